Background: an optimization exercise with open tools, aiming at small area. Do not read the settings as production practice. At most, simulation tests tie the RTL to the original design; equivalence was not proved. The runs stand in the order in which they began. Some may have run side by side, so a run need not build on the results above it, and the first need not be the original design. Some runs may be left out. An edit can pass the tests and still lose a function that they never use. Only the layout flow was run in run 4; the RTL was not checked for function there.

**run.sh**
```bash
#!/bin/bash
# synth_recipe.tcl (not shown) runs the flow's synth.tcl, then flattens the netlist and writes it again
# the make line also repeats each setting of config.mk as NAME=value (left out here)
make -C /OpenROAD-flow-scripts/flow DESIGN_CONFIG=/design/flow/config.mk WORK_HOME=/design/flow/orfs CLKGATE_MAP_FILE= SYNTH_SCRIPT=/design/flow/synth_recipe.tcl finish
```
**config.mk**
```make
export PLATFORM = sky130hd
export DESIGN_NAME = wmbus_rx
export DESIGN_NICKNAME = wmbus_rx
export VERILOG_FILES = /design/flow/design.v
export SDC_FILE = /design/flow/constraint.sdc
export NUM_CORES = 4
export LEC_CHECK = 0
export CAP_MARGIN = 20
export CORE_MARGIN = 2
export CORE_UTILIZATION = 40
export SLEW_MARGIN = 20
```
**constraint.sdc**
```tcl
create_clock -name core_clock -period 8.0 [get_ports {clk}]
set_input_delay 1.6000 -clock core_clock [delete_from_list [all_inputs] [get_ports {clk}]]
set_output_delay 1.6000 -clock core_clock [all_outputs]
set_load 0.01 [all_outputs]
```
**design.v**
```verilog
module wmbus_rx (
    input  wire        clk,
    input  wire        rst,           
    input  wire        sync_det,      
    input  wire        overflow,      
    input  wire        in_valid,      
    input  wire [7:0]  in_data,
    input  wire [15:0] now_ms,        
    input  wire [7:0]  rssi,          
    output reg         out_valid,     
    output reg  [7:0]  out_data,
    output reg         ev_valid,      
    output reg  [2:0]  ev_kind,
    output reg         frame_mode,    
    output reg  [1:0]  frame_block,   
    output reg  [8:0]  frame_len,     
    output reg  [7:0]  frame_rssi,
    output reg  [15:0] frame_time     
);
    localparam [2:0] EV_READY    = 3'd1;
    localparam [2:0] EV_OVERFLOW = 3'd2;
    localparam [2:0] EV_TIMEOUT  = 3'd3;
    localparam [2:0] EV_DECFAIL  = 3'd4;
    localparam [2:0] EV_UNCLASS  = 3'd5;
    localparam [1:0] S_IDLE = 2'd0;   
    localparam [1:0] S_HDR  = 2'd1;   
    localparam [1:0] S_DATA = 2'd2;   
    localparam [15:0] SYNC_TIMEOUT_MS = 16'd50;
    localparam [95:0] CODEBOOK = {
        6'h29, 6'h32, 6'h31, 6'h34, 6'h23, 6'h26, 6'h25, 6'h2C,
        6'h13, 6'h1A, 6'h19, 6'h1C, 6'h0B, 6'h0E, 6'h0D, 6'h16
    };
    function [3:0] dec_val;
        input [5:0] s;
        integer v;
        begin
            dec_val = 4'h0;
            for (v = 0; v < 16; v = v + 1)
                if (s == CODEBOOK[6*v +: 6])
                    dec_val = v[3:0];
        end
    endfunction
    function dec_ok;
        input [5:0] s;
        integer v;
        begin
            dec_ok = 1'b0;
            for (v = 0; v < 16; v = v + 1)
                if (s == CODEBOOK[6*v +: 6])
                    dec_ok = 1'b1;
        end
    endfunction
    function [8:0] mode_t_packet_size;
        input [7:0] l;
        reg [8:0] blocks;
        begin
            blocks = ({1'b0, l} + 9'd15) >> 4;
            mode_t_packet_size = {1'b0, l} + (blocks << 1) + 9'd1;
        end
    endfunction
    function [8:0] encoded_size;
        input [8:0] k;
        reg [10:0] t;
        begin
            t = 11'd3 * {2'b00, k} + 11'd1;
            encoded_size = t[9:1];
        end
    endfunction
    reg [1:0]  state;
    reg [1:0]  hdr_cnt;       
    reg [7:0]  h0, h1;
    reg [15:0] sync_time;
    reg        mode_t;
    reg [1:0]  block;
    reg [8:0]  expected;
    reg [8:0]  counter;
    reg [8:0]  pkt_len;
    reg [1:0]  phase;         
    reg [7:0]  prev;          
    reg        dec_fail;      
    reg [10:0] q_mem [0:7];
    reg [2:0]  q_rd;
    reg [3:0]  q_cnt;
    reg [10:0] push0, push1, push2, push3;
    reg [2:0]  push_n;
    wire [5:0] hs0 = h0[7:2];
    wire [5:0] hs1 = {h0[1:0], h1[7:4]};
    wire [5:0] hs2 = {h1[3:0], in_data[7:6]};
    wire [5:0] hs3 = in_data[5:0];
    wire       hdr_dec_ok = dec_ok(hs0) & dec_ok(hs1) & dec_ok(hs2) & dec_ok(hs3);
    wire [7:0] hd0 = {dec_val(hs0), dec_val(hs1)};
    wire [7:0] hd1 = {dec_val(hs2), dec_val(hs3)};
    wire       is_c   = (h0 == 8'h54);
    wire       is_ca  = is_c && (h1 == 8'hCD);
    wire       is_cb  = is_c && (h1 == 8'h3D);
    wire       is_t   = !is_c && hdr_dec_ok;
    wire [7:0] len_field = is_c ? in_data : hd0;
    wire [8:0] mtps      = mode_t_packet_size(len_field);
    wire [8:0] exp_ca    = mtps + 9'd2;
    wire [8:0] exp_cb    = {1'b0, in_data} + 9'd3;
    wire [8:0] exp_t     = encoded_size(mtps);
    wire [8:0] exp_hdr   = is_ca ? exp_ca : (is_cb ? exp_cb : exp_t);
    wire [8:0] len_hdr   = is_t ? mtps : exp_hdr;
    wire [5:0] ds_a = (phase == 2'd1) ? prev[7:2]               : {prev[3:0], in_data[7:6]};
    wire [5:0] ds_b = (phase == 2'd1) ? {prev[1:0], in_data[7:4]} : in_data[5:0];
    wire [7:0] dbyte = {dec_val(ds_a), dec_val(ds_b)};
    wire       dbyte_ok = dec_ok(ds_a) & dec_ok(ds_b);
    wire       timeout = (now_ms - sync_time) > SYNC_TIMEOUT_MS;
    wire       last_byte = (counter + 9'd1) == expected;
    integer i;
    always @(posedge clk) begin
        if (rst) begin
            state      <= S_IDLE;
            hdr_cnt    <= 2'd0;
            h0         <= 8'd0;
            h1         <= 8'd0;
            sync_time  <= 16'd0;
            mode_t     <= 1'b0;
            block      <= 2'd0;
            expected   <= 9'd0;
            counter    <= 9'd0;
            pkt_len    <= 9'd0;
            phase      <= 2'd0;
            prev       <= 8'd0;
            dec_fail   <= 1'b0;
            q_rd       <= 3'd0;
            q_cnt      <= 4'd0;
            out_valid  <= 1'b0;
            out_data   <= 8'd0;
            ev_valid   <= 1'b0;
            ev_kind    <= 3'd0;
            frame_mode <= 1'b0;
            frame_block<= 2'd0;
            frame_len  <= 9'd0;
            frame_rssi <= 8'd0;
            frame_time <= 16'd0;
            for (i = 0; i < 8; i = i + 1)
                q_mem[i] <= 11'd0;
        end else begin
            push0  = 11'd0;
            push1  = 11'd0;
            push2  = 11'd0;
            push3  = 11'd0;
            push_n = 3'd0;
            case (state)
                S_IDLE: begin
                    if (!overflow && sync_det) begin
                        sync_time <= now_ms;
                        hdr_cnt   <= 2'd0;
                        state     <= S_HDR;
                    end
                end
                S_HDR: begin
                    if (timeout) begin
                        push0  = {EV_TIMEOUT, 8'd0};
                        push_n = 3'd1;
                        state  <= S_IDLE;
                    end else if (overflow) begin
                        push0  = {EV_OVERFLOW, 8'd0};
                        push_n = 3'd1;
                        state  <= S_IDLE;
                    end else if (in_valid) begin
                        if (hdr_cnt == 2'd0) begin
                            h0      <= in_data;
                            hdr_cnt <= 2'd1;
                        end else if (hdr_cnt == 2'd1) begin
                            h1      <= in_data;
                            hdr_cnt <= 2'd2;
                        end else begin
                            hdr_cnt <= 2'd0;
                            if (is_ca || is_cb) begin
                                mode_t   <= 1'b0;
                                block    <= is_ca ? 2'd1 : 2'd2;
                                expected <= exp_hdr;
                                counter  <= 9'd3;
                                pkt_len  <= len_hdr;
                                push0    = {3'd0, h0};
                                push1    = {3'd0, h1};
                                push2    = {3'd0, in_data};
                                if (exp_hdr <= 9'd3) begin
                                    push3  = {EV_READY, 8'd0};
                                    push_n = 3'd4;
                                    frame_mode  <= 1'b0;
                                    frame_block <= is_ca ? 2'd1 : 2'd2;
                                    frame_len   <= len_hdr;
                                    frame_rssi  <= rssi;
                                    frame_time  <= sync_time;
                                    state <= S_IDLE;
                                end else begin
                                    push_n = 3'd3;
                                    state <= S_DATA;
                                end
                            end else if (is_t) begin
                                mode_t   <= 1'b1;
                                block    <= 2'd0;
                                expected <= exp_hdr;
                                counter  <= 9'd3;
                                pkt_len  <= len_hdr;
                                phase    <= 2'd0;
                                dec_fail <= 1'b0;
                                push0    = {3'd0, hd0};
                                if (exp_hdr <= 9'd3) begin
                                    push1  = {EV_READY, 8'd0};
                                    push_n = 3'd2;
                                    frame_mode  <= 1'b1;
                                    frame_block <= 2'd0;
                                    frame_len   <= len_hdr;
                                    frame_rssi  <= rssi;
                                    frame_time  <= sync_time;
                                    state <= S_IDLE;
                                end else begin
                                    push1  = {3'd0, hd1};
                                    push_n = 3'd2;
                                    state <= S_DATA;
                                end
                            end else begin
                                push0  = {EV_UNCLASS, 8'd0};
                                push_n = 3'd1;
                            end
                        end
                    end
                end
                S_DATA: begin
                    if (overflow) begin
                        push0  = {EV_OVERFLOW, 8'd0};
                        push_n = 3'd1;
                        state  <= S_IDLE;
                    end else if (in_valid) begin
                        counter <= counter + 9'd1;
                        if (!mode_t) begin
                            push0  = {3'd0, in_data};
                            push_n = 3'd1;
                            if (last_byte) begin
                                push1  = {EV_READY, 8'd0};
                                push_n = 3'd2;
                                frame_mode  <= 1'b0;
                                frame_block <= block;
                                frame_len   <= pkt_len;
                                frame_rssi  <= rssi;
                                frame_time  <= sync_time;
                                state <= S_IDLE;
                            end
                        end else begin
                            prev  <= in_data;
                            phase <= (phase == 2'd2) ? 2'd0 : phase + 2'd1;
                            if (phase != 2'd0) begin
                                push0  = {3'd0, dbyte};
                                push_n = 3'd1;
                                if (!dbyte_ok)
                                    dec_fail <= 1'b1;
                            end
                            if (last_byte) begin
                                if (dec_fail || !dbyte_ok) begin
                                    push1 = {EV_DECFAIL, 8'd0};
                                end else begin
                                    push1 = {EV_READY, 8'd0};
                                    frame_mode  <= 1'b1;
                                    frame_block <= 2'd0;
                                    frame_len   <= pkt_len;
                                    frame_rssi  <= rssi;
                                    frame_time  <= sync_time;
                                end
                                push_n = 3'd2;
                                state <= S_IDLE;
                            end
                        end
                    end
                end
                default: state <= S_IDLE;
            endcase
            if (q_cnt != 4'd0) begin
                out_valid <= (q_mem[q_rd][10:8] == 3'd0);
                out_data  <= q_mem[q_rd][7:0];
                ev_valid  <= (q_mem[q_rd][10:8] != 3'd0);
                ev_kind   <= q_mem[q_rd][10:8];
                q_rd      <= q_rd + 3'd1;
            end else begin
                out_valid <= 1'b0;
                ev_valid  <= 1'b0;
            end
            if (push_n > 3'd0) q_mem[q_rd + q_cnt[2:0]]         <= push0;
            if (push_n > 3'd1) q_mem[q_rd + q_cnt[2:0] + 3'd1] <= push1;
            if (push_n > 3'd2) q_mem[q_rd + q_cnt[2:0] + 3'd2] <= push2;
            if (push_n > 3'd3) q_mem[q_rd + q_cnt[2:0] + 3'd3] <= push3;
            q_cnt <= q_cnt + {1'b0, push_n} - ((q_cnt != 4'd0) ? 4'd1 : 4'd0);
        end
    end
endmodule
```
==> report_table.html, run 1 <==
<table>
<tr><th>Metric</th><th>Value</th></tr>
<tr><th colspan="2">Die</th></tr>
<tr><td>Area of the die</td><td>between 0.04 and 0.05 mm2</td></tr>
<tr><td>X dimension of the die</td><td>between 200 and 250 um</td></tr>
<tr><td>Placeable core region</td><td>between 0.03 and 0.04 mm2</td></tr>
<tr><td>Die outline height</td><td>between 200 and 250 um</td></tr>
<tr><td>Starting density of the core</td><td>0.403</td></tr>
<tr><td>Num ports</td><td>86</td></tr>
<tr><td>Site row count</td><td>73</td></tr>
<tr><th colspan="2">Global route</th></tr>
<tr><td>Overall Global Routing Usage</td><td>0.260</td></tr>
<tr><td>Wire length of the first global-routing pass</td><td>between 80000 and 90000 um</td></tr>
<tr><td>Remaining global-route overflow</td><td>0</td></tr>
<tr><td>Number of antenna violations at the first check in global routing</td><td>0</td></tr>
<tr><td>Via count of the first global-routing pass</td><td>between 15000 and 20000</td></tr>
<tr><td>Maximum number of pins on one net before global-route repair</td><td>74</td></tr>
<tr><th colspan="2">CTS</th></tr>
<tr><td>Clock-pin slew reported for the worst setup and hold paths after clock tree synthesis</td><td>0.06 ns</td></tr>
<tr><td>Number of buffers inserted by hold repair at cts</td><td>0</td></tr>
<tr><td>Number of setup buffers added after CTS</td><td>0</td></tr>
<tr><td>CTS H-tree depth</td><td>1</td></tr>
<tr><td>Gates resized, CTS repair</td><td>0</td></tr>
<tr><td>Number of sinks driven by the clock tree</td><td>about 220</td></tr>
<tr><td>Later-pin clock latency in the skew report</td><td>between 0.5 and 0.6 ns</td></tr>
<tr><td>Cts bufs inserted</td><td>28</td></tr>
<tr><td>Clock root buffer</td><td>sky130_fd_sc_hd__clkbuf_16</td></tr>
<tr><td>Max Buffers Root-to-Sink</td><td>3</td></tr>
<tr><td>TritonCTS clock tree</td><td>done</td></tr>
<tr><th colspan="2">Yosys</th></tr>
<tr><td>FF+latch count, synth</td><td>roughly 220</td></tr>
<tr><td>Sequential fraction of the synthesis area</td><td>0.287</td></tr>
<tr><td>Net count of the mapped netlist</td><td>~2100</td></tr>
<tr><td>Largest area contributor in the netlist</td><td>sky130_fd_sc_hd__dfxtp_1</td></tr>
<tr><td>Average cell area after synthesis</td><td>7.83 um2</td></tr>
<tr><td>Top cell type's share of synthesized area</td><td>0.272</td></tr>
<tr><td>Number of standard cells after synthesis</td><td>between 2000 and 2500</td></tr>
<tr><td>Async SR Flop Fraction</td><td>0</td></tr>
<tr><td>Most instantiated cells after synthesis</td><td>sky130_fd_sc_hd__nor2_1, sky130_fd_sc_hd__nand2_1, sky130_fd_sc_hd__dfxtp_1</td></tr>
<tr><td>Most frequent cell after synthesis</td><td>sky130_fd_sc_hd__nor2_1</td></tr>
<tr><td>Synth area leaders</td><td>sky130_fd_sc_hd__dfxtp_1, sky130_fd_sc_hd__nor2_1, sky130_fd_sc_hd__mux2i_1, sky130_fd_sc_hd__nand2_1, sky130_fd_sc_hd__a21oi_1</td></tr>
<tr><td>Area of the mapped netlist</td><td>between 0.015 and 0.02 mm2</td></tr>
<tr><td>Dominant synthesized flop cell</td><td>sky130_fd_sc_hd__dfxtp_1</td></tr>
<tr><td>Synth warnings</td><td>1</td></tr>
<tr><td>Number of flops mapped to enable cells by yosys</td><td>8</td></tr>
<tr><td>Number of distinct library cell variants in the gate-level netlist after synthesis</td><td>105</td></tr>
<tr><th colspan="2">Worst setup path</th></tr>
<tr><td>Critical Path Most Common Cell</td><td>sky130_fd_sc_hd__a21oi_1</td></tr>
<tr><td>Setup crit end kind</td><td>flip-flop</td></tr>
<tr><td>Critical Path Start Type</td><td>flip-flop</td></tr>
<tr><td>CP peak stage delay</td><td>about 0.63 ns</td></tr>
<tr><td>WS Path Type</td><td>flip-flop to flip-flop</td></tr>
<tr><td>Largest driver fanout on the critical path</td><td>23</td></tr>
<tr><td>Critical-path top delay cell</td><td>sky130_fd_sc_hd__dfxtp_1</td></tr>
<tr><td>Required arrival time at the worst endpoint</td><td>8.42 ns</td></tr>
<tr><td>Data arrival time of the critical path</td><td>around 7.7 ns</td></tr>
<tr><th colspan="2">Drt</th></tr>
<tr><td>Post-route ant nets</td><td>0</td></tr>
<tr><td>Final wirelength</td><td>roughly 55000 um</td></tr>
<tr><td>Length of the first detailed-routing pass in iterations</td><td>6</td></tr>
<tr><td>Wire length per cell</td><td>~21 um</td></tr>
<tr><td>DRC violation count after routing</td><td>0</td></tr>
<tr><td>Number of DRC markers in iteration 0</td><td>~1400</td></tr>
<tr><td>Via count of the routed design</td><td>between 15000 and 20000</td></tr>
<tr><td>Vias per cell</td><td>slightly above 6</td></tr>
<tr><th colspan="2">STA</th></tr>
<tr><td>Accumulated negative setup slack</td><td>0 ns</td></tr>
<tr><td>Slew at the pin with the worst max-slew slack</td><td>1.13 ns</td></tr>
<tr><td>Final setup violation count</td><td>0</td></tr>
<tr><td>Largest clock skew in the final design</td><td>about 0.014 ns</td></tr>
<tr><td>Unrepaired setup endpoints after global routing</td><td>no</td></tr>
<tr><td>Share of the clock period used by the worst path after layout</td><td>0.907</td></tr>
<tr><td>Number of max-slew violations in the final report</td><td>0</td></tr>
<tr><td>Max Freq</td><td>between 100 and 150 MHz</td></tr>
<tr><td>Worst hold margin</td><td>approximately 0.44 ns</td></tr>
<tr><td>Slew margin rel.</td><td>0.240</td></tr>
<tr><td>Shortest period the worst path allows</td><td>7.25 ns</td></tr>
<tr><td>Final hold violation count</td><td>0</td></tr>
<tr><th colspan="2">Placement</th></tr>
<tr><td>Placed wire-length estimate after detailed placement</td><td>~40000 um</td></tr>
<tr><td>Count of buffers from port buffering</td><td>85</td></tr>
<tr><td>GP Congestion</td><td>between 0.9 and 1</td></tr>
<tr><td>Placed cell count</td><td>between 2000 and 3000</td></tr>
<tr><th colspan="2">Finish</th></tr>
<tr><td>Number of nets in the layout</td><td>between 2000 and 2500</td></tr>
<tr><td>Layout cell share with drive strength beyond 1</td><td>0.0883</td></tr>
<tr><td>Inserted Diodes</td><td>0</td></tr>
<tr><td>Layout overhead on the synthesized area</td><td>14.7%</td></tr>
<tr><td>Non-filler instance count after layout</td><td>around 2600</td></tr>
<tr><th colspan="2">Outcome</th></tr>
<tr><td>Run status</td><td>timing/DRC/antenna clean</td></tr>
<tr><th colspan="2">Run</th></tr>
<tr><td>Count of max-cap constraint violations</td><td>0</td></tr>
<tr><th colspan="2">Min path</th></tr>
<tr><td>Path category of the worst min-delay check</td><td>flip-flop to flip-flop</td></tr>
</table>
## through the flow
stage | instance area, um2 | utilization | worst slack, ns
floorplan | 15900 | - | 0.657
global placement | 17200 | 0.437 | 0.396
detailed placement | 17200 | 0.437 | 0.238
CTS | 18200 | 0.462 | 0.785
global route | 18300 | 0.463 | 0.0987
finish | 18300 | 0.463 | 0.746
## layout by cell type, fill, tap and decap left out, drive strengths merged, types with 8 or more instances in the layout
master	n
nor2	260
nand2	222
dfxtp	216
a21oi	163
mux2i	96
o21ai	94
clkdlybuf4s50	84
nor3	74
inv	69
xnor2	51
buf	48
nand3	47
ha	43
clkbuf	37
and2	35
o22ai	34
a21o	30
xor2	30
a31oi	30
a211oi	30
mux4	22
a221oi	21
o221ai	21
a22oi	20
nor4	19
o211ai	18
nand2b	16
and3	14
nand4	12
or3	12
nor2b	12
clkinv	10
mux2	9
nor4bb	9
or2	9
edfxtp	8
nor3b	8
a2111oi	8
## cells by family (layout without fill, tap and decap cells)
| family | count (synthesis) | after routing | synth area share |
|---|---|---|---|
| AND/OR/NAND/NOR | 786 | 786 | 0.241 |
| AO/OA/AOI/OAI | 564 | 564 | 0.238 |
| flip-flops | 224 | 224 | 0.287 |
| buffers and inverters | 203 | 254 | 0.0525 |
| multiplexers | 127 | 127 | 0.0979 |
| XOR/XNOR | 81 | 81 | 0.0446 |
| adder cells (fa/ha/maj) | 47 | 47 | 0.0388 |
## routing by layer
metal  GRT usage  routed length, um  vias up
li1            -                  -     7499
met1       0.338              23500     7504
met2       0.426              24900      686
met3      0.0484               4380      138
met4      0.0993               2010        0
met5           0                  0        -
## final timing paths
kind | startpoint | end | slack (ns) | cells after the start
worst max-delay path | h1[6] | frame_rssi[4] | 0.75 | 29
worst min-delay path | q_mem[2][1] | q_mem[2][1] | 0.44 | 2
worst max register to register | h1[6] | frame_rssi[4] | 0.75 | 29
worst min register to register | q_mem[2][1] | q_mem[2][1] | 0.44 | 2
## final cells by class
| cell class | instances | area, um2 |
|---|---|---|
| Sequential cell | 224 | 4560 |
| Timing Repair Buffer | 132 | 1200 |
| Fill cell | 3973 | 21200 |
| Clock inverter | 15 | 189 |
| Multi-Input combinational cell | 1605 | 10600 |
| Inverter | 70 | 263 |
| Tap cell | 525 | 657 |
| Clock buffer | 37 | 826 |
## state kept, by name, summed over array words and instances (netlist names), 3 cells and up, named ones only
name and flops:
q_mem 88, frame_time 16, sync_time 16, counter 9, expected 9, frame_len 9, pkt_len 9, frame_rssi 8
h0 8, h1 8, out_data 8, prev 8, q_cnt 4, ev_kind 3, q_rd 3
## worst max-delay path, delay by kind of cell (launching register included)
kind / cells / cell delay [ns]
buf+inv: 3 / 0.53
xor+xnor: 3 / 0.38
flops: 1 / 0.63
compound gates: 10 / 2.72
fa+ha+maj: 2 / 0.62
mux: 1 / 0.16
simple gates: 10 / 2.04
Power of run 1 is not shown: the default activity estimate is doubtful for this run.
==> run 2: changes to the inputs <==
==> design.v (replaced) <==
module wmbus_rx (
    input  wire        clk,
    input  wire        rst,           
    input  wire        sync_det,      
    input  wire        overflow,      
    input  wire        in_valid,      
    input  wire [7:0]  in_data,
    input  wire [15:0] now_ms,        
    input  wire [7:0]  rssi,          
    output reg         out_valid,     
    output reg  [7:0]  out_data,
    output wire        ev_valid,      
    output reg  [2:0]  ev_kind,
    output wire        frame_mode,    
    output wire [1:0]  frame_block,   
    output wire [8:0]  frame_len,     
    output reg  [7:0]  frame_rssi,
    output wire [15:0] frame_time     
);
    localparam [2:0] EV_NONE     = 3'd0;
    localparam [2:0] EV_READY    = 3'd1;
    localparam [2:0] EV_OVERFLOW = 3'd2;
    localparam [2:0] EV_TIMEOUT  = 3'd3;
    localparam [2:0] EV_DECFAIL  = 3'd4;
    localparam [2:0] EV_UNCLASS  = 3'd5;
    function [4:0] dec;
        input [5:0] s;
        begin
            case (s)
                6'h16: dec = 5'h10; 6'h0D: dec = 5'h11; 6'h0E: dec = 5'h12; 6'h0B: dec = 5'h13;
                6'h1C: dec = 5'h14; 6'h19: dec = 5'h15; 6'h1A: dec = 5'h16; 6'h13: dec = 5'h17;
                6'h2C: dec = 5'h18; 6'h25: dec = 5'h19; 6'h26: dec = 5'h1A; 6'h23: dec = 5'h1B;
                6'h34: dec = 5'h1C; 6'h31: dec = 5'h1D; 6'h32: dec = 5'h1E; 6'h29: dec = 5'h1F;
                default: dec = 5'h00;
            endcase
        end
    endfunction
    reg        st_hdr;        
    reg        st_data;       
    reg [1:0]  ph;            
    reg [1:0]  blk;           
    reg        bad;           
    reg [3:0]  sv;            
    reg [7:0]  len;           
    reg [8:0]  cnt;           
    reg [15:0] sync_time;
    wire modet = (blk == 2'd0);
    assign ev_valid    = |ev_kind;
    assign frame_mode  = modet;
    assign frame_block = blk;
    assign frame_len   = cnt;
    assign frame_time  = sync_time;
    wire       p1 = ph[0];
    wire [4:0] dx = dec(p1 ? out_data[7:2]               : {sv, in_data[7:6]});
    wire [4:0] dy = dec(p1 ? {out_data[1:0], in_data[7:4]} : in_data[5:0]);
    wire       sym_ok = dx[4] & dy[4];
    wire [7:0] tbyte  = {dx[3:0], dy[3:0]};
    wire       nz = |len[3:0];
    wire [4:0] k  = (blk == 2'd2) ? 5'd1 :
                    ({1'b0, len[7:4]} + {4'd0, nz} + {4'd0, blk == 2'd1});
    wire [7:0] half = {1'b0, len[7:1]} + {3'd0, k};
    wire       len_hit = (cnt == {half, len[0]});
    wire [15:0] elapsed = now_ms - sync_time;
    wire        timeout = elapsed > 16'd50;
    wire        is54 = (in_data == 8'h54);
    reg        n_hdr, n_data;
    reg [1:0]  n_ph, n_blk;
    reg        n_bad;
    reg [3:0]  n_sv;
    reg [7:0]  n_len;
    reg [8:0]  n_cnt;
    reg        n_ov;
    reg [7:0]  n_od;
    reg [2:0]  n_ev;
    always @(*) begin
        n_hdr  = st_hdr;
        n_data = st_data;
        n_ph   = ph;
        n_blk  = blk;
        n_bad  = bad;
        n_sv   = sv;
        n_len  = len;
        n_cnt  = cnt;
        n_ov   = 1'b0;
        n_od   = out_data;
        n_ev   = EV_NONE;
        if (st_hdr) begin
            if (timeout) begin
                n_ev  = EV_TIMEOUT;
                n_hdr = 1'b0;
            end else if (overflow) begin
                n_ev  = EV_OVERFLOW;
                n_hdr = 1'b0;
            end else if (in_valid) begin
                n_ph = (ph == 2'd2) ? 2'd0 : ph + 2'd1;
                case (ph)
                    2'd0: begin
                        n_blk = is54 ? 2'd3 : 2'd0;
                        n_ov  = is54;
                        n_od  = in_data;
                        n_cnt = {8'd0, is54};
                    end
                    2'd1: begin
                        n_ov = 1'b1;
                        n_sv = in_data[3:0];
                        if (blk == 2'd3) begin
                            n_blk = (in_data == 8'hCD) ? 2'd1 :
                                    (in_data == 8'h3D) ? 2'd2 : 2'd3;
                            n_od  = in_data;
                            n_cnt = 9'd2;
                        end else begin
                            n_od  = tbyte;
                            n_len = tbyte;
                            n_bad = ~sym_ok;
                        end
                    end
                    default: begin
                        if (blk == 2'd3 || (modet && (bad || !sym_ok))) begin
                            n_ev = EV_UNCLASS;
                        end else if (modet) begin
                            n_hdr = 1'b0;
                            if (len_hit) begin
                                n_ev  = EV_READY;
                                n_cnt = 9'd1;
                            end else begin
                                n_ov   = 1'b1;
                                n_od   = tbyte;
                                n_cnt  = 9'd2;
                                n_data = 1'b1;
                            end
                        end else begin
                            n_ov  = 1'b1;
                            n_od  = in_data;
                            n_len = in_data;
                            n_cnt = 9'd3;
                            n_hdr = 1'b0;
                            if (in_data == 8'd0)
                                n_ev = EV_READY;
                            else
                                n_data = 1'b1;
                        end
                    end
                endcase
            end
        end else if (st_data) begin
            if (overflow) begin
                n_ev   = EV_OVERFLOW;
                n_data = 1'b0;
            end else if (in_valid) begin
                if (!modet) begin
                    n_ov  = 1'b1;
                    n_od  = in_data;
                    n_cnt = cnt + 9'd1;
                    if (len_hit) begin
                        n_ev   = EV_READY;
                        n_data = 1'b0;
                    end
                end else begin
                    n_ph = (ph == 2'd2) ? 2'd0 : ph + 2'd1;
                    if (ph == 2'd0) begin
                        n_od = in_data;
                    end else begin
                        n_sv  = in_data[3:0];
                        n_bad = bad | ~sym_ok;
                        n_ov  = 1'b1;
                        n_od  = tbyte;
                        n_cnt = cnt + 9'd1;
                        if (len_hit) begin
                            n_ev   = (bad | ~sym_ok) ? EV_DECFAIL : EV_READY;
                            n_data = 1'b0;
                        end
                    end
                end
            end
        end else begin
            if (!overflow && sync_det) begin
                n_hdr = 1'b1;
                n_ph  = 2'd0;
            end
        end
        if (rst) begin
            n_hdr  = 1'b0;
            n_data = 1'b0;
            n_ov   = 1'b0;
            n_ev   = EV_NONE;
        end
    end
    always @(posedge clk) begin
        st_hdr     <= n_hdr;
        st_data    <= n_data;
        ph         <= n_ph;
        blk        <= n_blk;
        bad        <= n_bad;
        sv         <= n_sv;
        len        <= n_len;
        cnt        <= n_cnt;
        out_valid  <= n_ov;
        out_data   <= n_od;
        ev_kind    <= n_ev;
        frame_rssi <= rssi;
        if (!st_hdr && !st_data && !overflow && sync_det)
            sync_time <= now_ms;
    end
endmodule
==> run 2 against run 1 <==
First-iteration DRC count shrank 81%. Synthesized area shrank 68%. Sequential share of layout area grew 2.7 points. Utilization grew 5.1 points. Final cell count shrank 69%. Clock-buffer cell count shrank 26. Critical path depth shrank 16. Via count shrank 71%. Critical path type is now input pin to flip-flop. Largest cell class unchanged.
==> report_table.html, run 2 <==
<table>
<tr><th>Metric</th><th>Value</th></tr>
<tr><th colspan="2">Outcome</th></tr>
<tr><td>Run status</td><td>timing/DRC/antenna clean</td></tr>
<tr><th colspan="2">CTS</th></tr>
<tr><td>Gates resized, CTS repair</td><td>0</td></tr>
<tr><td>Number of setup buffers added after CTS</td><td>0</td></tr>
<tr><td>Clock root buffer</td><td>sky130_fd_sc_hd__clkbuf_16</td></tr>
<tr><td>Max Buffers Root-to-Sink</td><td>2</td></tr>
<tr><td>Number of sinks driven by the clock tree</td><td>64</td></tr>
<tr><td>CTS H-tree depth</td><td>3</td></tr>
<tr><td>Clock-pin slew reported for the worst setup and hold paths after clock tree synthesis</td><td>~0.06 ns</td></tr>
<tr><td>Number of buffers inserted by hold repair at cts</td><td>0</td></tr>
<tr><td>TritonCTS clock tree</td><td>done</td></tr>
<tr><td>Later-pin clock latency in the skew report</td><td>around 0.34 ns</td></tr>
<tr><td>Cts bufs inserted</td><td>9</td></tr>
<tr><th colspan="2">Finish</th></tr>
<tr><td>Final instance area</td><td>between 0.006 and 0.007 mm2</td></tr>
<tr><td>Layout cell share with drive strength beyond 1</td><td>0.0678</td></tr>
<tr><td>Multi-input logic area</td><td>around 0.0030 mm2</td></tr>
<tr><td>Largest register by flop count</td><td>sync_time</td></tr>
<tr><td>Largest registers</td><td>sync_time x16, cnt x9</td></tr>
<tr><td>Number of nets in the layout</td><td>roughly 700</td></tr>
<tr><td>Final core utilization</td><td>0.514</td></tr>
<tr><td>Highest-count cells in the layout ignoring fill and taps</td><td>sky130_fd_sc_hd__clkdlybuf4s50_1, sky130_fd_sc_hd__edfxtp_1, sky130_fd_sc_hd__nor2_1, sky130_fd_sc_hd__inv_1, sky130_fd_sc_hd__nand2_1</td></tr>
<tr><td>Inserted Diodes</td><td>0</td></tr>
<tr><td>Commonest non-fill, non-tap cell in the layout</td><td>sky130_fd_sc_hd__clkdlybuf4s50_1</td></tr>
<tr><td>Layout overhead on the synthesized area</td><td>26.1%</td></tr>
<tr><td>Number of flip-flops under the largest register name</td><td>16</td></tr>
<tr><td>Storage cell area</td><td>0.00178 mm2</td></tr>
<tr><td>Number of inserted filler cells in the final layout</td><td>~1200</td></tr>
<tr><th colspan="2">Yosys</th></tr>
<tr><td>Most instantiated cells after synthesis</td><td>sky130_fd_sc_hd__edfxtp_1, sky130_fd_sc_hd__nor2_1, sky130_fd_sc_hd__inv_1, sky130_fd_sc_hd__nand2_1, sky130_fd_sc_hd__a21oi_1</td></tr>
<tr><td>FF+latch count, synth</td><td>64</td></tr>
<tr><td>Number of standard cells after synthesis</td><td>555</td></tr>
<tr><td>Async SR Flop Fraction</td><td>0</td></tr>
<tr><td>Average cell area after synthesis</td><td>approximately 9.2 um2</td></tr>
<tr><td>Synthesized-area fraction occupied by ao, oa, aoi and oai cells</td><td>0.215</td></tr>
<tr><td>Synthesized-area fraction occupied by adder cells</td><td>0.0893</td></tr>
<tr><td>Area of the mapped netlist</td><td>roughly 0.0051 mm2</td></tr>
<tr><td>Largest area contributor in the netlist</td><td>sky130_fd_sc_hd__edfxtp_1</td></tr>
<tr><td>Synth warnings</td><td>1</td></tr>
<tr><td>Number of distinct library cell variants in the gate-level netlist after synthesis</td><td>79</td></tr>
<tr><td>Net count of the mapped netlist</td><td>~630</td></tr>
<tr><td>Most frequent cell after synthesis</td><td>sky130_fd_sc_hd__edfxtp_1</td></tr>
<tr><td>Sequential fraction of the synthesis area</td><td>0.349</td></tr>
<tr><td>Dominant synthesized flop cell</td><td>sky130_fd_sc_hd__edfxtp_1</td></tr>
<tr><td>Synth area leaders</td><td>sky130_fd_sc_hd__edfxtp_1, sky130_fd_sc_hd__ha_1, sky130_fd_sc_hd__dfxtp_1, sky130_fd_sc_hd__xnor2_1, sky130_fd_sc_hd__nor2_1</td></tr>
<tr><td>Top cell type's share of synthesized area</td><td>0.294</td></tr>
<tr><td>Main combinational cell family by area after synthesis</td><td>compound AO/OA/AOI/OAI gates</td></tr>
<tr><td>Share of synthesized area spent on multiplexers</td><td>0.0631</td></tr>
<tr><td>Fraction of synthesized cell area in xor and xnor cells</td><td>0.0481</td></tr>
<tr><td>Area share of and/or/nand/nor cells after synthesis</td><td>0.180</td></tr>
<tr><td>Number of flops mapped to enable cells by yosys</td><td>50</td></tr>
<tr><th colspan="2">Drt</th></tr>
<tr><td>Final wirelength</td><td>13500 um</td></tr>
<tr><td>Vias per cell</td><td>5.67</td></tr>
<tr><td>Length of the first detailed-routing pass in iterations</td><td>5</td></tr>
<tr><td>Wire length per cell</td><td>~17 um</td></tr>
<tr><td>Post-route ant nets</td><td>0</td></tr>
<tr><td>Via count of the routed design</td><td>4571</td></tr>
<tr><td>DRC violation count after routing</td><td>0</td></tr>
<tr><td>Number of DRC markers in iteration 0</td><td>approximately 280</td></tr>
<tr><th colspan="2">Worst setup path</th></tr>
<tr><td>Largest driver fanout on the critical path</td><td>8</td></tr>
<tr><td>Worst R2R Path Depth</td><td>14</td></tr>
<tr><td>Setup crit end kind</td><td>flip-flop</td></tr>
<tr><td>Critical register-to-register path startpoint</td><td>len[2]</td></tr>
<tr><td>Data arrival time of the critical path</td><td>about 5.3 ns</td></tr>
<tr><td>Worst flop-to-flop path endpoint</td><td>out_data[0]</td></tr>
<tr><td>Required arrival time at the worst endpoint</td><td>7.96 ns</td></tr>
<tr><td>Minimum setup slack among reg-to-reg paths</td><td>between 3 and 4 ns</td></tr>
<tr><td>Critical Path Start Type</td><td>input pin</td></tr>
<tr><td>WS Path Type</td><td>input pin to flip-flop</td></tr>
<tr><th colspan="2">STA</th></tr>
<tr><td>Unrepaired setup endpoints after global routing</td><td>no</td></tr>
<tr><td>Accumulated negative setup slack</td><td>0 ns</td></tr>
<tr><td>Share of the clock period used by the worst path after layout</td><td>0.664</td></tr>
<tr><td>Shortest period the worst path allows</td><td>approximately 5.3 ns</td></tr>
<tr><td>Max Freq</td><td>between 150 and 200 MHz</td></tr>
<tr><td>Final hold violation count</td><td>0</td></tr>
<tr><td>Largest clock skew in the final design</td><td>0.00678 ns</td></tr>
<tr><td>Slew at the pin with the worst max-slew slack</td><td>about 0.94 ns</td></tr>
<tr><td>Final setup violation count</td><td>0</td></tr>
<tr><td>Slew margin rel.</td><td>0.368</td></tr>
<tr><td>Number of max-slew violations in the final report</td><td>0</td></tr>
<tr><th colspan="2">Min path</th></tr>
<tr><td>Min-Delay Endpoint</td><td>ev_kind[1]</td></tr>
<tr><td>WHS Path Cells</td><td>2</td></tr>
<tr><td>Path category of the worst min-delay check</td><td>flip-flop to flip-flop</td></tr>
<tr><td>Hold path startpoint</td><td>st_data</td></tr>
<tr><th colspan="2">Die</th></tr>
<tr><td>Num ports</td><td>86</td></tr>
<tr><td>X dimension of the die</td><td>117 um</td></tr>
<tr><td>Die outline height</td><td>~120 um</td></tr>
<tr><td>Site row count</td><td>just over 40</td></tr>
<tr><td>Placeable core region</td><td>around 0.013 mm2</td></tr>
<tr><td>Area of the die</td><td>0.0137 mm2</td></tr>
<tr><td>Starting density of the core</td><td>0.407</td></tr>
<tr><th colspan="2">Placement</th></tr>
<tr><td>Count of buffers from port buffering</td><td>85</td></tr>
<tr><td>Placed wire-length estimate after detailed placement</td><td>between 10000 and 15000 um</td></tr>
<tr><td>GP Congestion</td><td>between 0.8 and 0.9</td></tr>
<tr><td>Area after detailed placement</td><td>roughly 0.006 mm2</td></tr>
<tr><th colspan="2">Global route</th></tr>
<tr><td>Remaining global-route overflow</td><td>0</td></tr>
<tr><td>Overall Global Routing Usage</td><td>0.202</td></tr>
<tr><td>Via count of the first global-routing pass</td><td>4404</td></tr>
<tr><td>Number of antenna violations at the first check in global routing</td><td>0</td></tr>
<tr><td>Maximum number of pins on one net before global-route repair</td><td>26</td></tr>
<tr><td>Wire length of the first global-routing pass</td><td>roughly 21000 um</td></tr>
<tr><th colspan="2">Run</th></tr>
<tr><td>Count of max-cap constraint violations</td><td>0</td></tr>
</table>
## run 2: cell types whose count changed after synthesis, sizes merged, moves of 29 or more
cell | previous run | this run
a21oi | 163 | 33
and2 | 35 | 5
buf | 37 | 8
clkbuf | 96 | 15
dfxtp | 216 | 14
edfxtp | 8 | 50
mux2i | 96 | 15
nand2 | 222 | 43
nand3 | 47 | 16
nor2 | 260 | 44
nor3 | 74 | 17
o21ai | 94 | 30
xnor2 | 51 | 19
## run 2: worst max path at each step
stage               startpoint           to
floorplan            now_ms[0]       cnt[0]
global placement     now_ms[0]       cnt[3]
detailed placement   now_ms[0]       cnt[3]
CTS                  now_ms[0]       cnt[6]
global route         now_ms[0]  out_data[0]
finish               now_ms[0]  out_data[0]
## run 2: per-stage QoR
step                instances  hold slack (ns)  setup WS [ns]
floorplan                 555            0.506           3.05
global route              806            0.595           2.41
CTS                       806            0.573           2.47
global placement          790            0.555           2.22
finish                    806            0.571           2.69
detailed placement        790            0.557           2.12
## run 2: worst max-delay path: stages
cell                              delay, ns
sky130_fd_sc_hd__clkdlybuf4s50_1       0.42
sky130_fd_sc_hd__inv_1                 0.07
sky130_fd_sc_hd__ha_1                  0.16
sky130_fd_sc_hd__inv_1                 0.05
sky130_fd_sc_hd__fa_1                  0.46
sky130_fd_sc_hd__a211oi_4              0.30
sky130_fd_sc_hd__o21ba_1               0.25
sky130_fd_sc_hd__o21ai_1               0.11
sky130_fd_sc_hd__a221o_1               0.37
sky130_fd_sc_hd__a2111oi_2             0.26
sky130_fd_sc_hd__and4bb_2              0.34
sky130_fd_sc_hd__nand2_1               0.11
sky130_fd_sc_hd__o31ai_2               0.78
## run 2: layout make-up
class | instances | area share
well taps | 172 | 0.0335
clock inverters | 5 | 0.0200
flip-flops and latches | 64 | 0.277
inverters | 44 | 0.0257
repair buffers | 86 | 0.134
clock buffers | 11 | 0.0362
multi-input cells | 424 | 0.474
## run 2: routing by layer
| metal | routed length (um) | part of all wire | vias up | track usage |
|---|---|---|---|---|
| li1 | - | - | 2228 | - |
| met1 | 5900 | 0.44 | 2167 | 0.257 |
| met2 | 6660 | 0.49 | 151 | 0.336 |
| met3 | 652 | 0.048 | 25 | 0.0396 |
| met4 | 320 | 0.024 | 0 | 0.0847 |
| met5 | 0 | 0 | - | 0 |
## run 2: logic make-up after synthesis
group                    Yosys count
flip-flops                        64
buffers and inverters             67
AND/OR/NAND/NOR                  180
adder cells (fa/ha/maj)           35
XOR/XNOR                          28
AO/OA/AOI/OAI                    156
multiplexers                      25
Power of run 2 is not shown: the default activity estimate is doubtful for this run.
==> run 3: changes to the inputs <==
--- a/config.mk
+++ b/config.mk
@@ -8,4 +8,7 @@
 export CAP_MARGIN = 20
 export CORE_MARGIN = 2
 export CORE_UTILIZATION = 40
+export CTS_BUF_LIST = sky130_fd_sc_hd__clkbuf_4
+export CTS_CLUSTER_DIAMETER = 100
+export CTS_CLUSTER_SIZE = 32
 export SLEW_MARGIN = 20
==> run 3 against run 2 <==
Clock-buffer cell count did not move. First-iteration DRC count rose by 13%. Synthesized cell count did not move. Still clean. Critical endpoint is now out_data[4].
==> report_table.html, run 3 <==
<table>
<tr><th>Metric</th><th>Value</th></tr>
<tr><th colspan="2">Die</th></tr>
<tr><td>X dimension of the die</td><td>between 100 and 150 um</td></tr>
<tr><td>Die outline height</td><td>between 100 and 150 um</td></tr>
<tr><td>Site row count</td><td>41</td></tr>
<tr><td>Num ports</td><td>86</td></tr>
<tr><td>Area of the die</td><td>about 0.014 mm2</td></tr>
<tr><td>Starting density of the core</td><td>0.407</td></tr>
<tr><td>Placeable core region</td><td>0.0125 mm2</td></tr>
<tr><th colspan="2">CTS</th></tr>
<tr><td>Number of buffers inserted by hold repair at cts</td><td>0</td></tr>
<tr><td>Max Buffers Root-to-Sink</td><td>2</td></tr>
<tr><td>Clock-pin slew reported for the worst setup and hold paths after clock tree synthesis</td><td>between 0.1 and 0.15 ns</td></tr>
<tr><td>Number of sinks driven by the clock tree</td><td>64</td></tr>
<tr><td>Clock root buffer</td><td>sky130_fd_sc_hd__clkbuf_4</td></tr>
<tr><td>Number of setup buffers added after CTS</td><td>0</td></tr>
<tr><td>Later-pin clock latency in the skew report</td><td>about 0.43 ns</td></tr>
<tr><td>CTS H-tree depth</td><td>3</td></tr>
<tr><td>Cts bufs inserted</td><td>9</td></tr>
<tr><td>Gates resized, CTS repair</td><td>0</td></tr>
<tr><td>TritonCTS clock tree</td><td>done</td></tr>
<tr><th colspan="2">Finish</th></tr>
<tr><td>Largest register by flop count</td><td>sync_time</td></tr>
<tr><td>Largest registers</td><td>sync_time x16, cnt x9</td></tr>
<tr><td>Commonest non-fill, non-tap cell in the layout</td><td>sky130_fd_sc_hd__clkdlybuf4s50_1</td></tr>
<tr><td>Number of nets in the layout</td><td>~700</td></tr>
<tr><td>Highest-count cells in the layout ignoring fill and taps</td><td>sky130_fd_sc_hd__clkdlybuf4s50_1, sky130_fd_sc_hd__edfxtp_1, sky130_fd_sc_hd__nor2_1, sky130_fd_sc_hd__inv_1, sky130_fd_sc_hd__nand2_1</td></tr>
<tr><td>Number of flip-flops under the largest register name</td><td>16</td></tr>
<tr><td>Inserted Diodes</td><td>0</td></tr>
<tr><td>Layout cell share with drive strength beyond 1</td><td>0.0710</td></tr>
<tr><td>Layout overhead on the synthesized area</td><td>23.1%</td></tr>
<tr><th colspan="2">Yosys</th></tr>
<tr><td>Net count of the mapped netlist</td><td>625</td></tr>
<tr><td>Largest area contributor in the netlist</td><td>sky130_fd_sc_hd__edfxtp_1</td></tr>
<tr><td>Number of flops mapped to enable cells by yosys</td><td>50</td></tr>
<tr><td>Most frequent cell after synthesis</td><td>sky130_fd_sc_hd__edfxtp_1</td></tr>
<tr><td>Number of distinct library cell variants in the gate-level netlist after synthesis</td><td>just under 80</td></tr>
<tr><td>Dominant synthesized flop cell</td><td>sky130_fd_sc_hd__edfxtp_1</td></tr>
<tr><td>Top cell type's share of synthesized area</td><td>0.294</td></tr>
<tr><td>Synth area leaders</td><td>sky130_fd_sc_hd__edfxtp_1, sky130_fd_sc_hd__ha_1, sky130_fd_sc_hd__dfxtp_1, sky130_fd_sc_hd__xnor2_1, sky130_fd_sc_hd__nor2_1</td></tr>
<tr><td>Sequential fraction of the synthesis area</td><td>0.349</td></tr>
<tr><td>Area of the mapped netlist</td><td>slightly above 0.005 mm2</td></tr>
<tr><td>FF+latch count, synth</td><td>64</td></tr>
<tr><td>Synth warnings</td><td>1</td></tr>
<tr><td>Most instantiated cells after synthesis</td><td>sky130_fd_sc_hd__edfxtp_1, sky130_fd_sc_hd__nor2_1, sky130_fd_sc_hd__inv_1, sky130_fd_sc_hd__nand2_1, sky130_fd_sc_hd__a21oi_1</td></tr>
<tr><td>Async SR Flop Fraction</td><td>0</td></tr>
<tr><td>Number of standard cells after synthesis</td><td>between 500 and 600</td></tr>
<tr><td>Average cell area after synthesis</td><td>between 9 and 10 um2</td></tr>
<tr><th colspan="2">Global route</th></tr>
<tr><td>Maximum number of pins on one net before global-route repair</td><td>26</td></tr>
<tr><td>Routing usage on met2</td><td>0.332</td></tr>
<tr><td>GR peak layer</td><td>met2</td></tr>
<tr><td>Fraction of met1 tracks used by global routing</td><td>0.256</td></tr>
<tr><td>Met3 track demand over resource</td><td>0.0407</td></tr>
<tr><td>Number of antenna violations at the first check in global routing</td><td>0</td></tr>
<tr><td>Wire length of the first global-routing pass</td><td>approximately 21000 um</td></tr>
<tr><td>Via count of the first global-routing pass</td><td>approximately 4400</td></tr>
<tr><td>Remaining global-route overflow</td><td>0</td></tr>
<tr><td>Overall Global Routing Usage</td><td>0.200</td></tr>
<tr><th colspan="2">Min path</th></tr>
<tr><td>Min-Delay Endpoint</td><td>ev_kind[1]</td></tr>
<tr><td>WHS Path Cells</td><td>2</td></tr>
<tr><td>Hold path startpoint</td><td>st_data</td></tr>
<tr><td>Path category of the worst min-delay check</td><td>flip-flop to flip-flop</td></tr>
<tr><th colspan="2">Placement</th></tr>
<tr><td>Count of buffers from port buffering</td><td>85</td></tr>
<tr><td>Placed wire-length estimate after detailed placement</td><td>10400 um</td></tr>
<tr><td>GP Congestion</td><td>0.890</td></tr>
<tr><td>Dpl ws</td><td>between 2 and 2.5 ns</td></tr>
<tr><th colspan="2">Drt</th></tr>
<tr><td>Length of the first detailed-routing pass in iterations</td><td>5</td></tr>
<tr><td>Wire length per cell</td><td>16.7 um</td></tr>
<tr><td>Vias per cell</td><td>5.67</td></tr>
<tr><td>Number of DRC markers in iteration 0</td><td>slightly above 300</td></tr>
<tr><td>Final wirelength</td><td>~13000 um</td></tr>
<tr><td>Via count of the routed design</td><td>about 4600</td></tr>
<tr><td>Post-route ant nets</td><td>0</td></tr>
<tr><td>DRC violation count after routing</td><td>0</td></tr>
<tr><th colspan="2">Worst setup path</th></tr>
<tr><td>Critical Path Start Type</td><td>input pin</td></tr>
<tr><td>Data arrival time of the critical path</td><td>between 5 and 6 ns</td></tr>
<tr><td>Critical path, cell by cell</td><td>clkdlybuf4s50_1, inv_1, ha_1, inv_1, fa_1, a211oi_4, o21ba_1, o21ai_1, a221o_1, a2111oi_2, and4bb_2, nand2_1, o31ai_2</td></tr>
<tr><td>Buffers plus inverters on the worst setup path</td><td>3</td></tr>
<tr><td>Largest driver fanout on the critical path</td><td>8</td></tr>
<tr><td>WS Path Type</td><td>input pin to flip-flop</td></tr>
<tr><td>Critical register-to-register path startpoint</td><td>len[2]</td></tr>
<tr><td>Worst flop-to-flop path endpoint</td><td>out_data[4]</td></tr>
<tr><td>Minimum setup slack among reg-to-reg paths</td><td>roughly 3.3 ns</td></tr>
<tr><td>Critical Path Most Common Cell</td><td>sky130_fd_sc_hd__inv_1</td></tr>
<tr><td>Setup crit end kind</td><td>flip-flop</td></tr>
<tr><td>Critical-path top delay cell</td><td>sky130_fd_sc_hd__o31ai_2</td></tr>
<tr><td>Top cell family by delay on the critical path</td><td>compound AO/OA/AOI/OAI gates</td></tr>
<tr><td>CP peak stage delay</td><td>a little over 0.8 ns</td></tr>
<tr><td>Worst R2R Path Depth</td><td>14</td></tr>
<tr><td>Required arrival time at the worst endpoint</td><td>about 8 ns</td></tr>
<tr><th colspan="2">STA</th></tr>
<tr><td>Share of the clock period used by the worst path after layout</td><td>0.655</td></tr>
<tr><td>Shortest period the worst path allows</td><td>~5.2 ns</td></tr>
<tr><td>Slew at the pin with the worst max-slew slack</td><td>0.955 ns</td></tr>
<tr><td>Slew margin rel.</td><td>0.359</td></tr>
<tr><td>Final setup violation count</td><td>0</td></tr>
<tr><td>Number of max-slew violations in the final report</td><td>0</td></tr>
<tr><td>Largest clock skew in the final design</td><td>approximately 0.015 ns</td></tr>
<tr><td>Max Freq</td><td>191 MHz</td></tr>
<tr><td>Worst hold margin</td><td>~0.6 ns</td></tr>
<tr><td>Smallest setup slack after layout</td><td>between 2 and 3 ns</td></tr>
<tr><td>Unrepaired setup endpoints after global routing</td><td>no</td></tr>
<tr><td>Final hold violation count</td><td>0</td></tr>
<tr><td>Accumulated negative setup slack</td><td>0 ns</td></tr>
<tr><th colspan="2">Outcome</th></tr>
<tr><td>Run status</td><td>timing/DRC/antenna clean</td></tr>
<tr><th colspan="2">Run</th></tr>
<tr><td>Count of max-cap constraint violations</td><td>0</td></tr>
</table>
-- run 3: changes by cell type in the layout (fill, tap and decap cells not counted) --
cell | previous run | this run
sky130_fd_sc_hd__clkbuf_4 | 0 | 11
sky130_fd_sc_hd__clkbuf_16 | 9 | 0
sky130_fd_sc_hd__clkbuf_1 | 2 | 0
-- run 3: stage by stage --
stage | cells | utilization | instance area [um2]
after floorplan | 555 | - | 5100
after global placement | 790 | 0.484 | 6060
after detailed placement | 790 | 0.484 | 6060
after CTS | 806 | 0.501 | 6270
after global routing | 806 | 0.502 | 6280
final | 806 | 0.502 | 6280
-- run 3: cell type report --
class | count | area, um2
multi-input cells | 424 | 3050
repair buffers | 86 | 858
clock inverters | 5 | 129
clock buffers | 11 | 82.6
inverters | 44 | 165
well taps | 172 | 215
flip-flops and latches | 64 | 1780
fillers | 1194 | 6240
-- run 3: worst max path at each step --
stage / start / to / depth (start not counted)
final: now_ms[0] / out_data[4] / 13
after global routing: now_ms[0] / out_data[3] / 13
after CTS: now_ms[0] / cnt[6] / 13
after detailed placement: now_ms[0] / cnt[3] / 13
after global placement: now_ms[0] / cnt[3] / 13
after floorplan: now_ms[0] / cnt[0] / 12
-- run 3: per-layer routing --
layer / wire length (um) / part of all wire / up-vias
li1: - / - / 2232
met1: 5910 / 0.44 / 2171
met2: 6580 / 0.49 / 140
met3: 683 / 0.051 / 25
met4: 324 / 0.024 / 0
met5: 0 / 0 / -
-- run 3: logic make-up after synthesis --
family                     after synthesis  synth area share
and+or+nand+nor                        180             0.180
muxes                                   25            0.0631
xor gates and xnor gates                28            0.0481
adders and majority gates               35            0.0893
AOI/OAI and AO/OA                      156             0.215
buffers and inverters                   67            0.0552
DFF                                     64             0.349
-- run 3: worst reg2reg max path: stages (launching register included) --
cell and delay, ns:
sky130_fd_sc_hd__edfxtp_1 0.44, sky130_fd_sc_hd__or4_1 0.56, sky130_fd_sc_hd__fa_1 0.43, sky130_fd_sc_hd__ha_1 0.23
sky130_fd_sc_hd__xnor2_1 0.17, sky130_fd_sc_hd__nor2_1 0.06, sky130_fd_sc_hd__ha_1 0.35, sky130_fd_sc_hd__a21oi_1 0.10
sky130_fd_sc_hd__a21oi_1 0.34, sky130_fd_sc_hd__nor3_1 0.09, sky130_fd_sc_hd__nor3_1 0.19, sky130_fd_sc_hd__o31a_1 0.28
sky130_fd_sc_hd__nor2_1 0.13, sky130_fd_sc_hd__o211a_1 0.26, sky130_fd_sc_hd__o31ai_2 0.73
Power of run 3 is not shown: the default activity estimate is doubtful for this run.
==> run 4: changes to the inputs <==
--- a/design.v
+++ b/design.v
@@ -25,14 +25,27 @@
     localparam [2:0] EV_UNCLASS  = 3'd5;
     function [4:0] dec;
         input [5:0] s;
+        reg x, e, h0, h1, l0, l1;
         begin
-            case (s)
-                6'h16: dec = 5'h10; 6'h0D: dec = 5'h11; 6'h0E: dec = 5'h12; 6'h0B: dec = 5'h13;
-                6'h1C: dec = 5'h14; 6'h19: dec = 5'h15; 6'h1A: dec = 5'h16; 6'h13: dec = 5'h17;
-                6'h2C: dec = 5'h18; 6'h25: dec = 5'h19; 6'h26: dec = 5'h1A; 6'h23: dec = 5'h1B;
-                6'h34: dec = 5'h1C; 6'h31: dec = 5'h1D; 6'h32: dec = 5'h1E; 6'h29: dec = 5'h1F;
-                default: dec = 5'h00;
-            endcase
+            x  = (s[0] == s[3]) & (s[3] == s[5]);
+            h0 = s[5] ^ s[4] ^ s[3];
+            h1 = (s[5] & s[4]) | (s[5] & s[3]) | (s[4] & s[3]);
+            l0 = s[2] ^ s[1] ^ s[0];
+            l1 = (s[2] & s[1]) | (s[2] & s[0]) | (s[1] & s[0]);
+            e  = (s[0] == s[2]) & (s[3] == s[5]) & (s[0] ^ s[5]);
+            dec = {(h0 ^ l0) & (h1 ^ l1) & ~e, s[5], s[4] ^ x, s[1] ^ x, s[0]};
+        end
+    endfunction
+    function [8:0] inc9;
+        input [8:0] a;
+        integer i;
+        reg c;
+        begin
+            c = 1'b1;
+            for (i = 0; i < 9; i = i + 1) begin
+                inc9[i] = a[i] ^ c;
+                c = a[i] & c;
+            end
         end
     endfunction
     reg        st_hdr;        
@@ -55,13 +68,40 @@
     wire [4:0] dy = dec(p1 ? {out_data[1:0], in_data[7:4]} : in_data[5:0]);
     wire       sym_ok = dx[4] & dy[4];
     wire [7:0] tbyte  = {dx[3:0], dy[3:0]};
-    wire       nz = |len[3:0];
-    wire [4:0] k  = (blk == 2'd2) ? 5'd1 :
-                    ({1'b0, len[7:4]} + {4'd0, nz} + {4'd0, blk == 2'd1});
-    wire [7:0] half = {1'b0, len[7:1]} + {3'd0, k};
+    wire       nz  = |len[3:0];
+    wire       isa = (blk == 2'd1);
+    wire       isb = (blk == 2'd2);
+    wire [3:0] kk  = isb ? 4'd0 : len[7:4];
+    reg  [7:0] half;
+    reg  [7:0] half0;
+    always @(*) begin : len_add
+        integer i;
+        reg c;
+        c = nz | isb;
+        for (i = 0; i < 8; i = i + 1) begin
+            half0[i] = (i < 7 ? len[i+1] : 1'b0) ^ (i < 4 ? kk[i] : 1'b0) ^ c;
+            c = ((i < 7 ? len[i+1] : 1'b0) & (i < 4 ? kk[i] : 1'b0)) |
+                (((i < 7 ? len[i+1] : 1'b0) ^ (i < 4 ? kk[i] : 1'b0)) & c);
+        end
+        c = isa;
+        for (i = 0; i < 8; i = i + 1) begin
+            half[i] = half0[i] ^ c;
+            c = half0[i] & c;
+        end
+    end
     wire       len_hit = (cnt == {half, len[0]});
-    wire [15:0] elapsed = now_ms - sync_time;
-    wire        timeout = elapsed > 16'd50;
+    reg         timeout;
+    always @(*) begin : to_sub
+        integer i;
+        reg b;
+        reg [15:0] d;
+        b = 1'b0;
+        for (i = 0; i < 16; i = i + 1) begin
+            d[i] = now_ms[i] ^ sync_time[i] ^ b;
+            b = (~now_ms[i] & sync_time[i]) | (~(now_ms[i] ^ sync_time[i]) & b);
+        end
+        timeout = (|d[15:6]) | (d[5] & d[4] & (d[3] | d[2] | (d[1] & d[0])));
+    end
     wire        is54 = (in_data == 8'h54);
     reg        n_hdr, n_data;
     reg [1:0]  n_ph, n_blk;
@@ -150,7 +190,7 @@
                 if (!modet) begin
                     n_ov  = 1'b1;
                     n_od  = in_data;
-                    n_cnt = cnt + 9'd1;
+                    n_cnt = inc9(cnt);
                     if (len_hit) begin
                         n_ev   = EV_READY;
                         n_data = 1'b0;
@@ -164,7 +204,7 @@
                         n_bad = bad | ~sym_ok;
                         n_ov  = 1'b1;
                         n_od  = tbyte;
-                        n_cnt = cnt + 9'd1;
+                        n_cnt = inc9(cnt);
                         if (len_hit) begin
                             n_ev   = (bad | ~sym_ok) ? EV_DECFAIL : EV_READY;
                             n_data = 1'b0;
==> flow/run.sh (new file) <==
#!/bin/bash
set -euo pipefail
export BUFFER_PORTS_ARGS="-buffer_cell sky130_fd_sc_hd__buf_1"
export CTS_ARGS="-sink_clustering_enable -repair_clock_nets -dont_use_dummy_load -buf_list sky130_fd_sc_hd__clkbuf_4"
bash standard.sh > flow_make.log 2>&1
==> standard.sh (new file) <==
#!/bin/bash
# synth_recipe.tcl (not shown) runs the flow's synth.tcl, then flattens the netlist and writes it again
# the make line also repeats each setting of config.mk as NAME=value (left out here)
make -C /OpenROAD-flow-scripts/flow DESIGN_CONFIG=/design/flow/config.mk WORK_HOME=/design/flow/orfs CLKGATE_MAP_FILE= SYNTH_SCRIPT=/design/flow/synth_recipe.tcl "${@:-finish}"
--- a/config.mk
+++ b/config.mk
@@ -8,7 +8,4 @@
 export CAP_MARGIN = 20
 export CORE_MARGIN = 2
 export CORE_UTILIZATION = 40
-export CTS_BUF_LIST = sky130_fd_sc_hd__clkbuf_4
-export CTS_CLUSTER_DIAMETER = 100
-export CTS_CLUSTER_SIZE = 32
 export SLEW_MARGIN = 20
removed: run.sh
==> run 4 against run 3 <==
Still clean. Clock-buffer cell count decreased by 2. Synthesized cell count decreased by 35%. First-iteration DRC count decreased by 39%. Synthesized area decreased by 19%. Hold slack improved by 0.024 ns. Non-clock buffer count increased by 11. Final area decreased by 22%. Critical path type unchanged. Critical endpoint is now out_data[1]. Highest routed layer unchanged.
==> report_table.html, run 4 <==
<table>
<tr><th>Metric</th><th>Value</th></tr>
<tr><th colspan="2">STA</th></tr>
<tr><td>Accumulated negative setup slack</td><td>0 ns</td></tr>
<tr><td>Slew margin rel.</td><td>0.332</td></tr>
<tr><td>Share of the clock period used by the worst path after layout</td><td>0.969</td></tr>
<tr><td>Slew at the pin with the worst max-slew slack</td><td>slightly below 1 ns</td></tr>
<tr><td>Largest clock skew in the final design</td><td>~0.035 ns</td></tr>
<tr><td>Max Freq</td><td>129 MHz</td></tr>
<tr><td>Final setup violation count</td><td>0</td></tr>
<tr><td>Shortest period the worst path allows</td><td>about 7.8 ns</td></tr>
<tr><td>Number of max-slew violations in the final report</td><td>0</td></tr>
<tr><td>Smallest setup slack after layout</td><td>between 0.2 and 0.25 ns</td></tr>
<tr><td>Final hold violation count</td><td>0</td></tr>
<tr><th colspan="2">Global route</th></tr>
<tr><td>Via count of the first global-routing pass</td><td>3116</td></tr>
<tr><td>Number of antenna violations at the first check in global routing</td><td>0</td></tr>
<tr><td>Overall Global Routing Usage</td><td>0.173</td></tr>
<tr><td>Remaining global-route overflow</td><td>0</td></tr>
<tr><td>Maximum number of pins on one net before global-route repair</td><td>29</td></tr>
<tr><td>Wire length of the first global-routing pass</td><td>15000 um</td></tr>
<tr><th colspan="2">Die</th></tr>
<tr><td>Die outline height</td><td>around 110 um</td></tr>
<tr><td>Num ports</td><td>86</td></tr>
<tr><td>X dimension of the die</td><td>105 um</td></tr>
<tr><td>Placeable core region</td><td>0.0101 mm2</td></tr>
<tr><td>Site row count</td><td>37</td></tr>
<tr><td>Starting density of the core</td><td>0.406</td></tr>
<tr><td>Area of the die</td><td>0.0111 mm2</td></tr>
<tr><th colspan="2">Yosys</th></tr>
<tr><td>Dominant synthesized flop cell</td><td>sky130_fd_sc_hd__edfxtp_1</td></tr>
<tr><td>Synth area leaders</td><td>sky130_fd_sc_hd__edfxtp_1, sky130_fd_sc_hd__fa_1, sky130_fd_sc_hd__dfxtp_1, sky130_fd_sc_hd__ha_1, sky130_fd_sc_hd__mux2_2</td></tr>
<tr><td>Sequential fraction of the synthesis area</td><td>0.433</td></tr>
<tr><td>Number of standard cells after synthesis</td><td>360</td></tr>
<tr><td>Top cell type's share of synthesized area</td><td>0.365</td></tr>
<tr><td>Most instantiated cells after synthesis</td><td>sky130_fd_sc_hd__edfxtp_1, sky130_fd_sc_hd__inv_1, sky130_fd_sc_hd__fa_1</td></tr>
<tr><td>Async SR Flop Fraction</td><td>0</td></tr>
<tr><td>Net count of the mapped netlist</td><td>440</td></tr>
<tr><td>Average cell area after synthesis</td><td>approximately 11 um2</td></tr>
<tr><td>Most frequent cell after synthesis</td><td>sky130_fd_sc_hd__edfxtp_1</td></tr>
<tr><td>Area of the mapped netlist</td><td>~0.0041 mm2</td></tr>
<tr><td>Largest area contributor in the netlist</td><td>sky130_fd_sc_hd__edfxtp_1</td></tr>
<tr><td>Number of distinct library cell variants in the gate-level netlist after synthesis</td><td>58</td></tr>
<tr><td>FF+latch count, synth</td><td>64</td></tr>
<tr><td>Number of flops mapped to enable cells by yosys</td><td>50</td></tr>
<tr><td>Synth warnings</td><td>1</td></tr>
<tr><th colspan="2">Finish</th></tr>
<tr><td>Inserted Diodes</td><td>0</td></tr>
<tr><td>Largest registers</td><td>sync_time x16, cnt x9</td></tr>
<tr><td>Highest-count cells in the layout ignoring fill and taps</td><td>sky130_fd_sc_hd__buf_1, sky130_fd_sc_hd__edfxtp_1, sky130_fd_sc_hd__inv_1, sky130_fd_sc_hd__ha_1</td></tr>
<tr><td>Layout overhead on the synthesized area</td><td>19.3%</td></tr>
<tr><td>Commonest non-fill, non-tap cell in the layout</td><td>sky130_fd_sc_hd__buf_1</td></tr>
<tr><td>Number of flip-flops under the largest register name</td><td>16</td></tr>
<tr><td>Layout cell share with drive strength beyond 1</td><td>0.159</td></tr>
<tr><td>Largest register by flop count</td><td>sync_time</td></tr>
<tr><td>Final instance area</td><td>about 0.005 mm2</td></tr>
<tr><td>Number of nets in the layout</td><td>534</td></tr>
<tr><td>Non-filler instance count after layout</td><td>about 590</td></tr>
<tr><th colspan="2">CTS</th></tr>
<tr><td>Number of buffers inserted by hold repair at cts</td><td>0</td></tr>
<tr><td>Clock root buffer</td><td>sky130_fd_sc_hd__clkbuf_4</td></tr>
<tr><td>Later-pin clock latency in the skew report</td><td>between 0.4 and 0.5 ns</td></tr>
<tr><td>Max Buffers Root-to-Sink</td><td>2</td></tr>
<tr><td>Cts bufs inserted</td><td>9</td></tr>
<tr><td>Number of sinks driven by the clock tree</td><td>64</td></tr>
<tr><td>Clock-pin slew reported for the worst setup and hold paths after clock tree synthesis</td><td>0.09 ns</td></tr>
<tr><td>TritonCTS clock tree</td><td>done</td></tr>
<tr><td>CTS H-tree depth</td><td>3</td></tr>
<tr><th colspan="2">Drt</th></tr>
<tr><td>Met3 WL post-DR</td><td>~420 um</td></tr>
<tr><td>Wire length per cell</td><td>15.6 um</td></tr>
<tr><td>Routed met2 length</td><td>between 4000 and 5000 um</td></tr>
<tr><td>Routed met1 length</td><td>slightly above 4000 um</td></tr>
<tr><td>Final wirelength</td><td>9190 um</td></tr>
<tr><td>Post-route ant nets</td><td>0</td></tr>
<tr><td>Vias per cell</td><td>5.14</td></tr>
<tr><td>DRC violation count after routing</td><td>0</td></tr>
<tr><td>Number of DRC markers in iteration 0</td><td>189</td></tr>
<tr><td>Length of the first detailed-routing pass in iterations</td><td>5</td></tr>
<tr><td>Via count of the routed design</td><td>a little over 3000</td></tr>
<tr><td>Highest routed layer</td><td>met4</td></tr>
<tr><th colspan="2">Min path</th></tr>
<tr><td>Path category of the worst min-delay check</td><td>flip-flop to flip-flop</td></tr>
<tr><th colspan="2">Worst setup path</th></tr>
<tr><td>Critical Path Most Common Cell</td><td>sky130_fd_sc_hd__fa_2</td></tr>
<tr><td>Data arrival time of the critical path</td><td>between 7 and 8 ns</td></tr>
<tr><td>CP peak stage delay</td><td>between 0.3 and 0.4 ns</td></tr>
<tr><td>Largest driver fanout on the critical path</td><td>8</td></tr>
<tr><td>Top cell family by delay on the critical path</td><td>adder cells</td></tr>
<tr><td>Critical Path Start Type</td><td>input pin</td></tr>
<tr><td>Buffers plus inverters on the worst setup path</td><td>8</td></tr>
<tr><td>Setup crit end kind</td><td>flip-flop</td></tr>
<tr><td>Required arrival time at the worst endpoint</td><td>~8.1 ns</td></tr>
<tr><td>WS Path Type</td><td>input pin to flip-flop</td></tr>
<tr><td>Critical-path top delay cell</td><td>sky130_fd_sc_hd__fa_2</td></tr>
<tr><th colspan="2">Run</th></tr>
<tr><td>Count of max-cap constraint violations</td><td>0</td></tr>
<tr><th colspan="2">Outcome</th></tr>
<tr><td>Run status</td><td>timing/DRC/antenna clean</td></tr>
<tr><th colspan="2">Placement</th></tr>
<tr><td>GP Congestion</td><td>0.893</td></tr>
<tr><td>Placed wire-length estimate after detailed placement</td><td>6950 um</td></tr>
<tr><td>Placed cell count</td><td>around 580</td></tr>
<tr><td>Area after detailed placement</td><td>0.00472 mm2</td></tr>
<tr><td>Dpl ws</td><td>-0.449 ns</td></tr>
<tr><td>Count of buffers from port buffering</td><td>85</td></tr>
</table>
## run 4: final cells by class
class | count | area [um2]
well taps | 136 | 170
flip-flops and latches | 64 | 1780
inverters | 40 | 150
fillers | 963 | 5230
repair buffers | 97 | 464
clock buffers | 9 | 67.6
multi-input cells | 242 | 2270
## run 4: final timing paths
kind	cells past startpoint	startpoint	end	slack, ns
hold reg to reg	1	st_data	st_data	0.61
setup reg to reg	26	sync_time[0]	out_data[1]	1.20
hold / removal	1	st_data	st_data	0.61
setup / recovery	28	now_ms[0]	out_data[1]	0.25
## run 4: per-stage QoR
step                 util  hold WS (ns)
global route        0.484         0.636
floorplan               -         0.529
finish              0.484         0.609
CTS                 0.476         0.605
detailed placement  0.465         0.586
global placement    0.465         0.597
## run 4: what timing repair did
action / CTS / global route
cloned: 0 / 1
pin swaps: 3 / 3
endpoints found under the hold margin: 0 / 0
gates resized for setup: 4 / 11
endpoints found under the setup margin: 8 / 37
setup buffers: 1 / 1
## run 4: cells by family (layout without fill, tap and decap cells)
| group | count (synthesis) | in the layout | share of synthesized area |
|---|---|---|---|
| multiplexers | 28 | 28 | 0.0736 |
| flip-flops | 64 | 64 | 0.433 |
| AO/OA/AOI/OAI | 41 | 41 | 0.0758 |
| adder cells (fa/ha/maj) | 44 | 44 | 0.175 |
| AND/OR/NAND/NOR | 101 | 101 | 0.131 |
| XOR/XNOR | 28 | 28 | 0.0596 |
| buffers and inverters | 54 | 146 | 0.0511 |
## run 4: worst reg2reg max path, cell delays in order, from the launching register on
cell	delay (ns)
sky130_fd_sc_hd__edfxtp_1	0.40
sky130_fd_sc_hd__ha_1	0.21
sky130_fd_sc_hd__fa_2	0.34
sky130_fd_sc_hd__fa_2	0.35
sky130_fd_sc_hd__inv_2	0.06
sky130_fd_sc_hd__fa_2	0.18
sky130_fd_sc_hd__fa_2	0.17
sky130_fd_sc_hd__inv_1	0.05
sky130_fd_sc_hd__fa_2	0.32
sky130_fd_sc_hd__inv_1	0.07
sky130_fd_sc_hd__fa_1	0.16
sky130_fd_sc_hd__inv_1	0.05
sky130_fd_sc_hd__fa_2	0.34
sky130_fd_sc_hd__fa_2	0.35
sky130_fd_sc_hd__fa_2	0.35
sky130_fd_sc_hd__fa_2	0.34
sky130_fd_sc_hd__fa_2	0.34
sky130_fd_sc_hd__fa_2	0.34
sky130_fd_sc_hd__fa_2	0.35
sky130_fd_sc_hd__fa_2	0.37
sky130_fd_sc_hd__xnor2_2	0.16
sky130_fd_sc_hd__xnor2_2	0.18
sky130_fd_sc_hd__nor4_4	0.29
sky130_fd_sc_hd__a31oi_4	0.17
sky130_fd_sc_hd__buf_12	0.21
sky130_fd_sc_hd__nor3_4	0.21
sky130_fd_sc_hd__buf_12	0.15
## run 4: metal layers
layer  global-route usage  up-vias
met3               0.0451       13
met1                0.222     1478
met5                    0        -
li1                     -     1460
met4               0.0524        0
met2                0.287       72
Power of run 4 is not shown: the default activity estimate is doubtful for this run.
==> run 5: changes to the inputs <==
--- a/design.v
+++ b/design.v
@@ -112,27 +112,20 @@
     reg        n_ov;
     reg [7:0]  n_od;
     reg [2:0]  n_ev;
+    wire       ph2  = ph[1];
+    wire       last = st_data ? len_hit : (modet ? len_hit : (in_data == 8'd0));
     always @(*) begin
-        n_hdr  = st_hdr;
-        n_data = st_data;
-        n_ph   = ph;
-        n_blk  = blk;
-        n_bad  = bad;
-        n_sv   = sv;
-        n_len  = len;
-        n_cnt  = cnt;
-        n_ov   = 1'b0;
-        n_od   = out_data;
-        n_ev   = EV_NONE;
-        if (st_hdr) begin
-            if (timeout) begin
-                n_ev  = EV_TIMEOUT;
-                n_hdr = 1'b0;
-            end else if (overflow) begin
-                n_ev  = EV_OVERFLOW;
-                n_hdr = 1'b0;
-            end else if (in_valid) begin
-                n_ph = (ph == 2'd2) ? 2'd0 : ph + 2'd1;
+        n_ph  = ph;
+        n_blk = blk;
+        n_bad = bad;
+        n_sv  = sv;
+        n_len = len;
+        n_cnt = cnt;
+        n_od  = out_data;
+        n_ov  = 1'b0;
+        if (in_valid) begin
+            n_ph = ph2 ? 2'd0 : {1'b0, ph[0]} + 2'd1;
+            if (!st_data) begin
                 case (ph)
                     2'd0: begin
                         n_blk = is54 ? 2'd3 : 2'd0;
@@ -143,7 +136,7 @@
                     2'd1: begin
                         n_ov = 1'b1;
                         n_sv = in_data[3:0];
-                        if (blk == 2'd3) begin
+                        if (!modet) begin
                             n_blk = (in_data == 8'hCD) ? 2'd1 :
                                     (in_data == 8'h3D) ? 2'd2 : 2'd3;
                             n_od  = in_data;
@@ -155,73 +148,75 @@
                         end
                     end
                     default: begin
-                        if (blk == 2'd3 || (modet && (bad || !sym_ok))) begin
-                            n_ev = EV_UNCLASS;
-                        end else if (modet) begin
-                            n_hdr = 1'b0;
-                            if (len_hit) begin
-                                n_ev  = EV_READY;
-                                n_cnt = 9'd1;
-                            end else begin
-                                n_ov   = 1'b1;
-                                n_od   = tbyte;
-                                n_cnt  = 9'd2;
-                                n_data = 1'b1;
-                            end
+                        if (modet) begin
+                            n_ov  = ~len_hit;
+                            n_od  = tbyte;
+                            n_cnt = len_hit ? 9'd1 : 9'd2;
                         end else begin
                             n_ov  = 1'b1;
                             n_od  = in_data;
                             n_len = in_data;
                             n_cnt = 9'd3;
-                            n_hdr = 1'b0;
-                            if (in_data == 8'd0)
-                                n_ev = EV_READY;
-                            else
-                                n_data = 1'b1;
                         end
                     end
                 endcase
+            end else if (!modet) begin
+                n_ov  = 1'b1;
+                n_od  = in_data;
+                n_cnt = inc9(cnt);
+            end else if (ph == 2'd0) begin
+                n_od = in_data;
+            end else begin
+                n_sv  = in_data[3:0];
+                n_bad = bad | ~sym_ok;
+                n_ov  = 1'b1;
+                n_od  = tbyte;
+                n_cnt = inc9(cnt);
+            end
+        end
+        if (!st_hdr && !st_data) begin
+            n_ov = 1'b0;
+            n_ph = 2'd0;
+        end
+        if (rst)
+            n_ov = 1'b0;
+    end
+    always @(*) begin
+        n_hdr  = st_hdr;
+        n_data = st_data;
+        n_ev   = EV_NONE;
+        if (st_hdr) begin
+            if (timeout) begin
+                n_ev  = EV_TIMEOUT;
+                n_hdr = 1'b0;
+            end else if (overflow) begin
+                n_ev  = EV_OVERFLOW;
+                n_hdr = 1'b0;
+            end else if (in_valid && ph2) begin
+                if (blk == 2'd3 || (modet && (bad || !sym_ok))) begin
+                    n_ev = EV_UNCLASS;
+                end else begin
+                    n_hdr = 1'b0;
+                    if (last)
+                        n_ev = EV_READY;
+                    else
+                        n_data = 1'b1;
+                end
             end
         end else if (st_data) begin
             if (overflow) begin
                 n_ev   = EV_OVERFLOW;
                 n_data = 1'b0;
-            end else if (in_valid) begin
-                if (!modet) begin
-                    n_ov  = 1'b1;
-                    n_od  = in_data;
-                    n_cnt = inc9(cnt);
-                    if (len_hit) begin
-                        n_ev   = EV_READY;
-                        n_data = 1'b0;
-                    end
-                end else begin
-                    n_ph = (ph == 2'd2) ? 2'd0 : ph + 2'd1;
-                    if (ph == 2'd0) begin
-                        n_od = in_data;
-                    end else begin
-                        n_sv  = in_data[3:0];
-                        n_bad = bad | ~sym_ok;
-                        n_ov  = 1'b1;
-                        n_od  = tbyte;
-                        n_cnt = inc9(cnt);
-                        if (len_hit) begin
-                            n_ev   = (bad | ~sym_ok) ? EV_DECFAIL : EV_READY;
-                            n_data = 1'b0;
-                        end
-                    end
-                end
+            end else if (in_valid && (!modet || ph != 2'd0) && last) begin
+                n_ev   = (modet && (bad || !sym_ok)) ? EV_DECFAIL : EV_READY;
+                n_data = 1'b0;
             end
         end else begin
-            if (!overflow && sync_det) begin
-                n_hdr = 1'b1;
-                n_ph  = 2'd0;
-            end
+            n_hdr = !overflow && sync_det;
         end
         if (rst) begin
             n_hdr  = 1'b0;
             n_data = 1'b0;
-            n_ov   = 1'b0;
             n_ev   = EV_NONE;
         end
     end
@@ -238,7 +233,7 @@
         out_data   <= n_od;
         ev_kind    <= n_ev;
         frame_rssi <= rssi;
-        if (!st_hdr && !st_data && !overflow && sync_det)
+        if (!st_hdr && !st_data)
             sync_time <= now_ms;
     end
 endmodule
==> run 5 against run 4 <==
Maximum frequency grew 0.71%. Critical path depth fell by 4. Sequential share of layout area up 3.6 points. Flip-flop and latch count is the same. Synthesized cell count down 5.3%. Largest cell class unchanged. Global-route usage fell by 1.1 points. Final area decreased by 10%. Register-to-register slack better by 0.03 ns.
==> report_table.html, run 5 <==
<table>
<tr><th>Metric</th><th>Value</th></tr>
<tr><th colspan="2">STA</th></tr>
<tr><td>Max Freq</td><td>between 100 and 150 MHz</td></tr>
<tr><td>Number of max-slew violations in the final report</td><td>0</td></tr>
<tr><td>Final setup violation count</td><td>0</td></tr>
<tr><td>Final hold violation count</td><td>0</td></tr>
<tr><td>Shortest period the worst path allows</td><td>approximately 7.7 ns</td></tr>
<tr><td>Slew margin rel.</td><td>0.316</td></tr>
<tr><td>Slew at the pin with the worst max-slew slack</td><td>~1.0 ns</td></tr>
<tr><td>Largest clock skew in the final design</td><td>around 0.034 ns</td></tr>
<tr><td>Unrepaired setup endpoints after global routing</td><td>no</td></tr>
<tr><td>Share of the clock period used by the worst path after layout</td><td>0.962</td></tr>
<tr><th colspan="2">Worst setup path</th></tr>
<tr><td>Critical path, cell by cell</td><td>buf_1, inv_1, ha_1, fa_1, fa_1, inv_1, fa_1, fa_1, inv_1, fa_1, inv_1, fa_1, inv_1, fa_1, fa_1, fa_1, fa_1, fa_1, fa_1, fa_1, fa_1, xnor2_1, or4_1, a221o_1</td></tr>
<tr><td>Largest driver fanout on the critical path</td><td>5</td></tr>
<tr><td>Setup crit end kind</td><td>flip-flop</td></tr>
<tr><td>CP peak stage delay</td><td>between 0.6 and 0.7 ns</td></tr>
<tr><td>Critical-path top delay cell</td><td>sky130_fd_sc_hd__or4_1</td></tr>
<tr><td>Critical register-to-register path startpoint</td><td>sync_time[0]</td></tr>
<tr><td>Worst R2R Path Depth</td><td>22</td></tr>
<tr><td>Buffers plus inverters on the worst setup path</td><td>6</td></tr>
<tr><td>Required arrival time at the worst endpoint</td><td>between 8 and 9 ns</td></tr>
<tr><td>WS Path Type</td><td>input pin to flip-flop</td></tr>
<tr><td>Critical Path Start Type</td><td>input pin</td></tr>
<tr><td>Worst flop-to-flop path endpoint</td><td>ev_kind[0]</td></tr>
<tr><td>Top cell family by delay on the critical path</td><td>adder cells</td></tr>
<tr><td>Minimum setup slack among reg-to-reg paths</td><td>roughly 1.2 ns</td></tr>
<tr><td>Critical Path Most Common Cell</td><td>sky130_fd_sc_hd__fa_1</td></tr>
<tr><td>Data arrival time of the critical path</td><td>7.98 ns</td></tr>
<tr><th colspan="2">Finish</th></tr>
<tr><td>Non-filler instance count after layout</td><td>approximately 560</td></tr>
<tr><td>Commonest non-fill, non-tap cell in the layout</td><td>sky130_fd_sc_hd__buf_1</td></tr>
<tr><td>Largest registers</td><td>sync_time x16, cnt x9</td></tr>
<tr><td>Layout overhead on the synthesized area</td><td>12.4%</td></tr>
<tr><td>Highest-count cells in the layout ignoring fill and taps</td><td>sky130_fd_sc_hd__buf_1, sky130_fd_sc_hd__edfxtp_1, sky130_fd_sc_hd__inv_1, sky130_fd_sc_hd__nand2_1, sky130_fd_sc_hd__fa_1</td></tr>
<tr><td>Number of flip-flops under the largest register name</td><td>16</td></tr>
<tr><td>Number of nets in the layout</td><td>~500</td></tr>
<tr><td>Inserted Diodes</td><td>0</td></tr>
<tr><td>Largest register by flop count</td><td>sync_time</td></tr>
<tr><td>Layout cell share with drive strength beyond 1</td><td>0.0825</td></tr>
<tr><th colspan="2">Global route</th></tr>
<tr><td>Wire length of the first global-routing pass</td><td>about 13000 um</td></tr>
<tr><td>Maximum number of pins on one net before global-route repair</td><td>26</td></tr>
<tr><td>Via count of the first global-routing pass</td><td>2756</td></tr>
<tr><td>Number of antenna violations at the first check in global routing</td><td>0</td></tr>
<tr><td>Overall Global Routing Usage</td><td>0.162</td></tr>
<tr><td>Remaining global-route overflow</td><td>0</td></tr>
<tr><th colspan="2">Drt</th></tr>
<tr><td>Final wirelength</td><td>between 8000 and 9000 um</td></tr>
<tr><td>Wire length per cell</td><td>~15 um</td></tr>
<tr><td>Length of the first detailed-routing pass in iterations</td><td>4</td></tr>
<tr><td>Post-route ant nets</td><td>0</td></tr>
<tr><td>Vias per cell</td><td>4.90</td></tr>
<tr><td>Number of DRC markers in iteration 0</td><td>about 170</td></tr>
<tr><td>DRC violation count after routing</td><td>0</td></tr>
<tr><td>Via count of the routed design</td><td>~2700</td></tr>
<tr><th colspan="2">Placement</th></tr>
<tr><td>Placed cell count</td><td>548</td></tr>
<tr><td>Count of buffers from port buffering</td><td>85</td></tr>
<tr><td>Placed wire-length estimate after detailed placement</td><td>6320 um</td></tr>
<tr><td>GP Congestion</td><td>~0.76</td></tr>
<tr><th colspan="2">Die</th></tr>
<tr><td>Placeable core region</td><td>a little under 0.01 mm2</td></tr>
<tr><td>Num ports</td><td>86</td></tr>
<tr><td>Die outline height</td><td>about 100 um</td></tr>
<tr><td>X dimension of the die</td><td>slightly above 100 um</td></tr>
<tr><td>Starting density of the core</td><td>0.407</td></tr>
<tr><td>Site row count</td><td>36</td></tr>
<tr><td>Area of the die</td><td>0.0106 mm2</td></tr>
<tr><th colspan="2">Yosys</th></tr>
<tr><td>Number of flops mapped to enable cells by yosys</td><td>between 40 and 50</td></tr>
<tr><td>Async SR Flop Fraction</td><td>0</td></tr>
<tr><td>Synth warnings</td><td>1</td></tr>
<tr><td>Largest area contributor in the netlist</td><td>sky130_fd_sc_hd__edfxtp_1</td></tr>
<tr><td>Dominant synthesized flop cell</td><td>sky130_fd_sc_hd__edfxtp_1</td></tr>
<tr><td>Number of distinct library cell variants in the gate-level netlist after synthesis</td><td>55</td></tr>
<tr><td>Sequential fraction of the synthesis area</td><td>0.449</td></tr>
<tr><td>Net count of the mapped netlist</td><td>421</td></tr>
<tr><td>Average cell area after synthesis</td><td>roughly 12 um2</td></tr>
<tr><td>FF+latch count, synth</td><td>64</td></tr>
<tr><td>Most frequent cell after synthesis</td><td>sky130_fd_sc_hd__edfxtp_1</td></tr>
<tr><td>Top cell type's share of synthesized area</td><td>0.367</td></tr>
<tr><td>Number of standard cells after synthesis</td><td>approximately 340</td></tr>
<tr><td>Synth area leaders</td><td>sky130_fd_sc_hd__edfxtp_1, sky130_fd_sc_hd__fa_1, sky130_fd_sc_hd__dfxtp_1, sky130_fd_sc_hd__ha_1, sky130_fd_sc_hd__xnor2_1</td></tr>
<tr><td>Most instantiated cells after synthesis</td><td>sky130_fd_sc_hd__edfxtp_1, sky130_fd_sc_hd__inv_1, sky130_fd_sc_hd__nand2_1</td></tr>
<tr><td>Area of the mapped netlist</td><td>0.00392 mm2</td></tr>
<tr><th colspan="2">CTS</th></tr>
<tr><td>Clock root buffer</td><td>sky130_fd_sc_hd__clkbuf_4</td></tr>
<tr><td>Gates resized, CTS repair</td><td>0</td></tr>
<tr><td>Clock-pin slew reported for the worst setup and hold paths after clock tree synthesis</td><td>~0.11 ns</td></tr>
<tr><td>CTS H-tree depth</td><td>3</td></tr>
<tr><td>Number of buffers inserted by hold repair at cts</td><td>0</td></tr>
<tr><td>Later-pin clock latency in the skew report</td><td>approximately 0.4 ns</td></tr>
<tr><td>Number of setup buffers added after CTS</td><td>0</td></tr>
<tr><td>TritonCTS clock tree</td><td>done</td></tr>
<tr><td>Number of sinks driven by the clock tree</td><td>64</td></tr>
<tr><td>Max Buffers Root-to-Sink</td><td>2</td></tr>
<tr><td>Cts bufs inserted</td><td>9</td></tr>
<tr><th colspan="2">Run</th></tr>
<tr><td>Count of max-cap constraint violations</td><td>0</td></tr>
<tr><th colspan="2">Min path</th></tr>
<tr><td>Hold path startpoint</td><td>st_hdr</td></tr>
<tr><td>Min-Delay Endpoint</td><td>ev_kind[1]</td></tr>
<tr><td>WHS Path Cells</td><td>2</td></tr>
<tr><td>Path category of the worst min-delay check</td><td>flip-flop to flip-flop</td></tr>
<tr><th colspan="2">Outcome</th></tr>
<tr><td>Run status</td><td>timing/DRC/antenna clean</td></tr>
</table>
## run 5: area by class of cell
cell class                      count  area, um2
Timing Repair Buffer               87        334
Sequential cell                    64       1760
Fill cell                         931       5230
Clock buffer                        9       67.6
Inverter                           37        151
Multi-Input combinational cell    227       1930
Tap cell                          133        166
## run 5: worst min-delay path: cells and delay by family, from the launching register on
family             cells  cell delay, ns
DFF                    1            0.37
AOI/OAI and AO/OA      2            0.15
## run 5: per-layer routing
layer  vias to the layer above  share of wire  global-route usage
met5                         -              0                   0
met4                         0          0.020              0.0678
met3                        14          0.036              0.0325
met2                        72           0.50               0.277
met1                      1300           0.44               0.200
li1                       1341              -                   -
## run 5: through the flow
stage	hold slack, ns	setup TNS [ns]	setup WS (ns)	area (um2)	utilization
finish	0.578	0	0.305	4410	0.458
global route	0.616	0	0.0628	4410	0.458
CTS	0.575	0	0.327	4410	0.458
detailed placement	0.544	-0.227	-0.112	4340	0.451
global placement	0.545	-0.0314	-0.0314	4340	0.451
floorplan	0.491	0	0.269	3920	-
## run 5: cell families after synthesis
kind of cell	after synthesis	share of synthesized area
and+or+nand+nor	100	0.131
buffers and inverters	50	0.0590
muxes	16	0.0453
AOI/OAI and AO/OA	41	0.0740
xor gates and xnor gates	27	0.0603
adders and majority gates	43	0.181
DFF	64	0.449
## run 5: how the worst max path moves through the flow
stage               depth (start not counted)    endpoint  slack, ns      start
finish                                     24  ev_kind[0]       0.30  now_ms[0]
global route                               24  ev_kind[0]       0.06  now_ms[0]
CTS                                        24  ev_kind[0]       0.33  now_ms[0]
detailed placement                         24  ev_kind[0]      -0.11  now_ms[0]
global placement                           24  ev_kind[0]      -0.03  now_ms[0]
floorplan                                  23  ev_kind[0]       0.27  now_ms[0]
Power of run 5 is not shown: the default activity estimate is doubtful for this run.
==> run 6: changes to the inputs <==
==> run.sh (new file) <==
#!/bin/bash
# synth_recipe.tcl (not shown) runs the flow's synth.tcl, then flattens the netlist and writes it again
# the make line also repeats each setting of config.mk as NAME=value (left out here)
make -C /OpenROAD-flow-scripts/flow DESIGN_CONFIG=/design/flow/config.mk WORK_HOME=/design/flow/orfs CLKGATE_MAP_FILE= SYNTH_SCRIPT=/design/flow/synth_recipe.tcl finish
removed: flow/run.sh
removed: standard.sh
==> run 6 against run 5 <==
Critical path type unchanged. Clock-buffer cell count rose by 1. Routed wire length rose by 4.5%. Synthesized area did not move. Utilization rose by 7.4 points. Sequential share of layout area fell by 5.5 points. Setup slack got worse by 0.076 ns. Still clean on timing, DRC and antenna. Maximum frequency fell by 0.98%. Die area did not move. Non-clock buffer count rose by 1. Clock skew fell by 0.025 ns. Flip-flop and latch count did not move.
==> report_table.html, run 6 <==
<table>
<tr><th>Metric</th><th>Value</th></tr>
<tr><th colspan="2">Outcome</th></tr>
<tr><td>Run status</td><td>timing/DRC/antenna clean</td></tr>
<tr><th colspan="2">Finish</th></tr>
<tr><td>Layout cell share with drive strength beyond 1</td><td>0.118</td></tr>
<tr><td>Number of nets in the layout</td><td>just over 500</td></tr>
<tr><td>Inserted Diodes</td><td>0</td></tr>
<tr><td>Largest registers</td><td>sync_time x16, cnt x9</td></tr>
<tr><td>Non-filler instance count after layout</td><td>around 570</td></tr>
<tr><td>Highest-count cells in the layout ignoring fill and taps</td><td>sky130_fd_sc_hd__clkdlybuf4s50_1, sky130_fd_sc_hd__edfxtp_1, sky130_fd_sc_hd__inv_1, sky130_fd_sc_hd__nand2_1, sky130_fd_sc_hd__xnor2_1</td></tr>
<tr><td>Commonest non-fill, non-tap cell in the layout</td><td>sky130_fd_sc_hd__clkdlybuf4s50_1</td></tr>
<tr><td>Largest register by flop count</td><td>sync_time</td></tr>
<tr><td>Layout overhead on the synthesized area</td><td>30.6%</td></tr>
<tr><td>Number of flip-flops under the largest register name</td><td>16</td></tr>
<tr><th colspan="2">Placement</th></tr>
<tr><td>Placed cell count</td><td>approximately 550</td></tr>
<tr><td>GP Congestion</td><td>about 0.85</td></tr>
<tr><td>Placed wire-length estimate after detailed placement</td><td>6520 um</td></tr>
<tr><td>Count of buffers from port buffering</td><td>85</td></tr>
<tr><th colspan="2">Yosys</th></tr>
<tr><td>Number of flops mapped to enable cells by yosys</td><td>48</td></tr>
<tr><td>Async SR Flop Fraction</td><td>0</td></tr>
<tr><td>Average cell area after synthesis</td><td>roughly 12 um2</td></tr>
<tr><td>Most frequent cell after synthesis</td><td>sky130_fd_sc_hd__edfxtp_1</td></tr>
<tr><td>FF+latch count, synth</td><td>64</td></tr>
<tr><td>Synth area leaders</td><td>sky130_fd_sc_hd__edfxtp_1, sky130_fd_sc_hd__fa_1, sky130_fd_sc_hd__dfxtp_1, sky130_fd_sc_hd__ha_1, sky130_fd_sc_hd__xnor2_1</td></tr>
<tr><td>Top cell type's share of synthesized area</td><td>0.367</td></tr>
<tr><td>Number of distinct library cell variants in the gate-level netlist after synthesis</td><td>55</td></tr>
<tr><td>Net count of the mapped netlist</td><td>roughly 420</td></tr>
<tr><td>Number of standard cells after synthesis</td><td>approximately 340</td></tr>
<tr><td>Area of the mapped netlist</td><td>just under 0.004 mm2</td></tr>
<tr><td>Dominant synthesized flop cell</td><td>sky130_fd_sc_hd__edfxtp_1</td></tr>
<tr><td>Synth warnings</td><td>1</td></tr>
<tr><td>Sequential fraction of the synthesis area</td><td>0.449</td></tr>
<tr><td>Most instantiated cells after synthesis</td><td>sky130_fd_sc_hd__edfxtp_1, sky130_fd_sc_hd__inv_1, sky130_fd_sc_hd__nand2_1</td></tr>
<tr><td>Largest area contributor in the netlist</td><td>sky130_fd_sc_hd__edfxtp_1</td></tr>
<tr><th colspan="2">CTS</th></tr>
<tr><td>Clock-pin slew reported for the worst setup and hold paths after clock tree synthesis</td><td>0.07 ns</td></tr>
<tr><td>Number of setup buffers added after CTS</td><td>0</td></tr>
<tr><td>Max Buffers Root-to-Sink</td><td>2</td></tr>
<tr><td>Clock root buffer</td><td>sky130_fd_sc_hd__clkbuf_8</td></tr>
<tr><td>CTS H-tree depth</td><td>3</td></tr>
<tr><td>TritonCTS clock tree</td><td>done</td></tr>
<tr><td>Cts bufs inserted</td><td>9</td></tr>
<tr><td>Later-pin clock latency in the skew report</td><td>~0.34 ns</td></tr>
<tr><td>Number of sinks driven by the clock tree</td><td>between 60 and 70</td></tr>
<tr><th colspan="2">Worst setup path</th></tr>
<tr><td>Critical Path Most Common Cell</td><td>sky130_fd_sc_hd__fa_2</td></tr>
<tr><td>Top cell family by delay on the critical path</td><td>adder cells</td></tr>
<tr><td>CP peak stage delay</td><td>about 0.56 ns</td></tr>
<tr><td>Critical-path top delay cell</td><td>sky130_fd_sc_hd__or4_4</td></tr>
<tr><td>Worst flop-to-flop path endpoint</td><td>ev_kind[2]</td></tr>
<tr><td>Startpoint of the worst setup timing path</td><td>now_ms[0]</td></tr>
<tr><td>Required arrival time at the worst endpoint</td><td>just over 8 ns</td></tr>
<tr><td>Largest driver fanout on the critical path</td><td>4</td></tr>
<tr><td>Setup crit end kind</td><td>flip-flop</td></tr>
<tr><td>Worst R2R Path Depth</td><td>24</td></tr>
<tr><td>Data arrival time of the critical path</td><td>between 8 and 9 ns</td></tr>
<tr><td>Critical register-to-register path startpoint</td><td>sync_time[0]</td></tr>
<tr><td>Critical Path Start Type</td><td>input pin</td></tr>
<tr><td>Buffers plus inverters on the worst setup path</td><td>7</td></tr>
<tr><td>CP Capture Point</td><td>ev_kind[2]</td></tr>
<tr><td>Logic depth of the worst setup path including buffers</td><td>26</td></tr>
<tr><td>WS Path Type</td><td>input pin to flip-flop</td></tr>
<tr><td>Minimum setup slack among reg-to-reg paths</td><td>roughly 1.6 ns</td></tr>
<tr><th colspan="2">STA</th></tr>
<tr><td>Final setup violation count</td><td>0</td></tr>
<tr><td>Accumulated negative setup slack</td><td>0 ns</td></tr>
<tr><td>Final hold violation count</td><td>0</td></tr>
<tr><td>Slew margin rel.</td><td>0.292</td></tr>
<tr><td>Worst hold margin</td><td>0.573 ns</td></tr>
<tr><td>Slew at the pin with the worst max-slew slack</td><td>1.05 ns</td></tr>
<tr><td>Number of max-slew violations in the final report</td><td>0</td></tr>
<tr><td>Share of the clock period used by the worst path after layout</td><td>0.971</td></tr>
<tr><td>Largest clock skew in the final design</td><td>0.00941 ns</td></tr>
<tr><td>Max Freq</td><td>~130 MHz</td></tr>
<tr><td>Shortest period the worst path allows</td><td>roughly 7.8 ns</td></tr>
<tr><th colspan="2">Drt</th></tr>
<tr><td>Number of DRC markers in iteration 0</td><td>roughly 110</td></tr>
<tr><td>Length of the first detailed-routing pass in iterations</td><td>4</td></tr>
<tr><td>Final wirelength</td><td>8540 um</td></tr>
<tr><td>Via count of the routed design</td><td>roughly 2700</td></tr>
<tr><td>DRC violation count after routing</td><td>0</td></tr>
<tr><td>Wire length per cell</td><td>15.1 um</td></tr>
<tr><td>Vias per cell</td><td>roughly 4.9</td></tr>
<tr><td>Post-route ant nets</td><td>0</td></tr>
<tr><th colspan="2">Die</th></tr>
<tr><td>Placeable core region</td><td>0.00964 mm2</td></tr>
<tr><td>Num ports</td><td>86</td></tr>
<tr><td>Die outline height</td><td>approximately 100 um</td></tr>
<tr><td>Starting density of the core</td><td>0.407</td></tr>
<tr><td>Area of the die</td><td>between 0.01 and 0.015 mm2</td></tr>
<tr><td>X dimension of the die</td><td>~100 um</td></tr>
<tr><td>Site row count</td><td>36</td></tr>
<tr><th colspan="2">Global route</th></tr>
<tr><td>Overall Global Routing Usage</td><td>0.173</td></tr>
<tr><td>Maximum number of pins on one net before global-route repair</td><td>26</td></tr>
<tr><td>Remaining global-route overflow</td><td>0</td></tr>
<tr><td>Via count of the first global-routing pass</td><td>2808</td></tr>
<tr><td>Number of antenna violations at the first check in global routing</td><td>0</td></tr>
<tr><td>Wire length of the first global-routing pass</td><td>roughly 14000 um</td></tr>
<tr><th colspan="2">Run</th></tr>
<tr><td>Count of max-cap constraint violations</td><td>0</td></tr>
<tr><th colspan="2">Min path</th></tr>
<tr><td>Path category of the worst min-delay check</td><td>flip-flop to flip-flop</td></tr>
</table>
run 6: cell types whose count changed in the layout (fill, tap and decap cells not counted), sizes merged:
cell           before  now
clkdlybuf4s50       0   85
buf                87    3
bufinv              0    2
clkinv              1    3
clkinvlp            0    2
clkbuf              9   10
run 6: per-stage QoR:
stage / util / worst slack, ns / instance area, um2
global placement: 0.507 / -0.421 / 4880
global route: 0.532 / -0.00551 / 5120
finish: 0.532 / 0.228 / 5120
floorplan: - / 0.269 / 3920
CTS: 0.530 / 0.0432 / 5110
detailed placement: 0.507 / -0.546 / 4880
run 6: worst register-to-register path, delay by kind of cell (launching register included):
| kind | cells | cell delay, ns |
|---|---|---|
| fa+ha+maj | 15 | 4.61 |
| xor+xnor | 1 | 0.13 |
| simple gates | 2 | 0.65 |
| buf+inv | 5 | 0.40 |
| compound gates | 1 | 0.14 |
| flops | 1 | 0.40 |
run 6: logic make-up after synthesis:
logic type	synth area share
AND/OR/NAND/NOR	0.131
AO/OA/AOI/OAI	0.0740
XOR/XNOR	0.0603
buffers and inverters	0.0590
flip-flops	0.449
multiplexers	0.0453
adder cells (fa/ha/maj)	0.181
run 6: worst min-delay path by stage:
stage	start	end	slack, ns	cells after the start
after global placement	st_hdr	ev_kind[1]	0.55	2
after floorplan	st_hdr	ev_kind[1]	0.49	2
final	st_hdr	ev_kind[1]	0.57	2
after global routing	st_hdr	ev_kind[1]	0.62	2
after CTS	st_hdr	ev_kind[1]	0.57	2
after detailed placement	st_hdr	ev_kind[1]	0.56	2
run 6: per-layer routing:
| layer | routed length [um] | track usage | vias up |
|---|---|---|---|
| li1 | - | - | 1347 |
| met4 | 111 | 0.0698 | 0 |
| met5 | 0 | 0 | - |
| met1 | 3770 | 0.223 | 1316 |
| met3 | 401 | 0.0366 | 11 |
| met2 | 4260 | 0.285 | 70 |
run 6: final cells by class:
type,instances,area [um2]
clock buffer,10,128
clock inverter,6,83.8
fill,885,4520
inverter,37,151
multi-input combinational,227,1960
sequential,64,1760
tap,133,166
timing repair buffer,88,873
run 6: timing repair:
action | CTS | global route
gates resized for setup | 5 | 5
hold buffers | 0 | 0
setup endpoints to repair | 5 | 5
Power of run 6 is not shown: the default activity estimate is doubtful for this run.
==> run 7: changes to the inputs <==
--- a/design.v
+++ b/design.v
@@ -113,7 +113,8 @@
     reg [7:0]  n_od;
     reg [2:0]  n_ev;
     wire       ph2  = ph[1];
-    wire       last = st_data ? len_hit : (modet ? len_hit : (in_data == 8'd0));
+    reg        lcopy;         
+    wire       last = st_data ? len_hit : (modet ? (len == 8'd0) : (in_data == 8'd0));
     always @(*) begin
         n_ph  = ph;
         n_blk = blk;
@@ -131,7 +132,6 @@
                         n_blk = is54 ? 2'd3 : 2'd0;
                         n_ov  = is54;
                         n_od  = in_data;
-                        n_cnt = {8'd0, is54};
                     end
                     2'd1: begin
                         n_ov = 1'b1;
@@ -140,30 +140,24 @@
                             n_blk = (in_data == 8'hCD) ? 2'd1 :
                                     (in_data == 8'h3D) ? 2'd2 : 2'd3;
                             n_od  = in_data;
-                            n_cnt = 9'd2;
                         end else begin
                             n_od  = tbyte;
-                            n_len = tbyte;
                             n_bad = ~sym_ok;
                         end
                     end
                     default: begin
                         if (modet) begin
-                            n_ov  = ~len_hit;
+                            n_ov  = ~last;
                             n_od  = tbyte;
-                            n_cnt = len_hit ? 9'd1 : 9'd2;
                         end else begin
                             n_ov  = 1'b1;
                             n_od  = in_data;
-                            n_len = in_data;
-                            n_cnt = 9'd3;
                         end
                     end
                 endcase
             end else if (!modet) begin
                 n_ov  = 1'b1;
                 n_od  = in_data;
-                n_cnt = inc9(cnt);
             end else if (ph == 2'd0) begin
                 n_od = in_data;
             end else begin
@@ -171,9 +165,14 @@
                 n_bad = bad | ~sym_ok;
                 n_ov  = 1'b1;
                 n_od  = tbyte;
-                n_cnt = inc9(cnt);
-            end
-        end
+            end
+        end
+        if (in_valid && !st_data && ph == 2'd0)
+            n_cnt = {8'd0, is54};
+        else if (n_ov)
+            n_cnt = inc9(cnt);
+        if (lcopy)
+            n_len = out_data;
         if (!st_hdr && !st_data) begin
             n_ov = 1'b0;
             n_ph = 2'd0;
@@ -230,6 +229,7 @@
         len        <= n_len;
         cnt        <= n_cnt;
         out_valid  <= n_ov;
+        lcopy      <= in_valid & ~st_data & (modet ? ph[0] : ph2);
         out_data   <= n_od;
         ev_kind    <= n_ev;
         frame_rssi <= rssi;
==> flow/run.sh (new file) <==
#!/bin/bash
set -euo pipefail
export BUFFER_PORTS_ARGS="-buffer_cell sky130_fd_sc_hd__buf_1"
export CTS_ARGS="-sink_clustering_enable -repair_clock_nets -dont_use_dummy_load -buf_list sky130_fd_sc_hd__clkbuf_4"
bash standard.sh > flow_make.log 2>&1
==> standard.sh (new file) <==
#!/bin/bash
# synth_recipe.tcl (not shown) runs the flow's synth.tcl, then flattens the netlist and writes it again
# the make line also repeats each setting of config.mk as NAME=value (left out here)
make -C /OpenROAD-flow-scripts/flow DESIGN_CONFIG=/design/flow/config.mk WORK_HOME=/design/flow/orfs CLKGATE_MAP_FILE= SYNTH_SCRIPT=/design/flow/synth_recipe.tcl "${@:-finish}"
removed: run.sh
==> run 7 against run 6 <==
Still clean. Die area shrank 3.8%. Final area shrank 17%. Routed wire length shrank 7.9%. Global-route usage shrank 0.93 points. Final cell count shrank 8.1%. Synthesized cell count shrank 5.9%. Register-to-register slack lost 0.46 ns. Clock skew grew 0.032 ns. Critical path depth is the same. Setup slack gained 0.025 ns. Hold slack lost 0.082 ns. Maximum frequency grew 0.32%. Critical endpoint is now st_data. Highest routed layer unchanged.
==> report_table.html, run 7 <==
<table>
<tr><th>Metric</th><th>Value</th></tr>
<tr><th colspan="2">Drt</th></tr>
<tr><td>Final wirelength</td><td>7870 um</td></tr>
<tr><td>Wire length per cell</td><td>around 15 um</td></tr>
<tr><td>Length of the first detailed-routing pass in iterations</td><td>5</td></tr>
<tr><td>Vias per cell</td><td>about 5.2</td></tr>
<tr><td>DRC violation count after routing</td><td>0</td></tr>
<tr><td>Number of DRC markers in iteration 0</td><td>170</td></tr>
<tr><td>Via count of the routed design</td><td>~2700</td></tr>
<tr><td>Post-route ant nets</td><td>0</td></tr>
<tr><th colspan="2">STA</th></tr>
<tr><td>Largest clock skew in the final design</td><td>~0.042 ns</td></tr>
<tr><td>Slew at the pin with the worst max-slew slack</td><td>1.01 ns</td></tr>
<tr><td>Unrepaired setup endpoints after global routing</td><td>no</td></tr>
<tr><td>Max Freq</td><td>between 100 and 150 MHz</td></tr>
<tr><td>Accumulated negative setup slack</td><td>0 ns</td></tr>
<tr><td>Final setup violation count</td><td>0</td></tr>
<tr><td>Number of max-slew violations in the final report</td><td>0</td></tr>
<tr><td>Shortest period the worst path allows</td><td>7.75 ns</td></tr>
<tr><td>Slew margin rel.</td><td>0.327</td></tr>
<tr><td>Share of the clock period used by the worst path after layout</td><td>0.968</td></tr>
<tr><td>Smallest setup slack after layout</td><td>about 0.25 ns</td></tr>
<tr><td>Final hold violation count</td><td>0</td></tr>
<tr><th colspan="2">Yosys</th></tr>
<tr><td>Area of the mapped netlist</td><td>~0.0038 mm2</td></tr>
<tr><td>FF+latch count, synth</td><td>65</td></tr>
<tr><td>Synth area leaders</td><td>sky130_fd_sc_hd__edfxtp_1, sky130_fd_sc_hd__dfxtp_1, sky130_fd_sc_hd__fa_1, sky130_fd_sc_hd__ha_1, sky130_fd_sc_hd__xnor2_1</td></tr>
<tr><td>Sequential fraction of the synthesis area</td><td>0.452</td></tr>
<tr><td>Most frequent cell after synthesis</td><td>sky130_fd_sc_hd__edfxtp_1</td></tr>
<tr><td>Number of standard cells after synthesis</td><td>about 320</td></tr>
<tr><td>Top cell type's share of synthesized area</td><td>0.319</td></tr>
<tr><td>Synthesized-area fraction occupied by adder cells</td><td>0.189</td></tr>
<tr><td>Largest area contributor in the netlist</td><td>sky130_fd_sc_hd__edfxtp_1</td></tr>
<tr><td>Synthesized-area fraction occupied by ao, oa, aoi and oai cells</td><td>0.0661</td></tr>
<tr><td>Share of synthesized area spent on multiplexers</td><td>0.0628</td></tr>
<tr><td>Net count of the mapped netlist</td><td>401</td></tr>
<tr><td>Dominant synthesized flop cell</td><td>sky130_fd_sc_hd__edfxtp_1</td></tr>
<tr><td>Number of flops mapped to enable cells by yosys</td><td>40</td></tr>
<tr><td>Most instantiated cells after synthesis</td><td>sky130_fd_sc_hd__edfxtp_1, sky130_fd_sc_hd__inv_1, sky130_fd_sc_hd__dfxtp_1</td></tr>
<tr><td>Async SR Flop Fraction</td><td>0</td></tr>
<tr><td>Fraction of synthesized cell area in xor and xnor cells</td><td>0.0571</td></tr>
<tr><td>Average cell area after synthesis</td><td>between 10 and 15 um2</td></tr>
<tr><td>Number of distinct library cell variants in the gate-level netlist after synthesis</td><td>51</td></tr>
<tr><td>Synth warnings</td><td>1</td></tr>
<tr><td>Area share of and/or/nand/nor cells after synthesis</td><td>0.123</td></tr>
<tr><td>Main combinational cell family by area after synthesis</td><td>adder cells</td></tr>
<tr><th colspan="2">Finish</th></tr>
<tr><td>Number of inserted filler cells in the final layout</td><td>900</td></tr>
<tr><td>Layout overhead on the synthesized area</td><td>13.5%</td></tr>
<tr><td>Number of flip-flops under the largest register name</td><td>16</td></tr>
<tr><td>Largest register by flop count</td><td>sync_time</td></tr>
<tr><td>Highest-count cells in the layout ignoring fill and taps</td><td>sky130_fd_sc_hd__buf_1, sky130_fd_sc_hd__edfxtp_1, sky130_fd_sc_hd__inv_1, sky130_fd_sc_hd__dfxtp_1, sky130_fd_sc_hd__fa_1</td></tr>
<tr><td>Largest registers</td><td>sync_time x16, cnt x9</td></tr>
<tr><td>Number of nets in the layout</td><td>about 500</td></tr>
<tr><td>Final instance area</td><td>0.00427 mm2</td></tr>
<tr><td>Storage cell area</td><td>around 0.0017 mm2</td></tr>
<tr><td>Layout cell share with drive strength beyond 1</td><td>0.0907</td></tr>
<tr><td>Inserted Diodes</td><td>0</td></tr>
<tr><td>Commonest non-fill, non-tap cell in the layout</td><td>sky130_fd_sc_hd__buf_1</td></tr>
<tr><td>Multi-input logic area</td><td>0.00189 mm2</td></tr>
<tr><th colspan="2">Placement</th></tr>
<tr><td>Dpl ws</td><td>-0.274 ns</td></tr>
<tr><td>Area after detailed placement</td><td>around 0.0042 mm2</td></tr>
<tr><td>Count of buffers from port buffering</td><td>85</td></tr>
<tr><td>GP Congestion</td><td>around 0.85</td></tr>
<tr><td>Placed wire-length estimate after detailed placement</td><td>about 6200 um</td></tr>
<tr><th colspan="2">CTS</th></tr>
<tr><td>Max Buffers Root-to-Sink</td><td>2</td></tr>
<tr><td>Cts bufs inserted</td><td>9</td></tr>
<tr><td>Number of setup buffers added after CTS</td><td>0</td></tr>
<tr><td>Clock-pin slew reported for the worst setup and hold paths after clock tree synthesis</td><td>0.09 ns</td></tr>
<tr><td>CTS H-tree depth</td><td>3</td></tr>
<tr><td>Number of buffers inserted by hold repair at cts</td><td>0</td></tr>
<tr><td>TritonCTS clock tree</td><td>done</td></tr>
<tr><td>Clock root buffer</td><td>sky130_fd_sc_hd__clkbuf_4</td></tr>
<tr><td>Number of sinks driven by the clock tree</td><td>65</td></tr>
<tr><td>Later-pin clock latency in the skew report</td><td>around 0.4 ns</td></tr>
<tr><th colspan="2">Die</th></tr>
<tr><td>X dimension of the die</td><td>about 100 um</td></tr>
<tr><td>Num ports</td><td>86</td></tr>
<tr><td>Area of the die</td><td>a little over 0.01 mm2</td></tr>
<tr><td>Site row count</td><td>35</td></tr>
<tr><td>Placeable core region</td><td>0.00920 mm2</td></tr>
<tr><td>Starting density of the core</td><td>0.410</td></tr>
<tr><td>Die outline height</td><td>roughly 100 um</td></tr>
<tr><th colspan="2">Worst setup path</th></tr>
<tr><td>Critical Path Start Type</td><td>input pin</td></tr>
<tr><td>Required arrival time at the worst endpoint</td><td>approximately 8.3 ns</td></tr>
<tr><td>Setup crit end kind</td><td>flip-flop</td></tr>
<tr><td>Data arrival time of the critical path</td><td>approximately 8.1 ns</td></tr>
<tr><td>Largest driver fanout on the critical path</td><td>3</td></tr>
<tr><td>WS Path Type</td><td>input pin to flip-flop</td></tr>
<tr><th colspan="2">Run</th></tr>
<tr><td>Count of max-cap constraint violations</td><td>0</td></tr>
<tr><th colspan="2">Global route</th></tr>
<tr><td>Remaining global-route overflow</td><td>0</td></tr>
<tr><td>Via count of the first global-routing pass</td><td>2620</td></tr>
<tr><td>Number of antenna violations at the first check in global routing</td><td>0</td></tr>
<tr><td>Overall Global Routing Usage</td><td>0.164</td></tr>
<tr><td>Wire length of the first global-routing pass</td><td>12800 um</td></tr>
<tr><td>Maximum number of pins on one net before global-route repair</td><td>29</td></tr>
<tr><th colspan="2">Outcome</th></tr>
<tr><td>Run status</td><td>timing/DRC/antenna clean</td></tr>
<tr><th colspan="2">Min path</th></tr>
<tr><td>Path category of the worst min-delay check</td><td>flip-flop to flip-flop</td></tr>
</table>
## run 7: final cells by class
class / instances / area share
multi-input cells: 209 / 0.442
flip-flops and latches: 65 / 0.398
repair buffers: 88 / 0.0793
inverters: 37 / 0.0325
well taps: 111 / 0.0325
clock buffers: 9 / 0.0158
## run 7: kinds of logic after synthesis
kind of cell / after synthesis
flip-flops: 65
buffers and inverters: 47
AND/OR/NAND/NOR: 86
multiplexers: 22
AO/OA/AOI/OAI: 35
XOR/XNOR: 23
adder cells (fa/ha/maj): 43
## run 7: routing by layer
layer,vias up,global-route usage,part of all wire
met5,-,0,0
met4,0,0.0530,0.012
met1,1308,0.211,0.44
met3,10,0.0368,0.040
met2,69,0.273,0.51
li1,1288,-,-
## run 7: critical path: stages
cell and delay (ns):
sky130_fd_sc_hd__buf_1 0.09, sky130_fd_sc_hd__inv_1 0.05, sky130_fd_sc_hd__ha_1 0.20, sky130_fd_sc_hd__fa_1 0.38, sky130_fd_sc_hd__fa_1 0.36, sky130_fd_sc_hd__inv_1 0.07, sky130_fd_sc_hd__fa_1 0.18, sky130_fd_sc_hd__fa_1 0.17
sky130_fd_sc_hd__inv_1 0.05, sky130_fd_sc_hd__fa_1 0.36, sky130_fd_sc_hd__inv_1 0.07, sky130_fd_sc_hd__fa_1 0.15, sky130_fd_sc_hd__inv_1 0.05, sky130_fd_sc_hd__fa_1 0.37, sky130_fd_sc_hd__fa_1 0.40, sky130_fd_sc_hd__fa_1 0.39
sky130_fd_sc_hd__fa_1 0.40, sky130_fd_sc_hd__fa_2 0.35, sky130_fd_sc_hd__fa_1 0.39, sky130_fd_sc_hd__fa_2 0.35, sky130_fd_sc_hd__fa_1 0.39, sky130_fd_sc_hd__xnor3_1 0.21, sky130_fd_sc_hd__and4_1 0.23, sky130_fd_sc_hd__nand3_2 0.11
sky130_fd_sc_hd__or4_4 0.56, sky130_fd_sc_hd__o22ai_2 0.13
## run 7: what timing repair did
action	4_1_cts	5_1_grt
hold endpoints to repair	0	0
resized for setup	0	2
setup endpoints to repair	0	2
## run 7: path summary, 6_finish.rpt
check	start	endpoint	slack (ns)	cells after the start
worst min register to register	out_data[5]	len[5]	0.49	0
worst max register to register	sync_time[0]	st_data	1.14	24
worst max-delay path	now_ms[0]	st_data	0.25	26
worst min-delay path	out_data[5]	len[5]	0.49	0
## run 7: through the flow
stage	hold slack, ns	std cells	utilization
global placement	0.478	509	0.456
floorplan	0.499	321	-
global route	0.519	519	0.465
finish	0.491	519	0.465
detailed placement	0.480	510	0.456
CTS	0.501	519	0.464
Power of run 7 is not shown: the default activity estimate is doubtful for this run.
==> run 8: changes to the inputs <==
==> flow/run.sh (replaced) <==
#!/bin/bash
set -euo pipefail
export BUFFER_PORTS_ARGS="-buffer_cell sky130_fd_sc_hd__buf_1"
export CTS_ARGS="-sink_clustering_enable -repair_clock_nets -dont_use_dummy_load -buf_list sky130_fd_sc_hd__clkbuf_8 -sink_clustering_size 32 -sink_clustering_max_diameter 200"
bash standard.sh > flow_make.log 2>&1
==> run 8 against run 7 <==
Still clean on timing, DRC and antenna. Flip-flop and latch count did not move. Synthesized area did not move. Final area rose by 1.4%. Critical endpoint unchanged.
==> report_table.html, run 8 <==
<table>
<tr><th>Metric</th><th>Value</th></tr>
<tr><th colspan="2">Die</th></tr>
<tr><td>Site row count</td><td>35</td></tr>
<tr><td>Die outline height</td><td>101 um</td></tr>
<tr><td>Placeable core region</td><td>about 0.0092 mm2</td></tr>
<tr><td>X dimension of the die</td><td>about 100 um</td></tr>
<tr><td>Area of the die</td><td>0.0102 mm2</td></tr>
<tr><td>Starting density of the core</td><td>0.410</td></tr>
<tr><td>Num ports</td><td>86</td></tr>
<tr><th colspan="2">Finish</th></tr>
<tr><td>Multi-input logic area</td><td>between 0.0015 and 0.002 mm2</td></tr>
<tr><td>Final core utilization</td><td>0.471</td></tr>
<tr><td>Largest register by flop count</td><td>sync_time</td></tr>
<tr><td>Storage cell area</td><td>0.00170 mm2</td></tr>
<tr><td>Number of nets in the layout</td><td>between 400 and 500</td></tr>
<tr><td>Layout overhead on the synthesized area</td><td>15.1%</td></tr>
<tr><td>Number of flip-flops under the largest register name</td><td>16</td></tr>
<tr><td>Highest-count cells in the layout ignoring fill and taps</td><td>sky130_fd_sc_hd__buf_1, sky130_fd_sc_hd__edfxtp_1, sky130_fd_sc_hd__inv_1, sky130_fd_sc_hd__dfxtp_1, sky130_fd_sc_hd__ha_1</td></tr>
<tr><td>Commonest non-fill, non-tap cell in the layout</td><td>sky130_fd_sc_hd__buf_1</td></tr>
<tr><td>Inserted Diodes</td><td>0</td></tr>
<tr><td>Largest registers</td><td>sync_time x16, cnt x9</td></tr>
<tr><td>Layout cell share with drive strength beyond 1</td><td>0.0956</td></tr>
<tr><td>Number of inserted filler cells in the final layout</td><td>886</td></tr>
<tr><th colspan="2">Yosys</th></tr>
<tr><td>Synth warnings</td><td>1</td></tr>
<tr><td>Top cell type's share of synthesized area</td><td>0.319</td></tr>
<tr><td>Async SR Flop Fraction</td><td>0</td></tr>
<tr><td>Number of standard cells after synthesis</td><td>321</td></tr>
<tr><td>Number of flops mapped to enable cells by yosys</td><td>40</td></tr>
<tr><td>Most frequent cell after synthesis</td><td>sky130_fd_sc_hd__edfxtp_1</td></tr>
<tr><td>Number of distinct library cell variants in the gate-level netlist after synthesis</td><td>slightly above 50</td></tr>
<tr><td>Average cell area after synthesis</td><td>between 10 and 15 um2</td></tr>
<tr><td>FF+latch count, synth</td><td>between 60 and 70</td></tr>
<tr><td>Largest area contributor in the netlist</td><td>sky130_fd_sc_hd__edfxtp_1</td></tr>
<tr><td>Most instantiated cells after synthesis</td><td>sky130_fd_sc_hd__edfxtp_1, sky130_fd_sc_hd__inv_1, sky130_fd_sc_hd__dfxtp_1</td></tr>
<tr><td>Dominant synthesized flop cell</td><td>sky130_fd_sc_hd__edfxtp_1</td></tr>
<tr><td>Net count of the mapped netlist</td><td>401</td></tr>
<tr><td>Sequential fraction of the synthesis area</td><td>0.452</td></tr>
<tr><td>Area of the mapped netlist</td><td>around 0.0038 mm2</td></tr>
<tr><td>Synth area leaders</td><td>sky130_fd_sc_hd__edfxtp_1, sky130_fd_sc_hd__dfxtp_1, sky130_fd_sc_hd__fa_1, sky130_fd_sc_hd__ha_1, sky130_fd_sc_hd__xnor2_1</td></tr>
<tr><th colspan="2">STA</th></tr>
<tr><td>Shortest period the worst path allows</td><td>7.72 ns</td></tr>
<tr><td>Share of the clock period used by the worst path after layout</td><td>0.966</td></tr>
<tr><td>Number of max-slew violations in the final report</td><td>0</td></tr>
<tr><td>Final hold violation count</td><td>0</td></tr>
<tr><td>Largest clock skew in the final design</td><td>around 0.028 ns</td></tr>
<tr><td>Slew at the pin with the worst max-slew slack</td><td>just under 1 ns</td></tr>
<tr><td>Max Freq</td><td>between 100 and 150 MHz</td></tr>
<tr><td>Final setup violation count</td><td>0</td></tr>
<tr><td>Unrepaired setup endpoints after global routing</td><td>no</td></tr>
<tr><td>Slew margin rel.</td><td>0.338</td></tr>
<tr><th colspan="2">Worst setup path</th></tr>
<tr><td>WS Path Type</td><td>input pin to flip-flop</td></tr>
<tr><td>Critical-path top delay cell</td><td>sky130_fd_sc_hd__or4_4</td></tr>
<tr><td>Buffers plus inverters on the worst setup path</td><td>6</td></tr>
<tr><td>CP peak stage delay</td><td>approximately 0.56 ns</td></tr>
<tr><td>Largest driver fanout on the critical path</td><td>3</td></tr>
<tr><td>Setup crit end kind</td><td>flip-flop</td></tr>
<tr><td>Data arrival time of the critical path</td><td>about 8.0 ns</td></tr>
<tr><td>Top cell family by delay on the critical path</td><td>adder cells</td></tr>
<tr><td>Critical Path Start Type</td><td>input pin</td></tr>
<tr><td>Critical Path Most Common Cell</td><td>sky130_fd_sc_hd__fa_1</td></tr>
<tr><td>Required arrival time at the worst endpoint</td><td>about 8.3 ns</td></tr>
<tr><th colspan="2">CTS</th></tr>
<tr><td>Cts bufs inserted</td><td>9</td></tr>
<tr><td>Max Buffers Root-to-Sink</td><td>2</td></tr>
<tr><td>TritonCTS clock tree</td><td>done</td></tr>
<tr><td>Number of sinks driven by the clock tree</td><td>65</td></tr>
<tr><td>Later-pin clock latency in the skew report</td><td>0.34 ns</td></tr>
<tr><td>CTS H-tree depth</td><td>3</td></tr>
<tr><td>Clock root buffer</td><td>sky130_fd_sc_hd__clkbuf_8</td></tr>
<tr><td>Clock-pin slew reported for the worst setup and hold paths after clock tree synthesis</td><td>about 0.060 ns</td></tr>
<tr><td>Number of buffers inserted by hold repair at cts</td><td>0</td></tr>
<tr><th colspan="2">Run</th></tr>
<tr><td>Count of max-cap constraint violations</td><td>0</td></tr>
<tr><th colspan="2">Drt</th></tr>
<tr><td>Routed met2 length</td><td>about 4000 um</td></tr>
<tr><td>DRC violation count after routing</td><td>0</td></tr>
<tr><td>Via count of the routed design</td><td>2679</td></tr>
<tr><td>Vias per cell</td><td>a little over 5</td></tr>
<tr><td>Highest routed layer</td><td>met4</td></tr>
<tr><td>Wire length per cell</td><td>15.2 um</td></tr>
<tr><td>Post-route ant nets</td><td>0</td></tr>
<tr><td>Final wirelength</td><td>7900 um</td></tr>
<tr><td>Met3 WL post-DR</td><td>approximately 320 um</td></tr>
<tr><td>Routed met1 length</td><td>3440 um</td></tr>
<tr><td>Number of DRC markers in iteration 0</td><td>about 210</td></tr>
<tr><td>Length of the first detailed-routing pass in iterations</td><td>4</td></tr>
<tr><th colspan="2">Placement</th></tr>
<tr><td>Count of buffers from port buffering</td><td>85</td></tr>
<tr><td>Placed wire-length estimate after detailed placement</td><td>around 6200 um</td></tr>
<tr><td>GP Congestion</td><td>about 0.85</td></tr>
<tr><th colspan="2">Global route</th></tr>
<tr><td>Via count of the first global-routing pass</td><td>~2600</td></tr>
<tr><td>Number of antenna violations at the first check in global routing</td><td>0</td></tr>
<tr><td>Maximum number of pins on one net before global-route repair</td><td>29</td></tr>
<tr><td>Remaining global-route overflow</td><td>0</td></tr>
<tr><td>Overall Global Routing Usage</td><td>0.164</td></tr>
<tr><td>Wire length of the first global-routing pass</td><td>12800 um</td></tr>
<tr><th colspan="2">Outcome</th></tr>
<tr><td>Run status</td><td>timing/DRC/antenna clean</td></tr>
<tr><th colspan="2">Min path</th></tr>
<tr><td>Path category of the worst min-delay check</td><td>flip-flop to flip-flop</td></tr>
</table>
## run 8: cell types whose count changed in the layout (fill, tap and decap cells not counted)
cell / change
sky130_fd_sc_hd__fa_2: +2
sky130_fd_sc_hd__fa_1: -2
sky130_fd_sc_hd__clkbuf_8: +9
sky130_fd_sc_hd__clkbuf_4: -9
## run 8: kinds of logic after synthesis
logic type | share of synthesized area
mux | 0.0628
buf+inv | 0.0505
flops | 0.452
simple gates | 0.123
fa+ha+maj | 0.189
xor+xnor | 0.0571
compound gates | 0.0661
## run 8: layout make-up
type,count,share of cell area
repair buffers,88,0.0782
clock buffers,9,0.0286
well taps,111,0.0320
inverters,37,0.0320
multi-input cells,209,0.437
flip-flops and latches,65,0.392
## run 8: path summary, 6_finish.rpt
path / cells after the start / start / slack, ns / to
worst max register to register: 24 / sync_time[0] / 1.24 / st_data
worst max-delay path: 26 / now_ms[0] / 0.28 / st_data
worst min register to register: 0 / out_data[4] / 0.49 / len[4]
worst min-delay path: 0 / out_data[4] / 0.49 / len[4]
## run 8: timing repair
action | 4_1_cts | 5_1_grt
setup buffers | 0 | 0
endpoints found under the setup margin | 0 | 2
gates resized for setup | 0 | 4
## run 8: routing by layer
metal  up-vias  track usage
met5         -            0
li1       1288            -
met2        71        0.274
met4         0       0.0499
met3         4       0.0409
met1      1316        0.211
## run 8: per-stage QoR
step	worst slack [ns]	TNS, ns	instances	hold WS (ns)	area (um2)
finish	0.276	0	519	0.487	4340
global route	0.0477	0	519	0.510	4340
CTS	0.0604	0	519	0.494	4320
detailed placement	-0.274	-0.527	510	0.480	4200
global placement	-0.0486	-0.0944	509	0.478	4190
floorplan	0.209	0	321	0.499	3770
Power of run 8 is not shown: the default activity estimate is doubtful for this run.
==> run 9: changes to the inputs <==
--- a/design.v
+++ b/design.v
@@ -53,7 +53,6 @@
     reg [1:0]  ph;            
     reg [1:0]  blk;           
     reg        bad;           
-    reg [3:0]  sv;            
     reg [7:0]  len;           
     reg [8:0]  cnt;           
     reg [15:0] sync_time;
@@ -64,7 +63,7 @@
     assign frame_len   = cnt;
     assign frame_time  = sync_time;
     wire       p1 = ph[0];
-    wire [4:0] dx = dec(p1 ? out_data[7:2]               : {sv, in_data[7:6]});
+    wire [4:0] dx = dec(p1 ? out_data[7:2]               : {frame_rssi[3:0], in_data[7:6]});
     wire [4:0] dy = dec(p1 ? {out_data[1:0], in_data[7:4]} : in_data[5:0]);
     wire       sym_ok = dx[4] & dy[4];
     wire [7:0] tbyte  = {dx[3:0], dy[3:0]};
@@ -106,7 +105,6 @@
     reg        n_hdr, n_data;
     reg [1:0]  n_ph, n_blk;
     reg        n_bad;
-    reg [3:0]  n_sv;
     reg [7:0]  n_len;
     reg [8:0]  n_cnt;
     reg        n_ov;
@@ -119,7 +117,6 @@
         n_ph  = ph;
         n_blk = blk;
         n_bad = bad;
-        n_sv  = sv;
         n_len = len;
         n_cnt = cnt;
         n_od  = out_data;
@@ -135,7 +132,6 @@
                     end
                     2'd1: begin
                         n_ov = 1'b1;
-                        n_sv = in_data[3:0];
                         if (!modet) begin
                             n_blk = (in_data == 8'hCD) ? 2'd1 :
                                     (in_data == 8'h3D) ? 2'd2 : 2'd3;
@@ -161,7 +157,6 @@
             end else if (ph == 2'd0) begin
                 n_od = in_data;
             end else begin
-                n_sv  = in_data[3:0];
                 n_bad = bad | ~sym_ok;
                 n_ov  = 1'b1;
                 n_od  = tbyte;
@@ -225,14 +220,16 @@
         ph         <= n_ph;
         blk        <= n_blk;
         bad        <= n_bad;
-        sv         <= n_sv;
         len        <= n_len;
         cnt        <= n_cnt;
         out_valid  <= n_ov;
         lcopy      <= in_valid & ~st_data & (modet ? ph[0] : ph2);
         out_data   <= n_od;
         ev_kind    <= n_ev;
-        frame_rssi <= rssi;
+        frame_rssi[7:4] <= rssi[7:4];
+        if (!(modet && ph == 2'd2 && !in_valid))
+            frame_rssi[3:0] <= (in_valid && modet && ph == 2'd1 && !(st_data && last)) ?
+                               in_data[3:0] : rssi[3:0];
         if (!st_hdr && !st_data)
             sync_time <= now_ms;
     end
==> flow/run.sh (replaced) <==
#!/bin/bash
set -euo pipefail
export BUFFER_PORTS_ARGS="-buffer_cell sky130_fd_sc_hd__buf_1"
export CTS_ARGS="-sink_clustering_enable -repair_clock_nets -dont_use_dummy_load -buf_list sky130_fd_sc_hd__clkbuf_4"
bash standard.sh > flow_make.log 2>&1
==> run 9 against run 8 <==
Clock skew up 0.0086 ns. Clock-buffer cell count stayed put. Utilization shrank 0.92 points. Setup slack better by 0.22 ns. Global-route usage rose by 0.61 points. Final area decreased by 3.3%. Hold slack improved by 0.016 ns. Routed wire length is 0.37% higher. First-iteration DRC count decreased by 53%. Register-to-register slack improved by 0.16 ns. Maximum frequency is 2.9% higher. Critical endpoint is now ev_kind[2].
==> report_table.html, run 9 <==
<table>
<tr><th>Metric</th><th>Value</th></tr>
<tr><th colspan="2">Drt</th></tr>
<tr><td>Wire length per cell</td><td>15.2 um</td></tr>
<tr><td>Length of the first detailed-routing pass in iterations</td><td>4</td></tr>
<tr><td>Final wirelength</td><td>between 7000 and 8000 um</td></tr>
<tr><td>Via count of the routed design</td><td>around 2700</td></tr>
<tr><td>Post-route ant nets</td><td>0</td></tr>
<tr><td>Vias per cell</td><td>between 5 and 6</td></tr>
<tr><td>DRC violation count after routing</td><td>0</td></tr>
<tr><td>Number of DRC markers in iteration 0</td><td>100</td></tr>
<tr><th colspan="2">STA</th></tr>
<tr><td>Largest clock skew in the final design</td><td>around 0.036 ns</td></tr>
<tr><td>Final setup violation count</td><td>0</td></tr>
<tr><td>Unrepaired setup endpoints after global routing</td><td>no</td></tr>
<tr><td>Shortest period the worst path allows</td><td>7.51 ns</td></tr>
<tr><td>Slew at the pin with the worst max-slew slack</td><td>approximately 0.97 ns</td></tr>
<tr><td>Worst hold margin</td><td>about 0.5 ns</td></tr>
<tr><td>Max Freq</td><td>~130 MHz</td></tr>
<tr><td>Number of max-slew violations in the final report</td><td>0</td></tr>
<tr><td>Final hold violation count</td><td>0</td></tr>
<tr><td>Share of the clock period used by the worst path after layout</td><td>0.938</td></tr>
<tr><td>Slew margin rel.</td><td>0.354</td></tr>
<tr><td>Accumulated negative setup slack</td><td>0 ns</td></tr>
<tr><td>Smallest setup slack after layout</td><td>~0.5 ns</td></tr>
<tr><th colspan="2">Worst setup path</th></tr>
<tr><td>Largest driver fanout on the critical path</td><td>3</td></tr>
<tr><td>Buffers plus inverters on the worst setup path</td><td>6</td></tr>
<tr><td>Critical register-to-register path startpoint</td><td>sync_time[0]</td></tr>
<tr><td>Minimum setup slack among reg-to-reg paths</td><td>~1.4 ns</td></tr>
<tr><td>Required arrival time at the worst endpoint</td><td>~8.4 ns</td></tr>
<tr><td>Critical-path top delay cell</td><td>sky130_fd_sc_hd__fa_1</td></tr>
<tr><td>WS Path Type</td><td>input pin to flip-flop</td></tr>
<tr><td>Top cell family by delay on the critical path</td><td>adder cells</td></tr>
<tr><td>Critical Path Start Type</td><td>input pin</td></tr>
<tr><td>Worst flop-to-flop path endpoint</td><td>ev_kind[2]</td></tr>
<tr><td>Worst R2R Path Depth</td><td>24</td></tr>
<tr><td>Setup crit end kind</td><td>flip-flop</td></tr>
<tr><td>Data arrival time of the critical path</td><td>around 7.9 ns</td></tr>
<tr><td>CP peak stage delay</td><td>~0.50 ns</td></tr>
<tr><td>Critical Path Most Common Cell</td><td>sky130_fd_sc_hd__fa_1</td></tr>
<tr><th colspan="2">Die</th></tr>
<tr><td>Site row count</td><td>35</td></tr>
<tr><td>Area of the die</td><td>roughly 0.010 mm2</td></tr>
<tr><td>Starting density of the core</td><td>0.406</td></tr>
<tr><td>X dimension of the die</td><td>100 um</td></tr>
<tr><td>Num ports</td><td>86</td></tr>
<tr><td>Placeable core region</td><td>around 0.0091 mm2</td></tr>
<tr><td>Die outline height</td><td>100 um</td></tr>
<tr><th colspan="2">Yosys</th></tr>
<tr><td>Sequential fraction of the synthesis area</td><td>0.440</td></tr>
<tr><td>Most frequent cell after synthesis</td><td>sky130_fd_sc_hd__edfxtp_1</td></tr>
<tr><td>Synth area leaders</td><td>sky130_fd_sc_hd__edfxtp_1, sky130_fd_sc_hd__fa_1, sky130_fd_sc_hd__dfxtp_1, sky130_fd_sc_hd__ha_1, sky130_fd_sc_hd__mux2_2</td></tr>
<tr><td>Dominant synthesized flop cell</td><td>sky130_fd_sc_hd__edfxtp_1</td></tr>
<tr><td>Largest area contributor in the netlist</td><td>sky130_fd_sc_hd__edfxtp_1</td></tr>
<tr><td>Most instantiated cells after synthesis</td><td>sky130_fd_sc_hd__edfxtp_1, sky130_fd_sc_hd__inv_1, sky130_fd_sc_hd__fa_1</td></tr>
<tr><td>Top cell type's share of synthesized area</td><td>0.326</td></tr>
<tr><td>Async SR Flop Fraction</td><td>0</td></tr>
<tr><td>FF+latch count, synth</td><td>61</td></tr>
<tr><td>Net count of the mapped netlist</td><td>402</td></tr>
<tr><td>Synth warnings</td><td>1</td></tr>
<tr><td>Number of flops mapped to enable cells by yosys</td><td>40</td></tr>
<tr><td>Number of standard cells after synthesis</td><td>between 300 and 400</td></tr>
<tr><td>Area of the mapped netlist</td><td>approximately 0.0037 mm2</td></tr>
<tr><td>Number of distinct library cell variants in the gate-level netlist after synthesis</td><td>a little over 40</td></tr>
<tr><td>Average cell area after synthesis</td><td>approximately 11 um2</td></tr>
<tr><th colspan="2">Finish</th></tr>
<tr><td>Layout overhead on the synthesized area</td><td>13.8%</td></tr>
<tr><td>Largest registers</td><td>sync_time x16, cnt x9</td></tr>
<tr><td>Highest-count cells in the layout ignoring fill and taps</td><td>sky130_fd_sc_hd__buf_1, sky130_fd_sc_hd__edfxtp_1, sky130_fd_sc_hd__inv_1, sky130_fd_sc_hd__fa_1, sky130_fd_sc_hd__nand2_1</td></tr>
<tr><td>Final core utilization</td><td>0.462</td></tr>
<tr><td>Number of nets in the layout</td><td>between 400 and 500</td></tr>
<tr><td>Largest register by flop count</td><td>sync_time</td></tr>
<tr><td>Layout cell share with drive strength beyond 1</td><td>0.0758</td></tr>
<tr><td>Inserted Diodes</td><td>0</td></tr>
<tr><td>Number of flip-flops under the largest register name</td><td>16</td></tr>
<tr><td>Commonest non-fill, non-tap cell in the layout</td><td>sky130_fd_sc_hd__buf_1</td></tr>
<tr><th colspan="2">CTS</th></tr>
<tr><td>Number of buffers inserted by hold repair at cts</td><td>0</td></tr>
<tr><td>Cts bufs inserted</td><td>9</td></tr>
<tr><td>Clock root buffer</td><td>sky130_fd_sc_hd__clkbuf_4</td></tr>
<tr><td>TritonCTS clock tree</td><td>done</td></tr>
<tr><td>Max Buffers Root-to-Sink</td><td>2</td></tr>
<tr><td>Clock-pin slew reported for the worst setup and hold paths after clock tree synthesis</td><td>0.10 ns</td></tr>
<tr><td>Number of setup buffers added after CTS</td><td>0</td></tr>
<tr><td>Number of sinks driven by the clock tree</td><td>61</td></tr>
<tr><td>CTS H-tree depth</td><td>3</td></tr>
<tr><td>Later-pin clock latency in the skew report</td><td>0.42 ns</td></tr>
<tr><td>Gates resized, CTS repair</td><td>0</td></tr>
<tr><th colspan="2">Global route</th></tr>
<tr><td>Overall Global Routing Usage</td><td>0.170</td></tr>
<tr><td>Remaining global-route overflow</td><td>0</td></tr>
<tr><td>Number of antenna violations at the first check in global routing</td><td>0</td></tr>
<tr><td>Maximum number of pins on one net before global-route repair</td><td>27</td></tr>
<tr><td>Wire length of the first global-routing pass</td><td>13000 um</td></tr>
<tr><td>Via count of the first global-routing pass</td><td>2618</td></tr>
<tr><th colspan="2">Run</th></tr>
<tr><td>Count of max-cap constraint violations</td><td>0</td></tr>
<tr><th colspan="2">Placement</th></tr>
<tr><td>Dpl ws</td><td>around 0.014 ns</td></tr>
<tr><td>Count of buffers from port buffering</td><td>between 80 and 90</td></tr>
<tr><td>Placed wire-length estimate after detailed placement</td><td>between 6000 and 7000 um</td></tr>
<tr><td>GP Congestion</td><td>0.814</td></tr>
<tr><th colspan="2">Min path</th></tr>
<tr><td>WHS Path Cells</td><td>0</td></tr>
<tr><td>Hold path startpoint</td><td>out_data[6]</td></tr>
<tr><td>Path category of the worst min-delay check</td><td>flip-flop to flip-flop</td></tr>
<tr><td>Min-Delay Endpoint</td><td>len[6]</td></tr>
<tr><th colspan="2">Outcome</th></tr>
<tr><td>Run status</td><td>timing/DRC/antenna clean</td></tr>
</table>
==> run 9: cell types whose count changed in the layout (fill, tap and decap cells not counted), moves of 3 or more <==
cell and delta:
sky130_fd_sc_hd__fa_2 -4, sky130_fd_sc_hd__clkbuf_4 +9, sky130_fd_sc_hd__mux2_2 +5, sky130_fd_sc_hd__dfxtp_1 -4, sky130_fd_sc_hd__fa_1 +4, sky130_fd_sc_hd__nand2_1 +3, sky130_fd_sc_hd__clkbuf_8 -9
==> run 9: cell families (layout without fill, tap and decap cells) <==
logic type | after synthesis | after routing | share of synthesized area
multiplexers | 27 | 27 | 0.0795
AO/OA/AOI/OAI | 30 | 30 | 0.0516
XOR/XNOR | 25 | 25 | 0.0594
AND/OR/NAND/NOR | 91 | 91 | 0.129
adder cells (fa/ha/maj) | 43 | 43 | 0.193
buffers and inverters | 45 | 132 | 0.0469
flip-flops | 61 | 61 | 0.440
==> run 9: worst max path at each step <==
stage | startpoint | to | slack [ns] | cells after the start
global placement | now_ms[0] | ev_kind[2] | 0.29 | 26
CTS | now_ms[0] | ev_kind[2] | 0.48 | 26
floorplan | now_ms[0] | ev_kind[2] | 0.55 | 25
finish | now_ms[0] | ev_kind[2] | 0.49 | 26
global route | now_ms[0] | ev_kind[2] | 0.08 | 26
detailed placement | now_ms[0] | ev_kind[2] | 0.01 | 26
==> run 9: area by class of cell <==
| class | instances | area (um2) |
|---|---|---|
| fill | 878 | 4870 |
| multi-input combinational | 216 | 1890 |
| sequential | 61 | 1620 |
| timing repair buffer | 88 | 342 |
| tap | 111 | 139 |
| inverter | 35 | 131 |
| clock buffer | 9 | 67.6 |
==> run 9: layer usage <==
layer	global-route usage	part of all wire	vias up
met5	0	0	-
met4	0.0664	0.013	0
met1	0.237	0.48	1295
met3	0.0362	0.036	7
li1	-	-	1293
met2	0.262	0.47	57
==> run 9: stage by stage <==
stage | cells | instance area (um2)
3_5_place_dp | 511 | 4120
6_report | 520 | 4190
3_3_place_gp | 511 | 4120
4_1_cts | 520 | 4190
2_1_floorplan | 322 | 3680
5_1_grt | 520 | 4190
Power of run 9 is not shown: the default activity estimate is doubtful for this run.
==> run 10: changes to the inputs <==
==> flow/run.sh (replaced) <==
#!/bin/bash
# The standard layout (standard.sh), with three changes:
#  - synthesis maps the logic with an area-oriented ABC script (flow/abc_map.script)
#    in place of ORFS's delay-oriented one; everything else in synthesis, and so
#    every register, is as in the standard synthesis;
#  - port buffers are sky130_fd_sc_hd__buf_1;
#  - the clock tree uses clkbuf_4 and no dummy loads.
set -euo pipefail
W=$(pwd)
rm -rf "$W/scripts_local"
cp -r "$FLOW_HOME/scripts" "$W/scripts_local"
cp "$W/flow/abc_map.script" "$W/scripts_local/abc_speed.script"
export SCRIPTS_DIR="$W/scripts_local"
export BUFFER_PORTS_ARGS="-buffer_cell sky130_fd_sc_hd__buf_1"
export CTS_ARGS="-sink_clustering_enable -repair_clock_nets -dont_use_dummy_load -buf_list sky130_fd_sc_hd__clkbuf_4"
bash standard.sh > flow_make.log 2>&1
==> flow/abc_map.script (new file) <==
strash
dch -f
amap
topo
==> run 10 against run 9 <==
Routed wire length rose by 0.13%. First-iteration DRC count rose by 110%. Via count up 6.4%. Sequential share of layout area grew 1.2 points. Maximum frequency decreased by 1.6%. Register-to-register slack lost 0.06 ns. Hold slack better by 0.014 ns. Global-route usage increased by 0.58 points. Critical path depth rose by 4. Largest cell class unchanged.
==> report_table.html, run 10 <==
<table>
<tr><th>Metric</th><th>Value</th></tr>
<tr><th colspan="2">Worst setup path</th></tr>
<tr><td>Critical-path top delay cell</td><td>sky130_fd_sc_hd__fa_1</td></tr>
<tr><td>Startpoint of the worst setup timing path</td><td>now_ms[0]</td></tr>
<tr><td>Setup crit end kind</td><td>flip-flop</td></tr>
<tr><td>WS Path Type</td><td>input pin to flip-flop</td></tr>
<tr><td>Critical Path Start Type</td><td>input pin</td></tr>
<tr><td>Buffers plus inverters on the worst setup path</td><td>7</td></tr>
<tr><td>Top cell family by delay on the critical path</td><td>adder cells</td></tr>
<tr><td>Largest driver fanout on the critical path</td><td>3</td></tr>
<tr><td>Critical Path Most Common Cell</td><td>sky130_fd_sc_hd__fa_1</td></tr>
<tr><td>Required arrival time at the worst endpoint</td><td>8.33 ns</td></tr>
<tr><td>Critical register-to-register path startpoint</td><td>sync_time[0]</td></tr>
<tr><td>Data arrival time of the critical path</td><td>7.96 ns</td></tr>
<tr><td>CP peak stage delay</td><td>0.40 ns</td></tr>
<tr><th colspan="2">Die</th></tr>
<tr><td>Area of the die</td><td>roughly 0.0096 mm2</td></tr>
<tr><td>Num ports</td><td>86</td></tr>
<tr><td>Placeable core region</td><td>roughly 0.0086 mm2</td></tr>
<tr><td>X dimension of the die</td><td>between 90 and 100 um</td></tr>
<tr><td>Starting density of the core</td><td>0.408</td></tr>
<tr><td>Die outline height</td><td>~100 um</td></tr>
<tr><td>Site row count</td><td>34</td></tr>
<tr><th colspan="2">Min path</th></tr>
<tr><td>Path category of the worst min-delay check</td><td>flip-flop to flip-flop</td></tr>
<tr><td>Hold path startpoint</td><td>out_data[1]</td></tr>
<tr><th colspan="2">Drt</th></tr>
<tr><td>Via count of the routed design</td><td>between 2000 and 3000</td></tr>
<tr><td>Vias per cell</td><td>5.29</td></tr>
<tr><td>Wire length per cell</td><td>roughly 15 um</td></tr>
<tr><td>Final wirelength</td><td>a little under 8000 um</td></tr>
<tr><td>DRC violation count after routing</td><td>0</td></tr>
<tr><td>Length of the first detailed-routing pass in iterations</td><td>4</td></tr>
<tr><td>Number of DRC markers in iteration 0</td><td>212</td></tr>
<tr><td>Post-route ant nets</td><td>0</td></tr>
<tr><th colspan="2">CTS</th></tr>
<tr><td>Number of sinks driven by the clock tree</td><td>61</td></tr>
<tr><td>Number of buffers inserted by hold repair at cts</td><td>0</td></tr>
<tr><td>TritonCTS clock tree</td><td>done</td></tr>
<tr><td>Clock-pin slew reported for the worst setup and hold paths after clock tree synthesis</td><td>around 0.09 ns</td></tr>
<tr><td>Later-pin clock latency in the skew report</td><td>approximately 0.4 ns</td></tr>
<tr><td>Cts bufs inserted</td><td>9</td></tr>
<tr><td>Max Buffers Root-to-Sink</td><td>2</td></tr>
<tr><td>CTS H-tree depth</td><td>3</td></tr>
<tr><td>Clock root buffer</td><td>sky130_fd_sc_hd__clkbuf_4</td></tr>
<tr><th colspan="2">Yosys</th></tr>
<tr><td>Most frequent cell after synthesis</td><td>sky130_fd_sc_hd__clkinv_1</td></tr>
<tr><td>Sequential fraction of the synthesis area</td><td>0.461</td></tr>
<tr><td>Synth area leaders</td><td>sky130_fd_sc_hd__edfxtp_1, sky130_fd_sc_hd__fa_1, sky130_fd_sc_hd__dfxtp_1, sky130_fd_sc_hd__clkinv_1, sky130_fd_sc_hd__ha_1</td></tr>
<tr><td>Area of the mapped netlist</td><td>0.00352 mm2</td></tr>
<tr><td>Top cell type's share of synthesized area</td><td>0.341</td></tr>
<tr><td>Number of standard cells after synthesis</td><td>330</td></tr>
<tr><td>Average cell area after synthesis</td><td>10.7 um2</td></tr>
<tr><td>FF+latch count, synth</td><td>61</td></tr>
<tr><td>Number of distinct library cell variants in the gate-level netlist after synthesis</td><td>34</td></tr>
<tr><td>Most instantiated cells after synthesis</td><td>sky130_fd_sc_hd__clkinv_1, sky130_fd_sc_hd__edfxtp_1, sky130_fd_sc_hd__nor2_1</td></tr>
<tr><td>Dominant synthesized flop cell</td><td>sky130_fd_sc_hd__edfxtp_1</td></tr>
<tr><td>Net count of the mapped netlist</td><td>just over 400</td></tr>
<tr><td>Number of flops mapped to enable cells by yosys</td><td>40</td></tr>
<tr><td>Largest area contributor in the netlist</td><td>sky130_fd_sc_hd__edfxtp_1</td></tr>
<tr><td>Async SR Flop Fraction</td><td>0</td></tr>
<tr><td>Synth warnings</td><td>1</td></tr>
<tr><th colspan="2">Placement</th></tr>
<tr><td>GP Congestion</td><td>roughly 0.84</td></tr>
<tr><td>Placed cell count</td><td>524</td></tr>
<tr><td>Placed wire-length estimate after detailed placement</td><td>between 6000 and 7000 um</td></tr>
<tr><td>Count of buffers from port buffering</td><td>85</td></tr>
<tr><th colspan="2">Finish</th></tr>
<tr><td>Final core utilization</td><td>0.471</td></tr>
<tr><td>Largest registers</td><td>sync_time x16, cnt x9</td></tr>
<tr><td>Non-filler instance count after layout</td><td>~530</td></tr>
<tr><td>Layout overhead on the synthesized area</td><td>15.5%</td></tr>
<tr><td>Number of inserted filler cells in the final layout</td><td>between 800 and 900</td></tr>
<tr><td>Number of nets in the layout</td><td>roughly 510</td></tr>
<tr><td>Largest register by flop count</td><td>sync_time</td></tr>
<tr><td>Inserted Diodes</td><td>0</td></tr>
<tr><td>Layout cell share with drive strength beyond 1</td><td>0.0352</td></tr>
<tr><td>Number of flip-flops under the largest register name</td><td>16</td></tr>
<tr><td>Commonest non-fill, non-tap cell in the layout</td><td>sky130_fd_sc_hd__buf_1</td></tr>
<tr><td>Highest-count cells in the layout ignoring fill and taps</td><td>sky130_fd_sc_hd__buf_1, sky130_fd_sc_hd__clkinv_1, sky130_fd_sc_hd__edfxtp_1, sky130_fd_sc_hd__nor2_1, sky130_fd_sc_hd__dfxtp_1</td></tr>
<tr><th colspan="2">STA</th></tr>
<tr><td>Number of max-slew violations in the final report</td><td>0</td></tr>
<tr><td>Final setup violation count</td><td>0</td></tr>
<tr><td>Share of the clock period used by the worst path after layout</td><td>0.954</td></tr>
<tr><td>Slew at the pin with the worst max-slew slack</td><td>roughly 1 ns</td></tr>
<tr><td>Final hold violation count</td><td>0</td></tr>
<tr><td>Slew margin rel.</td><td>0.329</td></tr>
<tr><td>Max Freq</td><td>around 130 MHz</td></tr>
<tr><td>Unrepaired setup endpoints after global routing</td><td>no</td></tr>
<tr><td>Shortest period the worst path allows</td><td>about 7.6 ns</td></tr>
<tr><td>Worst hold margin</td><td>a little over 0.5 ns</td></tr>
<tr><td>Largest clock skew in the final design</td><td>0.0293 ns</td></tr>
<tr><th colspan="2">Global route</th></tr>
<tr><td>Remaining global-route overflow</td><td>0</td></tr>
<tr><td>Wire length of the first global-routing pass</td><td>roughly 13000 um</td></tr>
<tr><td>Overall Global Routing Usage</td><td>0.176</td></tr>
<tr><td>Via count of the first global-routing pass</td><td>around 2700</td></tr>
<tr><td>Number of antenna violations at the first check in global routing</td><td>0</td></tr>
<tr><td>Maximum number of pins on one net before global-route repair</td><td>21</td></tr>
<tr><th colspan="2">Outcome</th></tr>
<tr><td>Run status</td><td>timing/DRC/antenna clean</td></tr>
<tr><th colspan="2">Run</th></tr>
<tr><td>Count of max-cap constraint violations</td><td>0</td></tr>
</table>
run 10: cells by family (layout without fill, tap and decap cells):
group | Yosys count | count (layout) | share of synthesized area
adders and majority gates | 43 | 43 | 0.202
xor gates and xnor gates | 5 | 5 | 0.0124
AOI/OAI and AO/OA | 76 | 76 | 0.150
buffers and inverters | 70 | 166 | 0.0747
and+or+nand+nor | 75 | 75 | 0.100
DFF | 61 | 61 | 0.461
run 10: what timing repair did:
action	4_1_cts	5_1_grt
setup buffers	0	1
resized for setup	0	3
endpoints found under the setup margin	0	2
run 10: final cells by class:
cell class	instances	area [um2]	share of cell area
Tap cell	108	135	0.0332
Clock buffer	9	67.6	0.0166
Timing Repair Buffer	87	334	0.0822
Inverter	70	263	0.0646
Sequential cell	61	1620	0.399
Multi-Input combinational cell	199	1650	0.405
run 10: per-layer routing:
layer / wire [um] / track usage
met1: 3780 / 0.253
met2: 3630 / 0.266
met3: 367 / 0.0336
met4: 165 / 0.0705
met5: 0 / 0
run 10: worst register-to-register path: cells and delay by family (launching register included):
kind / cells / cell delay [ns]
fa+ha+maj: 15 / 4.80
compound gates: 2 / 0.11
buf+inv: 5 / 0.44
flops: 1 / 0.40
simple gates: 5 / 0.68
xor+xnor: 1 / 0.16
run 10: through the flow:
step	setup TNS (ns)	instance area [um2]	worst slack [ns]
final	0	4070	0.370
after global routing	0	4070	0.0363
after CTS	0	4050	0.333
after detailed placement	-0.199	3980	-0.0835
after global placement	0	3980	0.0392
after floorplan	0	3520	0.269
run 10: path summary, 6_finish.rpt:
check,slack (ns),end,cells after the start
worst max-delay path,0.37,st_hdr,30
worst min-delay path,0.52,len[1],0
worst max register to register,1.34,st_hdr,28
worst min register to register,0.52,len[1],0
Power of run 10 is not shown: the default activity estimate is doubtful for this run.
==> run 11: changes to the inputs <==
==> flow/run.sh (replaced) <==
#!/bin/bash
# The standard layout (standard.sh), with these changes:
#  - synthesis maps all the logic with an area-oriented ABC script
#    (flow/abc_map.script) in place of ORFS's delay-oriented one, and leaves
#    adders to ABC too (no full/half-adder cell extraction); everything else
#    in synthesis, and so every register, is as in the standard synthesis;
#  - port buffers are sky130_fd_sc_hd__buf_1;
#  - the clock tree uses clkbuf_4 and no dummy loads.
# make's output goes to flow_make.log; each ORFS step logs under orfs/logs.
set -euo pipefail
W=$(pwd)
rm -rf "$W/scripts_local"
cp -r "$FLOW_HOME/scripts" "$W/scripts_local"
cp "$W/flow/abc_map.script" "$W/scripts_local/abc_speed.script"
export SCRIPTS_DIR="$W/scripts_local"
export ADDER_MAP_FILE=
export BUFFER_PORTS_ARGS="-buffer_cell sky130_fd_sc_hd__buf_1"
export CTS_ARGS="-sink_clustering_enable -repair_clock_nets -dont_use_dummy_load -buf_list sky130_fd_sc_hd__clkbuf_4"
bash standard.sh > flow_make.log 2>&1
==> flow/abc_map.script (replaced) <==
strash
dch -f
amap
strash
dch -f
amap
strash
dch -f
amap
topo
==> run 11 against run 10 <==
Utilization up 0.88 points. Hold slack worse by 0.022 ns. Synthesized area down 2.9%. Clock skew up 0.0050 ns. Setup slack better by 1.7 ns. Non-clock buffer count unchanged. Clock-buffer cell count unchanged. Final area down 2.6%. Flip-flop and latch count unchanged. First-iteration DRC count down 36%. Critical path type unchanged.
==> report_table.html, run 11 <==
<table>
<tr><th>Metric</th><th>Value</th></tr>
<tr><th colspan="2">Outcome</th></tr>
<tr><td>Run status</td><td>timing/DRC/antenna clean</td></tr>
<tr><th colspan="2">Drt</th></tr>
<tr><td>Length of the first detailed-routing pass in iterations</td><td>8</td></tr>
<tr><td>Wire length per cell</td><td>~13 um</td></tr>
<tr><td>Vias per cell</td><td>between 5 and 6</td></tr>
<tr><td>Number of DRC markers in iteration 0</td><td>between 100 and 150</td></tr>
<tr><td>Final wirelength</td><td>8300 um</td></tr>
<tr><td>DRC violation count after routing</td><td>0</td></tr>
<tr><td>Post-route ant nets</td><td>0</td></tr>
<tr><td>Via count of the routed design</td><td>roughly 3300</td></tr>
<tr><th colspan="2">Finish</th></tr>
<tr><td>Commonest non-fill, non-tap cell in the layout</td><td>sky130_fd_sc_hd__buf_1</td></tr>
<tr><td>Layout cell share with drive strength beyond 1</td><td>0.0229</td></tr>
<tr><td>Inserted Diodes</td><td>0</td></tr>
<tr><td>Number of nets in the layout</td><td>about 560</td></tr>
<tr><td>Layout overhead on the synthesized area</td><td>15.9%</td></tr>
<tr><td>Highest-count cells in the layout ignoring fill and taps</td><td>sky130_fd_sc_hd__buf_1, sky130_fd_sc_hd__nor2_1, sky130_fd_sc_hd__clkinv_1, sky130_fd_sc_hd__edfxtp_1</td></tr>
<tr><td>Number of flip-flops under the largest register name</td><td>16</td></tr>
<tr><td>Largest registers</td><td>sync_time x16, cnt x9</td></tr>
<tr><td>Largest register by flop count</td><td>sync_time</td></tr>
<tr><th colspan="2">Global route</th></tr>
<tr><td>Overall Global Routing Usage</td><td>0.183</td></tr>
<tr><td>Wire length of the first global-routing pass</td><td>roughly 13000 um</td></tr>
<tr><td>Number of antenna violations at the first check in global routing</td><td>0</td></tr>
<tr><td>Remaining global-route overflow</td><td>0</td></tr>
<tr><td>Via count of the first global-routing pass</td><td>2969</td></tr>
<tr><td>Maximum number of pins on one net before global-route repair</td><td>22</td></tr>
<tr><th colspan="2">Die</th></tr>
<tr><td>Num ports</td><td>86</td></tr>
<tr><td>Die outline height</td><td>slightly below 100 um</td></tr>
<tr><td>Area of the die</td><td>approximately 0.0093 mm2</td></tr>
<tr><td>Starting density of the core</td><td>0.414</td></tr>
<tr><td>X dimension of the die</td><td>about 96 um</td></tr>
<tr><td>Placeable core region</td><td>roughly 0.0083 mm2</td></tr>
<tr><td>Site row count</td><td>33</td></tr>
<tr><th colspan="2">Yosys</th></tr>
<tr><td>Number of standard cells after synthesis</td><td>between 400 and 500</td></tr>
<tr><td>Synth warnings</td><td>1</td></tr>
<tr><td>Sequential fraction of the synthesis area</td><td>0.474</td></tr>
<tr><td>Most frequent cell after synthesis</td><td>sky130_fd_sc_hd__nor2_1</td></tr>
<tr><td>Number of flops mapped to enable cells by yosys</td><td>40</td></tr>
<tr><td>Area of the mapped netlist</td><td>~0.0034 mm2</td></tr>
<tr><td>Dominant synthesized flop cell</td><td>sky130_fd_sc_hd__edfxtp_1</td></tr>
<tr><td>FF+latch count, synth</td><td>a little over 60</td></tr>
<tr><td>Number of distinct library cell variants in the gate-level netlist after synthesis</td><td>39</td></tr>
<tr><td>Synth area leaders</td><td>sky130_fd_sc_hd__edfxtp_1, sky130_fd_sc_hd__dfxtp_1, sky130_fd_sc_hd__nor2_1, sky130_fd_sc_hd__clkinv_1, sky130_fd_sc_hd__a21oi_1</td></tr>
<tr><td>Top cell type's share of synthesized area</td><td>0.351</td></tr>
<tr><td>Largest area contributor in the netlist</td><td>sky130_fd_sc_hd__edfxtp_1</td></tr>
<tr><td>Average cell area after synthesis</td><td>7.97 um2</td></tr>
<tr><td>Net count of the mapped netlist</td><td>between 400 and 500</td></tr>
<tr><td>Most instantiated cells after synthesis</td><td>sky130_fd_sc_hd__nor2_1, sky130_fd_sc_hd__clkinv_1, sky130_fd_sc_hd__edfxtp_1</td></tr>
<tr><td>Async SR Flop Fraction</td><td>0</td></tr>
<tr><th colspan="2">Placement</th></tr>
<tr><td>GP Congestion</td><td>0.874</td></tr>
<tr><td>Count of buffers from port buffering</td><td>85</td></tr>
<tr><td>Placed wire-length estimate after detailed placement</td><td>~6500 um</td></tr>
<tr><th colspan="2">Run</th></tr>
<tr><td>Count of max-cap constraint violations</td><td>0</td></tr>
<tr><th colspan="2">Worst setup path</th></tr>
<tr><td>Critical Path Start Type</td><td>input pin</td></tr>
<tr><td>Required arrival time at the worst endpoint</td><td>roughly 8.3 ns</td></tr>
<tr><td>WS Path Type</td><td>input pin to flip-flop</td></tr>
<tr><td>Data arrival time of the critical path</td><td>~6.3 ns</td></tr>
<tr><td>Largest driver fanout on the critical path</td><td>4</td></tr>
<tr><td>Setup crit end kind</td><td>flip-flop</td></tr>
<tr><td>Minimum setup slack among reg-to-reg paths</td><td>approximately 2.8 ns</td></tr>
<tr><td>CP peak stage delay</td><td>~0.22 ns</td></tr>
<tr><td>Critical Path Most Common Cell</td><td>sky130_fd_sc_hd__o21ai_0</td></tr>
<tr><td>Top cell family by delay on the critical path</td><td>simple AND/OR/NAND/NOR gates</td></tr>
<tr><td>Buffers plus inverters on the worst setup path</td><td>3</td></tr>
<tr><td>Critical-path top delay cell</td><td>sky130_fd_sc_hd__or2_0</td></tr>
<tr><th colspan="2">CTS</th></tr>
<tr><td>Number of buffers inserted by hold repair at cts</td><td>0</td></tr>
<tr><td>Gates resized, CTS repair</td><td>0</td></tr>
<tr><td>Later-pin clock latency in the skew report</td><td>~0.40 ns</td></tr>
<tr><td>Number of sinks driven by the clock tree</td><td>between 60 and 70</td></tr>
<tr><td>Max Buffers Root-to-Sink</td><td>2</td></tr>
<tr><td>CTS H-tree depth</td><td>3</td></tr>
<tr><td>TritonCTS clock tree</td><td>done</td></tr>
<tr><td>Cts bufs inserted</td><td>9</td></tr>
<tr><td>Clock root buffer</td><td>sky130_fd_sc_hd__clkbuf_4</td></tr>
<tr><td>Clock-pin slew reported for the worst setup and hold paths after clock tree synthesis</td><td>approximately 0.12 ns</td></tr>
<tr><td>Number of setup buffers added after CTS</td><td>0</td></tr>
<tr><th colspan="2">STA</th></tr>
<tr><td>Max Freq</td><td>about 170 MHz</td></tr>
<tr><td>Share of the clock period used by the worst path after layout</td><td>0.744</td></tr>
<tr><td>Slew at the pin with the worst max-slew slack</td><td>slightly below 0.8 ns</td></tr>
<tr><td>Number of max-slew violations in the final report</td><td>0</td></tr>
<tr><td>Shortest period the worst path allows</td><td>about 6.0 ns</td></tr>
<tr><td>Unrepaired setup endpoints after global routing</td><td>no</td></tr>
<tr><td>Accumulated negative setup slack</td><td>0 ns</td></tr>
<tr><td>Final hold violation count</td><td>0</td></tr>
<tr><td>Largest clock skew in the final design</td><td>between 0.03 and 0.04 ns</td></tr>
<tr><td>Slew margin rel.</td><td>0.477</td></tr>
<tr><td>Final setup violation count</td><td>0</td></tr>
<tr><th colspan="2">Min path</th></tr>
<tr><td>Path category of the worst min-delay check</td><td>flip-flop to flip-flop</td></tr>
</table>
[run 11: cell types whose count changed after synthesis, moves of 4 or more]
cell | previous run | this run
sky130_fd_sc_hd__ha_1 | 20 | 0
sky130_fd_sc_hd__fa_1 | 23 | 0
sky130_fd_sc_hd__o221a_1 | 7 | 0
sky130_fd_sc_hd__nor2_1 | 33 | 85
sky130_fd_sc_hd__nand2_1 | 12 | 26
sky130_fd_sc_hd__o22ai_1 | 17 | 27
sky130_fd_sc_hd__a211oi_1 | 0 | 6
sky130_fd_sc_hd__and2_0 | 0 | 7
sky130_fd_sc_hd__a21oi_1 | 14 | 39
sky130_fd_sc_hd__o21ai_0 | 12 | 39
sky130_fd_sc_hd__nand3_1 | 0 | 4
[run 11: final cells by class]
type                            count  area (um2)
Inverter                           71         267
Tap cell                          105         131
Timing Repair Buffer               87         342
Sequential cell                    61        1620
Multi-Input combinational cell    297        1530
Fill cell                         886        4300
Clock buffer                        9        67.6
[run 11: kinds of logic (layout without fill, tap and decap cells)]
family                    after synthesis  count (layout)  synth area share
DFF                                    61              61             0.474
AOI/OAI and AO/OA                     141             141             0.247
xor gates and xnor gates                1               1           0.00256
buffers and inverters                  71             167            0.0780
and+or+nand+nor                       155             155             0.198
[run 11: routing by layer]
metal  global-route usage  part of all wire
met3               0.0326             0.046
met4               0.0704             0.018
met5                    0                 0
met2                0.295              0.47
met1                0.246              0.47
[run 11: stage by stage]
| stage | util | instances | cell area [um2] | hold WS [ns] | worst slack, ns |
|---|---|---|---|---|---|
| floorplan | - | 429 | 3420 | 0.508 | 2.24 |
| global placement | 0.470 | 620 | 3880 | 0.479 | 1.84 |
| detailed placement | 0.470 | 620 | 3880 | 0.480 | 1.65 |
| CTS | 0.478 | 629 | 3950 | 0.502 | 2.07 |
| global route | 0.480 | 630 | 3960 | 0.529 | 1.40 |
| finish | 0.480 | 630 | 3960 | 0.495 | 2.05 |
[run 11: worst paths after layout]
check | cells past startpoint | to | start
setup reg to reg | 33 | cnt[8] | len[0]
hold / removal | 2 | cnt[4] | cnt[4]
setup / recovery | 35 | st_hdr | now_ms[1]
hold reg to reg | 2 | cnt[4] | cnt[4]
[run 11: worst register-to-register path: cells and delay by family, from the launching register on]
family,cells,cell delay (ns)
flops,1,0.42
compound gates,6,0.83
buf+inv,5,0.54
simple gates,22,3.36
Power of run 11 is not shown: the default activity estimate is doubtful for this run.
==> run 12: changes to the inputs <==
--- a/design.v
+++ b/design.v
@@ -36,18 +36,6 @@
             dec = {(h0 ^ l0) & (h1 ^ l1) & ~e, s[5], s[4] ^ x, s[1] ^ x, s[0]};
         end
     endfunction
-    function [8:0] inc9;
-        input [8:0] a;
-        integer i;
-        reg c;
-        begin
-            c = 1'b1;
-            for (i = 0; i < 9; i = i + 1) begin
-                inc9[i] = a[i] ^ c;
-                c = a[i] & c;
-            end
-        end
-    endfunction
     reg        st_hdr;        
     reg        st_data;       
     reg [1:0]  ph;            
@@ -70,37 +58,11 @@
     wire       nz  = |len[3:0];
     wire       isa = (blk == 2'd1);
     wire       isb = (blk == 2'd2);
-    wire [3:0] kk  = isb ? 4'd0 : len[7:4];
-    reg  [7:0] half;
-    reg  [7:0] half0;
-    always @(*) begin : len_add
-        integer i;
-        reg c;
-        c = nz | isb;
-        for (i = 0; i < 8; i = i + 1) begin
-            half0[i] = (i < 7 ? len[i+1] : 1'b0) ^ (i < 4 ? kk[i] : 1'b0) ^ c;
-            c = ((i < 7 ? len[i+1] : 1'b0) & (i < 4 ? kk[i] : 1'b0)) |
-                (((i < 7 ? len[i+1] : 1'b0) ^ (i < 4 ? kk[i] : 1'b0)) & c);
-        end
-        c = isa;
-        for (i = 0; i < 8; i = i + 1) begin
-            half[i] = half0[i] ^ c;
-            c = half0[i] & c;
-        end
-    end
+    wire [4:0] k   = isb ? 5'd1 : ({1'b0, len[7:4]} + {4'd0, nz} + {4'd0, isa});
+    wire [7:0] half = {1'b0, len[7:1]} + {3'd0, k};
     wire       len_hit = (cnt == {half, len[0]});
-    reg         timeout;
-    always @(*) begin : to_sub
-        integer i;
-        reg b;
-        reg [15:0] d;
-        b = 1'b0;
-        for (i = 0; i < 16; i = i + 1) begin
-            d[i] = now_ms[i] ^ sync_time[i] ^ b;
-            b = (~now_ms[i] & sync_time[i]) | (~(now_ms[i] ^ sync_time[i]) & b);
-        end
-        timeout = (|d[15:6]) | (d[5] & d[4] & (d[3] | d[2] | (d[1] & d[0])));
-    end
+    wire [15:0] elapsed = now_ms - sync_time;
+    wire        timeout = elapsed > 16'd50;
     wire        is54 = (in_data == 8'h54);
     reg        n_hdr, n_data;
     reg [1:0]  n_ph, n_blk;
@@ -165,7 +127,7 @@
         if (in_valid && !st_data && ph == 2'd0)
             n_cnt = {8'd0, is54};
         else if (n_ov)
-            n_cnt = inc9(cnt);
+            n_cnt = cnt + 9'd1;
         if (lcopy)
             n_len = out_data;
         if (!st_hdr && !st_data) begin
==> run 12 against run 11 <==
Hold slack better by 0.015 ns. Sequential share of layout area up 0.66 points. Maximum frequency up 8.2%. Critical path depth down 6. Synthesized cell count down 3.5%. Die area down 1.8%. Critical endpoint unchanged. Setup slack better by 0.45 ns. Final cell count down 2.2%.
==> report_table.html, run 12 <==
<table>
<tr><th>Metric</th><th>Value</th></tr>
<tr><th colspan="2">Drt</th></tr>
<tr><td>Length of the first detailed-routing pass in iterations</td><td>5</td></tr>
<tr><td>Post-route ant nets</td><td>0</td></tr>
<tr><td>Number of DRC markers in iteration 0</td><td>120</td></tr>
<tr><td>Vias per cell</td><td>5.34</td></tr>
<tr><td>Via count of the routed design</td><td>3291</td></tr>
<tr><td>DRC violation count after routing</td><td>0</td></tr>
<tr><td>Final wirelength</td><td>about 8500 um</td></tr>
<tr><td>Wire length per cell</td><td>13.9 um</td></tr>
<tr><th colspan="2">Placement</th></tr>
<tr><td>GP Congestion</td><td>~0.90</td></tr>
<tr><td>Count of buffers from port buffering</td><td>85</td></tr>
<tr><td>Placed wire-length estimate after detailed placement</td><td>6540 um</td></tr>
<tr><th colspan="2">Finish</th></tr>
<tr><td>Multi-input logic area</td><td>0.00154 mm2</td></tr>
<tr><td>Final core utilization</td><td>0.477</td></tr>
<tr><td>Storage cell area</td><td>0.00162 mm2</td></tr>
<tr><td>Layout overhead on the synthesized area</td><td>16.2%</td></tr>
<tr><td>Largest register by flop count</td><td>sync_time</td></tr>
<tr><td>Number of nets in the layout</td><td>550</td></tr>
<tr><td>Number of flip-flops under the largest register name</td><td>16</td></tr>
<tr><td>Largest registers</td><td>sync_time x16, cnt x9</td></tr>
<tr><td>Number of inserted filler cells in the final layout</td><td>between 800 and 900</td></tr>
<tr><td>Inserted Diodes</td><td>0</td></tr>
<tr><td>Commonest non-fill, non-tap cell in the layout</td><td>sky130_fd_sc_hd__buf_1</td></tr>
<tr><td>Layout cell share with drive strength beyond 1</td><td>0.0254</td></tr>
<tr><td>Highest-count cells in the layout ignoring fill and taps</td><td>sky130_fd_sc_hd__buf_1, sky130_fd_sc_hd__nor2_1, sky130_fd_sc_hd__clkinv_1, sky130_fd_sc_hd__nand2_1, sky130_fd_sc_hd__edfxtp_1</td></tr>
<tr><th colspan="2">Yosys</th></tr>
<tr><td>FF+latch count, synth</td><td>61</td></tr>
<tr><td>Most frequent cell after synthesis</td><td>sky130_fd_sc_hd__nor2_1</td></tr>
<tr><td>Async SR Flop Fraction</td><td>0</td></tr>
<tr><td>Number of distinct library cell variants in the gate-level netlist after synthesis</td><td>34</td></tr>
<tr><td>Largest area contributor in the netlist</td><td>sky130_fd_sc_hd__edfxtp_1</td></tr>
<tr><td>Dominant synthesized flop cell</td><td>sky130_fd_sc_hd__edfxtp_1</td></tr>
<tr><td>Area of the mapped netlist</td><td>~0.0034 mm2</td></tr>
<tr><td>Number of standard cells after synthesis</td><td>between 400 and 500</td></tr>
<tr><td>Synth warnings</td><td>1</td></tr>
<tr><td>Number of flops mapped to enable cells by yosys</td><td>40</td></tr>
<tr><td>Average cell area after synthesis</td><td>about 8.1 um2</td></tr>
<tr><td>Top cell type's share of synthesized area</td><td>0.358</td></tr>
<tr><td>Net count of the mapped netlist</td><td>around 450</td></tr>
<tr><td>Most instantiated cells after synthesis</td><td>sky130_fd_sc_hd__nor2_1, sky130_fd_sc_hd__clkinv_1, sky130_fd_sc_hd__edfxtp_1, sky130_fd_sc_hd__nand2_1, sky130_fd_sc_hd__o21ai_0</td></tr>
<tr><td>Sequential fraction of the synthesis area</td><td>0.483</td></tr>
<tr><td>Synth area leaders</td><td>sky130_fd_sc_hd__edfxtp_1, sky130_fd_sc_hd__dfxtp_1, sky130_fd_sc_hd__nor2_1, sky130_fd_sc_hd__o22ai_1, sky130_fd_sc_hd__clkinv_1</td></tr>
<tr><th colspan="2">CTS</th></tr>
<tr><td>Max Buffers Root-to-Sink</td><td>2</td></tr>
<tr><td>Cts bufs inserted</td><td>9</td></tr>
<tr><td>CTS H-tree depth</td><td>3</td></tr>
<tr><td>Clock-pin slew reported for the worst setup and hold paths after clock tree synthesis</td><td>between 0.1 and 0.15 ns</td></tr>
<tr><td>Number of buffers inserted by hold repair at cts</td><td>0</td></tr>
<tr><td>Number of setup buffers added after CTS</td><td>0</td></tr>
<tr><td>Gates resized, CTS repair</td><td>0</td></tr>
<tr><td>Number of sinks driven by the clock tree</td><td>61</td></tr>
<tr><td>Later-pin clock latency in the skew report</td><td>0.41 ns</td></tr>
<tr><td>TritonCTS clock tree</td><td>done</td></tr>
<tr><td>Clock root buffer</td><td>sky130_fd_sc_hd__clkbuf_4</td></tr>
<tr><th colspan="2">STA</th></tr>
<tr><td>Shortest period the worst path allows</td><td>roughly 5.5 ns</td></tr>
<tr><td>Largest clock skew in the final design</td><td>0.0324 ns</td></tr>
<tr><td>Number of max-slew violations in the final report</td><td>0</td></tr>
<tr><td>Final hold violation count</td><td>0</td></tr>
<tr><td>Share of the clock period used by the worst path after layout</td><td>0.688</td></tr>
<tr><td>Final setup violation count</td><td>0</td></tr>
<tr><td>Slew margin rel.</td><td>0.289</td></tr>
<tr><td>Accumulated negative setup slack</td><td>0 ns</td></tr>
<tr><td>Unrepaired setup endpoints after global routing</td><td>no</td></tr>
<tr><td>Slew at the pin with the worst max-slew slack</td><td>roughly 1.1 ns</td></tr>
<tr><td>Max Freq</td><td>between 150 and 200 MHz</td></tr>
<tr><th colspan="2">Die</th></tr>
<tr><td>Area of the die</td><td>around 0.0091 mm2</td></tr>
<tr><td>X dimension of the die</td><td>95.6 um</td></tr>
<tr><td>Starting density of the core</td><td>0.410</td></tr>
<tr><td>Die outline height</td><td>between 90 and 100 um</td></tr>
<tr><td>Num ports</td><td>86</td></tr>
<tr><td>Placeable core region</td><td>around 0.0082 mm2</td></tr>
<tr><td>Site row count</td><td>33</td></tr>
<tr><th colspan="2">Outcome</th></tr>
<tr><td>Run status</td><td>timing/DRC/antenna clean</td></tr>
<tr><th colspan="2">Run</th></tr>
<tr><td>Count of max-cap constraint violations</td><td>0</td></tr>
<tr><th colspan="2">Worst setup path</th></tr>
<tr><td>Buffers plus inverters on the worst setup path</td><td>4</td></tr>
<tr><td>Critical Path Most Common Cell</td><td>sky130_fd_sc_hd__o21ai_0</td></tr>
<tr><td>Startpoint of the worst setup timing path</td><td>now_ms[1]</td></tr>
<tr><td>Critical register-to-register path startpoint</td><td>len[1]</td></tr>
<tr><td>CP peak stage delay</td><td>~0.38 ns</td></tr>
<tr><td>Critical Path Start Type</td><td>input pin</td></tr>
<tr><td>Required arrival time at the worst endpoint</td><td>8.34 ns</td></tr>
<tr><td>Setup crit end kind</td><td>flip-flop</td></tr>
<tr><td>Critical-path top delay cell</td><td>sky130_fd_sc_hd__a2111oi_0</td></tr>
<tr><td>Top cell family by delay on the critical path</td><td>compound AO/OA/AOI/OAI gates</td></tr>
<tr><td>Data arrival time of the critical path</td><td>5.85 ns</td></tr>
<tr><td>WS Path Type</td><td>input pin to flip-flop</td></tr>
<tr><td>Minimum setup slack among reg-to-reg paths</td><td>about 3.4 ns</td></tr>
<tr><td>Largest driver fanout on the critical path</td><td>3</td></tr>
<tr><th colspan="2">Global route</th></tr>
<tr><td>Maximum number of pins on one net before global-route repair</td><td>21</td></tr>
<tr><td>Routing usage on met2</td><td>0.293</td></tr>
<tr><td>Wire length of the first global-routing pass</td><td>13300 um</td></tr>
<tr><td>Overall Global Routing Usage</td><td>0.190</td></tr>
<tr><td>Met3 track demand over resource</td><td>0.0538</td></tr>
<tr><td>Remaining global-route overflow</td><td>0</td></tr>
<tr><td>Number of antenna violations at the first check in global routing</td><td>0</td></tr>
<tr><td>Fraction of met1 tracks used by global routing</td><td>0.257</td></tr>
<tr><td>GR peak layer</td><td>met2</td></tr>
<tr><td>Via count of the first global-routing pass</td><td>roughly 2900</td></tr>
<tr><th colspan="2">Min path</th></tr>
<tr><td>Hold path startpoint</td><td>out_data[3]</td></tr>
<tr><td>Path category of the worst min-delay check</td><td>flip-flop to flip-flop</td></tr>
</table>
==> run 12: changes by cell type in the layout (fill, tap and decap cells not counted), sizes merged, moves of 3 or more <==
cell    previous run  this run
or2                5         1
nand2             26        40
a21oi             39        29
o22ai             27        32
a22oi              4         0
and2               7         2
a221oi             1         4
o21ai             39        36
nor2b              3        15
clkinv            71        52
==> run 12: logic make-up after synthesis <==
logic type	after synthesis	synth area share
compound gates	133	0.241
simple gates	167	0.214
xor+xnor	1	0.00261
buf+inv	52	0.0582
flops	61	0.483
==> run 12: routing by layer <==
layer,up-vias,routed length (um)
met2,115,3870
li1,1694,-
met1,1468,3980
met3,14,560
met5,-,0
met4,0,130
==> run 12: layout make-up <==
class | instances | share of cell area
clock buffers | 9 | 0.0173
multi-input cells | 301 | 0.395
flip-flops and latches | 61 | 0.416
well taps | 105 | 0.0337
repair buffers | 88 | 0.0876
inverters | 52 | 0.0501
==> run 12: through the flow <==
step	hold slack [ns]	cells	worst slack (ns)	cell area, um2
after floorplan	0.505	414	2.84	3350
after global placement	0.491	607	2.43	3830
after detailed placement	0.491	607	2.19	3830
after CTS	0.512	616	2.58	3900
after global routing	0.510	616	1.87	3900
final	0.509	616	2.50	3900
==> run 12: final timing paths <==
check | to | depth (start not counted)
setup / recovery | st_hdr | 29
hold / removal | len[3] | 0
setup reg to reg | frame_rssi[3] | 24
hold reg to reg | len[3] | 0
Power of run 12 is not shown: the default activity estimate is doubtful for this run.
==> run 13: changes to the inputs <==
--- a/config.mk
+++ b/config.mk
@@ -7,5 +7,5 @@
 export LEC_CHECK = 0
 export CAP_MARGIN = 20
 export CORE_MARGIN = 2
-export CORE_UTILIZATION = 40
+export CORE_UTILIZATION = 60
 export SLEW_MARGIN = 20
==> run 13 against run 12 <==
Synthesized cell count is the same. Global-route usage grew 8.7 points. Final area shrank 0.93%. Clock-buffer cell count is the same. Non-clock buffer count grew 1. Register-to-register slack gained 0.06 ns. Final cell count shrank 5.2%. Critical path type unchanged. Highest routed layer unchanged.
==> report_table.html, run 13 <==
<table>
<tr><th>Metric</th><th>Value</th></tr>
<tr><th colspan="2">STA</th></tr>
<tr><td>Largest clock skew in the final design</td><td>0.0303 ns</td></tr>
<tr><td>Smallest setup slack after layout</td><td>between 2 and 2.5 ns</td></tr>
<tr><td>Shortest period the worst path allows</td><td>between 5 and 6 ns</td></tr>
<tr><td>Final setup violation count</td><td>0</td></tr>
<tr><td>Number of max-slew violations in the final report</td><td>0</td></tr>
<tr><td>Final hold violation count</td><td>0</td></tr>
<tr><td>Accumulated negative setup slack</td><td>0 ns</td></tr>
<tr><td>Slew margin rel.</td><td>0.469</td></tr>
<tr><td>Max Freq</td><td>around 180 MHz</td></tr>
<tr><td>Unrepaired setup endpoints after global routing</td><td>no</td></tr>
<tr><td>Share of the clock period used by the worst path after layout</td><td>0.690</td></tr>
<tr><td>Slew at the pin with the worst max-slew slack</td><td>0.794 ns</td></tr>
<tr><td>Worst hold margin</td><td>roughly 0.50 ns</td></tr>
<tr><th colspan="2">Worst setup path</th></tr>
<tr><td>Required arrival time at the worst endpoint</td><td>approximately 8.3 ns</td></tr>
<tr><td>Worst flop-to-flop path endpoint</td><td>st_hdr</td></tr>
<tr><td>Worst R2R Path Depth</td><td>27</td></tr>
<tr><td>Critical Path Most Common Cell</td><td>sky130_fd_sc_hd__o21ai_0</td></tr>
<tr><td>Critical-path top delay cell</td><td>sky130_fd_sc_hd__a2111oi_0</td></tr>
<tr><td>Critical Path Start Type</td><td>input pin</td></tr>
<tr><td>Largest driver fanout on the critical path</td><td>3</td></tr>
<tr><td>Data arrival time of the critical path</td><td>approximately 6 ns</td></tr>
<tr><td>Setup crit end kind</td><td>flip-flop</td></tr>
<tr><td>CP Capture Point</td><td>st_hdr</td></tr>
<tr><td>CP peak stage delay</td><td>0.36 ns</td></tr>
<tr><td>Minimum setup slack among reg-to-reg paths</td><td>approximately 3.4 ns</td></tr>
<tr><td>WS Path Type</td><td>input pin to flip-flop</td></tr>
<tr><td>Startpoint of the worst setup timing path</td><td>now_ms[1]</td></tr>
<tr><td>Critical register-to-register path startpoint</td><td>sync_time[1]</td></tr>
<tr><th colspan="2">Min path</th></tr>
<tr><td>Path category of the worst min-delay check</td><td>flip-flop to flip-flop</td></tr>
<tr><th colspan="2">Die</th></tr>
<tr><td>Placeable core region</td><td>~0.0054 mm2</td></tr>
<tr><td>Num ports</td><td>between 80 and 90</td></tr>
<tr><td>Area of the die</td><td>0.00620 mm2</td></tr>
<tr><td>X dimension of the die</td><td>about 80 um</td></tr>
<tr><td>Die outline height</td><td>around 79 um</td></tr>
<tr><td>Starting density of the core</td><td>0.617</td></tr>
<tr><td>Site row count</td><td>27</td></tr>
<tr><th colspan="2">CTS</th></tr>
<tr><td>Later-pin clock latency in the skew report</td><td>roughly 0.4 ns</td></tr>
<tr><td>Cts bufs inserted</td><td>9</td></tr>
<tr><td>Number of sinks driven by the clock tree</td><td>61</td></tr>
<tr><td>TritonCTS clock tree</td><td>done</td></tr>
<tr><td>Gates resized, CTS repair</td><td>0</td></tr>
<tr><td>Max Buffers Root-to-Sink</td><td>2</td></tr>
<tr><td>Clock-pin slew reported for the worst setup and hold paths after clock tree synthesis</td><td>about 0.1 ns</td></tr>
<tr><td>Number of setup buffers added after CTS</td><td>0</td></tr>
<tr><td>CTS H-tree depth</td><td>3</td></tr>
<tr><td>Clock root buffer</td><td>sky130_fd_sc_hd__clkbuf_4</td></tr>
<tr><td>Number of buffers inserted by hold repair at cts</td><td>0</td></tr>
<tr><th colspan="2">Yosys</th></tr>
<tr><td>Largest area contributor in the netlist</td><td>sky130_fd_sc_hd__edfxtp_1</td></tr>
<tr><td>Synthesized-area fraction occupied by adder cells</td><td>0</td></tr>
<tr><td>Number of distinct library cell variants in the gate-level netlist after synthesis</td><td>34</td></tr>
<tr><td>Net count of the mapped netlist</td><td>between 400 and 500</td></tr>
<tr><td>Most instantiated cells after synthesis</td><td>sky130_fd_sc_hd__nor2_1, sky130_fd_sc_hd__clkinv_1, sky130_fd_sc_hd__edfxtp_1, sky130_fd_sc_hd__nand2_1, sky130_fd_sc_hd__o21ai_0</td></tr>
<tr><td>Main combinational cell family by area after synthesis</td><td>compound AO/OA/AOI/OAI gates</td></tr>
<tr><td>Number of standard cells after synthesis</td><td>roughly 410</td></tr>
<tr><td>Most frequent cell after synthesis</td><td>sky130_fd_sc_hd__nor2_1</td></tr>
<tr><td>Number of flops mapped to enable cells by yosys</td><td>40</td></tr>
<tr><td>Async SR Flop Fraction</td><td>0</td></tr>
<tr><td>FF+latch count, synth</td><td>61</td></tr>
<tr><td>Share of synthesized area spent on multiplexers</td><td>0</td></tr>
<tr><td>Average cell area after synthesis</td><td>roughly 8.1 um2</td></tr>
<tr><td>Dominant synthesized flop cell</td><td>sky130_fd_sc_hd__edfxtp_1</td></tr>
<tr><td>Area of the mapped netlist</td><td>around 0.0034 mm2</td></tr>
<tr><td>Area share of and/or/nand/nor cells after synthesis</td><td>0.214</td></tr>
<tr><td>Fraction of synthesized cell area in xor and xnor cells</td><td>0.00261</td></tr>
<tr><td>Synthesized-area fraction occupied by ao, oa, aoi and oai cells</td><td>0.241</td></tr>
<tr><td>Synth area leaders</td><td>sky130_fd_sc_hd__edfxtp_1, sky130_fd_sc_hd__dfxtp_1, sky130_fd_sc_hd__nor2_1, sky130_fd_sc_hd__o22ai_1, sky130_fd_sc_hd__clkinv_1</td></tr>
<tr><td>Top cell type's share of synthesized area</td><td>0.358</td></tr>
<tr><td>Sequential fraction of the synthesis area</td><td>0.483</td></tr>
<tr><td>Synth warnings</td><td>1</td></tr>
<tr><th colspan="2">Placement</th></tr>
<tr><td>Placed wire-length estimate after detailed placement</td><td>about 6300 um</td></tr>
<tr><td>Dpl ws</td><td>around 2.2 ns</td></tr>
<tr><td>GP Congestion</td><td>around 0.99</td></tr>
<tr><td>Count of buffers from port buffering</td><td>between 80 and 90</td></tr>
<tr><th colspan="2">Drt</th></tr>
<tr><td>Post-route ant nets</td><td>0</td></tr>
<tr><td>Via count of the routed design</td><td>around 3400</td></tr>
<tr><td>Vias per cell</td><td>~5.9</td></tr>
<tr><td>Final wirelength</td><td>8210 um</td></tr>
<tr><td>DRC violation count after routing</td><td>0</td></tr>
<tr><td>Number of DRC markers in iteration 0</td><td>209</td></tr>
<tr><td>Length of the first detailed-routing pass in iterations</td><td>4</td></tr>
<tr><td>Wire length per cell</td><td>14.1 um</td></tr>
<tr><th colspan="2">Finish</th></tr>
<tr><td>Inserted Diodes</td><td>0</td></tr>
<tr><td>Commonest non-fill, non-tap cell in the layout</td><td>sky130_fd_sc_hd__buf_1</td></tr>
<tr><td>Number of flip-flops under the largest register name</td><td>16</td></tr>
<tr><td>Largest registers</td><td>sync_time x16, cnt x9</td></tr>
<tr><td>Layout cell share with drive strength beyond 1</td><td>0.0254</td></tr>
<tr><td>Number of inserted filler cells in the final layout</td><td>approximately 490</td></tr>
<tr><td>Number of nets in the layout</td><td>551</td></tr>
<tr><td>Largest register by flop count</td><td>sync_time</td></tr>
<tr><td>Highest-count cells in the layout ignoring fill and taps</td><td>sky130_fd_sc_hd__buf_1, sky130_fd_sc_hd__nor2_1, sky130_fd_sc_hd__clkinv_1, sky130_fd_sc_hd__nand2_1, sky130_fd_sc_hd__edfxtp_1</td></tr>
<tr><td>Layout overhead on the synthesized area</td><td>15.1%</td></tr>
<tr><th colspan="2">Run</th></tr>
<tr><td>Count of max-cap constraint violations</td><td>0</td></tr>
<tr><th colspan="2">Global route</th></tr>
<tr><td>Via count of the first global-routing pass</td><td>3084</td></tr>
<tr><td>Maximum number of pins on one net before global-route repair</td><td>18</td></tr>
<tr><td>Number of antenna violations at the first check in global routing</td><td>0</td></tr>
<tr><td>Wire length of the first global-routing pass</td><td>roughly 14000 um</td></tr>
<tr><td>Overall Global Routing Usage</td><td>0.277</td></tr>
<tr><td>Remaining global-route overflow</td><td>0</td></tr>
<tr><th colspan="2">Outcome</th></tr>
<tr><td>Run status</td><td>timing/DRC/antenna clean</td></tr>
</table>
-- run 13: per-layer routing --
metal | vias to the layer above | global-route usage | share of wire
met3 | 17 | 0.0568 | 0.093
li1 | 1699 | - | -
met1 | 1528 | 0.360 | 0.41
met2 | 175 | 0.462 | 0.48
met5 | - | 0 | 0
met4 | 0 | 0.0965 | 0.018
-- run 13: cell type report --
type,instances,area (um2),share of cell area
clock buffers,9,67.6,0.0175
inverters,52,195,0.0505
multi-input cells,301,1540,0.398
flip-flops and latches,61,1620,0.420
well taps,72,90.1,0.0233
repair buffers,89,349,0.0904
-- run 13: logic make-up after synthesis --
group / Yosys count
compound gates: 133
xor+xnor: 1
buf+inv: 52
flops: 61
simple gates: 167
-- run 13: how the worst min path moves through the flow --
stage,slack [ns],depth (start not counted),start,end
floorplan,0.50,1,cnt[6],cnt[6]
global placement,0.49,1,cnt[6],cnt[6]
detailed placement,0.48,0,out_data[3],len[3]
CTS,0.50,0,out_data[3],len[3]
global route,0.52,0,out_data[3],len[3]
finish,0.50,0,out_data[3],len[3]
-- run 13: worst max-delay path: cells and delay by family --
family | cells | cell delay [ns]
and+or+nand+nor | 7 | 1.04
buffers and inverters | 4 | 0.40
AOI/OAI and AO/OA | 18 | 2.81
-- run 13: through the flow --
step | cell area [um2] | cells | util
after floorplan | 3350 | 414 | -
after CTS | 3860 | 584 | 0.710
after global routing | 3860 | 584 | 0.710
after global placement | 3790 | 575 | 0.698
after detailed placement | 3790 | 575 | 0.698
final | 3860 | 584 | 0.710
Power of run 13 is not shown: the default activity estimate is doubtful for this run.
==> run 14: changes to the inputs <==
--- a/config.mk
+++ b/config.mk
@@ -5,7 +5,7 @@
 export SDC_FILE = /design/flow/constraint.sdc
 export NUM_CORES = 4
 export LEC_CHECK = 0
-export CAP_MARGIN = 20
+export CAP_MARGIN = 0
 export CORE_MARGIN = 2
-export CORE_UTILIZATION = 60
-export SLEW_MARGIN = 20
+export CORE_UTILIZATION = 40
+export SLEW_MARGIN = 0
==> run 14 against run 13 <==
Setup slack better by 0.017 ns. Final area up 0.94%. Hold slack better by 0.0091 ns. Critical path type unchanged. Highest routed layer unchanged.
==> report_table.html, run 14 <==
<table>
<tr><th>Metric</th><th>Value</th></tr>
<tr><th colspan="2">Worst setup path</th></tr>
<tr><td>Critical-path top delay cell</td><td>sky130_fd_sc_hd__a2111oi_0</td></tr>
<tr><td>Worst R2R Path Depth</td><td>24</td></tr>
<tr><td>Critical Path Start Type</td><td>input pin</td></tr>
<tr><td>Worst flop-to-flop path endpoint</td><td>frame_rssi[3]</td></tr>
<tr><td>Setup crit end kind</td><td>flip-flop</td></tr>
<tr><td>Minimum setup slack among reg-to-reg paths</td><td>roughly 3.4 ns</td></tr>
<tr><td>WS Path Type</td><td>input pin to flip-flop</td></tr>
<tr><td>Largest driver fanout on the critical path</td><td>3</td></tr>
<tr><td>Required arrival time at the worst endpoint</td><td>~8.3 ns</td></tr>
<tr><td>Startpoint of the worst setup timing path</td><td>now_ms[1]</td></tr>
<tr><td>Data arrival time of the critical path</td><td>around 6 ns</td></tr>
<tr><td>Buffers plus inverters on the worst setup path</td><td>4</td></tr>
<tr><td>CP peak stage delay</td><td>around 0.38 ns</td></tr>
<tr><td>Critical register-to-register path startpoint</td><td>len[1]</td></tr>
<tr><td>Top cell family by delay on the critical path</td><td>compound AO/OA/AOI/OAI gates</td></tr>
<tr><td>Critical Path Most Common Cell</td><td>sky130_fd_sc_hd__o21ai_0</td></tr>
<tr><th colspan="2">Finish</th></tr>
<tr><td>Layout cell share with drive strength beyond 1</td><td>0.0254</td></tr>
<tr><td>Inserted Diodes</td><td>0</td></tr>
<tr><td>Non-filler instance count after layout</td><td>616</td></tr>
<tr><td>Number of nets in the layout</td><td>550</td></tr>
<tr><td>Commonest non-fill, non-tap cell in the layout</td><td>sky130_fd_sc_hd__buf_1</td></tr>
<tr><td>Largest registers</td><td>sync_time x16, cnt x9</td></tr>
<tr><td>Largest register by flop count</td><td>sync_time</td></tr>
<tr><td>Number of flip-flops under the largest register name</td><td>16</td></tr>
<tr><td>Final instance area</td><td>a little under 0.004 mm2</td></tr>
<tr><td>Number of inserted filler cells in the final layout</td><td>about 830</td></tr>
<tr><td>Layout overhead on the synthesized area</td><td>16.2%</td></tr>
<tr><td>Highest-count cells in the layout ignoring fill and taps</td><td>sky130_fd_sc_hd__buf_1, sky130_fd_sc_hd__nor2_1, sky130_fd_sc_hd__clkinv_1, sky130_fd_sc_hd__nand2_1, sky130_fd_sc_hd__edfxtp_1</td></tr>
<tr><th colspan="2">Drt</th></tr>
<tr><td>Wire length per cell</td><td>between 10 and 15 um</td></tr>
<tr><td>Via count of the routed design</td><td>about 3300</td></tr>
<tr><td>Post-route ant nets</td><td>0</td></tr>
<tr><td>Final wirelength</td><td>8550 um</td></tr>
<tr><td>Number of DRC markers in iteration 0</td><td>120</td></tr>
<tr><td>Vias per cell</td><td>around 5.3</td></tr>
<tr><td>Length of the first detailed-routing pass in iterations</td><td>5</td></tr>
<tr><td>DRC violation count after routing</td><td>0</td></tr>
<tr><th colspan="2">Yosys</th></tr>
<tr><td>Sequential fraction of the synthesis area</td><td>0.483</td></tr>
<tr><td>FF+latch count, synth</td><td>between 60 and 70</td></tr>
<tr><td>Synth area leaders</td><td>sky130_fd_sc_hd__edfxtp_1, sky130_fd_sc_hd__dfxtp_1, sky130_fd_sc_hd__nor2_1, sky130_fd_sc_hd__o22ai_1, sky130_fd_sc_hd__clkinv_1</td></tr>
<tr><td>Net count of the mapped netlist</td><td>~450</td></tr>
<tr><td>Most frequent cell after synthesis</td><td>sky130_fd_sc_hd__nor2_1</td></tr>
<tr><td>Largest area contributor in the netlist</td><td>sky130_fd_sc_hd__edfxtp_1</td></tr>
<tr><td>Area of the mapped netlist</td><td>approximately 0.0034 mm2</td></tr>
<tr><td>Async SR Flop Fraction</td><td>0</td></tr>
<tr><td>Most instantiated cells after synthesis</td><td>sky130_fd_sc_hd__nor2_1, sky130_fd_sc_hd__clkinv_1, sky130_fd_sc_hd__edfxtp_1, sky130_fd_sc_hd__nand2_1, sky130_fd_sc_hd__o21ai_0</td></tr>
<tr><td>Dominant synthesized flop cell</td><td>sky130_fd_sc_hd__edfxtp_1</td></tr>
<tr><td>Synth warnings</td><td>1</td></tr>
<tr><td>Number of distinct library cell variants in the gate-level netlist after synthesis</td><td>34</td></tr>
<tr><td>Top cell type's share of synthesized area</td><td>0.358</td></tr>
<tr><td>Number of standard cells after synthesis</td><td>between 400 and 500</td></tr>
<tr><td>Number of flops mapped to enable cells by yosys</td><td>40</td></tr>
<tr><td>Average cell area after synthesis</td><td>~8 um2</td></tr>
<tr><th colspan="2">CTS</th></tr>
<tr><td>Max Buffers Root-to-Sink</td><td>2</td></tr>
<tr><td>Number of sinks driven by the clock tree</td><td>slightly above 60</td></tr>
<tr><td>Number of buffers inserted by hold repair at cts</td><td>0</td></tr>
<tr><td>Gates resized, CTS repair</td><td>0</td></tr>
<tr><td>Later-pin clock latency in the skew report</td><td>~0.41 ns</td></tr>
<tr><td>CTS H-tree depth</td><td>3</td></tr>
<tr><td>Clock-pin slew reported for the worst setup and hold paths after clock tree synthesis</td><td>~0.11 ns</td></tr>
<tr><td>Number of setup buffers added after CTS</td><td>0</td></tr>
<tr><td>Cts bufs inserted</td><td>9</td></tr>
<tr><td>TritonCTS clock tree</td><td>done</td></tr>
<tr><td>Clock root buffer</td><td>sky130_fd_sc_hd__clkbuf_4</td></tr>
<tr><th colspan="2">STA</th></tr>
<tr><td>Final setup violation count</td><td>0</td></tr>
<tr><td>Max Freq</td><td>between 150 and 200 MHz</td></tr>
<tr><td>Accumulated negative setup slack</td><td>0 ns</td></tr>
<tr><td>Unrepaired setup endpoints after global routing</td><td>no</td></tr>
<tr><td>Final hold violation count</td><td>0</td></tr>
<tr><td>Largest clock skew in the final design</td><td>about 0.032 ns</td></tr>
<tr><td>Slew at the pin with the worst max-slew slack</td><td>1.07 ns</td></tr>
<tr><td>Worst hold margin</td><td>0.509 ns</td></tr>
<tr><td>Share of the clock period used by the worst path after layout</td><td>0.688</td></tr>
<tr><td>Number of max-slew violations in the final report</td><td>0</td></tr>
<tr><td>Slew margin rel.</td><td>0.289</td></tr>
<tr><td>Shortest period the worst path allows</td><td>about 5.5 ns</td></tr>
<tr><th colspan="2">Placement</th></tr>
<tr><td>Count of buffers from port buffering</td><td>85</td></tr>
<tr><td>Area after detailed placement</td><td>between 0.003 and 0.004 mm2</td></tr>
<tr><td>GP Congestion</td><td>roughly 0.9</td></tr>
<tr><td>Placed cell count</td><td>607</td></tr>
<tr><td>Placed wire-length estimate after detailed placement</td><td>6540 um</td></tr>
<tr><th colspan="2">Min path</th></tr>
<tr><td>WHS Path Cells</td><td>0</td></tr>
<tr><td>Path category of the worst min-delay check</td><td>flip-flop to flip-flop</td></tr>
<tr><td>Min-Delay Endpoint</td><td>len[3]</td></tr>
<tr><td>Hold path startpoint</td><td>out_data[3]</td></tr>
<tr><th colspan="2">Die</th></tr>
<tr><td>Starting density of the core</td><td>0.410</td></tr>
<tr><td>Die outline height</td><td>around 96 um</td></tr>
<tr><td>X dimension of the die</td><td>around 96 um</td></tr>
<tr><td>Placeable core region</td><td>slightly above 0.008 mm2</td></tr>
<tr><td>Area of the die</td><td>roughly 0.0091 mm2</td></tr>
<tr><td>Num ports</td><td>86</td></tr>
<tr><td>Site row count</td><td>33</td></tr>
<tr><th colspan="2">Global route</th></tr>
<tr><td>Overall Global Routing Usage</td><td>0.190</td></tr>
<tr><td>Wire length of the first global-routing pass</td><td>approximately 13000 um</td></tr>
<tr><td>Number of antenna violations at the first check in global routing</td><td>0</td></tr>
<tr><td>Via count of the first global-routing pass</td><td>roughly 2900</td></tr>
<tr><td>Maximum number of pins on one net before global-route repair</td><td>21</td></tr>
<tr><td>Remaining global-route overflow</td><td>0</td></tr>
<tr><th colspan="2">Run</th></tr>
<tr><td>Count of max-cap constraint violations</td><td>0</td></tr>
<tr><th colspan="2">Outcome</th></tr>
<tr><td>Run status</td><td>timing/DRC/antenna clean</td></tr>
</table>
run 14: cell count changes in the layout (fill, tap and decap cells not counted), sizes merged:
cell  before  now
buf       89   88
run 14: layout make-up:
class,instances,area (um2),share of cell area
Timing Repair Buffer,88,342,0.0876
Inverter,52,195,0.0501
Tap cell,105,131,0.0337
Multi-Input combinational cell,301,1540,0.395
Clock buffer,9,67.6,0.0173
Sequential cell,61,1620,0.416
run 14: through the flow:
stage                util  setup slack, ns
global route        0.477             1.87
CTS                 0.477             2.58
floorplan               -             2.84
detailed placement  0.469             2.19
finish              0.477             2.50
global placement    0.469             2.43
run 14: worst reg2reg max path: cells and delay by family, from the launching register on:
| family | cells | cell delay (ns) |
|---|---|---|
| AO/OA/AOI/OAI | 12 | 2.07 |
| AND/OR/NAND/NOR | 10 | 1.57 |
| flip-flops | 1 | 0.43 |
| buffers and inverters | 2 | 0.29 |
run 14: cell families after synthesis:
family / after synthesis / share of synthesized area
compound gates: 133 / 0.241
xor+xnor: 1 / 0.00261
buf+inv: 52 / 0.0582
flops: 61 / 0.483
simple gates: 167 / 0.214
run 14: worst max-delay path by stage:
stage          cells after the start     end
6_report                          29  st_hdr
4_1_cts                           29  st_hdr
3_5_place_dp                      29  st_hdr
2_1_floorplan                     28  st_hdr
5_1_grt                           29  st_hdr
3_3_place_gp                      29  st_hdr
run 14: routing by layer:
| metal | track usage | vias up | wire (um) |
|---|---|---|---|
| met3 | 0.0538 | 14 | 560 |
| met2 | 0.293 | 115 | 3870 |
| li1 | - | 1694 | - |
| met5 | 0 | - | 0 |
| met1 | 0.257 | 1468 | 3980 |
| met4 | 0.0643 | 0 | 130 |
Power of run 14 is not shown: the default activity estimate is doubtful for this run.
==> run 15: changes to the inputs <==
==> flow/abc_map.script (replaced) <==
strash
&get -n
&deepsyn -T 60
&put
dch -f
amap
strash
dch -f
amap
strash
dch -f
amap
topo
--- a/config.mk
+++ b/config.mk
@@ -5,7 +5,7 @@
 export SDC_FILE = /design/flow/constraint.sdc
 export NUM_CORES = 4
 export LEC_CHECK = 0
-export CAP_MARGIN = 0
+export CAP_MARGIN = 20
 export CORE_MARGIN = 2
 export CORE_UTILIZATION = 40
-export SLEW_MARGIN = 0
+export SLEW_MARGIN = 20
==> run 15 against run 14 <==
Still clean. Flip-flop and latch count unchanged. First-iteration DRC count up 66%. Die area down 2.0%. Routed wire length down 0.83%. Non-clock buffer count down 3. Hold slack better by 0.0011 ns. Setup slack better by 0.47 ns. Final cell count down 2.9%. Synthesized cell count down 3.6%.
==> report_table.html, run 15 <==
<table>
<tr><th>Metric</th><th>Value</th></tr>
<tr><th colspan="2">Drt</th></tr>
<tr><td>Final wirelength</td><td>roughly 8500 um</td></tr>
<tr><td>Number of DRC markers in iteration 0</td><td>approximately 200</td></tr>
<tr><td>Post-route ant nets</td><td>0</td></tr>
<tr><td>Wire length per cell</td><td>approximately 14 um</td></tr>
<tr><td>Vias per cell</td><td>around 5.4</td></tr>
<tr><td>DRC violation count after routing</td><td>0</td></tr>
<tr><td>Length of the first detailed-routing pass in iterations</td><td>5</td></tr>
<tr><td>Via count of the routed design</td><td>~3200</td></tr>
<tr><th colspan="2">STA</th></tr>
<tr><td>Worst hold margin</td><td>0.510 ns</td></tr>
<tr><td>Shortest period the worst path allows</td><td>around 5.0 ns</td></tr>
<tr><td>Max Freq</td><td>199 MHz</td></tr>
<tr><td>Share of the clock period used by the worst path after layout</td><td>0.629</td></tr>
<tr><td>Largest clock skew in the final design</td><td>0.0121 ns</td></tr>
<tr><td>Smallest setup slack after layout</td><td>2.97 ns</td></tr>
<tr><td>Slew margin rel.</td><td>0.502</td></tr>
<tr><td>Final hold violation count</td><td>0</td></tr>
<tr><td>Accumulated negative setup slack</td><td>0 ns</td></tr>
<tr><td>Slew at the pin with the worst max-slew slack</td><td>around 0.74 ns</td></tr>
<tr><td>Unrepaired setup endpoints after global routing</td><td>no</td></tr>
<tr><td>Final setup violation count</td><td>0</td></tr>
<tr><td>Number of max-slew violations in the final report</td><td>0</td></tr>
<tr><th colspan="2">Yosys</th></tr>
<tr><td>Synth warnings</td><td>1</td></tr>
<tr><td>Synth area leaders</td><td>sky130_fd_sc_hd__edfxtp_1, sky130_fd_sc_hd__dfxtp_1, sky130_fd_sc_hd__nor2_1, sky130_fd_sc_hd__clkinv_1, sky130_fd_sc_hd__nand2_1</td></tr>
<tr><td>Number of standard cells after synthesis</td><td>about 400</td></tr>
<tr><td>Async SR Flop Fraction</td><td>0</td></tr>
<tr><td>Top cell type's share of synthesized area</td><td>0.366</td></tr>
<tr><td>Area of the mapped netlist</td><td>between 0.003 and 0.004 mm2</td></tr>
<tr><td>Net count of the mapped netlist</td><td>436</td></tr>
<tr><td>Most frequent cell after synthesis</td><td>sky130_fd_sc_hd__nor2_1</td></tr>
<tr><td>Most instantiated cells after synthesis</td><td>sky130_fd_sc_hd__nor2_1, sky130_fd_sc_hd__clkinv_1, sky130_fd_sc_hd__nand2_1</td></tr>
<tr><td>Dominant synthesized flop cell</td><td>sky130_fd_sc_hd__edfxtp_1</td></tr>
<tr><td>Average cell area after synthesis</td><td>between 8 and 9 um2</td></tr>
<tr><td>Largest area contributor in the netlist</td><td>sky130_fd_sc_hd__edfxtp_1</td></tr>
<tr><td>Sequential fraction of the synthesis area</td><td>0.494</td></tr>
<tr><td>FF+latch count, synth</td><td>61</td></tr>
<tr><td>Number of flops mapped to enable cells by yosys</td><td>40</td></tr>
<tr><td>Number of distinct library cell variants in the gate-level netlist after synthesis</td><td>38</td></tr>
<tr><th colspan="2">Finish</th></tr>
<tr><td>Layout cell share with drive strength beyond 1</td><td>0.0223</td></tr>
<tr><td>Inserted Diodes</td><td>0</td></tr>
<tr><td>Non-filler instance count after layout</td><td>approximately 600</td></tr>
<tr><td>Largest registers</td><td>sync_time x16, cnt x9</td></tr>
<tr><td>Storage cell area</td><td>0.00162 mm2</td></tr>
<tr><td>Largest register by flop count</td><td>sync_time</td></tr>
<tr><td>Number of flip-flops under the largest register name</td><td>16</td></tr>
<tr><td>Number of nets in the layout</td><td>about 530</td></tr>
<tr><td>Number of inserted filler cells in the final layout</td><td>about 840</td></tr>
<tr><td>Highest-count cells in the layout ignoring fill and taps</td><td>sky130_fd_sc_hd__buf_1, sky130_fd_sc_hd__nor2_1, sky130_fd_sc_hd__clkinv_1, sky130_fd_sc_hd__nand2_1, sky130_fd_sc_hd__edfxtp_1</td></tr>
<tr><td>Multi-input logic area</td><td>between 0.001 and 0.0015 mm2</td></tr>
<tr><td>Layout overhead on the synthesized area</td><td>16.2%</td></tr>
<tr><td>Commonest non-fill, non-tap cell in the layout</td><td>sky130_fd_sc_hd__buf_1</td></tr>
<tr><th colspan="2">Placement</th></tr>
<tr><td>Placed cell count</td><td>just under 600</td></tr>
<tr><td>Dpl ws</td><td>slightly above 3 ns</td></tr>
<tr><td>Placed wire-length estimate after detailed placement</td><td>6600 um</td></tr>
<tr><td>Count of buffers from port buffering</td><td>between 80 and 90</td></tr>
<tr><td>GP Congestion</td><td>0.866</td></tr>
<tr><th colspan="2">Die</th></tr>
<tr><td>Placeable core region</td><td>between 0.008 and 0.009 mm2</td></tr>
<tr><td>Area of the die</td><td>0.00895 mm2</td></tr>
<tr><td>Starting density of the core</td><td>0.406</td></tr>
<tr><td>Die outline height</td><td>around 95 um</td></tr>
<tr><td>X dimension of the die</td><td>around 95 um</td></tr>
<tr><td>Site row count</td><td>33</td></tr>
<tr><td>Num ports</td><td>86</td></tr>
<tr><th colspan="2">CTS</th></tr>
<tr><td>CTS H-tree depth</td><td>3</td></tr>
<tr><td>Clock root buffer</td><td>sky130_fd_sc_hd__clkbuf_4</td></tr>
<tr><td>Number of buffers inserted by hold repair at cts</td><td>0</td></tr>
<tr><td>Cts bufs inserted</td><td>9</td></tr>
<tr><td>Number of sinks driven by the clock tree</td><td>between 60 and 70</td></tr>
<tr><td>Clock-pin slew reported for the worst setup and hold paths after clock tree synthesis</td><td>roughly 0.09 ns</td></tr>
<tr><td>Max Buffers Root-to-Sink</td><td>2</td></tr>
<tr><td>Number of setup buffers added after CTS</td><td>0</td></tr>
<tr><td>Gates resized, CTS repair</td><td>0</td></tr>
<tr><td>Later-pin clock latency in the skew report</td><td>around 0.41 ns</td></tr>
<tr><td>TritonCTS clock tree</td><td>done</td></tr>
<tr><th colspan="2">Worst setup path</th></tr>
<tr><td>Critical register-to-register path startpoint</td><td>len[3]</td></tr>
<tr><td>Required arrival time at the worst endpoint</td><td>8.31 ns</td></tr>
<tr><td>Data arrival time of the critical path</td><td>between 5 and 6 ns</td></tr>
<tr><td>Largest driver fanout on the critical path</td><td>4</td></tr>
<tr><td>CP peak stage delay</td><td>roughly 0.44 ns</td></tr>
<tr><td>WS Path Type</td><td>flip-flop to flip-flop</td></tr>
<tr><td>Critical Path Start Type</td><td>flip-flop</td></tr>
<tr><td>Setup crit end kind</td><td>flip-flop</td></tr>
<tr><td>Startpoint of the worst setup timing path</td><td>len[3]</td></tr>
<tr><td>Critical-path top delay cell</td><td>sky130_fd_sc_hd__edfxtp_1</td></tr>
<tr><th colspan="2">Global route</th></tr>
<tr><td>Via count of the first global-routing pass</td><td>2730</td></tr>
<tr><td>Wire length of the first global-routing pass</td><td>~13000 um</td></tr>
<tr><td>Remaining global-route overflow</td><td>0</td></tr>
<tr><td>Maximum number of pins on one net before global-route repair</td><td>22</td></tr>
<tr><td>Number of antenna violations at the first check in global routing</td><td>0</td></tr>
<tr><td>Overall Global Routing Usage</td><td>0.189</td></tr>
<tr><th colspan="2">Min path</th></tr>
<tr><td>Hold path startpoint</td><td>out_data[3]</td></tr>
<tr><td>Path category of the worst min-delay check</td><td>flip-flop to flip-flop</td></tr>
<tr><th colspan="2">Run</th></tr>
<tr><td>Count of max-cap constraint violations</td><td>0</td></tr>
<tr><th colspan="2">Outcome</th></tr>
<tr><td>Run status</td><td>timing/DRC/antenna clean</td></tr>
</table>
-- run 15: changes by cell type after synthesis, moves of 3 or more --
cell / previous run / this run
sky130_fd_sc_hd__o22ai_1: 32 / 18
sky130_fd_sc_hd__o21ai_0: 36 / 29
sky130_fd_sc_hd__nor2b_1: 15 / 9
sky130_fd_sc_hd__o32ai_1: 0 / 5
sky130_fd_sc_hd__o21bai_1: 3 / 0
-- run 15: area by class of cell --
type                            instances  area share
Clock buffer                            9      0.0177
Timing Repair Buffer                   85      0.0836
Sequential cell                        61       0.425
Tap cell                              105      0.0344
Multi-Input combinational cell        284       0.386
Inverter                               54      0.0531
-- run 15: routing by layer --
metal / up-vias / GRT usage / share of wire
met5: - / 0 / 0
met2: 116 / 0.304 / 0.48
met4: 0 / 0.0833 / 0.020
met1: 1465 / 0.246 / 0.44
li1: 1633 / - / -
met3: 14 / 0.0375 / 0.061
-- run 15: through the flow --
| step | util | area, um2 |
|---|---|---|
| 2_1_floorplan | - | 3290 |
| 3_3_place_gp | 0.462 | 3740 |
| 3_5_place_dp | 0.463 | 3740 |
| 4_1_cts | 0.471 | 3810 |
| 5_1_grt | 0.472 | 3820 |
| 6_report | 0.472 | 3820 |
-- run 15: kinds of logic (layout without fill, tap and decap cells) --
family | Yosys count | in the layout | synth area share
AOI/OAI and AO/OA | 121 | 121 | 0.233
xor gates and xnor gates | 1 | 1 | 0.00267
buffers and inverters | 54 | 148 | 0.0617
DFF | 61 | 61 | 0.494
and+or+nand+nor | 162 | 162 | 0.209
-- run 15: worst paths after layout --
| kind | end | slack (ns) | cells after the start |
|---|---|---|---|
| hold reg to reg | len[3] | 0.51 | 0 |
| hold / removal | len[3] | 0.51 | 0 |
| setup reg to reg | cnt[8] | 2.97 | 29 |
| setup / recovery | cnt[8] | 2.97 | 29 |
-- run 15: critical path: cells and delay by family (launching register included) --
family          cells  cell delay [ns]
simple gates       19             2.50
flops               1             0.44
buf+inv             2             0.15
compound gates      8             1.83
Power of run 15 is not shown: the default activity estimate is doubtful for this run.
==> run 16: changes to the inputs <==
--- a/design.v
+++ b/design.v
@@ -36,17 +36,17 @@
             dec = {(h0 ^ l0) & (h1 ^ l1) & ~e, s[5], s[4] ^ x, s[1] ^ x, s[0]};
         end
     endfunction
-    reg        st_hdr;        
     reg        st_data;       
     reg [1:0]  ph;            
-    reg [1:0]  blk;           
-    reg        bad;           
+    wire       st_hdr  = !st_data && ph != 2'd3;    
+    wire       st_idle = !st_data && ph == 2'd3;    
+    reg [1:0]  blk;
     reg [7:0]  len;           
     reg [8:0]  cnt;           
     reg [15:0] sync_time;
-    wire modet = (blk == 2'd0);
+    wire modet = st_data ? (blk[0] == blk[1]) : (blk == 2'd0);
     assign ev_valid    = |ev_kind;
-    assign frame_mode  = modet;
+    assign frame_mode  = (blk == 2'd0);
     assign frame_block = blk;
     assign frame_len   = cnt;
     assign frame_time  = sync_time;
@@ -64,9 +64,8 @@
     wire [15:0] elapsed = now_ms - sync_time;
     wire        timeout = elapsed > 16'd50;
     wire        is54 = (in_data == 8'h54);
-    reg        n_hdr, n_data;
+    reg        n_idle, n_data;
     reg [1:0]  n_ph, n_blk;
-    reg        n_bad;
     reg [7:0]  n_len;
     reg [8:0]  n_cnt;
     reg        n_ov;
@@ -78,7 +77,6 @@
     always @(*) begin
         n_ph  = ph;
         n_blk = blk;
-        n_bad = bad;
         n_len = len;
         n_cnt = cnt;
         n_od  = out_data;
@@ -100,7 +98,7 @@
                             n_od  = in_data;
                         end else begin
                             n_od  = tbyte;
-                            n_bad = ~sym_ok;
+                            n_blk = sym_ok ? 2'd0 : 2'd3;
                         end
                     end
                     default: begin
@@ -119,7 +117,8 @@
             end else if (ph == 2'd0) begin
                 n_od = in_data;
             end else begin
-                n_bad = bad | ~sym_ok;
+                if (!sym_ok)
+                    n_blk = 2'd3;
                 n_ov  = 1'b1;
                 n_od  = tbyte;
             end
@@ -130,58 +129,59 @@
             n_cnt = cnt + 9'd1;
         if (lcopy)
             n_len = out_data;
-        if (!st_hdr && !st_data) begin
+        if (st_idle)
             n_ov = 1'b0;
+        if (n_idle)
+            n_ph = 2'd3;
+        else if (st_idle)
             n_ph = 2'd0;
-        end
         if (rst)
             n_ov = 1'b0;
     end
     always @(*) begin
-        n_hdr  = st_hdr;
+        n_idle = st_idle;
         n_data = st_data;
         n_ev   = EV_NONE;
         if (st_hdr) begin
             if (timeout) begin
-                n_ev  = EV_TIMEOUT;
-                n_hdr = 1'b0;
+                n_ev   = EV_TIMEOUT;
+                n_idle = 1'b1;
             end else if (overflow) begin
-                n_ev  = EV_OVERFLOW;
-                n_hdr = 1'b0;
+                n_ev   = EV_OVERFLOW;
+                n_idle = 1'b1;
             end else if (in_valid && ph2) begin
-                if (blk == 2'd3 || (modet && (bad || !sym_ok))) begin
+                if (blk == 2'd3 || (modet && !sym_ok)) begin
                     n_ev = EV_UNCLASS;
+                end else if (last) begin
+                    n_ev   = EV_READY;
+                    n_idle = 1'b1;
                 end else begin
-                    n_hdr = 1'b0;
-                    if (last)
-                        n_ev = EV_READY;
-                    else
-                        n_data = 1'b1;
+                    n_data = 1'b1;
                 end
             end
         end else if (st_data) begin
             if (overflow) begin
                 n_ev   = EV_OVERFLOW;
                 n_data = 1'b0;
+                n_idle = 1'b1;
             end else if (in_valid && (!modet || ph != 2'd0) && last) begin
-                n_ev   = (modet && (bad || !sym_ok)) ? EV_DECFAIL : EV_READY;
+                n_ev   = (modet && (blk == 2'd3 || !sym_ok)) ? EV_DECFAIL : EV_READY;
                 n_data = 1'b0;
+                n_idle = 1'b1;
             end
         end else begin
-            n_hdr = !overflow && sync_det;
+            n_idle = overflow || !sync_det;
         end
         if (rst) begin
-            n_hdr  = 1'b0;
+            n_idle = 1'b1;
             n_data = 1'b0;
             n_ev   = EV_NONE;
         end
     end
     always @(posedge clk) begin
-        st_hdr     <= n_hdr;
         st_data    <= n_data;
         ph         <= n_ph;
         blk        <= n_blk;
-        bad        <= n_bad;
         len        <= n_len;
         cnt        <= n_cnt;
         out_valid  <= n_ov;
@@ -192,7 +192,7 @@
         if (!(modet && ph == 2'd2 && !in_valid))
             frame_rssi[3:0] <= (in_valid && modet && ph == 2'd1 && !(st_data && last)) ?
                                in_data[3:0] : rssi[3:0];
-        if (!st_hdr && !st_data)
+        if (st_idle)
             sync_time <= now_ms;
     end
 endmodule
==> run 16 against run 15 <==
Still clean on timing, DRC and antenna. Die area decreased by 1.0%. Routed wire length decreased by 1.5%. Non-clock buffer count increased by 1. Synthesized cell count decreased by 1.3%. Maximum frequency decreased by 0.79%. Final cell count decreased by 1.2%. Flip-flop and latch count decreased by 2. Hold slack got worse by 0.038 ns. Utilization increased by 1.2 points. Critical path depth increased by 2. First-iteration DRC count increased by 11%. Final area decreased by 1.0%.
==> report_table.html, run 16 <==
<table>
<tr><th>Metric</th><th>Value</th></tr>
<tr><th colspan="2">Finish</th></tr>
<tr><td>Layout overhead on the synthesized area</td><td>16.2%</td></tr>
<tr><td>Commonest non-fill, non-tap cell in the layout</td><td>sky130_fd_sc_hd__buf_1</td></tr>
<tr><td>Highest-count cells in the layout ignoring fill and taps</td><td>sky130_fd_sc_hd__buf_1, sky130_fd_sc_hd__nor2_1, sky130_fd_sc_hd__clkinv_1, sky130_fd_sc_hd__edfxtp_1, sky130_fd_sc_hd__a21oi_1</td></tr>
<tr><td>Number of flip-flops under the largest register name</td><td>16</td></tr>
<tr><td>Number of nets in the layout</td><td>between 500 and 600</td></tr>
<tr><td>Number of inserted filler cells in the final layout</td><td>between 800 and 900</td></tr>
<tr><td>Largest register by flop count</td><td>sync_time</td></tr>
<tr><td>Layout cell share with drive strength beyond 1</td><td>0.0225</td></tr>
<tr><td>Inserted Diodes</td><td>0</td></tr>
<tr><td>Largest registers</td><td>sync_time x16, cnt x9</td></tr>
<tr><th colspan="2">CTS</th></tr>
<tr><td>Later-pin clock latency in the skew report</td><td>approximately 0.38 ns</td></tr>
<tr><td>Clock root buffer</td><td>sky130_fd_sc_hd__clkbuf_4</td></tr>
<tr><td>Number of sinks driven by the clock tree</td><td>59</td></tr>
<tr><td>Max Buffers Root-to-Sink</td><td>2</td></tr>
<tr><td>TritonCTS clock tree</td><td>done</td></tr>
<tr><td>Clock-pin slew reported for the worst setup and hold paths after clock tree synthesis</td><td>0.10 ns</td></tr>
<tr><td>Number of setup buffers added after CTS</td><td>0</td></tr>
<tr><td>Cts bufs inserted</td><td>9</td></tr>
<tr><td>CTS H-tree depth</td><td>3</td></tr>
<tr><td>Gates resized, CTS repair</td><td>0</td></tr>
<tr><td>Number of buffers inserted by hold repair at cts</td><td>0</td></tr>
<tr><th colspan="2">STA</th></tr>
<tr><td>Slew at the pin with the worst max-slew slack</td><td>about 0.95 ns</td></tr>
<tr><td>Number of max-slew violations in the final report</td><td>0</td></tr>
<tr><td>Unrepaired setup endpoints after global routing</td><td>no</td></tr>
<tr><td>Final hold violation count</td><td>0</td></tr>
<tr><td>Accumulated negative setup slack</td><td>0 ns</td></tr>
<tr><td>Share of the clock period used by the worst path after layout</td><td>0.634</td></tr>
<tr><td>Shortest period the worst path allows</td><td>5.07 ns</td></tr>
<tr><td>Slew margin rel.</td><td>0.361</td></tr>
<tr><td>Final setup violation count</td><td>0</td></tr>
<tr><td>Max Freq</td><td>197 MHz</td></tr>
<tr><td>Smallest setup slack after layout</td><td>2.93 ns</td></tr>
<tr><td>Largest clock skew in the final design</td><td>between 0.03 and 0.04 ns</td></tr>
<tr><th colspan="2">Placement</th></tr>
<tr><td>Dpl ws</td><td>about 3 ns</td></tr>
<tr><td>Count of buffers from port buffering</td><td>85</td></tr>
<tr><td>Placed wire-length estimate after detailed placement</td><td>6680 um</td></tr>
<tr><td>GP Congestion</td><td>between 0.8 and 0.9</td></tr>
<tr><th colspan="2">Yosys</th></tr>
<tr><td>Dominant synthesized flop cell</td><td>sky130_fd_sc_hd__edfxtp_1</td></tr>
<tr><td>Number of flops mapped to enable cells by yosys</td><td>39</td></tr>
<tr><td>Number of distinct library cell variants in the gate-level netlist after synthesis</td><td>39</td></tr>
<tr><td>Average cell area after synthesis</td><td>approximately 8.3 um2</td></tr>
<tr><td>Synth area leaders</td><td>sky130_fd_sc_hd__edfxtp_1, sky130_fd_sc_hd__dfxtp_1, sky130_fd_sc_hd__nor2_1, sky130_fd_sc_hd__clkinv_1, sky130_fd_sc_hd__a21oi_1</td></tr>
<tr><td>Sequential fraction of the synthesis area</td><td>0.483</td></tr>
<tr><td>Most frequent cell after synthesis</td><td>sky130_fd_sc_hd__nor2_1</td></tr>
<tr><td>Most instantiated cells after synthesis</td><td>sky130_fd_sc_hd__nor2_1, sky130_fd_sc_hd__clkinv_1, sky130_fd_sc_hd__edfxtp_1</td></tr>
<tr><td>Number of standard cells after synthesis</td><td>394</td></tr>
<tr><td>Synth warnings</td><td>1</td></tr>
<tr><td>Async SR Flop Fraction</td><td>0</td></tr>
<tr><td>Top cell type's share of synthesized area</td><td>0.360</td></tr>
<tr><td>Area of the mapped netlist</td><td>0.00325 mm2</td></tr>
<tr><td>Largest area contributor in the netlist</td><td>sky130_fd_sc_hd__edfxtp_1</td></tr>
<tr><td>FF+latch count, synth</td><td>59</td></tr>
<tr><td>Net count of the mapped netlist</td><td>about 430</td></tr>
<tr><th colspan="2">Die</th></tr>
<tr><td>Placeable core region</td><td>~0.008 mm2</td></tr>
<tr><td>Site row count</td><td>32</td></tr>
<tr><td>X dimension of the die</td><td>between 90 and 100 um</td></tr>
<tr><td>Starting density of the core</td><td>0.416</td></tr>
<tr><td>Die outline height</td><td>between 90 and 100 um</td></tr>
<tr><td>Area of the die</td><td>between 0.008 and 0.009 mm2</td></tr>
<tr><td>Num ports</td><td>86</td></tr>
<tr><th colspan="2">Drt</th></tr>
<tr><td>Number of DRC markers in iteration 0</td><td>220</td></tr>
<tr><td>Length of the first detailed-routing pass in iterations</td><td>4</td></tr>
<tr><td>Vias per cell</td><td>approximately 5.3</td></tr>
<tr><td>Final wirelength</td><td>8350 um</td></tr>
<tr><td>DRC violation count after routing</td><td>0</td></tr>
<tr><td>Wire length per cell</td><td>about 14 um</td></tr>
<tr><td>Post-route ant nets</td><td>0</td></tr>
<tr><td>Via count of the routed design</td><td>3152</td></tr>
<tr><th colspan="2">Global route</th></tr>
<tr><td>Via count of the first global-routing pass</td><td>around 2800</td></tr>
<tr><td>Overall Global Routing Usage</td><td>0.192</td></tr>
<tr><td>Wire length of the first global-routing pass</td><td>13200 um</td></tr>
<tr><td>Remaining global-route overflow</td><td>0</td></tr>
<tr><td>Maximum number of pins on one net before global-route repair</td><td>22</td></tr>
<tr><td>Number of antenna violations at the first check in global routing</td><td>0</td></tr>
<tr><th colspan="2">Worst setup path</th></tr>
<tr><td>Critical Path Start Type</td><td>flip-flop</td></tr>
<tr><td>CP peak stage delay</td><td>approximately 0.45 ns</td></tr>
<tr><td>Critical-path top delay cell</td><td>sky130_fd_sc_hd__edfxtp_1</td></tr>
<tr><td>Required arrival time at the worst endpoint</td><td>8.30 ns</td></tr>
<tr><td>Setup crit end kind</td><td>flip-flop</td></tr>
<tr><td>WS Path Type</td><td>flip-flop to flip-flop</td></tr>
<tr><td>Data arrival time of the critical path</td><td>~5.4 ns</td></tr>
<tr><td>Largest driver fanout on the critical path</td><td>4</td></tr>
<tr><td>Critical Path Most Common Cell</td><td>sky130_fd_sc_hd__nor2_1</td></tr>
<tr><th colspan="2">Outcome</th></tr>
<tr><td>Run status</td><td>timing/DRC/antenna clean</td></tr>
<tr><th colspan="2">Run</th></tr>
<tr><td>Count of max-cap constraint violations</td><td>0</td></tr>
<tr><th colspan="2">Min path</th></tr>
<tr><td>Path category of the worst min-delay check</td><td>flip-flop to flip-flop</td></tr>
</table>
run 16: logic make-up after synthesis:
logic type / Yosys count / synth area share
DFF: 59 / 0.483
AOI/OAI and AO/OA: 116 / 0.222
buffers and inverters: 50 / 0.0577
and+or+nand+nor: 169 / 0.236
run 16: per-layer routing:
layer  track usage  vias to the layer above  routed length, um
li1              -                     1616                  -
met1         0.254                     1434               3820
met2         0.311                       96               3990
met3        0.0393                        6                472
met4        0.0688                        0                 61
met5             0                        -                  0
run 16: per-stage QoR:
step                      utilization  area (um2)  cells  hold WS, ns
after floorplan                     -        3250    394        0.504
after global placement          0.475        3710    582        0.481
after detailed placement        0.475        3710    582        0.486
after CTS                       0.484        3780    591        0.460
after global routing            0.484        3780    591        0.462
final                           0.484        3780    591        0.472
run 16: critical path, delay by kind of cell (launching register included):
family | cells | cell delay [ns]
compound gates | 7 | 0.97
buf+inv | 1 | 0.15
simple gates | 23 | 3.41
flops | 1 | 0.45
run 16: area by class of cell:
type	count	area (um2)	area share
Inverter	50	188	0.0497
Multi-Input combinational cell	285	1500	0.396
Timing Repair Buffer	86	327	0.0865
Clock buffer	9	67.6	0.0179
Sequential cell	59	1570	0.416
Tap cell	102	128	0.0338
run 16: path summary, 6_finish.rpt:
check	from	to	cells past startpoint	slack (ns)
max	len[3]	cnt[8]	31	2.93
min	out_data[3]	len[3]	0	0.47
max reg2reg	len[3]	cnt[8]	31	2.93
min reg2reg	out_data[3]	len[3]	0	0.47
Power of run 16 is not shown: the default activity estimate is doubtful for this run.
==> run 17: changes to the inputs <==
--- a/design.v
+++ b/design.v
@@ -14,7 +14,7 @@
     output wire        frame_mode,    
     output wire [1:0]  frame_block,   
     output wire [8:0]  frame_len,     
-    output reg  [7:0]  frame_rssi,
+    output wire [7:0]  frame_rssi,
     output wire [15:0] frame_time     
 );
     localparam [2:0] EV_NONE     = 3'd0;
@@ -42,6 +42,7 @@
     wire       st_idle = !st_data && ph == 2'd3;    
     reg [1:0]  blk;
     reg [7:0]  len;           
+    reg [3:0]  sv;            
     reg [8:0]  cnt;           
     reg [15:0] sync_time;
     wire modet = st_data ? (blk[0] == blk[1]) : (blk == 2'd0);
@@ -49,9 +50,10 @@
     assign frame_mode  = (blk == 2'd0);
     assign frame_block = blk;
     assign frame_len   = cnt;
+    assign frame_rssi  = len;
     assign frame_time  = sync_time;
     wire       p1 = ph[0];
-    wire [4:0] dx = dec(p1 ? out_data[7:2]               : {frame_rssi[3:0], in_data[7:6]});
+    wire [4:0] dx = dec(p1 ? out_data[7:2]               : {sv, in_data[7:6]});
     wire [4:0] dy = dec(p1 ? {out_data[1:0], in_data[7:4]} : in_data[5:0]);
     wire       sym_ok = dx[4] & dy[4];
     wire [7:0] tbyte  = {dx[3:0], dy[3:0]};
@@ -72,7 +74,8 @@
     reg [7:0]  n_od;
     reg [2:0]  n_ev;
     wire       ph2  = ph[1];
-    reg        lcopy;         
+    wire       lcopy = !in_valid && (st_data ? (!modet && cnt == 9'd3)
+                                             : (st_hdr && modet && ph2));
     wire       last = st_data ? len_hit : (modet ? (len == 8'd0) : (in_data == 8'd0));
     always @(*) begin
         n_ph  = ph;
@@ -129,6 +132,8 @@
             n_cnt = cnt + 9'd1;
         if (lcopy)
             n_len = out_data;
+        else if (n_ev == EV_READY)
+            n_len = rssi;
         if (st_idle)
             n_ov = 1'b0;
         if (n_idle)
@@ -185,13 +190,10 @@
         len        <= n_len;
         cnt        <= n_cnt;
         out_valid  <= n_ov;
-        lcopy      <= in_valid & ~st_data & (modet ? ph[0] : ph2);
         out_data   <= n_od;
         ev_kind    <= n_ev;
-        frame_rssi[7:4] <= rssi[7:4];
-        if (!(modet && ph == 2'd2 && !in_valid))
-            frame_rssi[3:0] <= (in_valid && modet && ph == 2'd1 && !(st_data && last)) ?
-                               in_data[3:0] : rssi[3:0];
+        if (in_valid && ph == 2'd1)
+            sv <= in_data[3:0];
         if (st_idle)
             sync_time <= now_ms;
     end
--- a/flow/run.sh
+++ b/flow/run.sh
@@ -5,7 +5,7 @@
 #    adders to ABC too (no full/half-adder cell extraction); everything else
 #    in synthesis, and so every register, is as in the standard synthesis;
 #  - port buffers are sky130_fd_sc_hd__buf_1;
-#  - the clock tree uses clkbuf_4 and no dummy loads.
+#  - the clock tree uses clkbuf_8 and no dummy loads.
 # make's output goes to flow_make.log; each ORFS step logs under orfs/logs.
 set -euo pipefail
 W=$(pwd)
@@ -15,5 +15,5 @@
 export SCRIPTS_DIR="$W/scripts_local"
 export ADDER_MAP_FILE=
 export BUFFER_PORTS_ARGS="-buffer_cell sky130_fd_sc_hd__buf_1"
-export CTS_ARGS="-sink_clustering_enable -repair_clock_nets -dont_use_dummy_load -buf_list sky130_fd_sc_hd__clkbuf_4"
+export CTS_ARGS="-sink_clustering_enable -repair_clock_nets -dont_use_dummy_load -buf_list sky130_fd_sc_hd__clkbuf_8"
 bash standard.sh > flow_make.log 2>&1
==> run 17 against run 16 <==
Setup slack improved by 0.18 ns. Largest cell class is now multi-input combinational cells. Final cell count decreased by 1.2%. First-iteration DRC count shrank 23%. Clock-buffer cell count is 4 lower. Clock skew fell by 0.016 ns. Non-clock buffer count unchanged. Maximum frequency rose by 3.6%. Highest routed layer unchanged. Routed wire length grew 5.7%. Still clean on timing, DRC and antenna. Global-route usage up 0.90 points.
==> report_table.html, run 17 <==
<table>
<tr><th>Metric</th><th>Value</th></tr>
<tr><th colspan="2">Drt</th></tr>
<tr><td>Vias per cell</td><td>5.45</td></tr>
<tr><td>Via count of the routed design</td><td>3182</td></tr>
<tr><td>Number of DRC markers in iteration 0</td><td>between 150 and 200</td></tr>
<tr><td>Wire length per cell</td><td>15.1 um</td></tr>
<tr><td>Length of the first detailed-routing pass in iterations</td><td>5</td></tr>
<tr><td>Final wirelength</td><td>just under 9000 um</td></tr>
<tr><td>Post-route ant nets</td><td>0</td></tr>
<tr><td>DRC violation count after routing</td><td>0</td></tr>
<tr><th colspan="2">STA</th></tr>
<tr><td>Shortest period the worst path allows</td><td>4.90 ns</td></tr>
<tr><td>Share of the clock period used by the worst path after layout</td><td>0.612</td></tr>
<tr><td>Final hold violation count</td><td>0</td></tr>
<tr><td>Max Freq</td><td>slightly above 200 MHz</td></tr>
<tr><td>Slew at the pin with the worst max-slew slack</td><td>slightly above 1 ns</td></tr>
<tr><td>Accumulated negative setup slack</td><td>0 ns</td></tr>
<tr><td>Number of max-slew violations in the final report</td><td>0</td></tr>
<tr><td>Smallest setup slack after layout</td><td>3.10 ns</td></tr>
<tr><td>Largest clock skew in the final design</td><td>between 0.02 and 0.025 ns</td></tr>
<tr><td>Final setup violation count</td><td>0</td></tr>
<tr><td>Unrepaired setup endpoints after global routing</td><td>no</td></tr>
<tr><td>Worst hold margin</td><td>about 0.53 ns</td></tr>
<tr><td>Slew margin rel.</td><td>0.299</td></tr>
<tr><th colspan="2">Finish</th></tr>
<tr><td>Number of inserted filler cells in the final layout</td><td>around 800</td></tr>
<tr><td>Number of nets in the layout</td><td>521</td></tr>
<tr><td>Inserted Diodes</td><td>0</td></tr>
<tr><td>Largest register by flop count</td><td>sync_time</td></tr>
<tr><td>Final instance area</td><td>0.00373 mm2</td></tr>
<tr><td>Largest registers</td><td>sync_time x16, cnt x9</td></tr>
<tr><td>Layout cell share with drive strength beyond 1</td><td>0.0124</td></tr>
<tr><td>Commonest non-fill, non-tap cell in the layout</td><td>sky130_fd_sc_hd__buf_1</td></tr>
<tr><td>Layout overhead on the synthesized area</td><td>16.3%</td></tr>
<tr><td>Number of flip-flops under the largest register name</td><td>16</td></tr>
<tr><td>Highest-count cells in the layout ignoring fill and taps</td><td>sky130_fd_sc_hd__buf_1, sky130_fd_sc_hd__nor2_1, sky130_fd_sc_hd__clkinv_1, sky130_fd_sc_hd__edfxtp_1, sky130_fd_sc_hd__nand2_1</td></tr>
<tr><th colspan="2">Global route</th></tr>
<tr><td>Via count of the first global-routing pass</td><td>approximately 2900</td></tr>
<tr><td>Number of antenna violations at the first check in global routing</td><td>0</td></tr>
<tr><td>Remaining global-route overflow</td><td>0</td></tr>
<tr><td>Overall Global Routing Usage</td><td>0.201</td></tr>
<tr><td>Maximum number of pins on one net before global-route repair</td><td>21</td></tr>
<tr><td>Wire length of the first global-routing pass</td><td>~14000 um</td></tr>
<tr><th colspan="2">Run</th></tr>
<tr><td>Count of max-cap constraint violations</td><td>0</td></tr>
<tr><th colspan="2">Worst setup path</th></tr>
<tr><td>Largest driver fanout on the critical path</td><td>8</td></tr>
<tr><td>Data arrival time of the critical path</td><td>between 4 and 5 ns</td></tr>
<tr><td>WS Path Type</td><td>flip-flop to flip-flop</td></tr>
<tr><td>Required arrival time at the worst endpoint</td><td>~7.9 ns</td></tr>
<tr><td>Setup crit end kind</td><td>flip-flop</td></tr>
<tr><td>Critical Path Start Type</td><td>flip-flop</td></tr>
<tr><td>Worst R2R Path Depth</td><td>19</td></tr>
<tr><th colspan="2">Yosys</th></tr>
<tr><td>FF+latch count, synth</td><td>54</td></tr>
<tr><td>Net count of the mapped netlist</td><td>between 400 and 500</td></tr>
<tr><td>Average cell area after synthesis</td><td>8.21 um2</td></tr>
<tr><td>Number of flops mapped to enable cells by yosys</td><td>39</td></tr>
<tr><td>Synth area leaders</td><td>sky130_fd_sc_hd__edfxtp_1, sky130_fd_sc_hd__dfxtp_1, sky130_fd_sc_hd__nor2_1, sky130_fd_sc_hd__clkinv_1, sky130_fd_sc_hd__nor2b_1</td></tr>
<tr><td>Largest area contributor in the netlist</td><td>sky130_fd_sc_hd__edfxtp_1</td></tr>
<tr><td>Dominant synthesized flop cell</td><td>sky130_fd_sc_hd__edfxtp_1</td></tr>
<tr><td>Top cell type's share of synthesized area</td><td>0.365</td></tr>
<tr><td>Async SR Flop Fraction</td><td>0</td></tr>
<tr><td>Sequential fraction of the synthesis area</td><td>0.458</td></tr>
<tr><td>Number of standard cells after synthesis</td><td>391</td></tr>
<tr><td>Area of the mapped netlist</td><td>between 0.003 and 0.004 mm2</td></tr>
<tr><td>Number of distinct library cell variants in the gate-level netlist after synthesis</td><td>34</td></tr>
<tr><td>Synth warnings</td><td>1</td></tr>
<tr><td>Most frequent cell after synthesis</td><td>sky130_fd_sc_hd__nor2_1</td></tr>
<tr><td>Most instantiated cells after synthesis</td><td>sky130_fd_sc_hd__nor2_1, sky130_fd_sc_hd__clkinv_1, sky130_fd_sc_hd__edfxtp_1</td></tr>
<tr><th colspan="2">Placement</th></tr>
<tr><td>Dpl ws</td><td>~2.6 ns</td></tr>
<tr><td>Placed wire-length estimate after detailed placement</td><td>around 7000 um</td></tr>
<tr><td>Count of buffers from port buffering</td><td>85</td></tr>
<tr><td>GP Congestion</td><td>approximately 0.92</td></tr>
<tr><td>Area after detailed placement</td><td>0.00367 mm2</td></tr>
<tr><th colspan="2">CTS</th></tr>
<tr><td>Cts bufs inserted</td><td>5</td></tr>
<tr><td>Later-pin clock latency in the skew report</td><td>~0.30 ns</td></tr>
<tr><td>TritonCTS clock tree</td><td>done</td></tr>
<tr><td>Gates resized, CTS repair</td><td>0</td></tr>
<tr><td>Clock root buffer</td><td>sky130_fd_sc_hd__clkbuf_8</td></tr>
<tr><td>Clock-pin slew reported for the worst setup and hold paths after clock tree synthesis</td><td>0.09 ns</td></tr>
<tr><td>Number of buffers inserted by hold repair at cts</td><td>0</td></tr>
<tr><td>Max Buffers Root-to-Sink</td><td>2</td></tr>
<tr><td>Number of setup buffers added after CTS</td><td>0</td></tr>
<tr><td>Number of sinks driven by the clock tree</td><td>54</td></tr>
<tr><td>CTS H-tree depth</td><td>2</td></tr>
<tr><th colspan="2">Die</th></tr>
<tr><td>Site row count</td><td>32</td></tr>
<tr><td>Starting density of the core</td><td>0.413</td></tr>
<tr><td>Placeable core region</td><td>between 0.007 and 0.008 mm2</td></tr>
<tr><td>Die outline height</td><td>93.6 um</td></tr>
<tr><td>Num ports</td><td>86</td></tr>
<tr><td>X dimension of the die</td><td>around 94 um</td></tr>
<tr><td>Area of the die</td><td>0.00876 mm2</td></tr>
<tr><th colspan="2">Min path</th></tr>
<tr><td>WHS Path Cells</td><td>2</td></tr>
<tr><td>Path category of the worst min-delay check</td><td>flip-flop to flip-flop</td></tr>
<tr><th colspan="2">Outcome</th></tr>
<tr><td>Run status</td><td>timing/DRC/antenna clean</td></tr>
</table>
-- run 17: cells by family after synthesis --
group           after synthesis  share of synthesized area
simple gates                171                      0.239
xor+xnor                      2                    0.00545
compound gates              113                      0.238
buf+inv                      51                     0.0596
flops                        54                      0.458
-- run 17: cell type report --
cell class | instances | area, um2 | share of cell area
multi-input cells | 286 | 1550 | 0.415
flip-flops and latches | 54 | 1470 | 0.394
repair buffers | 86 | 327 | 0.0874
inverters | 51 | 191 | 0.0513
well taps | 102 | 128 | 0.0342
clock buffers | 5 | 68.8 | 0.0184
-- run 17: critical path, cell delays in order, from the launching register on --
cell and delay, ns:
sky130_fd_sc_hd__edfxtp_1 0.45, sky130_fd_sc_hd__clkinv_1 0.11, sky130_fd_sc_hd__nor2_1 0.10, sky130_fd_sc_hd__a21oi_1 0.47
sky130_fd_sc_hd__clkinv_1 0.16, sky130_fd_sc_hd__o21ai_0 0.26, sky130_fd_sc_hd__nor2_1 0.10, sky130_fd_sc_hd__nand2_1 0.12
sky130_fd_sc_hd__clkinv_1 0.09, sky130_fd_sc_hd__a221oi_1 0.48, sky130_fd_sc_hd__nor2_1 0.10, sky130_fd_sc_hd__a21oi_1 0.18
sky130_fd_sc_hd__nor3_1 0.07, sky130_fd_sc_hd__a2111oi_0 0.26, sky130_fd_sc_hd__o21ai_0 0.14, sky130_fd_sc_hd__nor4_1 0.43
sky130_fd_sc_hd__a221oi_1 0.17, sky130_fd_sc_hd__nor2b_1 0.21, sky130_fd_sc_hd__clkinv_1 0.09, sky130_fd_sc_hd__o21ai_1 0.56
-- run 17: metrics by stage --
stage,std cells,utilization
finish,584,0.481
global route,584,0.481
CTS,584,0.481
detailed placement,579,0.472
global placement,579,0.472
floorplan,391,-
-- run 17: routing by layer --
metal  track usage  vias up  share of wire  wire, um
met5             0        -              0         0
met4        0.0580        0          0.010        88
met3        0.0355        8          0.060       531
met2         0.329      102           0.48      4210
met1         0.274     1454           0.45      4000
li1              -     1618              -         -
-- run 17: worst paths after layout --
path	start	endpoint	slack, ns
worst max-delay path	blk[1]	len[0]	3.10
worst min-delay path	cnt[7]	cnt[7]	0.53
worst max register to register	blk[1]	len[0]	3.10
worst min register to register	cnt[7]	cnt[7]	0.53
Power of run 17 is not shown: the default activity estimate is doubtful for this run.

[what the ideal ports hide]
In the flow no input, the clock included, has a driving cell. The finished layouts below were timed again as built, in two steps.
Step 1 sets driving cells, clkbuf_16 on the clock port and buf_2 on the other inputs (assumed; they add their load-dependent delay and slew).
Step 2 adds t to the input delays and takes it off the output delays; t is the mean of the earliest and latest rising clock arrival at the registers after step 1. Input paths then give back, and output paths get back, about the clock's delay inside the block.
a / b / c = no drivers / after step 1 / after step 2; a / b = the first two.
run | t (ns) | setup slack, ns | worst setup path at the end | worst slew at a driven data input, ns
run 1 | 0.617 | 0.746 / 0.746 / 0.197 | input to register | 0.06
run 2 | 0.372 | 2.685 / 2.699 / 2.326 | input to register | 0.04
run 3 | 0.458 | 2.760 / 2.767 / 2.309 | input to register | 0.04
run 4 | 0.426 | 0.250 / 0.258 / -0.168 | input to register | 0.04
run 5 | 0.405 | 0.305 / 0.307 / -0.098 | input to register | 0.04
run 6 | 0.367 | 0.228 / 0.234 / -0.133 | input to register | 0.04
run 7 | 0.411 | 0.253 / 0.254 / -0.157 | input to register | 0.04
run 8 | 0.359 | 0.276 / 0.281 / -0.078 | input to register | 0.04
run 9 | 0.429 | 0.493 / 0.495 / 0.066 | input to register | 0.04
run 10 | 0.418 | 0.370 / 0.376 / -0.042 | input to register | 0.04
run 11 | 0.413 | 2.047 / 2.050 / 1.637 | input to register | 0.04
run 12 | 0.425 | 2.496 / 2.500 / 2.075 | input to register | 0.05
run 13 | 0.415 | 2.479 / 2.483 / 2.068 | input to register | 0.03
run 14 | 0.425 | 2.496 / 2.500 / 2.075 | input to register | 0.05
run 15 | 0.431 | 2.967 / 2.967 / 2.967 | register to register | 0.04
run 16 | 0.395 | 2.926 / 2.926 / 2.926 | register to register | 0.04
run 17 | 0.326 | 3.104 / 3.104 / 2.920 | input to register | 0.04
With both steps, setup timing fails in 6 of these runs, where it was met with ideal ports. For run 1, which loses most, drivers alone change the setup slack by 0.000 ns; drivers and shift together by -0.549 ns.
